What follows belongs to an exercise in optimizing a design on an open flow for small area, a short achievable clock period and few clock cycles; a production flow would make more cautious choices.
Where RTL was checked, it was by simulation tests only, not by an equivalence proof against the original.
The runs stand in the order in which they began. Some may have run side by side, so a run need not build on the results above it, and the first need not be the original design.
Not every run is shown, and edits may drop behaviour that the tests do not exercise.
For runs 3 to 6 and 8 to 10, only the layout was checked, not whether the RTL still works.

==> design.v <==
module xcpu (
    input  logic        clk,
    input  logic        rst,         
    input  logic        start,
    output logic        busy,
    output logic        mem_req,
    output logic        mem_we,
    output logic [7:0]  mem_addr,
    output logic [31:0] mem_wdata,
    input  logic        mem_ready,
    input  logic [31:0] mem_rdata,
    output logic        out_valid,
    output logic [31:0] out_data,
    input  logic        out_ready,
    input  logic [3:0]  dbg_sel,
    output logic [31:0] dbg_data,
    output logic [7:0]  flags
);
    localparam int N = 256;
    localparam logic [3:0] R0  = 4'd0;
    localparam logic [3:0] XP  = 4'd8;
    localparam logic [3:0] IP  = 4'd9;
    localparam logic [3:0] SP  = 4'd10;
    localparam logic [3:0] RP  = 4'd11;
    localparam logic [3:0] EXP = 4'd12;
    localparam logic [3:0] EIP = 4'd13;
    localparam logic [4:0] OP_HALT = 5'd0,  OP_INT   = 5'd1,
                           OP_SET  = 5'd3,  OP_LOAD  = 5'd4,  OP_STORE = 5'd5,
                           OP_MOVE = 5'd6,  OP_PUSH  = 5'd7,  OP_POP   = 5'd8,
                           OP_INC  = 5'd9,  OP_DEC   = 5'd10, OP_CSTR  = 5'd11,
                           OP_TEST = 5'd12, OP_JUMP  = 5'd13, OP_JZ    = 5'd14,
                           OP_JNZ  = 5'd15, OP_JE    = 5'd16, OP_JNE   = 5'd17,
                           OP_CALL = 5'd18, OP_RET   = 5'd19, OP_SETTRAP = 5'd20,
                           OP_RAISE = 5'd21, OP_RESUME = 5'd22;
    typedef enum logic [3:0] {
        S_IDLE,        
        S_FETCH,       
        S_DECODE,      
        S_OPND,        
        S_EXEC,        
        S_MEM,         
        S_CSTR,        
        S_SVC,         
        S_EMIT_CHR,    
        S_PSTR_RD,     
        S_PSTR_EMIT,   
        S_PINT_CONV,   
        S_PINT_SIGN,   
        S_PINT_SKIP,   
        S_PINT_EMIT,   
        S_END          
    } state_t;
    state_t state;
    logic [13:0][31:0] rf;
    logic        f_halt, f_exc, f_zero, f_equal, f_greater, f_less, f_intr, f_invaddr;
    logic [31:0] intid;
    logic [31:0] opcode;
    logic [1:0]  n_opnd;       
    logic        opnd_idx;     
    logic [31:0] w1, w2;       
    logic [31:0] sptr;         
    logic [31:0] obuf;         
    logic        pint_neg;
    logic [31:0] pint_bin;
    logic [39:0] pint_bcd;
    logic [5:0]  pint_cnt;
    logic [3:0]  pint_dig;     
    function automatic logic valid_addr(input logic [31:0] a);
        valid_addr = (a[31] == 1'b0) && (a < N);
    endfunction
    function automatic logic valid_reg(input logic [31:0] k);
        valid_reg = (k[31] == 1'b0) && (k <= 32'd13);
    endfunction
    logic        op_known;
    logic [4:0]  op;
    logic [1:0]  op_nopnd;
    logic        op_r1, op_r2;   
    assign op_known = (opcode[31:5] == 27'd0) && (opcode[4:0] <= 5'd22);
    assign op       = opcode[4:0];
    always_comb begin
        op_nopnd = 2'd0;
        op_r1    = 1'b0;
        op_r2    = 1'b0;
        case (op)
            OP_INT:                              op_nopnd = 2'd1;
            OP_SET, OP_LOAD, OP_STORE:   begin   op_nopnd = 2'd2; op_r1 = 1'b1; end
            OP_MOVE, OP_TEST:            begin   op_nopnd = 2'd2; op_r1 = 1'b1; op_r2 = 1'b1; end
            OP_PUSH, OP_POP, OP_INC, OP_DEC: begin op_nopnd = 2'd1; op_r1 = 1'b1; end
            OP_JUMP, OP_JZ, OP_JNZ, OP_JE, OP_JNE, OP_CALL, OP_SETTRAP:
                                                 op_nopnd = 2'd1;
            default: ;
        endcase
    end
    logic [31:0] rd1, rd2;
    assign rd1 = rf[w1[3:0]];
    assign rd2 = rf[w2[3:0]];
    logic [31:0] data_addr;
    assign data_addr = (op == OP_LOAD || op == OP_STORE) ? w2 : rf[SP];
    logic        gw_en;
    logic [31:0] gw_val;
    always_comb begin
        gw_en  = 1'b0;
        gw_val = mem_rdata;
        if (state == S_EXEC) begin
            case (op)
                OP_SET:  begin gw_en = 1'b1; gw_val = w2;          end
                OP_MOVE: begin gw_en = 1'b1; gw_val = rd2;         end
                OP_INC:  begin gw_en = 1'b1; gw_val = rd1 + 32'd1; end
                OP_DEC:  begin gw_en = 1'b1; gw_val = rd1 - 32'd1; end
                default: ;
            endcase
        end else if (state == S_MEM) begin
            gw_en = (op == OP_LOAD || op == OP_POP) && valid_addr(data_addr) && mem_ready;
        end
    end
    logic [39:0] bcd_adj;
    always_comb begin
        for (int d = 0; d < 10; d++) begin
            bcd_adj[4*d +: 4] = (pint_bcd[4*d +: 4] >= 4'd5) ? pint_bcd[4*d +: 4] + 4'd3
                                                              : pint_bcd[4*d +: 4];
        end
    end
    logic [3:0] cur_digit;
    assign cur_digit = pint_bcd[4*pint_dig +: 4];
    always_comb begin
        mem_req   = 1'b0;
        mem_we    = 1'b0;
        mem_addr  = rf[XP][7:0];
        mem_wdata = rd1;
        case (state)
            S_FETCH, S_OPND, S_CSTR: mem_req = valid_addr(rf[XP]);
            S_MEM: begin
                mem_req  = valid_addr(data_addr);
                mem_we   = (op == OP_STORE) || (op == OP_PUSH);
                mem_addr = data_addr[7:0];
            end
            S_PSTR_RD: begin
                mem_req  = valid_addr(sptr);
                mem_addr = sptr[7:0];
            end
            default: ;
        endcase
    end
    always_comb begin
        out_valid = 1'b0;
        out_data  = obuf;
        case (state)
            S_EMIT_CHR, S_PSTR_EMIT: out_valid = 1'b1;
            S_PINT_SIGN: begin out_valid = 1'b1; out_data = 32'd45; end
            S_PINT_EMIT: begin out_valid = 1'b1; out_data = 32'd48 + {28'd0, cur_digit}; end
            default: ;
        endcase
    end
    assign busy  = (state != S_IDLE);
    assign flags = {f_invaddr, f_intr, f_less, f_greater, f_equal, f_zero, f_exc, f_halt};
    assign dbg_data = (dbg_sel <= 4'd13) ? rf[dbg_sel] : (dbg_sel == 4'd14) ? intid : 32'd0;
    always_ff @(posedge clk) begin
        if (rst) begin
            state     <= S_IDLE;
            rf        <= '0;
            f_halt    <= 1'b0;
            f_exc     <= 1'b0;
            f_zero    <= 1'b0;
            f_equal   <= 1'b0;
            f_greater <= 1'b0;
            f_less    <= 1'b0;
            f_intr    <= 1'b0;
            f_invaddr <= 1'b0;
            intid     <= '0;
            opcode    <= '0;
            n_opnd    <= '0;
            opnd_idx  <= 1'b0;
            w1        <= '0;
            w2        <= '0;
            sptr      <= '0;
            obuf      <= '0;
            pint_neg  <= 1'b0;
            pint_bin  <= '0;
            pint_bcd  <= '0;
            pint_cnt  <= '0;
            pint_dig  <= '0;
        end else begin
            for (int i = 0; i < 14; i++) begin
                if (gw_en && w1[3:0] == 4'(i)) rf[i] <= gw_val;
            end
            case (state)
                S_IDLE: begin
                    if (start) begin
                        f_halt  <= 1'b0;
                        rf[XP]  <= 32'd0;
                        rf[IP]  <= 32'd0;
                        rf[SP]  <= N - 1;
                        rf[RP]  <= 32'd0;
                        state   <= S_FETCH;
                    end
                end
                S_FETCH: begin
                    if (!valid_addr(rf[XP])) begin
                        f_invaddr <= 1'b1;
                        f_exc     <= 1'b1;
                        rf[IP]    <= rf[XP];
                        rf[EIP]   <= rf[XP];
                        rf[XP]    <= rf[EXP];
                        state     <= S_END;
                    end else if (mem_ready) begin
                        rf[IP]   <= rf[XP];
                        rf[XP]   <= rf[XP] + 32'd1;
                        opcode   <= mem_rdata;
                        state    <= S_DECODE;
                    end
                end
                S_DECODE: begin
                    if (!op_known) begin
                        f_exc   <= 1'b1;
                        rf[EIP] <= rf[IP];
                        rf[XP]  <= rf[EXP];
                        state   <= S_END;
                    end else if (op == OP_CSTR) begin
                        state <= S_CSTR;
                    end else begin
                        n_opnd   <= op_nopnd;
                        opnd_idx <= 1'b0;
                        state    <= (op_nopnd == 2'd0) ? S_EXEC : S_OPND;
                    end
                end
                S_OPND: begin
                    if (!valid_addr(rf[XP])) begin
                        f_invaddr <= 1'b1;
                        f_exc     <= 1'b1;
                        rf[EIP]   <= rf[IP];
                        rf[XP]    <= rf[EXP];
                        state     <= S_END;
                    end else if (mem_ready) begin
                        if (((opnd_idx == 1'b0) ? op_r1 : op_r2) && !valid_reg(mem_rdata)) begin
                            f_exc   <= 1'b1;
                            rf[EIP] <= rf[IP];
                            rf[XP]  <= rf[EXP];
                            state   <= S_END;
                        end else begin
                            rf[XP] <= rf[XP] + 32'd1;
                            if (opnd_idx == 1'b0) w1 <= mem_rdata;
                            else                  w2 <= mem_rdata;
                            if (n_opnd == 2'd2 && opnd_idx == 1'b0) opnd_idx <= 1'b1;
                            else                                    state    <= S_EXEC;
                        end
                    end
                end
                S_EXEC: begin
                    state <= S_END;
                    case (op)
                        OP_HALT: f_halt <= 1'b1;
                        OP_INT: begin
                            intid  <= w1;
                            f_intr <= 1'b1;
                            state  <= S_SVC;
                        end
                        OP_LOAD, OP_STORE, OP_PUSH: state <= S_MEM;
                        OP_POP: begin
                            rf[SP] <= rf[SP] + 32'd1;
                            state  <= S_MEM;
                        end
                        OP_TEST: begin
                            f_zero    <= (rd1 == 32'd0);
                            f_equal   <= (rd1 == rd2);
                            f_greater <= ($signed(rd1) > $signed(rd2));
                            f_less    <= ($signed(rd1) < $signed(rd2));
                        end
                        OP_JUMP: rf[XP] <= w1;
                        OP_JZ:   if (f_zero)   rf[XP] <= w1;
                        OP_JNZ:  if (!f_zero)  rf[XP] <= w1;
                        OP_JE:   if (f_equal)  rf[XP] <= w1;
                        OP_JNE:  if (!f_equal) rf[XP] <= w1;
                        OP_CALL: begin
                            rf[RP] <= rf[XP];
                            rf[XP] <= w1;
                        end
                        OP_RET:     rf[XP]  <= rf[RP];
                        OP_SETTRAP: rf[EXP] <= w1;
                        OP_RAISE: begin
                            f_exc   <= 1'b1;
                            rf[EIP] <= rf[IP];
                            rf[XP]  <= rf[EXP];
                        end
                        OP_RESUME: begin
                            f_exc  <= 1'b0;
                            rf[XP] <= rf[EIP];
                        end
                        default: ;   
                    endcase
                end
                S_MEM: begin
                    if (!valid_addr(data_addr)) begin
                        f_invaddr <= 1'b1;
                        f_exc     <= 1'b1;
                        rf[EIP]   <= rf[IP];
                        rf[XP]    <= rf[EXP];
                        state     <= S_END;
                    end else if (mem_ready) begin
                        if (op == OP_PUSH) rf[SP] <= rf[SP] - 32'd1;
                        state <= S_END;
                    end
                end
                S_CSTR: begin
                    if (!valid_addr(rf[XP])) begin
                        f_invaddr <= 1'b1;
                        f_exc     <= 1'b1;
                        rf[EIP]   <= rf[IP];
                        rf[XP]    <= rf[EXP];
                        state     <= S_END;
                    end else if (mem_ready) begin
                        rf[XP] <= rf[XP] + 32'd1;
                        if (mem_rdata == 32'd0) state <= S_END;
                    end
                end
                S_SVC: begin
                    case (intid)
                        32'd0: begin
                            pint_neg <= rf[R0][31];
                            pint_bin <= rf[R0][31] ? (32'd0 - rf[R0]) : rf[R0];
                            pint_bcd <= '0;
                            pint_cnt <= '0;
                            state    <= S_PINT_CONV;
                        end
                        32'd1: begin
                            obuf  <= rf[R0];
                            state <= S_EMIT_CHR;
                        end
                        32'd2: begin
                            sptr  <= rf[R0];
                            state <= S_PSTR_RD;
                        end
                        default: state <= S_END;   
                    endcase
                end
                S_EMIT_CHR: begin
                    if (out_ready) state <= S_END;
                end
                S_PSTR_RD: begin
                    if (!valid_addr(sptr)) begin
                        f_invaddr <= 1'b1;
                        f_exc     <= 1'b1;
                        rf[EIP]   <= rf[IP];
                        rf[XP]    <= rf[EXP];
                        state     <= S_END;
                    end else if (mem_ready) begin
                        if (mem_rdata == 32'd0) begin
                            state <= S_END;
                        end else begin
                            obuf  <= mem_rdata;
                            state <= S_PSTR_EMIT;
                        end
                    end
                end
                S_PSTR_EMIT: begin
                    if (out_ready) begin
                        sptr  <= sptr + 32'd1;
                        state <= S_PSTR_RD;
                    end
                end
                S_PINT_CONV: begin
                    {pint_bcd, pint_bin} <= {bcd_adj, pint_bin} << 1;
                    pint_cnt <= pint_cnt + 6'd1;
                    if (pint_cnt == 6'd31) begin
                        pint_dig <= 4'd9;
                        state    <= pint_neg ? S_PINT_SIGN : S_PINT_SKIP;
                    end
                end
                S_PINT_SIGN: begin
                    if (out_ready) state <= S_PINT_SKIP;
                end
                S_PINT_SKIP: begin
                    if (cur_digit == 4'd0 && pint_dig != 4'd0) pint_dig <= pint_dig - 4'd1;
                    else                                       state    <= S_PINT_EMIT;
                end
                S_PINT_EMIT: begin
                    if (out_ready) begin
                        if (pint_dig == 4'd0) state <= S_END;
                        else                  pint_dig <= pint_dig - 4'd1;
                    end
                end
                S_END: begin
                    f_intr <= 1'b0;
                    state  <= f_halt ? S_IDLE : S_FETCH;
                end
                default: state <= S_IDLE;
            endcase
        end
    end
endmodule
==> run.sh <==
#!/bin/bash
# synth_recipe.tcl (not shown) runs the flow's synth.tcl, then flattens the netlist and writes it again
# the make line also repeats each setting of config.mk as NAME=value (left out here)
make -C /OpenROAD-flow-scripts/flow DESIGN_CONFIG=/design/flow/config.mk WORK_HOME=/design/flow/orfs CLKGATE_MAP_FILE= SYNTH_SCRIPT=/design/flow/synth_recipe.tcl finish
==> config.mk <==
export PLATFORM = sky130hd
export DESIGN_NAME = xcpu
export DESIGN_NICKNAME = xcpu
export VERILOG_FILES = /design/flow/design.v
export SDC_FILE = /design/flow/constraint.sdc
export NUM_CORES = 4
export LEC_CHECK = 0
export CAP_MARGIN = 30
export CORE_MARGIN = 2
export CORE_UTILIZATION = 35
export PLACE_DENSITY = 0.5
export SLEW_MARGIN = 30
==> constraint.sdc <==
create_clock -name core_clock -period 10.0 [get_ports {clk}]
set_input_delay 2.0000 -clock core_clock [delete_from_list [all_inputs] [get_ports {clk}]]
set_output_delay 2.0000 -clock core_clock [all_outputs]
set_load 0.01 [all_outputs]
==> results of run 1 <==
-- layout make-up --
class / instances / area (sq um)
diodes: 9 / 22.5
well taps: 1917 / 2400
inverters: 75 / 282
flip-flops and latches: 742 / 14900
repair buffers: 470 / 3980
fillers: 15000 / 86800
clock buffers: 128 / 2720
clock inverters: 48 / 753
multi-input cells: 5048 / 34200
-- worst max-delay path by stage --
| stage | slack (ps) | from | cells after the start | endpoint |
|---|---|---|---|---|
| final | 2540 | dbg_sel[2] | 8 | dbg_data[2] |
| after global routing | 2430 | dbg_sel[2] | 8 | dbg_data[2] |
| after CTS | 2690 | dbg_sel[2] | 8 | dbg_data[2] |
| after detailed placement | 2700 | dbg_sel[2] | 8 | dbg_data[2] |
| after global placement | 2520 | dbg_sel[0] | 7 | dbg_data[2] |
| after floorplan | 4150 | dbg_sel[0] | 7 | dbg_data[21] |
-- critical path, delay by kind of cell --
family | cells | cell delay [ps]
buffers and inverters | 5 | 2100
AND/OR/NAND/NOR | 1 | 690
AO/OA/AOI/OAI | 2 | 620
-- cell families after synthesis --
logic type      after synthesis
xor+xnor                     84
compound gates             1913
buf+inv                     721
simple gates               2402
flops                       742
fa+ha+maj                    92
mux                         557
-- layer usage --
layer | GRT usage (%) | up-vias | wire length (um)
met1 | 47.6 | 28000 | 112000
met2 | 55.3 | 4134 | 123000
met5 | 0 | - | 69
li1 | - | 23900 | -
met4 | 27.0 | 12 | 26600
met3 | 13.7 | 1046 | 38900
-- state kept, by name (all words and copies together), names as in the netlist, 6 cells and up --
signal / cells
obuf: 32
sptr: 32
pint_bin: 32
pint_bcd: 40
w1: 32
intid: 32
pint_cnt: 6
rf: 448
w2: 32
opcode: 32
-- cells in the final DEF (no fill, tap or decap), types with 38 or more instances in the layout --
cell type	n
a211oi_1	82
a21o_1	46
a21oi_1	695
a221oi_1	113
a222oi_1	64
a22oi_1	57
a311oi_1	61
a31oi_1	53
and2_1	44
buf_4	303
clkbuf_16	95
clkdlybuf4s50_1	152
dfxtp_1	735
ha_1	89
inv_1	73
mux2_2	43
mux2i_1	231
mux4_2	283
nand2_1	1192
nand2b_1	38
nand3_1	132
nand4_1	52
nor2_1	599
nor3_1	88
nor4_1	60
o21ai_0	339
o22ai_1	50
xnor2_1	38
xor2_1	46
-- through the flow --
stage          cell area [sq um]  hold slack, ps  cells  setup slack [ps]  util (%)
6_report                   59300             458   8437              2540      40.6
5_1_grt                    59300             485   8430              2430      40.6
4_1_cts                    59200             457   8424              2690      40.5
3_5_place_dp               55700             448   8248              2700      38.1
3_3_place_gp               55600             448   8243              2520      38.0
2_1_floorplan              51600             432   6511              4150         -
==> flow_metrics.env, run 1 <==
export IMPL_fin_crit_ps=7460
export IMPL_crit_required_ps=8000
export IMPL_r2r_end="rf[282]$_SDFF_PP0_"
export IMPL_avgRoutedWirePerCell_um=35.6
export IMPL_worstRegToRegCells=18
export IMPL_syn_to_final_growth_pct=14.8
export IMPL_io_pins=157
export IMPL_synth_most_common_cell="nand2_1"
export IMPL_holdBufCountCts=0
export IMPL_initial_core_util_pct=35.3
export IMPL_status="no timing/DRC/antenna violations"
export IMPL_worstSetupPathType="in2out"
export IMPL_place_hpwl_um=214000
export IMPL_synth_nets=6642
export IMPL_synth_xor_area_share_pct=1.42
export IMPL_yosysTopAreaCellShare_pct=28.8
export IMPL_cpMostUsedCell="buf_4"
export IMPL_synth_compound_area_share_pct=24.0
export IMPL_yosys_area_top_type="dfxtp_1"
export IMPL_remaining_drc_errors=0
export IMPL_clkTransAtPathRegs_ps=60
export IMPL_reg2reg_slack_ps=3210
export IMPL_synth_commonest_cells="nand2_1, dfxtp_1, a21oi_1"
export IMPL_globalplace_congestion=1.04
export IMPL_min_from="pint_bin[31]$_SDFFE_PP0P_"
export IMPL_numClockSinks=742
export IMPL_die_w_um=388
export IMPL_rsz0062_at_grt="false"
export IMPL_cts_resized=0
export IMPL_fp_coreArea_sq_mm=0.146
export IMPL_slew_violations=0
export IMPL_synth_area_mux_share_pct=17.8
export IMPL_portBuffers=156
export IMPL_final_hold_violation_count=0
export IMPL_cp_start_kind="input port"
export IMPL_ant_nets=0
export IMPL_arrival_ps=5460
export IMPL_grt_max_degree=108
export IMPL_cts_buffer_depth=3
export IMPL_critPathMaxStageDelay_ps=690
export IMPL_viasPerCell=6.77
export IMPL_fin_setup_tns_ps=0
export IMPL_overflow=0
export IMPL_synth_edf_count=0
export IMPL_clk_latency_ps=780
export IMPL_syn_area_per_cell_sq_um=7.93
export IMPL_drv_cap=0
export IMPL_synth_simple_area_share_pct=20.2
export IMPL_r2r_start="w1[2]$_SDFFE_PP0P_"
export IMPL_finClkSkew_ps=71.0
export IMPL_wl_um=300000
export IMPL_vias=57100
export IMPL_ys_seq_area_share_pct=28.8
export IMPL_async_reset_ff_share_pct=0
export IMPL_synth_comb_area_leader="compound AO/OA/AOI/OAI gates"
export IMPL_cts_root_buf="clkbuf_16"
export IMPL_yosys_most_used_dff="dfxtp_1"
export IMPL_path_max_fanout=35
export IMPL_ys_types=101
export IMPL_cts_tree="built"
export IMPL_die_area_sq_mm=0.151
export IMPL_htreeDepth=3
export IMPL_tightest_slew_ps=1200
export IMPL_die_h_um=388
export IMPL_nets=6563
export IMPL_syn_instance_count=6511
export IMPL_postCtsSetupRepairBufs=0
export IMPL_crit_slowest_cell="nor2b_2"
export IMPL_synthAdderAreaFrac_pct=2.23
export IMPL_slew_headroom_pct=19.9
export IMPL_drive_gt1_share_pct=14.5
export IMPL_netlist_area_sq_mm=0.0516
export IMPL_rows=140
export IMPL_grt_pass1_wl_um=415000
export IMPL_drt_pass1_iterations=11
export IMPL_setup_violations_final=0
export IMPL_holdPathStages=2
export IMPL_path_cells="clkdlybuf4s50_1 -> buf_4 -> nor2b_2 -> buf_4 -> a221oi_1 -> o21ai_1 -> buf_4 -> clkdlybuf4s50_1"
export IMPL_ys_ff_latch=742
export IMPL_hold_end="pint_bcd[0]$_SDFFE_PP0P_"
export IMPL_min_path_type="reg2reg"
export IMPL_endpoint_kind="output port"
export IMPL_cts_buffers=95
export IMPL_antenna_found_initial=19
export IMPL_ys_warn_count=1
export IMPL_drt_iter0_markers=8318
export IMPL_grt_total_usage_pct=38.4
export IMPL_max_freq_mhz=134
export IMPL_finalCritPeriodShare_pct=74.6
export IMPL_synth_area_top_cells="dfxtp_1, mux4_2, nand2_1, a21oi_1, nor2_1"
export IMPL_grt_pass1_vias=51800
Testbench counts, summed over its fixed seeds: cycles 96,734.
Power of run 1 is not shown: the default activity estimate is doubtful for this run.
==> run 2, diff against run 1 <==
==> design.v (replaced) <==
module xcpu (
    input  logic        clk,
    input  logic        rst,         
    input  logic        start,
    output logic        busy,
    output logic        mem_req,
    output logic        mem_we,
    output logic [7:0]  mem_addr,
    output logic [31:0] mem_wdata,
    input  logic        mem_ready,
    input  logic [31:0] mem_rdata,
    output logic        out_valid,
    output logic [31:0] out_data,
    input  logic        out_ready,
    input  logic [3:0]  dbg_sel,
    output logic [31:0] dbg_data,
    output logic [7:0]  flags
);
    localparam int BPC = 2;
    localparam logic [3:0] XP = 4'd8, IP = 4'd9, SP = 4'd10, RP = 4'd11,
                           EXP = 4'd12, EIP = 4'd13;
    localparam logic [4:0] OP_HALT = 5'd0,  OP_INT   = 5'd1,  OP_NOOP = 5'd2,
                           OP_SET  = 5'd3,  OP_LOAD  = 5'd4,  OP_STORE = 5'd5,
                           OP_MOVE = 5'd6,  OP_PUSH  = 5'd7,  OP_POP   = 5'd8,
                           OP_INC  = 5'd9,  OP_DEC   = 5'd10, OP_CSTR  = 5'd11,
                           OP_TEST = 5'd12, OP_JUMP  = 5'd13, OP_JZ    = 5'd14,
                           OP_JNZ  = 5'd15, OP_JE    = 5'd16, OP_JNE   = 5'd17,
                           OP_CALL = 5'd18, OP_RET   = 5'd19, OP_SETTRAP = 5'd20,
                           OP_RAISE = 5'd21, OP_RESUME = 5'd22;
    typedef enum logic [3:0] {
        S_IDLE,    
        S_OPC,     
        S_OP1,     
        S_OP2,     
        S_DMEM,    
        S_EXEC,    
        S_TMP,     
        S_CSTR,    
        S_PSTR,    
        S_SVCW     
    } state_t;
    state_t state;
    logic [7:0][31:0] gr;      
    logic [31:0] xp, ip, sp, rp, expr, eip;
    logic        f_halt, f_exc, f_zero, f_equal, f_greater, f_less, f_invaddr;
    logic [31:0] intid;
    logic [4:0]  op;           
    logic [3:0]  ra;           
    logic [3:0]  rb;           
    logic [7:0]  daddr;        
    logic        dvalid;       
    logic [7:0]  sptr;         
    logic        svalid;       
    logic [31:0] tmp;          
    logic        pend;
    logic [1:0]  pkind;
    localparam logic [1:0] K_MOVE = 2'd0, K_INC = 2'd1, K_DEC = 2'd2, K_TEST = 2'd3;
    function automatic logic valid_addr(input logic [31:0] a);
        valid_addr = (a[31:8] == 24'd0);
    endfunction
    function automatic logic valid_reg(input logic [31:0] k);
        valid_reg = (k[31:4] == 28'd0) && (k[3:0] <= 4'd13);
    endfunction
    logic exec;                
    assign exec = pend && (state == S_OPC || state == S_EXEC);
    logic [3:0]  idx_a;
    logic [31:0] rda;
    always_comb begin
        case (state)
            S_IDLE:        idx_a = dbg_sel;
            S_OPC, S_EXEC: idx_a = (pkind == K_MOVE || pkind == K_TEST) ? rb : ra;
            S_OP1, S_SVCW: idx_a = 4'd0;
            default:       idx_a = ra;
        endcase
    end
    always_comb begin
        case (idx_a)
            4'd8:    rda = xp;
            4'd9:    rda = ip;
            4'd10:   rda = sp;
            4'd11:   rda = rp;
            4'd12:   rda = expr;
            4'd13:   rda = eip;
            4'd14:   rda = intid;
            4'd15:   rda = 32'd0;
            default: rda = gr[idx_a[2:0]];
        endcase
    end
    logic        alu_pass, alu_inv_in, alu_inv_out;
    logic [31:0] alu_inc, alu_res;
    always_comb begin
        if (exec) begin
            alu_pass    = (pkind == K_MOVE);
            alu_inv_in  = (pkind == K_DEC);
            alu_inv_out = (pkind == K_DEC);
        end else begin                          
            alu_pass    = !rda[31];
            alu_inv_in  = 1'b1;
            alu_inv_out = 1'b0;
        end
    end
    assign alu_inc = (rda ^ {32{alu_inv_in}}) + 32'd1;
    assign alu_res = alu_pass ? rda : (alu_inc ^ {32{alu_inv_out}});
    logic xp_valid, sp_valid, sp1_valid;
    assign xp_valid  = valid_addr(xp);
    assign sp_valid  = valid_addr(sp);
    assign sp1_valid = (sp_valid && sp[7:0] != 8'hFF) || (sp == 32'hFFFF_FFFF);
    logic [31:0] xp_inc;
    assign xp_inc = xp + 32'd1;
    logic [4:0] rop;
    logic       rop_known;
    assign rop       = mem_rdata[4:0];
    assign rop_known = (mem_rdata[31:5] == 27'd0) && (rop <= 5'd22);
    logic op_r1;
    assign op_r1 = (op == OP_SET) || (op == OP_LOAD) || (op == OP_STORE) ||
                   (op == OP_MOVE) || (op == OP_TEST) || (op == OP_PUSH) ||
                   (op == OP_POP) || (op == OP_INC) || (op == OP_DEC);
    logic hold;
    assign hold = pend && (pkind != K_TEST) && (ra >= RP) &&
                  (!xp_valid || !rop_known ||
                   (rop == OP_RET) || (rop == OP_RAISE) || (rop == OP_RESUME));
    logic ld_st, d_valid;
    assign ld_st   = (op == OP_LOAD) || (op == OP_STORE);
    assign d_valid = ld_st ? dvalid : (op == OP_POP) ? sp1_valid : sp_valid;
    typedef enum logic [2:0] { P_IDLE, P_CHAR, P_CONV, P_SKIP, P_EMIT } pmode_t;
    pmode_t      pmode;
    logic [31:0] pdata;        
    logic [37:0] pbcd;         
    logic        psign;        
    logic [4:0]  pcnt;
    logic [3:0]  pdig;
    logic p_free;              
    assign p_free = (pmode == P_IDLE) || (pmode == P_CHAR && out_ready) ||
                    (pmode == P_EMIT && !psign && pdig == 4'd0 && out_ready);
    logic [39:0] bcd_step [BPC+1];
    logic [31:0] bin_step [BPC+1];
    always_comb begin
        bcd_step[0] = {2'b00, pbcd};
        bin_step[0] = pdata;
        for (int s = 0; s < BPC; s++) begin
            logic [39:0] adj;
            for (int d = 0; d < 10; d++)
                adj[4*d +: 4] = (bcd_step[s][4*d +: 4] >= 4'd5) ? bcd_step[s][4*d +: 4] + 4'd3
                                                                : bcd_step[s][4*d +: 4];
            {bcd_step[s+1], bin_step[s+1]} = {adj, bin_step[s]} << 1;
        end
    end
    logic [3:0] msd;           
    always_comb begin
        msd = 4'd0;
        for (int d = 1; d < 10; d++)
            if (bcd_step[0][4*d +: 4] != 4'd0) msd = 4'(d);
    end
    logic [3:0] cur_digit;
    assign cur_digit = bcd_step[0][4*pdig +: 4];
    always_comb begin
        out_valid = 1'b0;
        out_data  = pdata;
        if (pmode == P_CHAR) begin
            out_valid = 1'b1;
        end else if (pmode != P_IDLE && psign) begin
            out_valid = 1'b1;
            out_data  = 32'd45;
        end else if (pmode == P_EMIT) begin
            out_valid = 1'b1;
            out_data  = {28'd3, cur_digit};
        end
    end
    always_comb begin
        mem_req   = 1'b0;
        mem_we    = 1'b0;
        mem_addr  = xp[7:0];
        mem_wdata = rda;
        case (state)
            S_OPC, S_OP1, S_OP2, S_CSTR: mem_req = xp_valid;
            S_DMEM: begin
                mem_req  = d_valid;
                mem_we   = (op == OP_STORE) || (op == OP_PUSH);
                mem_addr = ld_st ? daddr : (op == OP_POP) ? sp[7:0] + 8'd1 : sp[7:0];
            end
            S_PSTR: begin
                mem_req  = svalid;
                mem_addr = sptr;
            end
            default: ;
        endcase
    end
    assign busy  = (state != S_IDLE) || (pmode != P_IDLE);
    assign flags = {f_invaddr, 1'b0, f_less, f_greater, f_equal, f_zero, f_exc, f_halt};
    assign dbg_data = rda;
    typedef enum logic [2:0] { X_KEEP, X_INC, X_WB, X_RP, X_EXP, X_EIP, X_ZERO } xsrc_t;
    state_t      nstate;
    logic        gw;               
    logic [31:0] wb;
    xsrc_t       xp_src;
    logic        ip_we;            
    logic        run_init;         
    logic        rp_call;          
    logic        exp_set;          
    logic        eip_ip, eip_xp;   
    logic        set_exc, set_inv, clr_exc, set_halt;
    logic        op_ld, ra_ld, rb_ld, ra_sp, intid_ld;
    logic        pend_set, pend_clr;
    logic [1:0]  pkind_n;
    logic        sptr_ld, sptr_inc;
    logic        pj_int, pj_chr;
    assign wb = exec ? alu_res : mem_rdata;
    always_comb begin
        nstate   = state;
        gw       = 1'b0;
        xp_src   = X_KEEP;
        ip_we    = 1'b0;
        run_init = 1'b0;
        rp_call  = 1'b0;
        exp_set  = 1'b0;
        eip_ip   = 1'b0;
        eip_xp   = 1'b0;
        set_exc  = 1'b0;
        set_inv  = 1'b0;
        clr_exc  = 1'b0;
        set_halt = 1'b0;
        op_ld    = 1'b0;
        ra_ld    = 1'b0;
        rb_ld    = 1'b0;
        ra_sp    = 1'b0;
        intid_ld = 1'b0;
        pend_set = 1'b0;
        pend_clr = exec;
        pkind_n  = pkind;
        sptr_ld  = 1'b0;
        sptr_inc = 1'b0;
        pj_int   = 1'b0;
        pj_chr   = 1'b0;
        if (exec && pkind != K_TEST && ra != IP) gw = 1'b1;
        case (state)
            S_IDLE: begin
                if (start && pmode == P_IDLE) begin
                    run_init = 1'b1;
                    nstate   = S_OPC;
                end
            end
            S_OPC: begin
                if (hold) begin
                end else if (!xp_valid) begin
                    set_inv = 1'b1;
                    set_exc = 1'b1;
                    ip_we   = 1'b1;
                    eip_xp  = 1'b1;
                    xp_src  = X_EXP;
                end else if (mem_ready) begin
                    ip_we  = 1'b1;
                    op_ld  = 1'b1;
                    xp_src = X_INC;
                    if (!rop_known || rop == OP_RAISE) begin
                        set_exc = 1'b1;
                        eip_xp  = 1'b1;
                        xp_src  = X_EXP;
                    end else begin
                        case (rop)
                            OP_HALT: begin
                                set_halt = 1'b1;
                                nstate   = S_IDLE;
                            end
                            OP_NOOP: ;
                            OP_RET:  xp_src = X_RP;
                            OP_RESUME: begin
                                clr_exc = 1'b1;
                                xp_src  = X_EIP;
                            end
                            OP_CSTR: nstate = S_CSTR;
                            default: nstate = S_OP1;
                        endcase
                    end
                end
            end
            S_OP1: begin
                if (!xp_valid) begin
                    set_inv = 1'b1;
                    set_exc = 1'b1;
                end else if (mem_ready) begin
                    if (op_r1 && !valid_reg(mem_rdata)) begin
                        set_exc = 1'b1;
                    end else begin
                        xp_src = X_INC;
                        ra_ld  = 1'b1;
                        nstate = S_OPC;
                        case (op)
                            OP_INT: begin
                                intid_ld = 1'b1;
                                if (mem_rdata == 32'd2) begin
                                    sptr_ld = 1'b1;
                                    nstate  = S_PSTR;
                                end else if (mem_rdata[31:1] == 31'd0) begin
                                    if (p_free) begin
                                        pj_int = !mem_rdata[0];
                                        pj_chr = mem_rdata[0];
                                    end else begin
                                        nstate = S_SVCW;
                                    end
                                end
                            end
                            OP_PUSH, OP_POP: nstate = S_DMEM;
                            OP_INC, OP_DEC: begin
                                pend_set = 1'b1;
                                pkind_n  = (op == OP_INC) ? K_INC : K_DEC;
                                if (mem_rdata[3:0] == XP) nstate = S_EXEC;
                            end
                            OP_JUMP: xp_src = X_WB;
                            OP_JZ:   if (f_zero)   xp_src = X_WB;
                            OP_JNZ:  if (!f_zero)  xp_src = X_WB;
                            OP_JE:   if (f_equal)  xp_src = X_WB;
                            OP_JNE:  if (!f_equal) xp_src = X_WB;
                            OP_CALL: begin
                                rp_call = 1'b1;
                                xp_src  = X_WB;
                            end
                            OP_SETTRAP: exp_set = 1'b1;
                            default: nstate = S_OP2;   
                        endcase
                    end
                end
            end
            S_OP2: begin
                if (!xp_valid) begin
                    set_inv = 1'b1;
                    set_exc = 1'b1;
                end else if (mem_ready) begin
                    if ((op == OP_MOVE || op == OP_TEST) && !valid_reg(mem_rdata)) begin
                        set_exc = 1'b1;
                    end else begin
                        xp_src = X_INC;
                        rb_ld  = 1'b1;
                        nstate = S_OPC;
                        case (op)
                            OP_SET: if (ra != IP) gw = 1'b1;
                            OP_LOAD, OP_STORE: nstate = S_DMEM;
                            OP_MOVE: begin
                                pend_set = 1'b1;
                                pkind_n  = K_MOVE;
                                if (ra == XP) nstate = S_EXEC;
                            end
                            default: begin   
                                pend_set = 1'b1;
                                pkind_n  = K_TEST;
                                if (ra == XP) nstate = S_TMP;
                            end
                        endcase
                    end
                end
            end
            S_TMP: nstate = S_OPC;    
            S_DMEM: begin
                if (!d_valid || mem_ready) begin
                    nstate = S_OPC;
                    if (op == OP_PUSH || op == OP_POP) begin
                        ra_sp   = 1'b1;
                        pkind_n = (op == OP_PUSH) ? K_DEC : K_INC;
                    end
                    if (!d_valid) begin
                        set_inv  = 1'b1;
                        set_exc  = 1'b1;
                        pend_set = (op == OP_POP);
                    end else begin
                        if ((op == OP_LOAD || op == OP_POP) && ra != IP) gw = 1'b1;
                        pend_set = (op == OP_PUSH) || (op == OP_POP && ra != SP);
                    end
                end
            end
            S_EXEC: nstate = S_OPC;
            S_CSTR: begin
                if (!xp_valid) begin
                    set_inv = 1'b1;
                    set_exc = 1'b1;
                end else if (mem_ready) begin
                    xp_src = X_INC;
                    if (mem_rdata == 32'd0) nstate = S_OPC;
                end
            end
            S_PSTR: begin
                if (!svalid) begin
                    set_inv = 1'b1;
                    set_exc = 1'b1;
                end else if (mem_ready && p_free) begin
                    if (mem_rdata == 32'd0) begin
                        nstate = S_OPC;
                    end else begin
                        pj_chr   = 1'b1;
                        sptr_inc = 1'b1;
                    end
                end
            end
            S_SVCW: begin
                if (p_free) begin
                    pj_int = !intid[0];
                    pj_chr = intid[0];
                    nstate = S_OPC;
                end
            end
            default: nstate = S_IDLE;
        endcase
        if (set_exc && state != S_OPC) begin
            eip_ip = 1'b1;
            xp_src = X_EXP;
            nstate = S_OPC;
        end
        if (run_init) xp_src = X_ZERO;
    end
    logic [31:0] wbz;          
    assign wbz = rst ? 32'd0 : wb;
    logic [31:0] xp_d;
    always_comb begin
        case (xp_src)
            X_INC:   xp_d = xp_inc;
            X_RP:    xp_d = rp;
            X_EXP:   xp_d = expr;
            X_EIP:   xp_d = eip;
            X_ZERO:  xp_d = 32'd0;
            default: xp_d = wb;
        endcase
    end
    for (genvar i = 0; i < 8; i++) begin : g_gr
        always_ff @(posedge clk)
            if (rst || (gw && ra == 4'(i))) gr[i] <= wbz;
    end
    always_ff @(posedge clk) begin
        if (rst)                               xp <= 32'd0;
        else if (gw && ra == XP)               xp <= wb;
        else if (xp_src != X_KEEP)             xp <= xp_d;
        if (rst)                               ip <= 32'd0;
        else if (ip_we)                        ip <= xp;
        if (rst)                               sp <= 32'd0;
        else if (gw && ra == SP)               sp <= wb;
        else if (run_init)                     sp <= 32'd255;
        if (rst || run_init)                   rp <= 32'd0;
        else if (gw && ra == RP)               rp <= wb;
        else if (rp_call)                      rp <= xp_inc;
        if (rst)                               expr <= 32'd0;
        else if ((gw && ra == EXP) || exp_set) expr <= wb;
        if (rst)                               eip <= 32'd0;
        else if (eip_ip)                       eip <= ip;
        else if (eip_xp)                       eip <= xp;
        else if (gw && ra == EIP)              eip <= wb;
        if (rst)                               intid <= 32'd0;
        else if (intid_ld)                     intid <= mem_rdata;
    end
    always_ff @(posedge clk) begin
        if (rst) begin
            state     <= S_IDLE;
            f_halt    <= 1'b0;
            f_exc     <= 1'b0;
            f_zero    <= 1'b0;
            f_equal   <= 1'b0;
            f_greater <= 1'b0;
            f_less    <= 1'b0;
            f_invaddr <= 1'b0;
            pend      <= 1'b0;
        end else begin
            state <= nstate;
            if (run_init) f_halt <= 1'b0;
            if (set_halt) f_halt <= 1'b1;
            if (clr_exc)  f_exc  <= 1'b0;
            if (set_exc)  f_exc  <= 1'b1;
            if (set_inv)  f_invaddr <= 1'b1;
            if (exec && pkind == K_TEST) begin
                f_zero    <= (tmp == 32'd0);
                f_equal   <= (tmp == rda);
                f_greater <= ($signed(tmp) > $signed(rda));
                f_less    <= ($signed(tmp) < $signed(rda));
            end
            if (pend_set)      pend <= 1'b1;
            else if (pend_clr) pend <= 1'b0;
        end
    end
    always_ff @(posedge clk) begin
        tmp <= rda;
        if (op_ld) op <= rop;
        if (ra_ld) ra <= mem_rdata[3:0];
        if (ra_sp) ra <= SP;
        if (rb_ld) begin
            rb     <= mem_rdata[3:0];
            daddr  <= mem_rdata[7:0];
            dvalid <= valid_addr(mem_rdata);
        end
        if (pend_set) pkind <= pkind_n;
        if (sptr_ld) begin
            sptr   <= rda[7:0];
            svalid <= valid_addr(rda);
        end
        if (sptr_inc) begin
            sptr <= sptr + 8'd1;
            if (sptr == 8'd255) svalid <= 1'b0;
        end
    end
    always_ff @(posedge clk) begin
        if (rst) begin
            pmode <= P_IDLE;
            psign <= 1'b0;
        end else begin
            case (pmode)
                P_CHAR: if (out_ready) pmode <= P_IDLE;
                P_CONV: begin
                    if (psign && out_ready) psign <= 1'b0;
                    pbcd  <= bcd_step[BPC][37:0];
                    pdata <= bin_step[BPC];
                    pcnt  <= pcnt + 5'd1;
                    if (pcnt == 5'(32 / BPC - 1)) pmode <= P_SKIP;
                end
                P_SKIP: begin
                    if (psign && out_ready) psign <= 1'b0;
                    pdig  <= msd;
                    pmode <= P_EMIT;
                end
                P_EMIT: begin
                    if (psign) begin
                        if (out_ready) psign <= 1'b0;
                    end else if (out_ready) begin
                        if (pdig == 4'd0) pmode <= P_IDLE;
                        else              pdig  <= pdig - 4'd1;
                    end
                end
                default: ;
            endcase
            if (pj_chr) begin
                pmode <= P_CHAR;
                pdata <= (state == S_PSTR) ? mem_rdata : rda;
            end else if (pj_int) begin
                pmode <= P_CONV;
                pdata <= alu_res;
                psign <= rda[31];
                pbcd  <= '0;
                pcnt  <= '0;
            end
        end
    end
endmodule
==> run 2 against run 1 <==
  * Still clean on timing, DRC and antenna
  * Via count is 42% lower
  * Area after synthesis down 30%
  * Clock skew decreased by 41 ps
  * Sequential share of layout area rose by 14 points
  * Die area shrank 29%
  * Hold slack got worse by 0.85 ps
  * Routed wire length down 49%
  * Utilization is essentially flat
  * Final cell count shrank 36%
  * Highest routed layer is now met4
==> flow_metrics.env, run 2 <==
export IMPL_status="no timing/DRC/antenna violations"
export IMPL_finalCritPeriodShare_pct=80.7
export IMPL_overflow=0
export IMPL_tightest_slew_ps=1090
export IMPL_r2r_start="state[3]$_SDFFE_PP0P_"
export IMPL_ys_seq_area_share_pct=44.9
export IMPL_netlist_area_sq_mm=0.0364
export IMPL_reg2reg_slack_ps=2530
export IMPL_drt_iter0_markers=3715
export IMPL_htreeDepth=3
export IMPL_synth_commonest_cells="nand2_1, edfxtp_1, nor2_1"
export IMPL_nets=4084
export IMPL_whs_ps=457
export IMPL_setup_violations_final=0
export IMPL_antenna_found_initial=1
export IMPL_mostFrequentLayoutCell="nand2_1"
export IMPL_ys_warn_count=3
export IMPL_vias=33000
export IMPL_portBuffers=155
export IMPL_cts_tree="built"
export IMPL_r2r_end="f_greater$_SDFFE_PP0P_"
export IMPL_max_freq_mhz=124
export IMPL_arrival_ps=6070
export IMPL_slew_violations=0
export IMPL_fin_setup_tns_ps=0
export IMPL_rsz0062_at_grt="false"
export IMPL_grt_max_degree=124
export IMPL_numClockSinks=636
export IMPL_drv_cap=0
export IMPL_regMostFlops="gr"
export IMPL_remaining_drc_errors=0
export IMPL_final_hold_violation_count=0
export IMPL_io_pins=157
export IMPL_synth_nets=4056
export IMPL_ant_nets=0
export IMPL_die_area_sq_mm=0.107
export IMPL_min_path_type="reg2reg"
export IMPL_fin_crit_ps=8070
export IMPL_ys_types=108
export IMPL_avgRoutedWirePerCell_um=28.6
export IMPL_endpoint_kind="output port"
export IMPL_initial_core_util_pct=35.2
export IMPL_yosys_most_used_dff="edfxtp_1"
export IMPL_yosysTopAreaCellShare_pct=29.6
export IMPL_finClkSkew_ps=29.7
export IMPL_die_w_um=326
export IMPL_globalplace_congestion=0.955
export IMPL_syn_area_per_cell_sq_um=9.24
export IMPL_cts_buffers=76
export IMPL_place_hpwl_um=106000
export IMPL_drive_gt1_share_pct=10.4
export IMPL_filler_cell_count=10200
export IMPL_worstRegToRegCells=22
export IMPL_postCtsSetupRepairBufs=0
export IMPL_largest_reg_flops=256
export IMPL_ys_ff_latch=636
export IMPL_syn_to_final_growth_pct=15.4
export IMPL_grt_total_usage_pct=28.1
export IMPL_viasPerCell=6.10
export IMPL_slew_headroom_pct=26.6
export IMPL_reg_top3="gr x256, pbcd x38"
export IMPL_cts_root_buf="clkbuf_16"
export IMPL_drt_pass1_iterations=7
export IMPL_path_max_fanout=25
export IMPL_grt_pass1_wl_um=223000
export IMPL_design_area_sq_mm=0.0420
export IMPL_crit_required_ps=8000
export IMPL_holdBufCountCts=0
export IMPL_async_reset_ff_share_pct=0
export IMPL_wl_um=154000
export IMPL_synth_most_common_cell="nand2_1"
export IMPL_holdPathStages=2
export IMPL_syn_instance_count=3937
export IMPL_synth_edf_count=359
export IMPL_synth_area_top_cells="edfxtp_1, dfxtp_1, nand2_1, a21oi_1, nor2_1"
export IMPL_die_h_um=326
export IMPL_clkTransAtPathRegs_ps=60
export IMPL_rows=118
export IMPL_cts_resized=0
export IMPL_cp_start_kind="input port"
export IMPL_min_from="intid[6]$_SDFFE_PP0P_"
export IMPL_mostFrequentLayoutCells="nand2_1, edfxtp_1, nor2_1, a21oi_1, dfxtp_1"
export IMPL_clk_latency_ps=670
export IMPL_placed_area_sq_mm=0.0394
export IMPL_grt_pass1_vias=30800
export IMPL_hold_end="intid[6]$_SDFFE_PP0P_"
export IMPL_worstSetupPathType="in2out"
export IMPL_yosys_area_top_type="edfxtp_1"
export IMPL_fp_coreArea_sq_mm=0.103
export IMPL_cts_buffer_depth=3
run 2: changes by cell type in the layout (fill, tap and decap cells not counted), sizes merged, moves of 48 or more:
cell / previous run / this run
a222oi: 64 / 3
a311oi: 61 / 12
mux4: 283 / 8
nor2: 627 / 351
and3: 22 / 70
mux2i: 231 / 111
a221oi: 118 / 32
o21ai: 358 / 240
nand2: 1199 / 422
a21oi: 698 / 301
dfxtp: 742 / 277
a211oi: 82 / 140
edfxtp: 0 / 359
buf: 316 / 130
run 2: layout make-up:
class / instances / area, sq um / share of cell area (%)
Timing Repair Buffer: 284 / 2600 / 6.19
Sequential cell: 636 / 16300 / 38.9
Antenna cell: 1 / 2.50 / 0.00596
Tap cell: 1380 / 1730 / 4.11
Clock inverter: 40 / 448 / 1.07
Clock buffer: 98 / 2110 / 5.02
Multi-Input combinational cell: 2871 / 18400 / 43.9
Inverter: 96 / 363 / 0.864
run 2: metrics by stage:
step	util [%]	std cells	worst slack, ps
after floorplan	-	3937	1750
after global placement	38.1	5266	1740
after detailed placement	38.1	5266	1760
after CTS	40.6	5404	2050
after global routing	40.6	5405	1780
final	40.6	5406	1930
run 2: how the worst max path moves through the flow:
stage | startpoint | to | cells past startpoint
2_1_floorplan | mem_rdata[21] | gr[128]$_DFFE_PP_ | 9
3_3_place_gp | dbg_sel[1] | f_greater$_SDFFE_PP0P_ | 21
3_5_place_dp | dbg_sel[0] | f_greater$_SDFFE_PP0P_ | 21
4_1_cts | dbg_sel[1] | dbg_data[14] | 9
5_1_grt | dbg_sel[0] | mem_wdata[15] | 11
6_report | dbg_sel[0] | mem_wdata[15] | 11
run 2: layer usage:
metal	part of all wire (%)	vias to the layer above	track usage, %	wire length, um
met5	0	-	0	0
met4	4.7	0	12.6	7240
met3	8.5	339	5.19	13100
met2	45	1692	43.4	68800
met1	42	16200	38.3	65400
li1	-	14700	-	-
run 2: kinds of logic after synthesis:
logic type,count (synthesis),share of synthesized area [%]
multiplexers,148,4.45
AO/OA/AOI/OAI,1179,22.3
buffers and inverters,430,5.39
flip-flops,636,44.9
XOR/XNOR,102,2.46
adder cells (fa/ha/maj),80,2.74
AND/OR/NAND/NOR,1361,17.8
other,1,0.0103
run 2: critical path, cell delays in order:
cell	delay, ps
clkdlybuf4s50_1	470
o2bb2ai_2	150
buf_4	290
nor2_4	570
buf_4	450
mux2i_1	130
a32oi_1	590
nand2_1	180
or2_2	380
inv_1	250
clkdlybuf4s50_1	600
Testbench counts for the RTL of run 2, summed over its fixed seeds: cycles 37,369.
Power of run 2 is not shown: the default activity estimate is doubtful for this run.
==> run 3, diff against run 2 <==
--- a/design.v
+++ b/design.v
@@ -41,16 +41,16 @@
     } state_t;
     state_t state;
     logic [7:0][31:0] gr;      
-    logic [31:0] xp, ip, sp, rp, expr, eip;
+    logic [31:0] xp, sp, rp, expr, eip;
+    logic [7:0]  ip;           
     logic        f_halt, f_exc, f_zero, f_equal, f_greater, f_less, f_invaddr;
     logic [31:0] intid;
     logic [4:0]  op;           
     logic [3:0]  ra;           
-    logic [3:0]  rb;           
     logic [7:0]  daddr;        
+    logic [3:0]  rb;
+    assign rb = daddr[3:0];
     logic        dvalid;       
-    logic [7:0]  sptr;         
-    logic        svalid;       
     logic [31:0] tmp;          
     logic        pend;
     logic [1:0]  pkind;
@@ -61,22 +61,19 @@
     function automatic logic valid_reg(input logic [31:0] k);
         valid_reg = (k[31:4] == 28'd0) && (k[3:0] <= 4'd13);
     endfunction
+    logic t_eq, t_lt;          
+    assign t_eq = (tmp == rda);
+    assign t_lt = ($signed(tmp) < $signed(rda));
     logic exec;                
     assign exec = pend && (state == S_OPC || state == S_EXEC);
-    logic [3:0]  idx_a;
+    logic [3:0]  idx_a, ia_q, ia_n;
+    logic        idle;         
     logic [31:0] rda;
-    always_comb begin
-        case (state)
-            S_IDLE:        idx_a = dbg_sel;
-            S_OPC, S_EXEC: idx_a = (pkind == K_MOVE || pkind == K_TEST) ? rb : ra;
-            S_OP1, S_SVCW: idx_a = 4'd0;
-            default:       idx_a = ra;
-        endcase
-    end
+    assign idx_a = idle ? dbg_sel : ia_q;
     always_comb begin
         case (idx_a)
             4'd8:    rda = xp;
-            4'd9:    rda = ip;
+            4'd9:    rda = {24'd0, ip};
             4'd10:   rda = sp;
             4'd11:   rda = rp;
             4'd12:   rda = expr;
@@ -94,7 +91,7 @@
             alu_inv_in  = (pkind == K_DEC);
             alu_inv_out = (pkind == K_DEC);
         end else begin                          
-            alu_pass    = !rda[31];
+            alu_pass    = !rda[31] || ((state == S_OP1) ? mem_rdata[0] : intid[0]);
             alu_inv_in  = 1'b1;
             alu_inv_out = 1'b0;
         end
@@ -110,7 +107,13 @@
     logic [4:0] rop;
     logic       rop_known;
     assign rop       = mem_rdata[4:0];
-    assign rop_known = (mem_rdata[31:5] == 27'd0) && (rop <= 5'd22);
+    logic rd_hi0, rd_reg, rd_zero, rd_two, rd_01;
+    assign rd_hi0    = (mem_rdata[31:8] == 24'd0);
+    assign rop_known = rd_hi0 && (mem_rdata[7:5] == 3'd0) && (rop <= 5'd22);
+    assign rd_reg    = rd_hi0 && (mem_rdata[7:4] == 4'd0) && (mem_rdata[3:0] <= 4'd13);
+    assign rd_zero   = rd_hi0 && (mem_rdata[7:0] == 8'd0);
+    assign rd_two    = rd_hi0 && (mem_rdata[7:0] == 8'd2);
+    assign rd_01     = rd_hi0 && (mem_rdata[7:1] == 7'd0);
     logic op_r1;
     assign op_r1 = (op == OP_SET) || (op == OP_LOAD) || (op == OP_STORE) ||
                    (op == OP_MOVE) || (op == OP_TEST) || (op == OP_PUSH) ||
@@ -124,38 +127,36 @@
     assign d_valid = ld_st ? dvalid : (op == OP_POP) ? sp1_valid : sp_valid;
     typedef enum logic [2:0] { P_IDLE, P_CHAR, P_CONV, P_SKIP, P_EMIT } pmode_t;
     pmode_t      pmode;
-    logic [31:0] pdata;        
-    logic [37:0] pbcd;         
+    logic [39:0] prr;
     logic        psign;        
-    logic [4:0]  pcnt;
+    localparam int CW = $clog2(32 / BPC);
+    logic [CW-1:0] pcnt;
     logic [3:0]  pdig;
     logic p_free;              
     assign p_free = (pmode == P_IDLE) || (pmode == P_CHAR && out_ready) ||
                     (pmode == P_EMIT && !psign && pdig == 4'd0 && out_ready);
-    logic [39:0] bcd_step [BPC+1];
-    logic [31:0] bin_step [BPC+1];
+    logic [39:0] dd_step [BPC+1];
     always_comb begin
-        bcd_step[0] = {2'b00, pbcd};
-        bin_step[0] = pdata;
+        dd_step[0] = prr;
         for (int s = 0; s < BPC; s++) begin
             logic [39:0] adj;
             for (int d = 0; d < 10; d++)
-                adj[4*d +: 4] = (bcd_step[s][4*d +: 4] >= 4'd5) ? bcd_step[s][4*d +: 4] + 4'd3
-                                                                : bcd_step[s][4*d +: 4];
-            {bcd_step[s+1], bin_step[s+1]} = {adj, bin_step[s]} << 1;
+                adj[4*d +: 4] = ((int'(pcnt) * BPC + s >= 4 * d - 4) && dd_step[s][4*d +: 4] >= 4'd5)
+                                ? dd_step[s][4*d +: 4] + 4'd3 : dd_step[s][4*d +: 4];
+            dd_step[s+1] = {adj[38:0], adj[39]};
         end
     end
     logic [3:0] msd;           
     always_comb begin
         msd = 4'd0;
         for (int d = 1; d < 10; d++)
-            if (bcd_step[0][4*d +: 4] != 4'd0) msd = 4'(d);
+            if (prr[4*d +: 4] != 4'd0) msd = 4'(d);
     end
     logic [3:0] cur_digit;
-    assign cur_digit = bcd_step[0][4*pdig +: 4];
+    assign cur_digit = prr[4*pdig +: 4];
     always_comb begin
         out_valid = 1'b0;
-        out_data  = pdata;
+        out_data  = prr[39:8];
         if (pmode == P_CHAR) begin
             out_valid = 1'b1;
         end else if (pmode != P_IDLE && psign) begin
@@ -179,8 +180,8 @@
                 mem_addr = ld_st ? daddr : (op == OP_POP) ? sp[7:0] + 8'd1 : sp[7:0];
             end
             S_PSTR: begin
-                mem_req  = svalid;
-                mem_addr = sptr;
+                mem_req  = dvalid;
+                mem_addr = daddr;
             end
             default: ;
         endcase
@@ -204,7 +205,7 @@
     logic [1:0]  pkind_n;
     logic        sptr_ld, sptr_inc;
     logic        pj_int, pj_chr;
-    assign wb = exec ? alu_res : mem_rdata;
+    assign wb = (exec || (state == S_OP1 && op == OP_INT) || state == S_SVCW) ? alu_res : mem_rdata;
     always_comb begin
         nstate   = state;
         gw       = 1'b0;
@@ -278,7 +279,7 @@
                     set_inv = 1'b1;
                     set_exc = 1'b1;
                 end else if (mem_ready) begin
-                    if (op_r1 && !valid_reg(mem_rdata)) begin
+                    if (op_r1 && !rd_reg) begin
                         set_exc = 1'b1;
                     end else begin
                         xp_src = X_INC;
@@ -287,10 +288,10 @@
                         case (op)
                             OP_INT: begin
                                 intid_ld = 1'b1;
-                                if (mem_rdata == 32'd2) begin
+                                if (rd_two) begin
                                     sptr_ld = 1'b1;
                                     nstate  = S_PSTR;
-                                end else if (mem_rdata[31:1] == 31'd0) begin
+                                end else if (rd_01) begin
                                     if (p_free) begin
                                         pj_int = !mem_rdata[0];
                                         pj_chr = mem_rdata[0];
@@ -325,7 +326,7 @@
                     set_inv = 1'b1;
                     set_exc = 1'b1;
                 end else if (mem_ready) begin
-                    if ((op == OP_MOVE || op == OP_TEST) && !valid_reg(mem_rdata)) begin
+                    if ((op == OP_MOVE || op == OP_TEST) && !rd_reg) begin
                         set_exc = 1'b1;
                     end else begin
                         xp_src = X_INC;
@@ -373,15 +374,15 @@
                     set_exc = 1'b1;
                 end else if (mem_ready) begin
                     xp_src = X_INC;
-                    if (mem_rdata == 32'd0) nstate = S_OPC;
+                    if (rd_zero) nstate = S_OPC;
                 end
             end
             S_PSTR: begin
-                if (!svalid) begin
+                if (!dvalid) begin
                     set_inv = 1'b1;
                     set_exc = 1'b1;
                 end else if (mem_ready && p_free) begin
-                    if (mem_rdata == 32'd0) begin
+                    if (rd_zero) begin
                         nstate = S_OPC;
                     end else begin
                         pj_chr   = 1'b1;
@@ -426,8 +427,8 @@
         if (rst)                               xp <= 32'd0;
         else if (gw && ra == XP)               xp <= wb;
         else if (xp_src != X_KEEP)             xp <= xp_d;
-        if (rst)                               ip <= 32'd0;
-        else if (ip_we)                        ip <= xp;
+        if (rst)                               ip <= 8'd0;
+        else if (ip_we)                        ip <= xp[7:0];
         if (rst)                               sp <= 32'd0;
         else if (gw && ra == SP)               sp <= wb;
         else if (run_init)                     sp <= 32'd255;
@@ -437,7 +438,7 @@
         if (rst)                               expr <= 32'd0;
         else if ((gw && ra == EXP) || exp_set) expr <= wb;
         if (rst)                               eip <= 32'd0;
-        else if (eip_ip)                       eip <= ip;
+        else if (eip_ip)                       eip <= {24'd0, ip};
         else if (eip_xp)                       eip <= xp;
         else if (gw && ra == EIP)              eip <= wb;
         if (rst)                               intid <= 32'd0;
@@ -463,32 +464,45 @@
             if (set_inv)  f_invaddr <= 1'b1;
             if (exec && pkind == K_TEST) begin
                 f_zero    <= (tmp == 32'd0);
-                f_equal   <= (tmp == rda);
-                f_greater <= ($signed(tmp) > $signed(rda));
-                f_less    <= ($signed(tmp) < $signed(rda));
+                f_equal   <= t_eq;
+                f_greater <= !t_lt && !t_eq;
+                f_less    <= t_lt;
             end
             if (pend_set)      pend <= 1'b1;
             else if (pend_clr) pend <= 1'b0;
         end
     end
+    logic [3:0] ra_n, rb_n;
+    logic [1:0] pk_n;
+    always_comb begin
+        ra_n = ra_ld ? mem_rdata[3:0] : ra_sp ? SP : ra;
+        rb_n = rb_ld ? mem_rdata[3:0] : rb;
+        pk_n = pend_set ? pkind_n : pkind;
+        case (nstate)
+            S_OPC, S_EXEC: ia_n = (pk_n == K_MOVE || pk_n == K_TEST) ? rb_n : ra_n;
+            S_OP1, S_SVCW: ia_n = 4'd0;
+            default:       ia_n = ra_n;
+        endcase
+    end
     always_ff @(posedge clk) begin
+        idle <= rst || nstate == S_IDLE;
+        ia_q <= ia_n;
         tmp <= rda;
         if (op_ld) op <= rop;
         if (ra_ld) ra <= mem_rdata[3:0];
         if (ra_sp) ra <= SP;
         if (rb_ld) begin
-            rb     <= mem_rdata[3:0];
             daddr  <= mem_rdata[7:0];
-            dvalid <= valid_addr(mem_rdata);
+            dvalid <= rd_hi0;
         end
         if (pend_set) pkind <= pkind_n;
         if (sptr_ld) begin
-            sptr   <= rda[7:0];
-            svalid <= valid_addr(rda);
+            daddr  <= rda[7:0];
+            dvalid <= valid_addr(rda);
         end
         if (sptr_inc) begin
-            sptr <= sptr + 8'd1;
-            if (sptr == 8'd255) svalid <= 1'b0;
+            daddr <= daddr + 8'd1;
+            if (daddr == 8'd255) dvalid <= 1'b0;
         end
     end
     always_ff @(posedge clk) begin
@@ -500,10 +514,9 @@
                 P_CHAR: if (out_ready) pmode <= P_IDLE;
                 P_CONV: begin
                     if (psign && out_ready) psign <= 1'b0;
-                    pbcd  <= bcd_step[BPC][37:0];
-                    pdata <= bin_step[BPC];
-                    pcnt  <= pcnt + 5'd1;
-                    if (pcnt == 5'(32 / BPC - 1)) pmode <= P_SKIP;
+                    prr   <= dd_step[BPC];
+                    pcnt  <= pcnt + 1'b1;
+                    if (pcnt == CW'(32 / BPC - 1)) pmode <= P_SKIP;
                 end
                 P_SKIP: begin
                     if (psign && out_ready) psign <= 1'b0;
@@ -522,12 +535,11 @@
             endcase
             if (pj_chr) begin
                 pmode <= P_CHAR;
-                pdata <= (state == S_PSTR) ? mem_rdata : rda;
+                prr   <= {wb, 8'd0};
             end else if (pj_int) begin
                 pmode <= P_CONV;
-                pdata <= alu_res;
+                prr   <= {wb, 8'd0};
                 psign <= rda[31];
-                pbcd  <= '0;
                 pcnt  <= '0;
             end
         end
--- a/config.mk
+++ b/config.mk
@@ -9,4 +9,5 @@
 export CORE_MARGIN = 2
 export CORE_UTILIZATION = 35
 export PLACE_DENSITY = 0.5
+export SETUP_SLACK_MARGIN = 3
 export SLEW_MARGIN = 30
==> run 3 against run 2 <==
  * Critical endpoint is now dbg_data[12]
  * Largest cell class unchanged
  * Sequential share of layout area fell by 1.5 points
  * Global-route usage rose by 3.3 points
  * Worst setup slack improved by 960 ps
  * Critical path depth fell by 2
  * Register-to-register slack improved by 1000 ps
  * First-iteration DRC count rose by 37%
==> flow_metrics.env, run 3 <==
export IMPL_crit_start="dbg_sel[0]"
export IMPL_path_max_fanout=29
export IMPL_cp_depth=9
export IMPL_crit_slowest_cell="o21ai_0"
export IMPL_r2r_start="ia_q[0]$_DFF_P_"
export IMPL_cts_tree="built"
export IMPL_portBuffers=155
export IMPL_ys_warn_count=2
export IMPL_synth_edf_count=317
export IMPL_clk_latency_ps=660
export IMPL_synth_nets=3720
export IMPL_reg_top3="gr x256, prr x40"
export IMPL_dp_cells=4837
export IMPL_worstSetupPathType="in2out"
export IMPL_die_h_um=314
export IMPL_holdBufCountCts=0
export IMPL_yosysTopAreaCellShare_pct=28.3
export IMPL_globalplace_congestion=1.01
export IMPL_ant_nets=0
export IMPL_max_freq_mhz=141
export IMPL_min_from="f_less$_SDFFE_PP0P_"
export IMPL_avgRoutedWirePerCell_um=32.0
export IMPL_drt_pass1_iterations=9
export IMPL_cts_buffer_depth=3
export IMPL_grt_max_degree=124
export IMPL_cts_root_buf="clkbuf_16"
export IMPL_htreeDepth=3
export IMPL_antenna_found_initial=9
export IMPL_synth_area_mux_share_pct=6.04
export IMPL_ys_ff_latch=577
export IMPL_synth_xor_area_share_pct=2.13
export IMPL_fp_coreArea_sq_mm=0.0952
export IMPL_cts_buffers=70
export IMPL_die_area_sq_mm=0.0986
export IMPL_netlist_area_sq_mm=0.0336
export IMPL_endpoint_kind="output port"
export IMPL_synth_area_top_cells="edfxtp_1, dfxtp_1, mux2i_1, nor2_1, nand2_1"
export IMPL_yosys_most_used_dff="edfxtp_1"
export IMPL_cpMostUsedCell="buf_4"
export IMPL_synthAdderAreaFrac_pct=2.70
export IMPL_rsz0062_at_grt="true"
export IMPL_regMostFlops="gr"
export IMPL_async_reset_ff_share_pct=0
export IMPL_path_buf_inv=4
export IMPL_initial_core_util_pct=35.4
export IMPL_rows=113
export IMPL_reg2reg_slack_ps=3530
export IMPL_crit_required_ps=8000
export IMPL_path_cells="buf_6 -> buf_4 -> and3b_1 -> buf_4 -> o21ai_0 -> nand4_1 -> a21oi_1 -> nor2_4 -> clkdlybuf4s50_1"
export IMPL_ys_types=106
export IMPL_clkTransAtPathRegs_ps=60
export IMPL_slew_violations=0
export IMPL_min_path_type="reg2reg"
export IMPL_setup_violations_final=0
export IMPL_viasPerCell=6.42
export IMPL_fin_setup_tns_ps=0
export IMPL_synth_comb_area_leader="compound AO/OA/AOI/OAI gates"
export IMPL_tightest_slew_ps=1090
export IMPL_slew_headroom_pct=26.9
export IMPL_mostFrequentLayoutCells="edfxtp_1, nor2_1, nand2_1, dfxtp_1, a21oi_1"
export IMPL_remaining_drc_errors=0
export IMPL_fin_crit_ps=7110
export IMPL_drt_iter0_markers=5090
export IMPL_r2r_end="gr[111]$_DFFE_PP_"
export IMPL_synth_most_common_cell="edfxtp_1"
export IMPL_arrival_ps=5110
export IMPL_finalCritPeriodShare_pct=71.1
export IMPL_mostFrequentLayoutCell="edfxtp_1"
export IMPL_status="no timing/DRC/antenna violations"
export IMPL_finClkSkew_ps=38.8
export IMPL_cp_start_kind="input port"
export IMPL_drv_cap=0
export IMPL_fin_ws_ps=2890
export IMPL_overflow=0
export IMPL_numClockSinks=577
export IMPL_syn_to_final_growth_pct=17.1
export IMPL_synth_simple_area_share_pct=17.8
export IMPL_synth_compound_area_share_pct=22.1
export IMPL_wl_um=159000
export IMPL_die_w_um=314
export IMPL_drive_gt1_share_pct=12.0
export IMPL_final_hold_violation_count=0
export IMPL_endpoint="dbg_data[12]"
export IMPL_grt_pass1_vias=29800
export IMPL_ys_seq_area_share_pct=43.8
export IMPL_layoutNonFillerInstCount=4977
export IMPL_syn_instance_count=3608
export IMPL_grt_total_usage_pct=31.4
export IMPL_vias=32000
export IMPL_synth_commonest_cells="edfxtp_1, nor2_1, nand2_1"
export IMPL_critPathMaxStageDelay_ps=600
export IMPL_place_hpwl_um=111000
export IMPL_largest_reg_flops=256
export IMPL_io_pins=157
export IMPL_grt_pass1_wl_um=226000
export IMPL_worstRegToRegCells=14
export IMPL_yosys_area_top_type="edfxtp_1"
export IMPL_nets=3766
export IMPL_cpLargestDelayFamily="buffers and inverters"
export IMPL_syn_area_per_cell_sq_um=9.32
export IMPL_pre_cts_slack_ps=1640
## run 3: changes by cell type in the layout (fill, tap and decap cells not counted), moves of 37 or more
cell	change
and3_1	-37
nand3_1	-61
a222oi_1	+49
edfxtp_1	-42
nor2_1	-40
nand2_1	-125
a211oi_1	-74
a21oi_1	-77
## run 3: cells by family after synthesis
| group | after synthesis |
|---|---|
| compound gates | 1074 |
| xor+xnor | 82 |
| fa+ha+maj | 73 |
| buf+inv | 401 |
| flops | 577 |
| mux | 185 |
| other cells | 1 |
| simple gates | 1215 |
## run 3: stage by stage
stage,util [%],area (sq um),hold slack (ps)
finish,41.4,39400,476
global route,41.4,39400,507
CTS,41.3,39300,477
detailed placement,38.4,36600,469
global placement,38.3,36500,459
floorplan,-,33700,444
## run 3: final cells by class
type | count | area [sq um]
timing repair buffer | 289 | 2610
clock buffer | 93 | 2050
fill | 9385 | 55800
multi-input combinational | 2630 | 17700
inverter | 86 | 323
sequential | 577 | 14700
clock inverter | 36 | 394
tap | 1265 | 1580
antenna | 1 | 2.50
## run 3: worst register-to-register path, stage by stage (launching register included)
cell      delay (ps)
dfxtp_2          690
buf_4            400
buf_4            400
nand3b_1         310
nand2_4          310
buf_4            370
a22oi_1          140
a211o_1          470
or3_1            410
nand4b_1         390
a21oi_1          550
nand3_1          230
nand4_1          150
nand4b_1         660
and2_1           630
## run 3: repair_timing
item	4_1_cts	5_1_grt
pin swaps	5	3
setup buffers	9	0
gates cloned	0	0
setup endpoints to repair	315	278
resized for setup	56	21
hold endpoints to repair	0	0
## run 3: how the worst min path moves through the flow
| stage | endpoint | slack, ps | depth (start not counted) |
|---|---|---|---|
| global placement | f_exc$_SDFFE_PP0P_ | 460 | 2 |
| global route | f_exc$_SDFFE_PP0P_ | 510 | 2 |
| detailed placement | f_exc$_SDFFE_PP0P_ | 470 | 2 |
| CTS | f_exc$_SDFFE_PP0P_ | 480 | 2 |
| finish | f_less$_SDFFE_PP0P_ | 480 | 2 |
| floorplan | expr[16]$_SDFFE_PP0P_ | 440 | 2 |
## run 3: metal layers
layer / GRT usage, % / share of wire (%) / up-vias / wire (um)
li1: - / - / 13800 / -
met1: 41.6 / 40 / 15700 / 63500
met2: 47.1 / 43 / 2036 / 68300
met3: 7.76 / 11 / 449 / 17100
met4: 17.0 / 6.3 / 6 / 10100
met5: 0 / 0.025 / - / 39
Power of run 3 is not shown: the default activity estimate is doubtful for this run.
==> run 4, diff against run 3 <==
--- a/config.mk
+++ b/config.mk
@@ -8,6 +8,6 @@
 export CAP_MARGIN = 30
 export CORE_MARGIN = 2
 export CORE_UTILIZATION = 35
+export CTS_BUF_LIST = sky130_fd_sc_hd__clkbuf_4 sky130_fd_sc_hd__clkbuf_8
 export PLACE_DENSITY = 0.5
-export SETUP_SLACK_MARGIN = 3
 export SLEW_MARGIN = 30
==> run 4 against run 3 <==
  * Still clean on timing, DRC and antenna
  * Die area is the same
  * Routed wire length up 1.3%
  * Sequential share of layout area is 0.59 points higher
  * Non-clock buffer count is 6 lower
  * Clock skew grew 26 ps
  * Final area down 1.5%
  * Largest cell class unchanged
  * Highest routed layer is now met4
==> flow_metrics.env, run 4 <==
export IMPL_status="no timing/DRC/antenna violations"
export IMPL_drive_gt1_share_pct=12.3
export IMPL_cts_tree="built"
export IMPL_mostFrequentLayoutCells="edfxtp_1, nor2_1, nand2_1, dfxtp_1, a21oi_1"
export IMPL_die_area_sq_mm=0.0986
export IMPL_syn_to_final_growth_pct=15.3
export IMPL_die_h_um=314
export IMPL_numClockSinks=577
export IMPL_cts_buffers=102
export IMPL_fin_setup_tns_ps=0
export IMPL_min_path_type="reg2reg"
export IMPL_grt_pass1_wl_um=227000
export IMPL_synth_most_common_cell="edfxtp_1"
export IMPL_ys_types=106
export IMPL_cts_buffer_depth=3
export IMPL_viasPerCell=6.43
export IMPL_io_pins=157
export IMPL_setup_violations_final=0
export IMPL_slew_violations=0
export IMPL_regMostFlops="gr"
export IMPL_cts_root_buf="clkbuf_8"
export IMPL_drt_pass1_iterations=10
export IMPL_rows=113
export IMPL_ys_ff_latch=577
export IMPL_mostFrequentLayoutCell="edfxtp_1"
export IMPL_final_hold_violation_count=0
export IMPL_portBuffers=155
export IMPL_async_reset_ff_share_pct=0
export IMPL_worstSetupPathType="in2out"
export IMPL_clkTransAtPathRegs_ps=60
export IMPL_synth_commonest_cells="edfxtp_1, nor2_1, nand2_1"
export IMPL_slew_headroom_pct=23.7
export IMPL_die_w_um=314
export IMPL_path_max_fanout=23
export IMPL_ant_nets=0
export IMPL_finalCritPeriodShare_pct=81.3
export IMPL_remaining_drc_errors=0
export IMPL_largest_reg_flops=256
export IMPL_globalplace_congestion=1.01
export IMPL_reg_top3="gr x256, prr x40"
export IMPL_grt_max_degree=69
export IMPL_synth_area_top_cells="edfxtp_1, dfxtp_1, mux2i_1, nor2_1, nand2_1"
export IMPL_cp_start_kind="input port"
export IMPL_postCtsSetupRepairBufs=0
export IMPL_rsz0062_at_grt="false"
export IMPL_wl_um=161000
export IMPL_vias=32300
export IMPL_syn_area_per_cell_sq_um=9.32
export IMPL_endpoint_kind="output port"
export IMPL_finClkSkew_ps=64.8
export IMPL_antenna_found_initial=4
export IMPL_ys_seq_area_share_pct=43.8
export IMPL_clk_latency_ps=790
export IMPL_fp_coreArea_sq_mm=0.0952
export IMPL_yosys_area_top_type="edfxtp_1"
export IMPL_avgRoutedWirePerCell_um=32.0
export IMPL_drv_cap=0
export IMPL_yosys_most_used_dff="edfxtp_1"
export IMPL_overflow=0
export IMPL_initial_core_util_pct=35.4
export IMPL_yosysTopAreaCellShare_pct=28.3
export IMPL_grt_pass1_vias=30000
export IMPL_synth_edf_count=317
export IMPL_ys_warn_count=2
export IMPL_htreeDepth=3
export IMPL_drt_iter0_markers=4839
export IMPL_crit_required_ps=8000
export IMPL_place_hpwl_um=113000
export IMPL_cts_resized=0
export IMPL_grt_total_usage_pct=31.7
export IMPL_fin_crit_ps=8130
export IMPL_tightest_slew_ps=1140
export IMPL_nets=3792
export IMPL_synth_nets=3720
export IMPL_arrival_ps=6130
export IMPL_syn_instance_count=3608
export IMPL_max_freq_mhz=123
export IMPL_holdBufCountCts=0
export IMPL_netlist_area_sq_mm=0.0336
run 4: cell counts after synthesis:
No cell type changed its count.
run 4: final timing paths:
path / start / to / slack [ps] / cells past startpoint
setup / recovery: dbg_sel[2] / dbg_data[10] / 1870 / 8
hold / removal: f_less$_SDFFE_PP0P_ / f_less$_SDFFE_PP0P_ / 470 / 2
setup reg to reg: idle$_DFF_P_ / gr[12]$_DFFE_PP_ / 2750 / 15
hold reg to reg: f_less$_SDFFE_PP0P_ / f_less$_SDFFE_PP0P_ / 470 / 2
run 4: area by class of cell:
type,instances,area (sq um)
Fill cell,9429,56400
Multi-Input combinational cell,2630,17400
Sequential cell,577,14700
Timing Repair Buffer,283,2560
Clock buffer,153,1880
Tap cell,1265,1580
Inverter,86,323
Clock inverter,33,280
Antenna cell,6,15.0
run 4: per-layer routing:
layer / routed length, um / GRT usage (%) / vias up
met5: 0 / 0 / -
met1: 66200 / 42.9 / 16000
li1: - / - / 13800
met3: 16100 / 6.77 / 452
met2: 69000 / 47.0 / 2046
met4: 9820 / 17.6 / 0
run 4: kinds of logic (layout without fill, tap and decap cells):
family	count (synthesis)	count (layout)	share of synthesized area [%]
muxes	185	185	6.04
other	1	7	0.0111
AOI/OAI and AO/OA	1074	1074	22.1
DFF	577	577	43.8
xor gates and xnor gates	82	82	2.13
and+or+nand+nor	1215	1215	17.8
buffers and inverters	401	555	5.41
adders and majority gates	73	73	2.70
run 4: per-stage QoR:
step	setup slack [ps]	utilization [%]	cells	cell area [sq um]	hold WS, ps
floorplan	2750	-	3608	33600	444
detailed placement	1440	38.4	4840	36600	466
global placement	1580	38.3	4836	36400	461
CTS	1880	40.7	5026	38700	475
finish	1870	40.8	5033	38800	473
global route	1840	40.7	5028	38800	493
run 4: worst max-delay path, stage by stage:
cell	delay, ps
clkdlybuf4s50_1	830
mux2_2	750
buf_4	340
nand2_1	100
o22ai_1	80
nor4_1	950
nor2_1	450
clkdlybuf4s50_1	590
Power of run 4 is not shown: the default activity estimate is doubtful for this run.
==> run 5, diff against run 4 <==
--- a/design.v
+++ b/design.v
@@ -16,7 +16,7 @@
     output logic [31:0] dbg_data,
     output logic [7:0]  flags
 );
-    localparam int BPC = 2;
+    localparam int BPC = 4;
     localparam logic [3:0] XP = 4'd8, IP = 4'd9, SP = 4'd10, RP = 4'd11,
                            EXP = 4'd12, EIP = 4'd13;
     localparam logic [4:0] OP_HALT = 5'd0,  OP_INT   = 5'd1,  OP_NOOP = 5'd2,
==> flow/run.sh (new file) <==
#!/bin/bash
# The standard layout (standard.sh), with two changes to how it builds:
# the port buffers are buf_1 cells, and the clock tree uses clkbuf_4/8
# cells without dummy loads.
set -euo pipefail
export BUFFER_PORTS_ARGS="-buffer_cell sky130_fd_sc_hd__buf_1"
export CTS_ARGS="-sink_clustering_enable -repair_clock_nets -buf_list {sky130_fd_sc_hd__clkbuf_4 sky130_fd_sc_hd__clkbuf_8} -dont_use_dummy_load"
bash standard.sh > make_flow.log 2>&1
==> standard.sh (new file) <==
#!/bin/bash
# synth_recipe.tcl (not shown) runs the flow's synth.tcl, then flattens the netlist and writes it again
# the make line also repeats each setting of config.mk as NAME=value (left out here)
make -C /OpenROAD-flow-scripts/flow DESIGN_CONFIG=/design/flow/config.mk WORK_HOME=/design/flow/orfs CLKGATE_MAP_FILE= SYNTH_SCRIPT=/design/flow/synth_recipe.tcl "${@:-finish}"
--- a/config.mk
+++ b/config.mk
@@ -8,6 +8,6 @@
 export CAP_MARGIN = 30
 export CORE_MARGIN = 2
 export CORE_UTILIZATION = 35
-export CTS_BUF_LIST = sky130_fd_sc_hd__clkbuf_4 sky130_fd_sc_hd__clkbuf_8
 export PLACE_DENSITY = 0.5
+export SETUP_SLACK_MARGIN = 4
 export SLEW_MARGIN = 30
removed: run.sh
==> run 5 against run 4 <==
  * Register-to-register slack better by 1600 ps
  * Critical path depth up 1
  * Via count down 0.43%
  * Flip-flop and latch count down 1
  * Die area up 1.7%
  * Final cell count up 2.4%
  * Sequential share of layout area down 1.2 points
  * Final area up 3.0%
  * Routed wire length down 6.3%
  * Clock skew up 98 ps
  * Fmax up 33%
==> flow_metrics.env, run 5 <==
export IMPL_setup_violations_final=0
export IMPL_yosys_most_used_dff="edfxtp_1"
export IMPL_ys_seq_area_share_pct=42.9
export IMPL_grt_pass1_vias=29500
export IMPL_io_pins=157
export IMPL_syn_area_per_cell_sq_um=9.35
export IMPL_synth_edf_count=316
export IMPL_worstRegToRegCells=25
export IMPL_synth_xor_area_share_pct=2.66
export IMPL_cts_buffer_depth=3
export IMPL_r2r_start="prr[20]$_DFFE_PP_"
export IMPL_worstSetupPathType="in2out"
export IMPL_holdBufCountCts=0
export IMPL_htreeDepth=3
export IMPL_rows=114
export IMPL_ant_nets=0
export IMPL_drv_cap=0
export IMPL_synth_comb_area_leader="compound AO/OA/AOI/OAI gates"
export IMPL_max_freq_mhz=164
export IMPL_yosysTopAreaCellShare_pct=27.7
export IMPL_min_path_type="reg2reg"
export IMPL_reg2reg_slack_ps=4350
export IMPL_mostFrequentLayoutCells="nand2_1, edfxtp_1, dfxtp_1, nor2_1, a21oi_1"
export IMPL_regMostFlops="gr"
export IMPL_die_w_um=317
export IMPL_r2r_end="prr[30]$_DFFE_PP_"
export IMPL_place_hpwl_um=101000
export IMPL_crit_required_ps=8000
export IMPL_portBuffers=155
export IMPL_finalCritPeriodShare_pct=61.0
export IMPL_finClkSkew_ps=163
export IMPL_reg_top3="gr x256, prr x40"
export IMPL_cp_start_kind="input port"
export IMPL_die_h_um=317
export IMPL_ys_ff_latch=576
export IMPL_wl_um=151000
export IMPL_grt_pass1_wl_um=214000
export IMPL_async_reset_ff_share_pct=0
export IMPL_endpoint_kind="output port"
export IMPL_drt_pass1_iterations=10
export IMPL_status="no timing/DRC/antenna violations"
export IMPL_cts_tree="built"
export IMPL_clkTransAtPathRegs_ps=50
export IMPL_tightest_slew_ps=1090
export IMPL_netlist_area_sq_mm=0.0342
export IMPL_cts_root_buf="clkbuf_8"
export IMPL_drive_gt1_share_pct=16.2
export IMPL_fin_crit_ps=6100
export IMPL_viasPerCell=6.25
export IMPL_globalplace_congestion=0.955
export IMPL_synth_commonest_cells="nand2_1, edfxtp_1, dfxtp_1"
export IMPL_synth_area_mux_share_pct=5.73
export IMPL_clk_latency_ps=800
export IMPL_cts_buffers=107
export IMPL_final_util_pct=41.3
export IMPL_ys_types=102
export IMPL_endpoint="mem_wdata[13]"
export IMPL_antenna_found_initial=10
export IMPL_avgRoutedWirePerCell_um=29.3
export IMPL_slew_violations=0
export IMPL_synth_simple_area_share_pct=17.0
export IMPL_filler_cell_count=9634
export IMPL_synth_area_top_cells="edfxtp_1, dfxtp_1, nand2_1, ha_1, mux2i_1"
export IMPL_yosys_area_top_type="edfxtp_1"
export IMPL_remaining_drc_errors=0
export IMPL_largest_reg_flops=256
export IMPL_syn_instance_count=3661
export IMPL_final_hold_violation_count=0
export IMPL_slew_headroom_pct=26.9
export IMPL_arrival_ps=4100
export IMPL_ys_warn_count=2
export IMPL_path_max_fanout=13
export IMPL_initial_core_util_pct=35.3
export IMPL_fin_setup_tns_ps=0
export IMPL_synthAdderAreaFrac_pct=4.04
export IMPL_drt_iter0_markers=4255
export IMPL_crit_start="dbg_sel[1]"
export IMPL_fin_ws_ps=3900
export IMPL_rsz0062_at_grt="true"
export IMPL_synth_most_common_cell="nand2_1"
export IMPL_numClockSinks=576
export IMPL_mostFrequentLayoutCell="nand2_1"
export IMPL_syn_to_final_growth_pct=16.8
export IMPL_pre_cts_slack_ps=1730
export IMPL_grt_total_usage_pct=29.1
export IMPL_fp_coreArea_sq_mm=0.0969
export IMPL_nets=4022
export IMPL_die_area_sq_mm=0.100
export IMPL_synth_nets=3810
export IMPL_vias=32200
export IMPL_overflow=0
export IMPL_synth_compound_area_share_pct=22.5
export IMPL_grt_max_degree=60
==> run 5: cell count changes after synthesis, moves of 16 or more <==
cell / previous run / this run
o21ai_0: 212 / 174
nand4_1: 62 / 46
nand3_1: 104 / 87
inv_1: 81 / 111
a211oi_1: 62 / 44
nand2b_1: 41 / 61
ha_1: 71 / 108
mux2_2: 45 / 27
xnor2_1: 57 / 74
nor3_1: 92 / 73
nor2_1: 314 / 252
nand2_1: 298 / 381
==> run 5: logic make-up after synthesis <==
| logic type | count (synthesis) |
|---|---|
| simple gates | 1189 |
| compound gates | 1102 |
| flops | 576 |
| buf+inv | 398 |
| mux | 180 |
| fa+ha+maj | 111 |
| xor+xnor | 104 |
| other cells | 1 |
==> run 5: final cells by class <==
type	instances	area (sq um)	share of cell area, %
well taps	1276	1600	4.00
flip-flops and latches	576	14700	36.8
inverters	121	498	1.25
diodes	7	17.5	0.0438
repair buffers	372	2610	6.53
multi-input cells	2695	19100	47.7
clock buffers	107	1470	3.69
==> run 5: worst max-delay path, stage by stage <==
cell and delay, ps:
buf_12 120, nand3b_1 190, buf_4 180, nand2_4 80, buf_12 150, a222oi_1 660, a2bb2oi_2 300, and2_4 260
buf_1 130
==> run 5: through the flow <==
step,hold WS [ps],std cells,area [sq um]
2_1_floorplan,434,3661,34400
3_3_place_gp,448,4912,36200
3_5_place_dp,457,4913,36200
4_1_cts,469,5099,39100
5_1_grt,484,5151,39900
6_report,467,5154,40000
==> run 5: metal layers <==
| layer | routed length, um | part of all wire, % | track usage (%) |
|---|---|---|---|
| met3 | 16900 | 11 | 7.14 |
| met5 | 10 | 0.0066 | 0 |
| met1 | 63200 | 42 | 40.6 |
| met2 | 63700 | 42 | 42.8 |
| met4 | 7090 | 4.7 | 12.6 |
==> run 5: worst min path at each step <==
| stage | slack, ps | endpoint | startpoint | depth (start not counted) |
|---|---|---|---|---|
| 3_5_place_dp | 460 | intid[2]$_SDFFE_PP0P_ | intid[2]$_SDFFE_PP0P_ | 2 |
| 3_3_place_gp | 450 | intid[18]$_SDFFE_PP0P_ | intid[18]$_SDFFE_PP0P_ | 2 |
| 2_1_floorplan | 430 | intid[2]$_SDFFE_PP0P_ | intid[2]$_SDFFE_PP0P_ | 2 |
| 5_1_grt | 480 | intid[14]$_SDFFE_PP0P_ | intid[14]$_SDFFE_PP0P_ | 2 |
| 4_1_cts | 470 | intid[18]$_SDFFE_PP0P_ | intid[18]$_SDFFE_PP0P_ | 2 |
| 6_report | 470 | intid[18]$_SDFFE_PP0P_ | intid[18]$_SDFFE_PP0P_ | 2 |
==> run 5: timing repair <==
item	CTS	global route
hold endpoints to repair	0	0
gates cloned	10	2
gates resized for setup	160	93
setup buffers	69	46
endpoints found under the setup margin	521	258
pin swaps	20	25
Power of run 5 is not shown: the default activity estimate is doubtful for this run.
==> run 6, diff against run 5 <==
--- a/config.mk
+++ b/config.mk
@@ -7,7 +7,7 @@
 export LEC_CHECK = 0
 export CAP_MARGIN = 30
 export CORE_MARGIN = 2
-export CORE_UTILIZATION = 35
-export PLACE_DENSITY = 0.5
+export CORE_UTILIZATION = 55
+export PLACE_DENSITY = 0.65
 export SETUP_SLACK_MARGIN = 4
 export SLEW_MARGIN = 30
==> run 6 against run 5 <==
  * The layout now fails its checks (capacitance limit)
  * Register-to-register slack lost 90 ps
  * Critical path depth grew 2
  * Highest routed layer unchanged
  * First-iteration DRC count grew 42%
  * Routed wire length grew 0.51%
  * Final cell count shrank 8.4%
  * Area after synthesis is the same
  * Via count grew 6.2%
  * Largest cell class unchanged
  * Count of clock-buffer cells in the layout shrank 9
  * Final area shrank 0.97%
  * Clock skew shrank 90 ps
  * Hold slack lost 7.3 ps
  * Die area shrank 36%
==> flow_metrics.env, run 6 <==
export IMPL_async_reset_ff_share_pct=0
export IMPL_rsz0062_at_grt="true"
export IMPL_status="complete, but fails checks"
export IMPL_remaining_drc_errors=0
export IMPL_synth_commonest_cells="nand2_1, edfxtp_1, dfxtp_1"
export IMPL_final_hold_violation_count=0
export IMPL_yosys_area_top_type="edfxtp_1"
export IMPL_die_w_um=253
export IMPL_antenna_found_initial=7
export IMPL_register_area_sq_mm=0.0147
export IMPL_regMostFlops="gr"
export IMPL_slew_headroom_pct=1.73
export IMPL_numClockSinks=576
export IMPL_fin_ws_ps=3890
export IMPL_initial_core_util_pct=55.5
export IMPL_ant_nets=0
export IMPL_arrival_ps=4110
export IMPL_clkTransAtPathRegs_ps=50
export IMPL_die_area_sq_mm=0.0642
export IMPL_htreeDepth=3
export IMPL_dp_cells=4471
export IMPL_pre_cts_slack_ps=1980
export IMPL_crit_slowest_cell="nand2b_2"
export IMPL_drv_cap=1
export IMPL_finClkSkew_ps=72.7
export IMPL_drt_pass1_iterations=9
export IMPL_layoutNonFillerInstCount=4721
export IMPL_yosysTopAreaCellShare_pct=27.7
export IMPL_path_buf_inv=6
export IMPL_rows=91
export IMPL_tightest_slew_ps=1450
export IMPL_path_cells="buf_16 -> nand3b_1 -> buf_4 -> buf_4 -> a21oi_1 -> buf_6 -> a21oi_1 -> o221a_1 -> nand2b_2 -> clkinv_4 -> buf_1"
export IMPL_slew_violations=0
export IMPL_wl_um=152000
export IMPL_cts_buffers=98
export IMPL_critPathMaxStageDelay_ps=330
export IMPL_cpLargestDelayFamily="buffers and inverters"
export IMPL_grt_max_degree=51
export IMPL_synth_nets=3810
export IMPL_syn_to_final_growth_pct=15.6
export IMPL_drive_gt1_share_pct=16.6
export IMPL_grt_pass1_wl_um=212000
export IMPL_ys_warn_count=2
export IMPL_synth_edf_count=316
export IMPL_vias=34200
export IMPL_ys_types=102
export IMPL_grt_total_usage_pct=45.3
export IMPL_ys_seq_area_share_pct=42.9
export IMPL_crit_required_ps=8000
export IMPL_mostFrequentLayoutCells="nand2_1, edfxtp_1, dfxtp_1, nor2_1, a21oi_1"
export IMPL_syn_instance_count=3661
export IMPL_finalCritPeriodShare_pct=61.1
export IMPL_synth_most_common_cell="nand2_1"
export IMPL_largest_reg_flops=256
export IMPL_avgRoutedWirePerCell_um=32.1
export IMPL_worstSetupPathType="in2out"
export IMPL_cts_root_buf="clkbuf_8"
export IMPL_cts_buffer_depth=3
export IMPL_drt_iter0_markers=6055
export IMPL_endpoint_kind="output port"
export IMPL_place_hpwl_um=101000
export IMPL_cts_tree="built"
export IMPL_syn_area_per_cell_sq_um=9.35
export IMPL_filler_cell_count=5071
export IMPL_min_path_type="reg2reg"
export IMPL_setup_violations_final=0
export IMPL_synth_area_top_cells="edfxtp_1, dfxtp_1, nand2_1, ha_1, mux2i_1"
export IMPL_holdBufCountCts=0
export IMPL_nets=4030
export IMPL_cp_start_kind="input port"
export IMPL_grt_pass1_vias=31400
export IMPL_fin_crit_ps=6110
export IMPL_viasPerCell=7.24
export IMPL_ys_ff_latch=576
export IMPL_globalplace_congestion=1.04
export IMPL_die_h_um=253
export IMPL_yosys_most_used_dff="edfxtp_1"
export IMPL_fin_setup_tns_ps=0
export IMPL_reg_top3="gr x256, prr x40"
export IMPL_fp_coreArea_sq_mm=0.0616
export IMPL_violations="capacitance limit"
export IMPL_path_max_fanout=10
export IMPL_mostFrequentLayoutCell="nand2_1"
export IMPL_portBuffers=155
export IMPL_max_freq_mhz=164
export IMPL_clk_latency_ps=720
export IMPL_multi_input_area_sq_mm=0.0190
export IMPL_overflow=0
export IMPL_io_pins=157
export IMPL_netlist_area_sq_mm=0.0342
[run 6: cell counts after synthesis]
Identical to the previous run, type by type.
[run 6: tightest hold or removal path: cells and delay by family (launching register included)]
family             cells  cell delay, ps
and+or+nand+nor        1              50
AOI/OAI and AO/OA      1              50
DFF                    1             310
[run 6: final timing paths]
kind                            slack (ps)  cells past startpoint                   start                     end
worst max-delay path                  3890                     11              dbg_sel[0]            mem_wdata[8]
worst min-delay path                   460                      2  intid[20]$_SDFFE_PP0P_  intid[20]$_SDFFE_PP0P_
worst min register to register         460                      2  intid[20]$_SDFFE_PP0P_  intid[20]$_SDFFE_PP0P_
worst max register to register        4260                     24       prr[13]$_DFFE_PP_       prr[16]$_DFFE_PP_
[run 6: cell families (layout without fill, tap and decap cells)]
family / count (synthesis) / count (layout) / share of synthesized area [%]
mux: 180 / 182 / 5.73
other cells: 1 / 6 / 0.0110
buf+inv: 398 / 610 / 5.08
fa+ha+maj: 111 / 111 / 4.04
flops: 576 / 576 / 42.9
simple gates: 1189 / 1193 / 17.0
xor+xnor: 104 / 104 / 2.66
compound gates: 1102 / 1102 / 22.5
[run 6: cell type report]
cell class | instances | share of cell area (%)
Sequential cell | 576 | 37.1
Clock buffer | 98 | 3.41
Multi-Input combinational cell | 2693 | 48.0
Tap cell | 837 | 2.65
Antenna cell | 5 | 0.0316
Timing Repair Buffer | 391 | 7.41
Inverter | 121 | 1.33
[run 6: what timing repair did]
action                     CTS  global route
setup buffers               53            81
resized for setup          187           134
pin swaps                   21            46
setup endpoints to repair  539           322
gates cloned                 7             6
[run 6: per-stage QoR]
step,area (sq um),util (%),hold WS [ps]
floorplan,34400,-,434
detailed placement,35600,57.7,454
global route,39600,64.2,480
global placement,35500,57.7,446
CTS,38200,62.0,460
finish,39600,64.2,460
[run 6: metal layers]
layer / part of all wire, % / GRT usage (%) / vias to the layer above / wire length, um
met1: 36 / 58.5 / 16400 / 54800
met2: 42 / 66.2 / 2962 / 63500
met5: 0.12 / 1.70 / - / 189
li1: - / - / 14200 / -
met4: 6.7 / 26.7 / 8 / 10100
met3: 15 / 14.5 / 648 / 22900
Power of run 6 is not shown: the default activity estimate is doubtful for this run.
==> run 7, diff against run 6 <==
--- a/design.v
+++ b/design.v
@@ -129,7 +129,7 @@
     pmode_t      pmode;
     logic [39:0] prr;
     logic        psign;        
-    localparam int CW = $clog2(32 / BPC);
+    localparam int CW = (BPC == 1) ? 5 : (BPC == 2) ? 4 : (BPC == 4) ? 3 : 2;
     logic [CW-1:0] pcnt;
     logic [3:0]  pdig;
     logic p_free;              
@@ -141,7 +141,7 @@
         for (int s = 0; s < BPC; s++) begin
             logic [39:0] adj;
             for (int d = 0; d < 10; d++)
-                adj[4*d +: 4] = ((int'(pcnt) * BPC + s >= 4 * d - 4) && dd_step[s][4*d +: 4] >= 4'd5)
+                adj[4*d +: 4] = ((7'(pcnt) * 7'(BPC) + 7'(s + 4) >= 7'(4 * d)) && dd_step[s][4*d +: 4] >= 4'd5)
                                 ? dd_step[s][4*d +: 4] + 4'd3 : dd_step[s][4*d +: 4];
             dd_step[s+1] = {adj[38:0], adj[39]};
         end
--- a/config.mk
+++ b/config.mk
@@ -7,7 +7,7 @@
 export LEC_CHECK = 0
 export CAP_MARGIN = 30
 export CORE_MARGIN = 2
-export CORE_UTILIZATION = 55
-export PLACE_DENSITY = 0.65
+export CORE_UTILIZATION = 35
+export PLACE_DENSITY = 0.5
 export SETUP_SLACK_MARGIN = 4
 export SLEW_MARGIN = 30
==> run 7 against run 6 <==
  * The run now finishes clean
  * Hold slack gained 24 ps
  * Non-clock buffer count increased by 33
  * Final area grew 7.5%
  * Via count rose by 2.2%
  * Critical path type unchanged
  * Critical endpoint is now mem_wdata[29]
  * Highest routed layer unchanged
==> flow_metrics.env, run 7 <==
export IMPL_status="no timing/DRC/antenna violations"
export IMPL_cts_tree="built"
export IMPL_rsz0062_at_grt="true"
export IMPL_mostFrequentLayoutCell="nor2_1"
export IMPL_final_hold_violation_count=0
export IMPL_avgRoutedWirePerCell_um=29.8
export IMPL_grt_pass1_wl_um=235000
export IMPL_holdBufCountCts=0
export IMPL_drive_gt1_share_pct=16.6
export IMPL_io_pins=157
export IMPL_fin_setup_tns_ps=0
export IMPL_fin_crit_ps=6060
export IMPL_yosysTopAreaCellShare_pct=26.1
export IMPL_ant_nets=0
export IMPL_syn_area_per_cell_sq_um=9.15
export IMPL_netlist_area_sq_mm=0.0364
export IMPL_path_buf_inv=7
export IMPL_ys_warn_count=2
export IMPL_async_reset_ff_share_pct=0
export IMPL_mostFrequentLayoutCells="nor2_1, edfxtp_1, nand2_1, dfxtp_1, o21ai_0"
export IMPL_die_h_um=327
export IMPL_drt_iter0_markers=4571
export IMPL_slew_headroom_pct=23.4
export IMPL_synth_most_common_cell="nor2_1"
export IMPL_syn_to_final_growth_pct=16.8
export IMPL_fp_coreArea_sq_mm=0.103
export IMPL_worstSetupPathType="in2out"
export IMPL_worstRegToRegCells=20
export IMPL_die_w_um=327
export IMPL_crit_slowest_cell="or2_4"
export IMPL_cpMostUsedCell="buf_12"
export IMPL_numClockSinks=576
export IMPL_path_cells="buf_12 -> buf_8 -> and3_4 -> or2_4 -> buf_12 -> buf_16 -> buf_4 -> a221oi_2 -> o21ai_2 -> a31oi_4 -> inv_2 -> buf_2"
export IMPL_synth_area_top_cells="edfxtp_1, dfxtp_1, mux2i_1, o21ai_0, nor2_1"
export IMPL_cpLargestDelayFamily="buffers and inverters"
export IMPL_arrival_ps=4060
export IMPL_die_area_sq_mm=0.107
export IMPL_antenna_found_initial=7
export IMPL_cts_buffers=101
export IMPL_htreeDepth=3
export IMPL_largest_reg_flops=256
export IMPL_clkTransAtPathRegs_ps=60
export IMPL_nets=4328
export IMPL_yosys_area_top_type="edfxtp_1"
export IMPL_holdPathStages=2
export IMPL_grt_pass1_vias=32300
export IMPL_portBuffers=155
export IMPL_filler_cell_count=10300
export IMPL_slew_violations=0
export IMPL_cts_root_buf="clkbuf_8"
export IMPL_crit_required_ps=8000
export IMPL_synth_nets=4124
export IMPL_tightest_slew_ps=1140
export IMPL_rows=118
export IMPL_yosys_most_used_dff="edfxtp_1"
export IMPL_finClkSkew_ps=104
export IMPL_path_max_fanout=7
export IMPL_cp_start_kind="input port"
export IMPL_synth_commonest_cells="nor2_1, edfxtp_1, nand2_1"
export IMPL_grt_total_usage_pct=29.9
export IMPL_overflow=0
export IMPL_critPathMaxStageDelay_ps=290
export IMPL_ys_types=118
export IMPL_ys_seq_area_share_pct=40.3
export IMPL_regMostFlops="gr"
export IMPL_remaining_drc_errors=0
export IMPL_endpoint_kind="output port"
export IMPL_min_path_type="reg2reg"
export IMPL_max_freq_mhz=165
export IMPL_vias=35000
export IMPL_cp_depth=12
export IMPL_ys_ff_latch=576
export IMPL_globalplace_congestion=0.949
export IMPL_initial_core_util_pct=35.2
export IMPL_whs_ps=484
export IMPL_syn_instance_count=3982
export IMPL_setup_violations_final=0
export IMPL_viasPerCell=6.28
export IMPL_cts_buffer_depth=3
export IMPL_drt_pass1_iterations=7
export IMPL_wl_um=166000
export IMPL_reg_top3="gr x256, prr x40"
export IMPL_synth_edf_count=316
export IMPL_clk_latency_ps=780
export IMPL_place_hpwl_um=113000
export IMPL_grt_max_degree=57
export IMPL_drv_cap=0
export IMPL_finalCritPeriodShare_pct=60.6
-- run 7: timing repair --
| action | 4_1_cts | 5_1_grt |
|---|---|---|
| resized for setup | 183 | 120 |
| setup endpoints to repair | 776 | 282 |
| pin swaps | 48 | 41 |
| setup buffers | 103 | 41 |
| cloned | 8 | 5 |
| hold endpoints to repair | 0 | 0 |
-- run 7: worst reg2reg max path, stage by stage (launching register included) --
cell and delay [ps]:
dfxtp_2 310, buf_4 530, and3b_1 290, buf_6 240, or2_4 370, buf_12 160, buf_12 130, a221o_1 380
o2bb2ai_4 280, nor2_4 130, xnor2_1 170, ha_1 270, nand3_1 130, or4_1 500, a2bb2oi_4 200, buf_12 150
a31oi_1 150, nor4_4 390, xnor2_2 210, a21boi_4 140, nor2_2 300
-- run 7: final timing paths --
kind | to | startpoint | slack, ps
max reg2reg | gr[120]$_DFFE_PP_ | idle$_DFF_P_ | 4340
min | rp[28]$_SDFFE_PP0P_ | rp[28]$_SDFFE_PP0P_ | 480
min reg2reg | rp[28]$_SDFFE_PP0P_ | rp[28]$_SDFFE_PP0P_ | 480
max | mem_wdata[29] | dbg_sel[0] | 3940
-- run 7: metal layers --
metal / track usage [%] / share of wire (%) / wire length, um
met2: 45.1 / 43 / 71200
met5: 0 / 0.028 / 46
met1: 40.6 / 41 / 67900
met3: 7.03 / 11 / 17800
met4: 13.1 / 5.3 / 8770
-- run 7: cell type report --
cell class	instances	area (sq um)	share of cell area, %
timing repair buffer	424	3330	7.82
antenna	2	5.00	0.0118
clock buffer	101	1390	3.27
sequential	576	14700	34.6
tap	1380	1730	4.06
inverter	123	492	1.16
multi-input combinational	2960	20900	49.1
-- run 7: stage by stage --
| stage | utilization (%) | setup slack, ps | cells | cell area [sq um] |
|---|---|---|---|---|
| global route | 41.2 | 3920 | 5565 | 42500 |
| floorplan | - | 3910 | 3982 | 36500 |
| global placement | 37.1 | 1850 | 5301 | 38300 |
| CTS | 40.3 | 3820 | 5517 | 41700 |
| detailed placement | 37.2 | 1860 | 5305 | 38400 |
| finish | 41.2 | 3940 | 5566 | 42500 |
-- run 7: logic make-up (layout without fill, tap and decap cells) --
| logic type | Yosys count | after routing | share of synthesized area, % |
|---|---|---|---|
| DFF | 576 | 576 | 40.3 |
| muxes | 242 | 242 | 7.22 |
| and+or+nand+nor | 1309 | 1311 | 18.1 |
| adders and majority gates | 103 | 103 | 3.53 |
| other | 1 | 3 | 0.0103 |
| buffers and inverters | 449 | 648 | 5.50 |
| xor gates and xnor gates | 101 | 101 | 2.47 |
| AOI/OAI and AO/OA | 1201 | 1202 | 22.8 |
Testbench counts for the RTL of run 7, summed over its fixed seeds: cycles 35,918.
Power of run 7 is not shown: the default activity estimate is doubtful for this run.
==> run 8, diff against run 7 <==
--- a/design.v
+++ b/design.v
@@ -16,7 +16,7 @@
     output logic [31:0] dbg_data,
     output logic [7:0]  flags
 );
-    localparam int BPC = 4;
+    localparam int BPC = 2;
     localparam logic [3:0] XP = 4'd8, IP = 4'd9, SP = 4'd10, RP = 4'd11,
                            EXP = 4'd12, EIP = 4'd13;
     localparam logic [4:0] OP_HALT = 5'd0,  OP_INT   = 5'd1,  OP_NOOP = 5'd2,
@@ -472,16 +472,17 @@
             else if (pend_clr) pend <= 1'b0;
         end
     end
-    logic [3:0] ra_n, rb_n;
-    logic [1:0] pk_n;
     always_comb begin
-        ra_n = ra_ld ? mem_rdata[3:0] : ra_sp ? SP : ra;
-        rb_n = rb_ld ? mem_rdata[3:0] : rb;
-        pk_n = pend_set ? pkind_n : pkind;
-        case (nstate)
-            S_OPC, S_EXEC: ia_n = (pk_n == K_MOVE || pk_n == K_TEST) ? rb_n : ra_n;
-            S_OP1, S_SVCW: ia_n = 4'd0;
-            default:       ia_n = ra_n;
+        case (state)
+            S_OP1, S_OP2, S_DMEM: ia_n = ia_q;    
+            S_TMP:   ia_n = rb;
+            default: ia_n = 4'd0;
+        endcase
+        if (mem_ready || (state == S_DMEM && !d_valid)) case (state)
+            S_OP1:   ia_n = (op == OP_INT) ? 4'd0 : mem_rdata[3:0];
+            S_OP2:   ia_n = (ld_st || (op == OP_TEST && ra == XP)) ? ra : mem_rdata[3:0];
+            S_DMEM:  ia_n = SP;
+            default: ;
         endcase
     end
     always_ff @(posedge clk) begin
@@ -538,9 +539,17 @@
                 prr   <= {wb, 8'd0};
             end else if (pj_int) begin
                 pmode <= P_CONV;
-                prr   <= {wb, 8'd0};
                 psign <= rda[31];
-                pcnt  <= '0;
+                if (wb[31:8] == 24'd0) begin
+                    prr  <= {wb[7:0], 32'd0};
+                    pcnt <= CW'(24 / BPC);
+                end else if (wb[31:16] == 16'd0) begin
+                    prr  <= {wb[15:0], 24'd0};
+                    pcnt <= CW'(16 / BPC);
+                end else begin
+                    prr  <= {wb, 8'd0};
+                    pcnt <= '0;
+                end
             end
         end
     end
==> run 8 against run 7 <==
  * Largest cell class unchanged
  * Hold slack lost 24 ps
  * Flip-flop and latch count increased by 1
  * Still clean
  * Synthesized cell count down 8.9%
  * First-iteration DRC count rose by 13%
  * Worst setup slack worse by 210 ps
  * Utilization rose by 2.4 points
==> flow_metrics.env, run 8 <==
export IMPL_status="no timing/DRC/antenna violations"
export IMPL_holdBufCountCts=0
export IMPL_syn_instance_count=3628
export IMPL_io_pins=157
export IMPL_met1_length_um=64900
export IMPL_cts_buffers=105
export IMPL_crit_required_ps=10530
export IMPL_die_h_um=313
export IMPL_cp_start_kind="input port"
export IMPL_crit_slowest_cell="or4_4"
export IMPL_cpLargestDelayFamily="compound AO/OA/AOI/OAI gates"
export IMPL_synth_nets=3751
export IMPL_wl_met2_um=67600
export IMPL_remaining_drc_errors=0
export IMPL_wl_um=164000
export IMPL_crit_start="dbg_sel[2]"
export IMPL_max_freq_mhz=160
export IMPL_fin_setup_tns_ps=0
export IMPL_portBuffers=155
export IMPL_worstRegToRegCells=24
export IMPL_grt_pass1_vias=30700
export IMPL_synth_edf_count=319
export IMPL_critPathMaxStageDelay_ps=540
export IMPL_path_buf_inv=6
export IMPL_overflow=0
export IMPL_ys_ff_latch=577
export IMPL_synth_most_common_cell="nand2_1"
export IMPL_syn_area_per_cell_sq_um=9.21
export IMPL_path_max_fanout=11
export IMPL_grt_pass1_wl_um=227000
export IMPL_min_path_type="reg2reg"
export IMPL_cp_depth=20
export IMPL_die_w_um=313
export IMPL_yosys_most_used_dff="edfxtp_1"
export IMPL_mostFrequentLayoutCell="nand2_1"
export IMPL_drive_gt1_share_pct=21.4
export IMPL_path_cells="buf_4 -> nand2b_2 -> o22ai_4 -> buf_4 -> a2111oi_2 -> o21ai_1 -> o311a_4 -> or4_4 -> a221oi_4 -> o211ai_4 -> or3_4 -> o21a_1 -> a221oi_4 -> nor4b_4 -> buf_6 -> buf_6 -> and3_4 -> buf_6 -> buf_4 -> a311oi_2"
export IMPL_cts_tree="built"
export IMPL_grt_total_usage_pct=31.9
export IMPL_tightest_slew_ps=1070
export IMPL_antenna_found_initial=7
export IMPL_ys_types=128
export IMPL_fin_crit_ps=6260
export IMPL_initial_core_util_pct=35.3
export IMPL_syn_to_final_growth_pct=23.5
export IMPL_place_hpwl_um=105000
export IMPL_avgRoutedWirePerCell_um=31.2
export IMPL_synth_area_top_cells="edfxtp_1, dfxtp_1, nand2_1, a21oi_1, nor2_1"
export IMPL_synth_commonest_cells="nand2_1, nor2_1, edfxtp_1"
export IMPL_yosysTopAreaCellShare_pct=28.7
export IMPL_viasPerCell=6.31
export IMPL_slew_violations=0
export IMPL_vias=33300
export IMPL_reg2reg_slack_ps=3810
export IMPL_drt_iter0_markers=5173
export IMPL_clk_latency_ps=760
export IMPL_die_area_sq_mm=0.0979
export IMPL_finalCritPeriodShare_pct=62.6
export IMPL_netlist_area_sq_mm=0.0334
export IMPL_cts_root_buf="clkbuf_8"
export IMPL_setup_violations_final=0
export IMPL_async_reset_ff_share_pct=0
export IMPL_worstSetupPathType="in2reg"
export IMPL_finClkSkew_ps=65.0
export IMPL_rows=113
export IMPL_globalplace_congestion=0.986
export IMPL_top_layer="met5"
export IMPL_drv_cap=0
export IMPL_final_hold_violation_count=0
export IMPL_ys_seq_area_share_pct=44.1
export IMPL_htreeDepth=3
export IMPL_nets=4121
export IMPL_ys_warn_count=2
export IMPL_arrival_ps=6800
export IMPL_endpoint="prr[35]$_DFFE_PP_"
export IMPL_grt_max_degree=56
export IMPL_dr_wl_met3_um=19700
export IMPL_clkTransAtPathRegs_ps=60
export IMPL_r2r_start="ia_q[0]$_DFF_P_"
export IMPL_slew_headroom_pct=28.3
export IMPL_yosys_area_top_type="edfxtp_1"
export IMPL_cts_buffer_depth=3
export IMPL_endpoint_kind="flip-flop"
export IMPL_drt_pass1_iterations=10
export IMPL_numClockSinks=577
export IMPL_mostFrequentLayoutCells="nand2_1, nor2_1, edfxtp_1, a21oi_1, buf_4"
export IMPL_r2r_end="prr[17]$_DFFE_PP_"
export IMPL_ant_nets=0
export IMPL_whs_ps=460
export IMPL_reg_top3="gr x256, prr x40"
export IMPL_rsz0062_at_grt="true"
export IMPL_fp_coreArea_sq_mm=0.0947
export IMPL_largest_reg_flops=256
export IMPL_regMostFlops="gr"
[run 8: cell count changes after synthesis, sizes merged, moves of 35 or more]
cell | before | now
a21oi | 208 | 306
a222oi | 25 | 83
mux2 | 45 | 10
mux2i | 189 | 69
nand2 | 294 | 437
nand3 | 119 | 82
nor3 | 101 | 60
o21a | 43 | 8
o21ai | 291 | 204
[run 8: worst min path at each step]
stage	from	to	slack [ps]	cells past startpoint
6_report	intid[22]$_SDFFE_PP0P_	intid[22]$_SDFFE_PP0P_	460	2
5_1_grt	intid[15]$_SDFFE_PP0P_	intid[15]$_SDFFE_PP0P_	490	2
4_1_cts	intid[22]$_SDFFE_PP0P_	intid[22]$_SDFFE_PP0P_	460	2
3_5_place_dp	intid[22]$_SDFFE_PP0P_	intid[22]$_SDFFE_PP0P_	450	2
3_3_place_gp	intid[22]$_SDFFE_PP0P_	intid[22]$_SDFFE_PP0P_	450	2
2_1_floorplan	intid[31]$_SDFFE_PP0P_	intid[31]$_SDFFE_PP0P_	430	2
[run 8: logic make-up after synthesis]
| kind of cell | count (synthesis) | synth area share (%) |
|---|---|---|
| and+or+nand+nor | 1286 | 18.5 |
| AOI/OAI and AO/OA | 1095 | 22.9 |
| DFF | 577 | 44.1 |
| buffers and inverters | 401 | 5.71 |
| xor gates and xnor gates | 98 | 2.57 |
| muxes | 88 | 3.07 |
| adders and majority gates | 82 | 3.07 |
| other | 1 | 0.0112 |
[run 8: timing repair]
action,in CTS,in global routing
resized for setup,315,144
endpoints found under the setup margin,782,442
cloned,22,6
setup buffers,173,78
pin swaps,87,63
[run 8: worst register-to-register path, delay by kind of cell (launching register included)]
kind / cells / cell delay [ps]
AND/OR/NAND/NOR: 8 / 2710
buffers and inverters: 10 / 1800
flip-flops: 1 / 300
multiplexers: 1 / 100
AO/OA/AOI/OAI: 5 / 990
[run 8: layer usage]
layer  GRT usage, %  vias up
met5          0.435        -
met1           42.2    16100
li1               -    14200
met4           18.7        3
met3           9.40      580
met2           46.2     2353
[run 8: through the flow]
stage,cells,util [%],cell area (sq um),setup WS [ps]
after detailed placement,4877,37.3,35400,1350
after CTS,5177,42.2,40000,3870
after floorplan,3628,-,33600,3580
final,5266,43.6,41300,3740
after global placement,4876,37.3,35300,1410
after global routing,5263,43.6,41300,3730
[run 8: cell type report]
| cell class | count | area (sq um) |
|---|---|---|
| diodes | 5 | 12.5 |
| repair buffers | 538 | 4530 |
| fillers | 9319 | 53500 |
| inverters | 103 | 454 |
| multi-input cells | 2672 | 18500 |
| clock buffers | 105 | 1450 |
| flip-flops and latches | 577 | 14700 |
| repair inverters | 1 | 5.00 |
| well taps | 1265 | 1580 |
Power of run 8 is not shown: the default activity estimate is doubtful for this run.
==> run 9, diff against run 8 <==
--- a/design.v
+++ b/design.v
@@ -405,6 +405,19 @@
             nstate = S_OPC;
         end
         if (run_init) xp_src = X_ZERO;
+        gw       = (exec && pkind != K_TEST && ra != IP) ||
+                   (state == S_OP2 && xp_valid && mem_ready && op == OP_SET && ra != IP) ||
+                   (state == S_DMEM && d_valid && mem_ready &&
+                    (op == OP_LOAD || op == OP_POP) && ra != IP);
+        intid_ld = state == S_OP1 && xp_valid && mem_ready && op == OP_INT;
+        exp_set  = state == S_OP1 && xp_valid && mem_ready && op == OP_SETTRAP;
+        rp_call  = state == S_OP1 && xp_valid && mem_ready && op == OP_CALL;
+        ip_we    = state == S_OPC && (mem_ready || !xp_valid);
+        op_ld    = state == S_OPC && mem_ready;
+        ra_ld    = state == S_OP1 && mem_ready;
+        rb_ld    = state == S_OP2 && mem_ready;
+        sptr_ld  = state == S_OP1 && op == OP_INT;
+        sptr_inc = state == S_PSTR && dvalid && mem_ready && p_free;
     end
     logic [31:0] wbz;          
     assign wbz = rst ? 32'd0 : wb;
--- a/config.mk
+++ b/config.mk
@@ -9,5 +9,5 @@
 export CORE_MARGIN = 2
 export CORE_UTILIZATION = 35
 export PLACE_DENSITY = 0.5
-export SETUP_SLACK_MARGIN = 4
+export SETUP_SLACK_MARGIN = 4.5
 export SLEW_MARGIN = 30
==> run 9 against run 8 <==
  * Clock skew rose by 8.0 ps
  * Utilization rose by 1.4 points
  * Sequential share of layout area fell by 1.3 points
  * Highest routed layer unchanged
==> flow_metrics.env, run 9 <==
export IMPL_status="no timing/DRC/antenna violations"
export IMPL_fp_coreArea_sq_mm=0.0952
export IMPL_htreeDepth=3
export IMPL_cpMostUsedCell="buf_4"
export IMPL_finClkSkew_ps=73.0
export IMPL_initial_core_util_pct=35.4
export IMPL_tightest_slew_ps=1030
export IMPL_largest_reg_flops=256
export IMPL_die_w_um=314
export IMPL_endpoint="prr[8]$_DFFE_PP_"
export IMPL_register_area_sq_mm=0.0147
export IMPL_holdBufCountCts=0
export IMPL_slew_headroom_pct=30.6
export IMPL_worstSetupPathType="in2reg"
export IMPL_vias=34200
export IMPL_portBuffers=155
export IMPL_nets=4224
export IMPL_netlist_area_sq_mm=0.0337
export IMPL_grt_pass1_vias=31800
export IMPL_critPathMaxStageDelay_ps=570
export IMPL_worstRegToRegCells=21
export IMPL_final_hold_violation_count=0
export IMPL_r2r_end="prr[8]$_DFFE_PP_"
export IMPL_yosys_most_used_dff="edfxtp_1"
export IMPL_ys_warn_count=2
export IMPL_mostFrequentLayoutCell="nand2_1"
export IMPL_antenna_found_initial=8
export IMPL_die_area_sq_mm=0.0988
export IMPL_syn_instance_count=3718
export IMPL_finalCritPeriodShare_pct=64.3
export IMPL_slew_violations=0
export IMPL_path_max_fanout=14
export IMPL_clk_latency_ps=780
export IMPL_async_reset_ff_share_pct=0
export IMPL_remaining_drc_errors=0
export IMPL_path_cells="buf_4 -> nor2b_4 -> a21oi_2 -> buf_4 -> a31o_2 -> a31oi_1 -> or3_4 -> buf_4 -> nand2_2 -> nor2_1 -> a221oi_1 -> mux2i_2 -> buf_6 -> or4_4 -> nor4_4 -> buf_6 -> and3b_4 -> o21a_4 -> o22ai_1"
export IMPL_io_pins=157
export IMPL_avgRoutedWirePerCell_um=31.8
export IMPL_whs_ps=457
export IMPL_ant_nets=0
export IMPL_drive_gt1_share_pct=24.0
export IMPL_synth_area_top_cells="edfxtp_1, dfxtp_1, nand2_1, a21oi_1, nor2_1"
export IMPL_clkTransAtPathRegs_ps=50
export IMPL_r2r_start="ia_q[1]$_DFF_P_"
export IMPL_syn_area_per_cell_sq_um=9.06
export IMPL_yosysTopAreaCellShare_pct=28.4
export IMPL_ys_types=108
export IMPL_grt_pass1_wl_um=238000
export IMPL_synth_nets=3841
export IMPL_drv_cap=0
export IMPL_crit_start="dbg_sel[3]"
export IMPL_grt_max_degree=90
export IMPL_arrival_ps=6870
export IMPL_multi_input_area_sq_mm=0.0195
export IMPL_endpoint_kind="flip-flop"
export IMPL_min_path_type="reg2reg"
export IMPL_final_util_pct=45.0
export IMPL_setup_violations_final=0
export IMPL_fin_setup_tns_ps=0
export IMPL_cp_start_kind="input port"
export IMPL_synth_most_common_cell="nand2_1"
export IMPL_synth_commonest_cells="nand2_1, nor2_1, edfxtp_1"
export IMPL_cts_buffer_depth=3
export IMPL_yosys_area_top_type="edfxtp_1"
export IMPL_reg2reg_slack_ps=3760
export IMPL_ys_ff_latch=577
export IMPL_grt_total_usage_pct=33.3
export IMPL_overflow=0
export IMPL_crit_slowest_cell="or3_4"
export IMPL_cts_tree="built"
export IMPL_cts_buffers=107
export IMPL_syn_to_final_growth_pct=27.1
export IMPL_drt_pass1_iterations=9
export IMPL_rows=113
export IMPL_regMostFlops="gr"
export IMPL_crit_required_ps=10440
export IMPL_fin_crit_ps=6430
export IMPL_filler_cell_count=9223
export IMPL_mostFrequentLayoutCells="nand2_1, edfxtp_1, nor2_1, buf_4, dfxtp_1"
export IMPL_wl_um=171000
export IMPL_max_freq_mhz=155
export IMPL_viasPerCell=6.37
export IMPL_die_h_um=314
export IMPL_cts_root_buf="clkbuf_8"
export IMPL_globalplace_congestion=1.02
export IMPL_rsz0062_at_grt="true"
export IMPL_reg_top3="gr x256, prr x40"
export IMPL_synth_edf_count=319
export IMPL_numClockSinks=577
export IMPL_place_hpwl_um=112000
export IMPL_drt_iter0_markers=4917
export IMPL_ys_seq_area_share_pct=43.8
[run 9: cell count changes after synthesis, moves of 13 or more]
cell	before	now
nor4_1	44	58
a22oi_1	63	87
nand2_1	433	415
a22o_1	23	36
a21oi_1	303	269
a222oi_1	83	38
and3_1	43	29
mux2i_1	66	107
a221oi_1	36	55
nand3_1	79	109
nor3_1	57	94
[run 9: cell families (layout without fill, tap and decap cells)]
logic type	Yosys count	in the layout	share of synthesized area [%]
compound gates	1063	1064	21.3
other cells	1	6	0.0111
xor+xnor	101	101	2.63
simple gates	1348	1358	19.2
fa+ha+maj	84	84	3.10
buf+inv	404	773	5.46
mux	140	141	4.56
flops	577	577	43.8
[run 9: worst min path at each step]
stage                                      start                      to  cells after the start  slack (ps)
after global routing      intid[20]$_SDFFE_PP0P_  intid[20]$_SDFFE_PP0P_                      2         470
final                     intid[20]$_SDFFE_PP0P_  intid[20]$_SDFFE_PP0P_                      2         460
after floorplan            intid[1]$_SDFFE_PP0P_   intid[1]$_SDFFE_PP0P_                      2         430
after CTS                  intid[1]$_SDFFE_PP0P_   intid[1]$_SDFFE_PP0P_                      2         450
after global placement    intid[16]$_SDFFE_PP0P_  intid[16]$_SDFFE_PP0P_                      2         440
after detailed placement  intid[16]$_SDFFE_PP0P_  intid[16]$_SDFFE_PP0P_                      2         450
[run 9: area by class of cell]
class / count / area share (%)
multi-input combinational: 2749 / 45.6
clock buffer: 107 / 3.44
inverter: 98 / 0.947
sequential: 577 / 34.4
timing repair buffer: 568 / 11.8
tap: 1265 / 3.70
antenna: 5 / 0.0292
[run 9: worst max-delay path: cells and delay by family]
| family | cells | cell delay [ps] |
|---|---|---|
| compound gates | 6 | 1450 |
| buf+inv | 5 | 1080 |
| simple gates | 7 | 2150 |
| mux | 1 | 130 |
[run 9: per-stage QoR]
| step | std cells | worst slack (ps) | area (sq um) |
|---|---|---|---|
| floorplan | 3718 | 3670 | 34500 |
| global placement | 4951 | 1410 | 36000 |
| detailed placement | 4951 | 1220 | 36000 |
| CTS | 5288 | 3730 | 41200 |
| global route | 5369 | 3570 | 42800 |
| finish | 5369 | 3570 | 42800 |
[run 9: metal layers]
layer	wire length, um	GRT usage [%]	part of all wire, %	vias up
met5	59	0	0.035	-
met4	11800	20.1	6.9	5
met3	20200	9.86	12	591
met2	71700	48.3	42	2360
met1	66800	43.7	39	16700
li1	-	-	-	14600
[run 9: repair_timing]
| action | in CTS | in global routing |
|---|---|---|
| cloned | 19 | 3 |
| pin swaps | 119 | 97 |
| setup buffers | 211 | 73 |
| setup endpoints to repair | 782 | 393 |
| gates resized for setup | 404 | 194 |
Power of run 9 is not shown: the default activity estimate is doubtful for this run.
==> run 10, diff against run 9 <==
==> flow/run.sh (replaced) <==
#!/bin/bash
# The standard layout (standard.sh), with two changes to how it builds:
# the port buffers are buf_1 cells, and the clock tree uses clkbuf_8/16
# cells without dummy loads.
set -euo pipefail
export BUFFER_PORTS_ARGS="-buffer_cell sky130_fd_sc_hd__buf_1"
export CTS_ARGS="-sink_clustering_enable -repair_clock_nets -buf_list {sky130_fd_sc_hd__clkbuf_8 sky130_fd_sc_hd__clkbuf_16} -sink_clustering_size 30 -sink_clustering_max_diameter 80 -dont_use_dummy_load"
bash standard.sh > make_flow.log 2>&1
--- a/config.mk
+++ b/config.mk
@@ -9,5 +9,5 @@
 export CORE_MARGIN = 2
 export CORE_UTILIZATION = 35
 export PLACE_DENSITY = 0.5
-export SETUP_SLACK_MARGIN = 4.5
+export SETUP_SLACK_MARGIN = 4
 export SLEW_MARGIN = 30
==> run 10 against run 9 <==
  * Die area is the same
  * Highest routed layer is now met4
  * Still clean on timing, DRC and antenna
  * Via count is 3.2% lower
  * Count of clock-buffer cells in the layout fell by 67
  * Non-clock buffer count fell by 56
  * Final area fell by 4.3%
  * First-iteration DRC count shrank 12%
  * Final cell count shrank 2.5%
==> flow_metrics.env, run 10 <==
export IMPL_cts_buffer_depth=3
export IMPL_overflow=0
export IMPL_ys_ff_latch=577
export IMPL_crit_required_ps=10380
export IMPL_largest_reg_flops=256
export IMPL_ys_types=108
export IMPL_cts_buffers=40
export IMPL_fp_coreArea_sq_mm=0.0952
export IMPL_ys_warn_count=2
export IMPL_nets=4094
export IMPL_yosysTopAreaCellShare_pct=28.4
export IMPL_async_reset_ff_share_pct=0
export IMPL_grt_max_degree=52
export IMPL_synth_nets=3841
export IMPL_slew_violations=0
export IMPL_ant_nets=0
export IMPL_yosys_most_used_dff="edfxtp_1"
export IMPL_synth_simple_area_share_pct=19.2
export IMPL_globalplace_congestion=1.01
export IMPL_die_area_sq_mm=0.0988
export IMPL_synth_comb_area_leader="compound AO/OA/AOI/OAI gates"
export IMPL_worstSetupPathType="in2reg"
export IMPL_regMostFlops="gr"
export IMPL_fin_crit_ps=6420
export IMPL_drive_gt1_share_pct=19.5
export IMPL_avgRoutedWirePerCell_um=31.2
export IMPL_fin_setup_tns_ps=0
export IMPL_synth_commonest_cells="nand2_1, nor2_1, edfxtp_1"
export IMPL_synth_most_common_cell="nand2_1"
export IMPL_synthAdderAreaFrac_pct=3.10
export IMPL_placed_area_sq_mm=0.0360
export IMPL_finClkSkew_ps=78.0
export IMPL_final_hold_violation_count=0
export IMPL_place_hpwl_um=113000
export IMPL_die_h_um=314
export IMPL_mostFrequentLayoutCell="nand2_1"
export IMPL_rsz0062_at_grt="true"
export IMPL_min_path_type="reg2reg"
export IMPL_syn_area_per_cell_sq_um=9.06
export IMPL_finalCritPeriodShare_pct=64.2
export IMPL_htreeDepth=2
export IMPL_status="no timing/DRC/antenna violations"
export IMPL_drt_pass1_iterations=8
export IMPL_cts_root_buf="clkbuf_16"
export IMPL_vias=33100
export IMPL_grt_pass1_vias=30300
export IMPL_design_area_sq_mm=0.0410
export IMPL_synth_xor_area_share_pct=2.63
export IMPL_grt_pass1_wl_um=228000
export IMPL_synth_area_top_cells="edfxtp_1, dfxtp_1, nand2_1, a21oi_1, nor2_1"
export IMPL_endpoint_kind="flip-flop"
export IMPL_slew_headroom_pct=30.7
export IMPL_wl_um=164000
export IMPL_viasPerCell=6.32
export IMPL_grt_busiest_layer="met2"
export IMPL_setup_violations_final=0
export IMPL_grt_use_met2_pct=48.5
export IMPL_arrival_ps=6800
export IMPL_antenna_found_initial=2
export IMPL_grt_total_usage_pct=31.8
export IMPL_syn_to_final_growth_pct=21.7
export IMPL_cp_start_kind="input port"
export IMPL_portBuffers=155
export IMPL_ys_seq_area_share_pct=43.8
export IMPL_cts_tree="built"
export IMPL_netlist_area_sq_mm=0.0337
export IMPL_clk_latency_ps=660
export IMPL_synth_area_mux_share_pct=4.56
export IMPL_yosys_area_top_type="edfxtp_1"
export IMPL_synth_compound_area_share_pct=21.3
export IMPL_clkTransAtPathRegs_ps=90
export IMPL_synth_edf_count=319
export IMPL_tightest_slew_ps=1030
export IMPL_max_freq_mhz=156
export IMPL_grt_met1_usage_pct=42.8
export IMPL_drt_iter0_markers=4347
export IMPL_initial_core_util_pct=35.4
export IMPL_met3_usage_pct=6.43
export IMPL_die_w_um=314
export IMPL_remaining_drc_errors=0
export IMPL_path_max_fanout=8
export IMPL_reg_top3="gr x256, prr x40"
export IMPL_drv_cap=0
export IMPL_rows=113
export IMPL_syn_instance_count=3718
export IMPL_numClockSinks=577
export IMPL_mostFrequentLayoutCells="nand2_1, nor2_1, edfxtp_1, a21oi_1, buf_4"
export IMPL_io_pins=157
run 10: cell counts after synthesis:
No cell type changed its count.
run 10: per-layer routing:
layer / up-vias / wire, um
met5: - / 0
met4: 0 / 9250
met1: 16400 / 66000
li1: 14300 / -
met3: 424 / 16500
met2: 1968 / 71900
run 10: final timing paths:
path	from	endpoint	slack (ps)	cells past startpoint
worst max-delay path	dbg_sel[0]	prr[24]$_DFFE_PP_	3580	21
worst min-delay path	intid[16]$_SDFFE_PP0P_	intid[16]$_SDFFE_PP0P_	460	2
worst max register to register	ia_q[1]$_DFF_P_	prr[24]$_DFFE_PP_	3650	21
worst min register to register	intid[16]$_SDFFE_PP0P_	intid[16]$_SDFFE_PP0P_	460	2
run 10: cell type report:
class,instances,area (sq um)
inverters,98,388
clock buffers,40,1000
fillers,9336,54200
diodes,2,5.00
flip-flops and latches,577,14700
repair buffers,512,4190
well taps,1265,1580
multi-input cells,2742,19100
run 10: cells by family (layout without fill, tap and decap cells):
family                     after synthesis  count (layout)
DFF                                    577             577
muxes                                  140             141
xor gates and xnor gates               101             101
adders and majority gates               84              84
and+or+nand+nor                       1348            1351
other                                    1               3
AOI/OAI and AO/OA                     1063            1064
buffers and inverters                  404             650
run 10: worst max-delay path: stages:
cell,delay (ps)
clkbuf_16,140
buf_12,130
and3b_2,230
buf_12,160
a32o_2,340
a2111oi_4,660
a311oi_4,70
buf_12,180
xnor2_4,140
ha_2,210
inv_1,60
a221o_2,380
nor3_4,210
mux2_4,330
a211oi_4,360
nor4_4,100
and3b_2,250
buf_12,150
buf_8,130
a311o_1,310
and3_1,180
run 10: what timing repair did:
item | in CTS | in global routing
setup buffers | 123 | 83
pin swaps | 65 | 68
endpoints found under the hold margin | 0 | 0
gates resized for setup | 263 | 226
cloned | 5 | 3
endpoints found under the setup margin | 461 | 207
hold buffers | 0 | 0
run 10: through the flow:
stage	setup slack, ps	instances	utilization [%]	hold WS, ps
after floorplan	3670	3718	-	433
after global placement	1510	4979	37.8	443
after detailed placement	1360	4980	37.9	448
after CTS	3690	5148	41.4	458
after global routing	3570	5234	43.1	479
final	3580	5236	43.1	459
Power of run 10 is not shown: the default activity estimate is doubtful for this run.
==> run 11, diff against run 10 <==
--- a/design.v
+++ b/design.v
@@ -132,6 +132,9 @@
     localparam int CW = (BPC == 1) ? 5 : (BPC == 2) ? 4 : (BPC == 4) ? 3 : 2;
     logic [CW-1:0] pcnt;
     logic [3:0]  pdig;
+    logic r0_lt8, r0_lt16;
+    assign r0_lt8  = (rda[31:8] == 24'd0) || (rda[31:8] == 24'hFF_FFFF && rda[7:0] != 8'd0);
+    assign r0_lt16 = (rda[31:16] == 16'd0) || (rda[31:16] == 16'hFFFF && rda[15:0] != 16'd0);
     logic p_free;              
     assign p_free = (pmode == P_IDLE) || (pmode == P_CHAR && out_ready) ||
                     (pmode == P_EMIT && !psign && pdig == 4'd0 && out_ready);
@@ -553,10 +556,10 @@
             end else if (pj_int) begin
                 pmode <= P_CONV;
                 psign <= rda[31];
-                if (wb[31:8] == 24'd0) begin
+                if (r0_lt8) begin
                     prr  <= {wb[7:0], 32'd0};
                     pcnt <= CW'(24 / BPC);
-                end else if (wb[31:16] == 16'd0) begin
+                end else if (r0_lt16) begin
                     prr  <= {wb[15:0], 24'd0};
                     pcnt <= CW'(16 / BPC);
                 end else begin
==> flow/run.sh (replaced) <==
#!/bin/bash
# The standard layout (standard.sh), with two changes to how it builds:
# the port buffers are buf_1 cells, and the clock tree uses clkbuf_4/8
# cells without dummy loads.
set -euo pipefail
export BUFFER_PORTS_ARGS="-buffer_cell sky130_fd_sc_hd__buf_1"
export CTS_ARGS="-sink_clustering_enable -repair_clock_nets -buf_list {sky130_fd_sc_hd__clkbuf_4 sky130_fd_sc_hd__clkbuf_8} -dont_use_dummy_load"
bash standard.sh > make_flow.log 2>&1
==> run 11 against run 10 <==
  * Critical path type is now in2out
  * Worst setup slack better by 330 ps
  * Final area decreased by 3.5%
  * Count of clock-buffer cells in the layout increased by 64
  * Clock skew is 57 ps higher
  * Via count rose by 1.9%
  * Register-to-register slack gained 420 ps
==> flow_metrics.env, run 11 <==
export IMPL_regMostFlops="gr"
export IMPL_synth_area_top_cells="edfxtp_1, dfxtp_1, nand2_1, a21oi_1, o21ai_0"
export IMPL_status="no timing/DRC/antenna violations"
export IMPL_fp_coreArea_sq_mm=0.0980
export IMPL_synth_area_mux_share_pct=4.47
export IMPL_synth_most_common_cell="nand2_1"
export IMPL_drt_pass1_iterations=8
export IMPL_fin_crit_ps=6090
export IMPL_max_freq_mhz=164
export IMPL_synth_edf_count=319
export IMPL_avgRoutedWirePerCell_um=31.3
export IMPL_cts_buffer_depth=3
export IMPL_async_reset_ff_share_pct=0
export IMPL_nets=4075
export IMPL_synth_nets=3900
export IMPL_synth_simple_area_share_pct=19.0
export IMPL_cts_buffers=104
export IMPL_synth_comb_area_leader="compound AO/OA/AOI/OAI gates"
export IMPL_cts_root_buf="clkbuf_8"
export IMPL_finalCritPeriodShare_pct=60.9
export IMPL_rsz0062_at_grt="true"
export IMPL_synth_commonest_cells="nand2_1, edfxtp_1, nor2_1"
export IMPL_clk_latency_ps=790
export IMPL_crit_start="dbg_sel[1]"
export IMPL_largest_reg_flops=256
export IMPL_ys_seq_area_share_pct=42.8
export IMPL_synth_xor_area_share_pct=2.24
export IMPL_r2r_start="idle$_DFF_P_"
export IMPL_syn_instance_count=3777
export IMPL_slew_headroom_pct=27.9
export IMPL_slew_violations=0
export IMPL_synthAdderAreaFrac_pct=3.04
export IMPL_cp_start_kind="input port"
export IMPL_arrival_ps=4090
export IMPL_die_area_sq_mm=0.101
export IMPL_yosys_area_top_type="edfxtp_1"
export IMPL_path_max_fanout=7
export IMPL_io_pins=157
export IMPL_viasPerCell=6.44
export IMPL_setup_violations_final=0
export IMPL_globalplace_congestion=0.951
export IMPL_synth_compound_area_share_pct=23.1
export IMPL_ys_types=123
export IMPL_grt_pass1_wl_um=231000
export IMPL_min_path_type="reg2reg"
export IMPL_ant_nets=0
export IMPL_vias=33700
export IMPL_drv_cap=0
export IMPL_grt_max_degree=125
export IMPL_mostFrequentLayoutCells="nand2_1, edfxtp_1, nor2_1, a21oi_1, dfxtp_1"
export IMPL_htreeDepth=3
export IMPL_die_h_um=318
export IMPL_portBuffers=155
export IMPL_endpoint_kind="output port"
export IMPL_filler_cell_count=9865
export IMPL_drive_gt1_share_pct=14.5
export IMPL_tightest_slew_ps=1080
export IMPL_syn_to_final_growth_pct=14.9
export IMPL_mostFrequentLayoutCell="nand2_1"
export IMPL_syn_area_per_cell_sq_um=9.12
export IMPL_remaining_drc_errors=0
export IMPL_netlist_area_sq_mm=0.0344
export IMPL_clkTransAtPathRegs_ps=60
export IMPL_final_hold_violation_count=0
export IMPL_place_hpwl_um=109000
export IMPL_fin_setup_tns_ps=0
export IMPL_reg2reg_slack_ps=4070
export IMPL_antenna_found_initial=10
export IMPL_grt_pass1_vias=31500
export IMPL_drt_iter0_markers=4829
export IMPL_die_w_um=318
export IMPL_cts_tree="built"
export IMPL_wl_um=164000
export IMPL_worstSetupPathType="in2out"
export IMPL_initial_core_util_pct=35.2
export IMPL_yosysTopAreaCellShare_pct=27.8
export IMPL_yosys_most_used_dff="edfxtp_1"
export IMPL_crit_required_ps=8000
export IMPL_ys_ff_latch=577
export IMPL_min_from="intid[30]$_SDFFE_PP0P_"
export IMPL_overflow=0
export IMPL_rows=115
export IMPL_numClockSinks=577
export IMPL_reg_top3="gr x256, prr x40"
export IMPL_holdBufCountCts=0
export IMPL_ys_warn_count=2
export IMPL_finClkSkew_ps=135
export IMPL_grt_total_usage_pct=31.0
## run 11: worst max-delay path, stage by stage
cell       delay, ps
clkbuf_16        150
or3b_4           440
nand2_8          100
buf_16           150
buf_8            120
a222oi_1          80
a22o_1           310
o211ai_1         380
buf_4            230
buf_6            110
## run 11: timing repair
action                     CTS  global route
setup buffers               57            25
setup endpoints to repair  504           172
pin swaps                   28            27
cloned                      11             3
resized for setup          135            67
## run 11: area by class of cell
| cell class | count | area, sq um | area share (%) |
|---|---|---|---|
| clock buffers | 104 | 1430 | 3.62 |
| well taps | 1287 | 1610 | 4.07 |
| multi-input cells | 2805 | 18800 | 47.5 |
| diodes | 4 | 10.0 | 0.0253 |
| flip-flops and latches | 577 | 14700 | 37.3 |
| inverters | 99 | 380 | 0.961 |
| repair buffers | 365 | 2580 | 6.52 |
## run 11: cells by family (layout without fill, tap and decap cells)
group           count (synthesis)  after routing
xor+xnor                       88             88
other cells                     1              5
flops                         577            577
mux                           139            140
buf+inv                       402            568
simple gates                 1333           1338
fa+ha+maj                      84             84
compound gates               1153           1154
## run 11: worst paths after layout
path              cells past startpoint                     end
setup / recovery                     10           mem_wdata[29]
hold / removal                        2  intid[30]$_SDFFE_PP0P_
setup reg to reg                     14       gr[231]$_DFFE_PP_
hold reg to reg                       2  intid[30]$_SDFFE_PP0P_
## run 11: per-stage QoR
stage | instance area (sq um) | worst slack (ps) | hold slack (ps) | instances | utilization [%]
final | 39600 | 3910 | 464 | 5241 | 40.4
after global routing | 39600 | 3930 | 480 | 5238 | 40.4
after CTS | 39000 | 3950 | 458 | 5209 | 39.8
after detailed placement | 36300 | 1840 | 451 | 5037 | 37.0
after global placement | 36300 | 1790 | 447 | 5036 | 37.0
after floorplan | 34500 | 3930 | 431 | 3777 | -
## run 11: per-layer routing
metal / routed length [um] / up-vias / global-route usage, %
li1: - / 14500 / -
met1: 65200 / 16500 / 40.8
met2: 70600 / 2132 / 46.8
met3: 18100 / 503 / 7.65
met4: 9850 / 12 / 17.1
met5: 79 / - / 0
Testbench counts for the RTL of run 11, summed over its fixed seeds: cycles 36,233.
Power of run 11 is not shown: the default activity estimate is doubtful for this run.
==> run 12, diff against run 11 <==
--- a/design.v
+++ b/design.v
@@ -69,7 +69,20 @@
     logic [3:0]  idx_a, ia_q, ia_n;
     logic        idle;         
     logic [31:0] rda;
-    assign idx_a = idle ? dbg_sel : ia_q;
+    assign idx_a = ia_q;
+    always_comb begin
+        case (dbg_sel)
+            4'd8:    dbg_data = xp;
+            4'd9:    dbg_data = {24'd0, ip};
+            4'd10:   dbg_data = sp;
+            4'd11:   dbg_data = rp;
+            4'd12:   dbg_data = expr;
+            4'd13:   dbg_data = eip;
+            4'd14:   dbg_data = intid;
+            4'd15:   dbg_data = 32'd0;
+            default: dbg_data = gr[dbg_sel[2:0]];
+        endcase
+    end
     always_comb begin
         case (idx_a)
             4'd8:    rda = xp;
@@ -191,7 +204,6 @@
     end
     assign busy  = (state != S_IDLE) || (pmode != P_IDLE);
     assign flags = {f_invaddr, 1'b0, f_less, f_greater, f_equal, f_zero, f_exc, f_halt};
-    assign dbg_data = rda;
     typedef enum logic [2:0] { X_KEEP, X_INC, X_WB, X_RP, X_EXP, X_EIP, X_ZERO } xsrc_t;
     state_t      nstate;
     logic        gw;               
==> run 12 against run 11 <==
  * Still clean on timing, DRC and antenna
  * Hold slack gained 25 ps
  * Routed wire length shrank 5.4%
  * Clock skew shrank 19 ps
  * Via count shrank 3.2%
  * Critical endpoint is now gr[216]$_DFFE_PP_
==> flow_metrics.env, run 12 <==
export IMPL_cpLargestDelayFamily="buffers and inverters"
export IMPL_ys_warn_count=2
export IMPL_place_hpwl_um=109000
export IMPL_synth_most_common_cell="nand2_1"
export IMPL_reg2reg_slack_ps=4030
export IMPL_slew_headroom_pct=26.8
export IMPL_cts_buffer_depth=3
export IMPL_drive_gt1_share_pct=14.4
export IMPL_dr_wl_met3_um=15100
export IMPL_vias=32600
export IMPL_cp_start_kind="flip-flop"
export IMPL_largest_reg_flops=256
export IMPL_grt_max_degree=132
export IMPL_arrival_ps=6430
export IMPL_drv_cap=0
export IMPL_ys_ff_latch=576
export IMPL_async_reset_ff_share_pct=0
export IMPL_holdPathStages=2
export IMPL_slew_violations=0
export IMPL_yosys_area_top_type="edfxtp_1"
export IMPL_hold_end="eip[0]$_SDFFE_PP0P_"
export IMPL_status="no timing/DRC/antenna violations"
export IMPL_die_area_sq_mm=0.105
export IMPL_whs_ps=488
export IMPL_synth_commonest_cells="nand2_1, edfxtp_1, nor2_1"
export IMPL_syn_instance_count=3654
export IMPL_met1_length_um=63900
export IMPL_fin_setup_tns_ps=0
export IMPL_mostFrequentLayoutCells="nand2_1, edfxtp_1, nor2_1, dfxtp_1, a21oi_1"
export IMPL_reg_top3="gr x256, prr x40"
export IMPL_design_area_sq_mm=0.0400
export IMPL_overflow=0
export IMPL_fp_coreArea_sq_mm=0.102
export IMPL_globalplace_congestion=0.972
export IMPL_htreeDepth=3
export IMPL_grt_pass1_vias=30800
export IMPL_setup_violations_final=0
export IMPL_netlist_area_sq_mm=0.0359
export IMPL_die_w_um=324
export IMPL_grt_total_usage_pct=28.9
export IMPL_tightest_slew_ps=1100
export IMPL_finClkSkew_ps=116
export IMPL_cts_buffers=105
export IMPL_path_buf_inv=3
export IMPL_placed_area_sq_mm=0.0379
export IMPL_endpoint_kind="flip-flop"
export IMPL_finalCritPeriodShare_pct=59.7
export IMPL_wl_um=155000
export IMPL_yosysTopAreaCellShare_pct=26.7
export IMPL_yosys_most_used_dff="edfxtp_1"
export IMPL_numClockSinks=576
export IMPL_crit_required_ps=10450
export IMPL_die_h_um=324
export IMPL_remaining_drc_errors=0
export IMPL_wl_met2_um=68600
export IMPL_ys_types=125
export IMPL_syn_area_per_cell_sq_um=9.82
export IMPL_min_path_type="reg2reg"
export IMPL_r2r_end="gr[216]$_DFFE_PP_"
export IMPL_cts_root_buf="clkbuf_8"
export IMPL_path_max_fanout=131
export IMPL_fin_crit_ps=5970
export IMPL_io_pins=157
export IMPL_path_cells="buf_12 -> clkinv_1 -> a41oi_1 -> a31oi_2 -> buf_4 -> xnor2_1 -> ha_1 -> and3b_1 -> and4_1 -> mux2i_1 -> o211a_1 -> nor2_1"
export IMPL_drt_pass1_iterations=7
export IMPL_cts_tree="built"
export IMPL_regMostFlops="gr"
export IMPL_synth_edf_count=319
export IMPL_rsz0062_at_grt="false"
export IMPL_mostFrequentLayoutCell="nand2_1"
export IMPL_synth_nets=3777
export IMPL_nets=3874
export IMPL_max_freq_mhz=167
export IMPL_crit_slowest_cell="clkinv_1"
export IMPL_ys_seq_area_share_pct=41.0
export IMPL_syn_to_final_growth_pct=11.3
export IMPL_holdBufCountCts=0
export IMPL_avgRoutedWirePerCell_um=30.3
export IMPL_portBuffers=155
export IMPL_initial_core_util_pct=35.3
export IMPL_r2r_start="ia_q[2]$_DFF_P_"
export IMPL_final_hold_violation_count=0
export IMPL_worstRegToRegCells=12
export IMPL_ant_nets=0
export IMPL_clk_latency_ps=790
export IMPL_min_from="eip[0]$_SDFFE_PP0P_"
export IMPL_worstSetupPathType="reg2reg"
export IMPL_top_layer="met4"
export IMPL_grt_pass1_wl_um=222000
export IMPL_rows=117
export IMPL_antenna_found_initial=5
export IMPL_synth_area_top_cells="edfxtp_1, dfxtp_1, mux4_2, nand2_1, a21oi_1"
export IMPL_critPathMaxStageDelay_ps=840
export IMPL_viasPerCell=6.38
export IMPL_drt_iter0_markers=4366
export IMPL_clkTransAtPathRegs_ps=50
## run 12: per-stage QoR
stage | worst slack (ps) | cells | utilization (%)
2_1_floorplan | 4240 | 3654 | -
3_5_place_dp | 2590 | 4996 | 37.3
4_1_cts | 3970 | 5110 | 39.1
5_1_grt | 4000 | 5119 | 39.3
6_report | 4030 | 5120 | 39.3
3_3_place_gp | 2700 | 4996 | 37.3
## run 12: worst min-delay path, cell delays in order, from the launching register on
cell	delay [ps]
dfxtp_1	330
nand2_1	60
a21oi_1	50
## run 12: how the worst max path moves through the flow
stage | end | cells after the start | startpoint
2_1_floorplan | dbg_data[0] | 7 | dbg_sel[0]
3_3_place_gp | xp[23]$_SDFFE_PP0P_ | 13 | mem_rdata[24]
3_5_place_dp | xp[23]$_SDFFE_PP0P_ | 13 | mem_rdata[19]
4_1_cts | xp[23]$_SDFFE_PP0P_ | 13 | mem_rdata[21]
5_1_grt | dbg_data[13] | 9 | dbg_sel[1]
6_report | gr[216]$_DFFE_PP_ | 12 | ia_q[2]$_DFF_P_
## run 12: routing by layer
layer / vias up / track usage [%]
met1: 16200 / 39.3
li1: 14200 / -
met2: 1921 / 44.7
met3: 380 / 6.12
met5: - / 0
met4: 0 / 11.9
## run 12: area by class of cell
cell class / count / area [sq um]
diodes: 3 / 7.51
repair buffers: 275 / 1690
clock buffers: 105 / 1450
well taps: 1368 / 1710
multi-input cells: 2688 / 20000
fillers: 10200 / 61800
inverters: 105 / 397
flip-flops and latches: 576 / 14700
## run 12: what timing repair did
item                                    CTS  global route
gates resized for setup                  64            23
gates cloned                              1             0
endpoints found under the setup margin  121           146
pin swaps                                 5             3
hold endpoints to repair                  0             0
setup buffers                             8             6
## run 12: kinds of logic (layout without fill, tap and decap cells)
group	after synthesis	in the layout	synth area share (%)
compound gates	1037	1037	20.3
buf+inv	390	485	4.73
xor+xnor	84	84	2.05
fa+ha+maj	84	84	2.91
simple gates	1218	1218	17.0
flops	576	576	41.0
mux	264	264	12.0
other cells	1	4	0.0104
Testbench counts for the RTL of run 12, summed over its fixed seeds: cycles 36,233.
Power of run 12 is not shown: the default activity estimate is doubtful for this run.
==> run 13, diff against run 12 <==
--- a/config.mk
+++ b/config.mk
@@ -9,5 +9,5 @@
 export CORE_MARGIN = 2
 export CORE_UTILIZATION = 35
 export PLACE_DENSITY = 0.5
-export SETUP_SLACK_MARGIN = 4
+export SETUP_SLACK_MARGIN = 4.5
 export SLEW_MARGIN = 30
==> run 13 against run 12 <==
  * Worst setup slack improved by 140 ps
  * Hold slack improved by 0.91 ps
  * Critical path depth increased by 1
  * Highest routed layer is now met5
  * Register-to-register slack improved by 610 ps
  * Final cell count increased by 1.9%
  * Global-route usage increased by 0.84 points
  * Synthesized cell count unchanged
  * Largest cell class unchanged
  * Clock skew decreased by 6.8 ps
  * Non-clock buffer count increased by 99
  * First-iteration DRC count increased by 7.9%
  * Count of clock-buffer cells in the layout decreased by 3
  * Utilization increased by 1.9 points
==> flow_metrics.env, run 13 <==
export IMPL_status="no timing/DRC/antenna violations"
export IMPL_rows=117
export IMPL_place_hpwl_um=108000
export IMPL_ys_types=125
export IMPL_overflow=0
export IMPL_drv_cap=0
export IMPL_holdBufCountCts=0
export IMPL_reg_top3="gr x256, prr x40"
export IMPL_grt_total_usage_pct=29.8
export IMPL_slew_violations=0
export IMPL_cts_buffers=102
export IMPL_mostFrequentLayoutCells="nand2_1, edfxtp_1, nor2_1, dfxtp_1, a21oi_1"
export IMPL_drive_gt1_share_pct=19.7
export IMPL_path_max_fanout=7
export IMPL_design_area_sq_mm=0.0418
export IMPL_register_area_sq_mm=0.0147
export IMPL_setup_violations_final=0
export IMPL_grt_pass1_wl_um=227000
export IMPL_ys_seq_area_share_pct=41.0
export IMPL_cts_tree="built"
export IMPL_numClockSinks=576
export IMPL_drt_pass1_iterations=9
export IMPL_fin_ws_ps=4160
export IMPL_fin_crit_ps=5840
export IMPL_largest_reg_flops=256
export IMPL_remaining_drc_errors=0
export IMPL_syn_instance_count=3654
export IMPL_rsz0062_at_grt="true"
export IMPL_r2r_start="ia_q[1]$_DFF_P_"
export IMPL_syn_area_per_cell_sq_um=9.82
export IMPL_die_area_sq_mm=0.105
export IMPL_crit_required_ps=8000
export IMPL_slew_headroom_pct=28.2
export IMPL_mostFrequentLayoutCell="nand2_1"
export IMPL_cts_buffer_depth=3
export IMPL_synth_commonest_cells="nand2_1, edfxtp_1, nor2_1"
export IMPL_io_pins=157
export IMPL_synth_area_top_cells="edfxtp_1, dfxtp_1, mux4_2, nand2_1, a21oi_1"
export IMPL_layoutNonFillerInstCount=5216
export IMPL_pre_cts_slack_ps=2770
export IMPL_ant_nets=0
export IMPL_finClkSkew_ps=109
export IMPL_avgRoutedWirePerCell_um=30.8
export IMPL_yosys_most_used_dff="edfxtp_1"
export IMPL_min_path_type="reg2reg"
export IMPL_yosys_area_top_type="edfxtp_1"
export IMPL_crit_start="dbg_sel[2]"
export IMPL_synth_most_common_cell="nand2_1"
export IMPL_die_w_um=324
export IMPL_clk_latency_ps=800
export IMPL_netlist_area_sq_mm=0.0359
export IMPL_viasPerCell=6.40
export IMPL_async_reset_ff_share_pct=0
export IMPL_globalplace_congestion=0.962
export IMPL_drt_iter0_markers=4710
export IMPL_htreeDepth=3
export IMPL_finalCritPeriodShare_pct=58.4
export IMPL_filler_cell_count=9954
export IMPL_arrival_ps=3840
export IMPL_max_freq_mhz=171
export IMPL_wl_um=160000
export IMPL_vias=33400
export IMPL_multi_input_area_sq_mm=0.0205
export IMPL_regMostFlops="gr"
export IMPL_die_h_um=324
export IMPL_min_from="f_exc$_SDFFE_PP0P_"
export IMPL_grt_max_degree=86
export IMPL_tightest_slew_ps=1080
export IMPL_antenna_found_initial=12
export IMPL_fp_coreArea_sq_mm=0.102
export IMPL_nets=3970
export IMPL_syn_to_final_growth_pct=16.6
export IMPL_grt_pass1_vias=31300
export IMPL_cp_start_kind="input port"
export IMPL_endpoint_kind="output port"
export IMPL_dp_cells=5004
export IMPL_ys_ff_latch=576
export IMPL_initial_core_util_pct=35.3
export IMPL_synth_edf_count=319
export IMPL_ys_warn_count=2
export IMPL_cts_root_buf="clkbuf_8"
export IMPL_fin_setup_tns_ps=0
export IMPL_worstSetupPathType="in2out"
export IMPL_yosysTopAreaCellShare_pct=26.7
export IMPL_synth_nets=3777
export IMPL_final_hold_violation_count=0
export IMPL_clkTransAtPathRegs_ps=60
export IMPL_placed_area_sq_mm=0.0380
export IMPL_portBuffers=155
-- run 13: layer usage --
metal | vias up | GRT usage [%] | wire length (um)
met5 | - | 0 | 36
met1 | 16600 | 39.5 | 64300
met3 | 445 | 7.70 | 16900
met2 | 1899 | 45.2 | 70400
met4 | 6 | 14.2 | 8890
li1 | 14400 | - | -
-- run 13: per-stage QoR --
step | hold WS, ps | utilization, %
3_5_place_dp | 475 | 37.3
3_3_place_gp | 469 | 37.3
6_report | 489 | 41.1
4_1_cts | 487 | 40.6
5_1_grt | 500 | 41.1
2_1_floorplan | 441 | -
-- run 13: final cells by class --
type,instances,share of cell area (%)
multi-input cells,2688,48.9
flip-flops and latches,576,35.2
repair buffers,374,7.43
well taps,1368,4.09
clock buffers,102,3.36
inverters,105,0.975
diodes,3,0.0179
-- run 13: worst paths after layout --
kind | slack [ps] | cells past startpoint | endpoint
worst max register to register | 4640 | 12 | prr[32]$_DFFE_PP_
worst max-delay path | 4160 | 13 | dbg_data[14]
worst min register to register | 490 | 2 | f_exc$_SDFFE_PP0P_
worst min-delay path | 490 | 2 | f_exc$_SDFFE_PP0P_
-- run 13: logic make-up after synthesis --
family,after synthesis,synth area share [%]
xor gates and xnor gates,84,2.05
and+or+nand+nor,1218,17.0
other,1,0.0104
muxes,264,12.0
AOI/OAI and AO/OA,1037,20.3
buffers and inverters,390,4.73
adders and majority gates,84,2.91
DFF,576,41.0
-- run 13: worst max-delay path, cell delays in order --
cell	delay (ps)
clkbuf_16	100
buf_12	110
nand2b_4	140
buf_6	100
nor3_4	40
buf_12	130
buf_6	110
buf_16	140
a22oi_2	160
nand2_2	100
a221oi_4	360
o21ai_2	140
buf_2	170
-- run 13: timing repair --
item,CTS,global route
setup endpoints to repair,394,184
resized for setup,244,53
pin swaps,39,26
setup buffers,53,34
gates cloned,16,2
Power of run 13 is not shown: the default activity estimate is doubtful for this run.
==> run 14, diff against run 13 <==
--- a/design.v
+++ b/design.v
@@ -151,6 +151,10 @@
     logic p_free;              
     assign p_free = (pmode == P_IDLE) || (pmode == P_CHAR && out_ready) ||
                     (pmode == P_EMIT && !psign && pdig == 4'd0 && out_ready);
+    logic p_ld, p_ld_chr;
+    assign p_ld     = p_free && ((state == S_OP1 && op == OP_INT) || state == S_SVCW ||
+                                 (state == S_PSTR && dvalid && mem_ready));
+    assign p_ld_chr = (state == S_OP1) ? mem_rdata[0] : (state == S_SVCW) ? intid[0] : 1'b1;
     logic [39:0] dd_step [BPC+1];
     always_comb begin
         dd_step[0] = prr;
@@ -562,22 +566,18 @@
                 end
                 default: ;
             endcase
+            if (p_ld) begin
+                if (p_ld_chr)     prr <= {wb, 8'd0};
+                else if (r0_lt8)  prr <= {wb[7:0], 32'd0};
+                else if (r0_lt16) prr <= {wb[15:0], 24'd0};
+                else              prr <= {wb, 8'd0};
+            end
             if (pj_chr) begin
                 pmode <= P_CHAR;
-                prr   <= {wb, 8'd0};
             end else if (pj_int) begin
                 pmode <= P_CONV;
                 psign <= rda[31];
-                if (r0_lt8) begin
-                    prr  <= {wb[7:0], 32'd0};
-                    pcnt <= CW'(24 / BPC);
-                end else if (r0_lt16) begin
-                    prr  <= {wb[15:0], 24'd0};
-                    pcnt <= CW'(16 / BPC);
-                end else begin
-                    prr  <= {wb, 8'd0};
-                    pcnt <= '0;
-                end
+                pcnt  <= r0_lt8 ? CW'(24 / BPC) : r0_lt16 ? CW'(16 / BPC) : '0;
             end
         end
     end
--- a/config.mk
+++ b/config.mk
@@ -9,5 +9,5 @@
 export CORE_MARGIN = 2
 export CORE_UTILIZATION = 35
 export PLACE_DENSITY = 0.5
-export SETUP_SLACK_MARGIN = 4.5
+export SETUP_SLACK_MARGIN = 4
 export SLEW_MARGIN = 30
==> run 14 against run 13 <==
  * First-iteration DRC count decreased by 6.2%
  * Hold slack got worse by 5.5 ps
  * Global-route usage increased by 1.0 points
  * Utilization decreased by 1.4 points
==> flow_metrics.env, run 14 <==
export IMPL_multi_input_area_sq_mm=0.0203
export IMPL_drt_iter0_markers=4417
export IMPL_yosys_area_top_type="edfxtp_1"
export IMPL_ys_types=114
export IMPL_holdBufCountCts=0
export IMPL_io_pins=157
export IMPL_drv_cap=0
export IMPL_pre_cts_slack_ps=2720
export IMPL_syn_to_final_growth_pct=12.3
export IMPL_slew_violations=0
export IMPL_portBuffers=155
export IMPL_die_h_um=326
export IMPL_status="no timing/DRC/antenna violations"
export IMPL_vias=33700
export IMPL_syn_instance_count=3723
export IMPL_largest_reg_flops=256
export IMPL_clkTransAtPathRegs_ps=50
export IMPL_synth_area_top_cells="edfxtp_1, dfxtp_1, mux4_2, nand2_1, a21oi_1"
export IMPL_fin_crit_ps=6030
export IMPL_reg_top3="gr x256, prr x40"
export IMPL_yosysTopAreaCellShare_pct=26.5
export IMPL_rsz0062_at_grt="true"
export IMPL_clk_latency_ps=830
export IMPL_globalplace_congestion=1.01
export IMPL_drt_pass1_iterations=6
export IMPL_ys_warn_count=2
export IMPL_place_hpwl_um=117000
export IMPL_viasPerCell=6.45
export IMPL_avgRoutedWirePerCell_um=32.3
export IMPL_grt_total_usage_pct=30.8
export IMPL_max_freq_mhz=166
export IMPL_synth_most_common_cell="nand2_1"
export IMPL_fp_coreArea_sq_mm=0.102
export IMPL_crit_slowest_cell="a221oi_1"
export IMPL_synth_edf_count=319
export IMPL_initial_core_util_pct=35.4
export IMPL_syn_area_per_cell_sq_um=9.72
export IMPL_regMostFlops="gr"
export IMPL_filler_cell_count=10300
export IMPL_synth_commonest_cells="nand2_1, nor2_1, edfxtp_1"
export IMPL_slew_headroom_pct=32.3
export IMPL_remaining_drc_errors=0
export IMPL_grt_pass1_wl_um=238000
export IMPL_cts_root_buf="clkbuf_8"
export IMPL_arrival_ps=4030
export IMPL_mostFrequentLayoutCell="nand2_1"
export IMPL_die_w_um=326
export IMPL_drive_gt1_share_pct=15.1
export IMPL_final_hold_violation_count=0
export IMPL_endpoint_kind="output port"
export IMPL_fin_setup_tns_ps=0
export IMPL_rows=117
export IMPL_grt_max_degree=54
export IMPL_tightest_slew_ps=1010
export IMPL_cts_tree="built"
export IMPL_mostFrequentLayoutCells="nand2_1, edfxtp_1, nor2_1, dfxtp_1, a21oi_1"
export IMPL_synth_nets=3846
export IMPL_worstSetupPathType="in2out"
export IMPL_crit_required_ps=8000
export IMPL_overflow=0
export IMPL_numClockSinks=576
export IMPL_finClkSkew_ps=130
export IMPL_fin_ws_ps=3970
export IMPL_async_reset_ff_share_pct=0
export IMPL_die_area_sq_mm=0.106
export IMPL_yosys_most_used_dff="edfxtp_1"
export IMPL_ant_nets=0
export IMPL_design_area_sq_mm=0.0406
export IMPL_grt_pass1_vias=31500
export IMPL_cts_buffers=107
export IMPL_path_max_fanout=29
export IMPL_setup_violations_final=0
export IMPL_cp_start_kind="input port"
export IMPL_placed_area_sq_mm=0.0384
export IMPL_critPathMaxStageDelay_ps=320
export IMPL_whs_ps=484
export IMPL_path_cells="buf_2 -> buf_16 -> nand2b_2 -> nor2_2 -> buf_6 -> a22oi_1 -> nand2_1 -> a221oi_1 -> o21ai_0 -> buf_1"
export IMPL_ys_ff_latch=576
export IMPL_cts_buffer_depth=3
export IMPL_register_area_sq_mm=0.0147
export IMPL_min_path_type="reg2reg"
export IMPL_reg2reg_slack_ps=4040
export IMPL_ys_seq_area_share_pct=40.7
export IMPL_antenna_found_initial=16
export IMPL_htreeDepth=3
export IMPL_finalCritPeriodShare_pct=60.3
export IMPL_nets=3967
export IMPL_netlist_area_sq_mm=0.0362
export IMPL_wl_um=169000
[run 14: logic make-up (layout without fill, tap and decap cells)]
family          Yosys count  after routing  synth area share, %
buf+inv                 393            512                 4.80
xor+xnor                 96             96                 2.32
fa+ha+maj                82             82                 2.84
mux                     277            277                 12.4
simple gates           1232           1232                 16.6
flops                   576            576                 40.7
compound gates         1066           1066                 20.3
other cells               1              6               0.0104
[run 14: final cells by class]
type                    instances  share of cell area (%)
diodes                          5                  0.0308
multi-input cells            2754                    50.0
well taps                    1368                    4.21
clock buffers                 107                    3.62
inverters                     102                   0.945
flip-flops and latches        576                    36.3
repair buffers                303                    4.94
[run 14: what timing repair did]
item	CTS	global route
pin swaps	3	1
setup buffers	6	7
gates resized for setup	73	44
cloned	3	1
endpoints found under the setup margin	168	183
[run 14: per-stage QoR]
step / util [%] / instances
6_report: 39.8 / 5215
5_1_grt: 39.8 / 5211
4_1_cts: 39.5 / 5202
3_5_place_dp: 37.6 / 5086
3_3_place_gp: 37.5 / 5082
2_1_floorplan: - / 3723
[run 14: final timing paths]
| kind | start | endpoint | depth (start not counted) |
|---|---|---|---|
| min reg2reg | f_halt$_SDFFE_PP0P_ | f_halt$_SDFFE_PP0P_ | 2 |
| min | f_halt$_SDFFE_PP0P_ | f_halt$_SDFFE_PP0P_ | 2 |
| max reg2reg | ia_q[1]$_DFF_P_ | gr[123]$_DFFE_PP_ | 11 |
| max | dbg_sel[2] | dbg_data[28] | 10 |
[run 14: layer usage]
layer	vias to the layer above	wire (um)	GRT usage [%]	part of all wire [%]
met3	518	17800	7.45	11
met2	2265	72800	46.5	43
met5	-	46	0	0.027
met1	16500	66200	40.1	39
li1	14400	-	-	-
met4	6	11700	18.2	6.9
[run 14: critical path, delay by kind of cell]
kind            cells  cell delay, ps
simple gates        3             360
buf+inv             4             850
compound gates      3             780
Testbench counts for the RTL of run 14, summed over its fixed seeds: cycles 36,233.
Power of run 14 is not shown: the default activity estimate is doubtful for this run.
==> run 15, diff against run 14 <==
==> flow/run.sh (replaced) <==
#!/bin/bash
# The standard layout (standard.sh), with two changes to how it builds:
# the port buffers are buf_1 cells, and the clock tree uses clkbuf_8/16
# cells in clusters of up to 20 sinks, without dummy loads.
set -euo pipefail
export BUFFER_PORTS_ARGS="-buffer_cell sky130_fd_sc_hd__buf_1"
export CTS_ARGS="-sink_clustering_enable -repair_clock_nets -buf_list {sky130_fd_sc_hd__clkbuf_8 sky130_fd_sc_hd__clkbuf_16} -sink_clustering_size 20 -sink_clustering_max_diameter 60 -dont_use_dummy_load"
bash standard.sh > make_flow.log 2>&1
==> run 15 against run 14 <==
  * Via count fell by 0.43%
  * Global-route usage barely moved
  * Critical path depth did not move
  * Die area unchanged
  * Count of clock-buffer cells in the layout fell by 36
  * Final cell count is 0.63% lower
  * Flip-flop and latch count unchanged
  * First-iteration DRC count fell by 3.1%
  * Synthesized cell count unchanged
  * Register-to-register slack better by 40 ps
  * Routed wire length down 0.12%
  * Largest cell class unchanged
  * Still clean
==> flow_metrics.env, run 15 <==
export IMPL_ant_nets=0
export IMPL_fin_crit_ps=6080
export IMPL_fin_setup_tns_ps=0
export IMPL_mostFrequentLayoutCell="nand2_1"
export IMPL_synth_nets=3846
export IMPL_syn_instance_count=3723
export IMPL_max_freq_mhz=164
export IMPL_viasPerCell=6.47
export IMPL_die_h_um=326
export IMPL_die_w_um=326
export IMPL_ys_ff_latch=576
export IMPL_cts_tree="built"
export IMPL_finClkSkew_ps=82.9
export IMPL_largest_reg_flops=256
export IMPL_min_from="f_halt$_SDFFE_PP0P_"
export IMPL_die_area_sq_mm=0.106
export IMPL_vias=33500
export IMPL_drive_gt1_share_pct=14.3
export IMPL_cts_buffers=71
export IMPL_clk_latency_ps=660
export IMPL_initial_core_util_pct=35.4
export IMPL_place_hpwl_um=117000
export IMPL_path_max_fanout=29
export IMPL_cts_root_buf="clkbuf_16"
export IMPL_final_hold_violation_count=0
export IMPL_io_pins=157
export IMPL_yosys_area_top_type="edfxtp_1"
export IMPL_worstSetupPathType="in2out"
export IMPL_async_reset_ff_share_pct=0
export IMPL_grt_pass1_vias=31200
export IMPL_grt_max_degree=54
export IMPL_slew_headroom_pct=30.2
export IMPL_grt_total_usage_pct=30.8
export IMPL_crit_required_ps=8000
export IMPL_arrival_ps=4080
export IMPL_yosysTopAreaCellShare_pct=26.5
export IMPL_tightest_slew_ps=1040
export IMPL_remaining_drc_errors=0
export IMPL_syn_area_per_cell_sq_um=9.72
export IMPL_cts_buffer_depth=3
export IMPL_grt_pass1_wl_um=238000
export IMPL_portBuffers=155
export IMPL_netlist_area_sq_mm=0.0362
export IMPL_drt_iter0_markers=4278
export IMPL_status="no timing/DRC/antenna violations"
export IMPL_drt_pass1_iterations=8
export IMPL_crit_start="dbg_sel[2]"
export IMPL_wl_um=168000
export IMPL_ys_types=114
export IMPL_r2r_start="ia_q[2]$_DFF_P_"
export IMPL_mostFrequentLayoutCells="nand2_1, edfxtp_1, nor2_1, dfxtp_1, a21oi_1"
export IMPL_numClockSinks=576
export IMPL_rsz0062_at_grt="true"
export IMPL_cp_start_kind="input port"
export IMPL_syn_to_final_growth_pct=13.3
export IMPL_fp_coreArea_sq_mm=0.102
export IMPL_endpoint_kind="output port"
export IMPL_drv_cap=0
export IMPL_ys_warn_count=2
export IMPL_antenna_found_initial=14
export IMPL_synth_most_common_cell="nand2_1"
export IMPL_finalCritPeriodShare_pct=60.8
export IMPL_htreeDepth=3
export IMPL_reg2reg_slack_ps=4080
export IMPL_overflow=0
export IMPL_slew_violations=0
export IMPL_synth_edf_count=319
export IMPL_setup_violations_final=0
export IMPL_clkTransAtPathRegs_ps=60
export IMPL_ys_seq_area_share_pct=40.7
export IMPL_regMostFlops="gr"
export IMPL_globalplace_congestion=1.01
export IMPL_synth_commonest_cells="nand2_1, nor2_1, edfxtp_1"
export IMPL_synth_area_top_cells="edfxtp_1, dfxtp_1, mux4_2, nand2_1, a21oi_1"
export IMPL_min_path_type="reg2reg"
export IMPL_avgRoutedWirePerCell_um=32.5
export IMPL_yosys_most_used_dff="edfxtp_1"
export IMPL_nets=3932
export IMPL_rows=117
export IMPL_reg_top3="gr x256, prr x40"
-- run 15: cell types whose count changed in the layout (fill, tap and decap cells not counted), moves of 4 or more --
cell and change:
clkbuf_8 -108, a221oi_2 -4, clkbuf_16 +71, a221oi_1 +4
-- run 15: routing by layer --
metal / global-route usage (%) / routed length [um] / vias up
met5: 0 / 63 / -
met4: 17.8 / 11400 / 10
met3: 7.69 / 17900 / 511
met2: 46.3 / 72600 / 2134
met1: 40.3 / 66300 / 16500
li1: - / - / 14400
-- run 15: cells by family (layout without fill, tap and decap cells) --
group,Yosys count,in the layout,synth area share (%)
and+or+nand+nor,1232,1232,16.6
AOI/OAI and AO/OA,1066,1066,20.3
DFF,576,576,40.7
buffers and inverters,393,477,4.80
muxes,277,277,12.4
xor gates and xnor gates,96,96,2.32
adders and majority gates,82,82,2.84
other,1,8,0.0104
-- run 15: path summary, 6_finish.rpt --
kind                    endpoint  depth (start not counted)
max                 dbg_data[31]                         10
min          f_halt$_SDFFE_PP0P_                          2
max reg2reg    gr[123]$_DFFE_PP_                         14
min reg2reg  f_halt$_SDFFE_PP0P_                          2
-- run 15: stage by stage --
step / instance area (sq um) / cells / utilization (%) / setup WS (ps) / hold slack [ps]
5_1_grt: 41000 / 5176 / 40.1 / 3850 / 512
6_report: 41000 / 5182 / 40.1 / 3920 / 483
3_5_place_dp: 38400 / 5086 / 37.6 / 2720 / 475
3_3_place_gp: 38300 / 5082 / 37.5 / 2290 / 463
2_1_floorplan: 36200 / 3723 / - / 4060 / 445
4_1_cts: 40600 / 5164 / 39.8 / 3960 / 484
-- run 15: final cells by class --
class,count,area [sq um]
antenna,7,17.5
clock buffer,71,1780
fill,10200,61200
inverter,102,384
multi-input combinational,2754,20300
sequential,576,14700
tap,1368,1710
timing repair buffer,304,2030
-- run 15: critical path, stage by stage --
cell and delay [ps]:
buf_2 220, buf_16 220, nand2b_2 220, nor2_2 60
buf_6 230, a22oi_1 230, nand2_1 70, a221oi_1 340
o21ai_1 280, buf_1 190
-- run 15: timing repair --
| item | 4_1_cts | 5_1_grt |
|---|---|---|
| resized for setup | 71 | 46 |
| hold buffers | 0 | 0 |
| cloned | 3 | 1 |
| pin swaps | 2 | 3 |
| setup endpoints to repair | 181 | 216 |
| setup buffers | 4 | 10 |
Power of run 15 is not shown: the default activity estimate is doubtful for this run.
==> run 16, diff against run 15 <==
--- a/design.v
+++ b/design.v
@@ -151,10 +151,6 @@
     logic p_free;              
     assign p_free = (pmode == P_IDLE) || (pmode == P_CHAR && out_ready) ||
                     (pmode == P_EMIT && !psign && pdig == 4'd0 && out_ready);
-    logic p_ld, p_ld_chr;
-    assign p_ld     = p_free && ((state == S_OP1 && op == OP_INT) || state == S_SVCW ||
-                                 (state == S_PSTR && dvalid && mem_ready));
-    assign p_ld_chr = (state == S_OP1) ? mem_rdata[0] : (state == S_SVCW) ? intid[0] : 1'b1;
     logic [39:0] dd_step [BPC+1];
     always_comb begin
         dd_step[0] = prr;
@@ -566,18 +562,22 @@
                 end
                 default: ;
             endcase
-            if (p_ld) begin
-                if (p_ld_chr)     prr <= {wb, 8'd0};
-                else if (r0_lt8)  prr <= {wb[7:0], 32'd0};
-                else if (r0_lt16) prr <= {wb[15:0], 24'd0};
-                else              prr <= {wb, 8'd0};
-            end
             if (pj_chr) begin
                 pmode <= P_CHAR;
+                prr   <= {wb, 8'd0};
             end else if (pj_int) begin
                 pmode <= P_CONV;
                 psign <= rda[31];
-                pcnt  <= r0_lt8 ? CW'(24 / BPC) : r0_lt16 ? CW'(16 / BPC) : '0;
+                if (r0_lt8) begin
+                    prr  <= {wb[7:0], 32'd0};
+                    pcnt <= CW'(24 / BPC);
+                end else if (r0_lt16) begin
+                    prr  <= {wb[15:0], 24'd0};
+                    pcnt <= CW'(16 / BPC);
+                end else begin
+                    prr  <= {wb, 8'd0};
+                    pcnt <= '0;
+                end
             end
         end
     end
==> run 16 against run 15 <==
  * Still clean on timing, DRC and antenna
  * Via count fell by 3.4%
  * First-iteration DRC count rose by 0.63%
  * Non-clock buffer count shrank 29
  * Critical path type unchanged
==> flow_metrics.env, run 16 <==
export IMPL_status="no timing/DRC/antenna violations"
export IMPL_min_path_type="reg2reg"
export IMPL_reg2reg_slack_ps=4040
export IMPL_drv_cap=0
export IMPL_numClockSinks=576
export IMPL_r2r_end="gr[88]$_DFFE_PP_"
export IMPL_synth_area_top_cells="edfxtp_1, dfxtp_1, mux4_2, nand2_1, a21oi_1"
export IMPL_cts_tree="built"
export IMPL_design_area_sq_mm=0.0400
export IMPL_portBuffers=155
export IMPL_yosys_most_used_dff="edfxtp_1"
export IMPL_crit_required_ps=8000
export IMPL_synth_nets=3777
export IMPL_max_freq_mhz=166
export IMPL_finClkSkew_ps=114
export IMPL_crit_slowest_cell="a221oi_4"
export IMPL_arrival_ps=4030
export IMPL_reg_top3="gr x256, prr x40"
export IMPL_die_w_um=324
export IMPL_path_max_fanout=16
export IMPL_ys_warn_count=2
export IMPL_r2r_start="ia_q[2]$_DFF_P_"
export IMPL_worstSetupPathType="in2out"
export IMPL_mostFrequentLayoutCells="nand2_1, edfxtp_1, nor2_1, dfxtp_1, a21oi_1"
export IMPL_holdBufCountCts=0
export IMPL_synth_commonest_cells="nand2_1, edfxtp_1, nor2_1"
export IMPL_grt_pass1_wl_um=220000
export IMPL_syn_to_final_growth_pct=11.5
export IMPL_synth_edf_count=319
export IMPL_ys_types=125
export IMPL_grt_total_usage_pct=28.7
export IMPL_holdPathStages=2
export IMPL_nets=3830
export IMPL_cp_start_kind="input port"
export IMPL_wl_um=154000
export IMPL_rows=117
export IMPL_htreeDepth=2
export IMPL_grt_max_degree=132
export IMPL_cts_buffers=61
export IMPL_placed_area_sq_mm=0.0379
export IMPL_place_hpwl_um=109000
export IMPL_mostFrequentLayoutCell="nand2_1"
export IMPL_slew_headroom_pct=27.4
export IMPL_drt_pass1_iterations=8
export IMPL_endpoint_kind="output port"
export IMPL_ant_nets=0
export IMPL_cts_root_buf="clkbuf_16"
export IMPL_io_pins=157
export IMPL_slew_violations=0
export IMPL_tightest_slew_ps=1090
export IMPL_drt_iter0_markers=4305
export IMPL_fin_setup_tns_ps=0
export IMPL_async_reset_ff_share_pct=0
export IMPL_die_area_sq_mm=0.105
export IMPL_fp_coreArea_sq_mm=0.102
export IMPL_cts_buffer_depth=3
export IMPL_avgRoutedWirePerCell_um=30.4
export IMPL_path_buf_inv=5
export IMPL_regMostFlops="gr"
export IMPL_syn_area_per_cell_sq_um=9.82
export IMPL_vias=32400
export IMPL_finalCritPeriodShare_pct=60.3
export IMPL_critPathMaxStageDelay_ps=370
export IMPL_cpMostUsedCell="buf_4"
export IMPL_fin_crit_ps=6030
export IMPL_drive_gt1_share_pct=13.3
export IMPL_initial_core_util_pct=35.3
export IMPL_rsz0062_at_grt="true"
export IMPL_grt_pass1_vias=30500
export IMPL_clk_latency_ps=710
export IMPL_ys_seq_area_share_pct=41.0
export IMPL_hold_end="eip[0]$_SDFFE_PP0P_"
export IMPL_final_hold_violation_count=0
export IMPL_remaining_drc_errors=0
export IMPL_cpLargestDelayFamily="buffers and inverters"
export IMPL_globalplace_congestion=0.972
export IMPL_die_h_um=324
export IMPL_worstRegToRegCells=12
export IMPL_clkTransAtPathRegs_ps=60
export IMPL_ys_ff_latch=576
export IMPL_viasPerCell=6.38
export IMPL_antenna_found_initial=3
export IMPL_whs_ps=489
export IMPL_filler_cell_count=10100
export IMPL_largest_reg_flops=256
export IMPL_setup_violations_final=0
export IMPL_min_from="eip[0]$_SDFFE_PP0P_"
export IMPL_netlist_area_sq_mm=0.0359
export IMPL_synth_most_common_cell="nand2_1"
export IMPL_yosys_area_top_type="edfxtp_1"
export IMPL_overflow=0
export IMPL_yosysTopAreaCellShare_pct=26.7
export IMPL_path_cells="clkbuf_8 -> buf_12 -> nand2_2 -> nor3_4 -> buf_4 -> buf_4 -> a22oi_1 -> nand2_1 -> a221oi_4 -> o21ai_0 -> buf_1"
export IMPL_syn_instance_count=3654
## run 16: changes by cell type after synthesis, moves of 12 or more
cell,delta
o221ai_1,-17
a21oi_1,-25
nor2_1,-35
nor3b_1,+15
nand2_1,+14
a22o_1,-17
a222oi_1,+43
a22oi_1,-14
and3_1,+12
## run 16: final cells by class
cell class              count  area [sq um]  area share (%)
well taps                1368          1710            4.28
diodes                      2          5.00          0.0125
multi-input cells        2688         20000            49.9
repair buffers            275          1700            4.24
flip-flops and latches    576         14700            36.8
clock buffers              61          1530            3.81
inverters                 105           397           0.991
## run 16: per-stage QoR
step | instances | worst slack, ps | util (%)
3_3_place_gp | 4996 | 2700 | 37.3
6_report | 5075 | 3970 | 39.3
2_1_floorplan | 3654 | 4240 | -
5_1_grt | 5074 | 3960 | 39.3
3_5_place_dp | 4996 | 2590 | 37.3
4_1_cts | 5064 | 4000 | 39.2
## run 16: worst max path at each step
stage / start / endpoint / cells past startpoint
floorplan: dbg_sel[0] / dbg_data[0] / 7
global placement: mem_rdata[24] / xp[23]$_SDFFE_PP0P_ / 13
detailed placement: mem_rdata[19] / xp[23]$_SDFFE_PP0P_ / 13
CTS: dbg_sel[2] / dbg_data[18] / 10
global route: mem_rdata[19] / xp[23]$_SDFFE_PP0P_ / 13
finish: dbg_sel[2] / dbg_data[10] / 11
## run 16: what timing repair did
item                                    4_1_cts  5_1_grt
cloned                                        1        0
endpoints found under the setup margin      124      108
setup buffers                                 6        8
resized for setup                            61       22
endpoints found under the hold margin         0        0
pin swaps                                     3        3
## run 16: tightest hold or removal path, cell delays in order, from the launching register on
cell	delay [ps]
dfxtp_1	330
nand2_1	60
a21oi_1	50
## run 16: logic make-up (layout without fill, tap and decap cells)
kind of cell / Yosys count / count (layout) / share of synthesized area (%)
simple gates: 1218 / 1218 / 17.0
xor+xnor: 84 / 84 / 2.05
mux: 264 / 264 / 12.0
other cells: 1 / 3 / 0.0104
flops: 576 / 576 / 41.0
buf+inv: 390 / 441 / 4.73
fa+ha+maj: 84 / 84 / 2.91
compound gates: 1037 / 1037 / 20.3
## run 16: routing by layer
metal  GRT usage [%]  vias up  part of all wire (%)
li1                -    14100                     -
met1            38.7    16100                    41
met2            44.5     1807                    44
met3            6.24      364                   9.9
met4            12.0        4                   4.7
met5               0        -                 0.014
Testbench counts for the RTL of run 16, summed over its fixed seeds: cycles 36,233.
Power of run 16 is not shown: the default activity estimate is doubtful for this run.
==> run 17, diff against run 16 <==
==> flow/run.sh (replaced) <==
#!/bin/bash
# The standard layout (standard.sh), with two changes to how it builds:
# the port buffers are buf_1 cells, and the clock tree uses clkbuf_4/8
# cells without dummy loads.
set -euo pipefail
export BUFFER_PORTS_ARGS="-buffer_cell sky130_fd_sc_hd__buf_1"
export CTS_ARGS="-sink_clustering_enable -repair_clock_nets -buf_list {sky130_fd_sc_hd__clkbuf_4 sky130_fd_sc_hd__clkbuf_8} -dont_use_dummy_load"
bash standard.sh > make_flow.log 2>&1
--- a/config.mk
+++ b/config.mk
@@ -5,9 +5,9 @@
 export SDC_FILE = /design/flow/constraint.sdc
 export NUM_CORES = 4
 export LEC_CHECK = 0
-export CAP_MARGIN = 30
+export CAP_MARGIN = 20
 export CORE_MARGIN = 2
 export CORE_UTILIZATION = 35
 export PLACE_DENSITY = 0.5
 export SETUP_SLACK_MARGIN = 4
-export SLEW_MARGIN = 30
+export SLEW_MARGIN = 20
==> run 17 against run 16 <==
  * Synthesized cell count unchanged
  * Count of clock-buffer cells in the layout up 43
  * Final area decreased by 0.32%
  * Non-clock buffer count is 4 lower
  * Final cell count is 0.79% higher
  * Via count increased by 0.56%
  * First-iteration DRC count up 2.3%
  * Fmax up 1.0%
  * Register-to-register slack improved by 30 ps
  * Critical endpoint is now dbg_data[12]
  * Largest cell class unchanged
==> flow_metrics.env, run 17 <==
export IMPL_status="no timing/DRC/antenna violations"
export IMPL_critPathMaxStageDelay_ps=290
export IMPL_filler_cell_count=10100
export IMPL_die_h_um=324
export IMPL_hold_end="eip[0]$_SDFFE_PP0P_"
export IMPL_finClkSkew_ps=116
export IMPL_htreeDepth=3
export IMPL_min_path_type="reg2reg"
export IMPL_worstSetupPathType="in2out"
export IMPL_tightest_slew_ps=1190
export IMPL_synth_xor_area_share_pct=2.05
export IMPL_ys_warn_count=2
export IMPL_fin_ws_ps=4030
export IMPL_reg_top3="gr x256, prr x40"
export IMPL_crit_slowest_cell="a221oi_1"
export IMPL_grt_pass1_vias=30700
export IMPL_io_pins=157
export IMPL_ys_seq_area_share_pct=41.0
export IMPL_globalplace_congestion=0.972
export IMPL_fin_crit_ps=5970
export IMPL_grt_pass1_wl_um=223000
export IMPL_synth_commonest_cells="nand2_1, edfxtp_1, nor2_1"
export IMPL_synth_compound_area_share_pct=20.3
export IMPL_antenna_found_initial=8
export IMPL_slew_headroom_pct=20.5
export IMPL_ys_types=125
export IMPL_wl_um=155000
export IMPL_endpoint_kind="output port"
export IMPL_ys_ff_latch=576
export IMPL_path_max_fanout=20
export IMPL_r2r_end="gr[249]$_DFFE_PP_"
export IMPL_cp_start_kind="input port"
export IMPL_numClockSinks=576
export IMPL_portBuffers=155
export IMPL_synth_area_mux_share_pct=12.0
export IMPL_yosys_area_top_type="edfxtp_1"
export IMPL_syn_instance_count=3654
export IMPL_grt_max_degree=132
export IMPL_path_cells="clkbuf_8 -> buf_12 -> nand2b_2 -> nor2_4 -> buf_4 -> a22oi_1 -> nand2_1 -> a221oi_1 -> o21ai_1 -> buf_1"
export IMPL_syn_area_per_cell_sq_um=9.82
export IMPL_grt_total_usage_pct=29.0
export IMPL_r2r_start="ia_q[2]$_DFF_P_"
export IMPL_reg2reg_slack_ps=4070
export IMPL_worstRegToRegCells=12
export IMPL_min_from="eip[0]$_SDFFE_PP0P_"
export IMPL_crit_required_ps=8000
export IMPL_clkTransAtPathRegs_ps=50
export IMPL_register_area_sq_mm=0.0147
export IMPL_async_reset_ff_share_pct=0
export IMPL_vias=32600
export IMPL_die_w_um=324
export IMPL_initial_core_util_pct=35.3
export IMPL_drive_gt1_share_pct=14.3
export IMPL_synth_comb_area_leader="compound AO/OA/AOI/OAI gates"
export IMPL_cts_tree="built"
export IMPL_design_area_sq_mm=0.0399
export IMPL_fin_setup_tns_ps=0
export IMPL_largest_reg_flops=256
export IMPL_setup_violations_final=0
export IMPL_arrival_ps=3970
export IMPL_clk_latency_ps=790
export IMPL_synth_simple_area_share_pct=17.0
export IMPL_overflow=0
export IMPL_netlist_area_sq_mm=0.0359
export IMPL_synth_area_top_cells="edfxtp_1, dfxtp_1, mux4_2, nand2_1, a21oi_1"
export IMPL_placed_area_sq_mm=0.0379
export IMPL_die_area_sq_mm=0.105
export IMPL_ant_nets=0
export IMPL_multi_input_area_sq_mm=0.0200
export IMPL_mostFrequentLayoutCells="nand2_1, edfxtp_1, nor2_1, dfxtp_1, a21oi_1"
export IMPL_nets=3869
export IMPL_cts_buffers=104
export IMPL_place_hpwl_um=108000
export IMPL_path_buf_inv=4
export IMPL_max_freq_mhz=167
export IMPL_drt_iter0_markers=4402
export IMPL_synth_most_common_cell="nand2_1"
export IMPL_synth_edf_count=319
export IMPL_cpLargestDelayFamily="buffers and inverters"
export IMPL_rows=117
export IMPL_cts_root_buf="clkbuf_8"
export IMPL_holdPathStages=2
export IMPL_finalCritPeriodShare_pct=59.7
export IMPL_mostFrequentLayoutCell="nand2_1"
export IMPL_viasPerCell=6.37
export IMPL_slew_violations=0
export IMPL_fp_coreArea_sq_mm=0.102
export IMPL_synthAdderAreaFrac_pct=2.91
export IMPL_avgRoutedWirePerCell_um=30.3
export IMPL_pre_cts_slack_ps=2600
export IMPL_synth_nets=3777
export IMPL_drt_pass1_iterations=9
export IMPL_regMostFlops="gr"
export IMPL_yosysTopAreaCellShare_pct=26.7
export IMPL_yosys_most_used_dff="edfxtp_1"
export IMPL_whs_ps=489
export IMPL_syn_to_final_growth_pct=11.2
export IMPL_cts_buffer_depth=3
export IMPL_remaining_drc_errors=0
export IMPL_drv_cap=0
export IMPL_final_hold_violation_count=0
export IMPL_rsz0062_at_grt="true"
[run 17: cells by family after synthesis]
family,after synthesis
AO/OA/AOI/OAI,1037
XOR/XNOR,84
adder cells (fa/ha/maj),84
buffers and inverters,390
flip-flops,576
multiplexers,264
other,1
AND/OR/NAND/NOR,1218
[run 17: worst max path at each step]
stage	startpoint	to	slack, ps	depth (start not counted)
floorplan	dbg_sel[0]	dbg_data[0]	4240	7
global placement	mem_rdata[24]	xp[23]$_SDFFE_PP0P_	2700	13
detailed placement	mem_rdata[19]	xp[23]$_SDFFE_PP0P_	2600	13
CTS	dbg_sel[2]	dbg_data[22]	4000	10
global route	dbg_sel[2]	dbg_data[31]	3970	10
finish	dbg_sel[2]	dbg_data[12]	4030	10
[run 17: layout make-up]
type	count	area share, %
Tap cell	1368	4.29
Inverter	105	0.994
Sequential cell	576	36.9
Multi-Input combinational cell	2688	50.0
Clock buffer	104	3.59
Antenna cell	3	0.0188
Timing Repair Buffer	271	4.14
[run 17: layer usage]
metal	global-route usage (%)	routed length (um)	vias up
met2	44.6	68600	1815
met3	6.49	15500	353
met5	0	28	-
met4	12.2	7100	4
met1	39.1	63800	16200
li1	-	-	14200
[run 17: repair_timing]
action                     4_1_cts  5_1_grt
hold buffers                     0        0
cloned                           1        0
setup endpoints to repair      123      149
pin swaps                        6        1
resized for setup               75       18
setup buffers                    8        3
[run 17: per-stage QoR]
stage / cells / utilization [%]
after floorplan: 3654 / -
after global placement: 4996 / 37.3
after detailed placement: 4996 / 37.3
after CTS: 5109 / 39.1
after global routing: 5115 / 39.2
final: 5115 / 39.2
[run 17: tightest hold or removal path: stages, from the launching register on]
cell	delay [ps]
dfxtp_1	330
nand2_1	60
a21oi_1	50
Power of run 17 is not shown: the default activity estimate is doubtful for this run.
==> run 18, diff against run 17 <==
--- a/config.mk
+++ b/config.mk
@@ -5,9 +5,9 @@
 export SDC_FILE = /design/flow/constraint.sdc
 export NUM_CORES = 4
 export LEC_CHECK = 0
-export CAP_MARGIN = 20
+export CAP_MARGIN = 10
 export CORE_MARGIN = 2
 export CORE_UTILIZATION = 35
 export PLACE_DENSITY = 0.5
 export SETUP_SLACK_MARGIN = 4
-export SLEW_MARGIN = 20
+export SLEW_MARGIN = 10
==> run 18 against run 17 <==
  * Sequential share of layout area is the same
  * Via count unchanged
  * Non-clock buffer count unchanged
  * Still clean
  * Final area unchanged
  * Area after synthesis stayed put
  * Routed wire length stayed put
  * Synthesized cell count did not move
  * Hold slack unchanged
  * Critical path depth unchanged
==> flow_metrics.env, run 18 <==
export IMPL_status="no timing/DRC/antenna violations"
export IMPL_grt_pass1_vias=30700
export IMPL_pre_cts_slack_ps=2600
export IMPL_min_path_type="reg2reg"
export IMPL_ys_types=125
export IMPL_drt_iter0_markers=4402
export IMPL_cts_buffer_depth=3
export IMPL_ant_nets=0
export IMPL_tightest_slew_ps=1190
export IMPL_remaining_drc_errors=0
export IMPL_slew_headroom_pct=20.5
export IMPL_finalCritPeriodShare_pct=59.7
export IMPL_avgRoutedWirePerCell_um=30.3
export IMPL_mostFrequentLayoutCell="nand2_1"
export IMPL_worstRegToRegCells=12
export IMPL_ys_ff_latch=576
export IMPL_drv_cap=0
export IMPL_place_hpwl_um=108000
export IMPL_netlist_area_sq_mm=0.0359
export IMPL_cts_buffers=104
export IMPL_fin_crit_ps=5970
export IMPL_grt_total_usage_pct=29.0
export IMPL_slew_violations=0
export IMPL_async_reset_ff_share_pct=0
export IMPL_synth_edf_count=319
export IMPL_cts_tree="built"
export IMPL_vias=32600
export IMPL_syn_instance_count=3654
export IMPL_r2r_end="gr[249]$_DFFE_PP_"
export IMPL_synth_area_top_cells="edfxtp_1, dfxtp_1, mux4_2, nand2_1, a21oi_1"
export IMPL_fp_coreArea_sq_mm=0.102
export IMPL_min_from="eip[0]$_SDFFE_PP0P_"
export IMPL_cp_start_kind="input port"
export IMPL_clk_latency_ps=790
export IMPL_io_pins=157
export IMPL_endpoint_kind="output port"
export IMPL_overflow=0
export IMPL_register_area_sq_mm=0.0147
export IMPL_worstSetupPathType="in2out"
export IMPL_finClkSkew_ps=116
export IMPL_rsz0062_at_grt="true"
export IMPL_die_w_um=324
export IMPL_r2r_start="ia_q[2]$_DFF_P_"
export IMPL_hold_end="eip[0]$_SDFFE_PP0P_"
export IMPL_grt_max_degree=132
export IMPL_clkTransAtPathRegs_ps=50
export IMPL_filler_cell_count=10100
export IMPL_yosysTopAreaCellShare_pct=26.7
export IMPL_die_area_sq_mm=0.105
export IMPL_reg_top3="gr x256, prr x40"
export IMPL_numClockSinks=576
export IMPL_synth_most_common_cell="nand2_1"
export IMPL_portBuffers=155
export IMPL_wl_um=155000
export IMPL_synth_nets=3777
export IMPL_setup_violations_final=0
export IMPL_syn_to_final_growth_pct=11.2
export IMPL_cts_root_buf="clkbuf_8"
export IMPL_holdPathStages=2
export IMPL_syn_area_per_cell_sq_um=9.82
export IMPL_holdBufCountCts=0
export IMPL_regMostFlops="gr"
export IMPL_yosys_area_top_type="edfxtp_1"
export IMPL_path_max_fanout=20
export IMPL_fin_ws_ps=4030
export IMPL_largest_reg_flops=256
export IMPL_drt_pass1_iterations=9
export IMPL_globalplace_congestion=0.972
export IMPL_htreeDepth=3
export IMPL_grt_pass1_wl_um=223000
export IMPL_drive_gt1_share_pct=14.3
export IMPL_arrival_ps=3970
export IMPL_reg2reg_slack_ps=4070
export IMPL_multi_input_area_sq_mm=0.0200
export IMPL_die_h_um=324
export IMPL_ys_seq_area_share_pct=41.0
export IMPL_ys_warn_count=2
export IMPL_initial_core_util_pct=35.3
export IMPL_viasPerCell=6.37
export IMPL_rows=117
export IMPL_yosys_most_used_dff="edfxtp_1"
export IMPL_synth_commonest_cells="nand2_1, edfxtp_1, nor2_1"
export IMPL_max_freq_mhz=167
export IMPL_antenna_found_initial=8
export IMPL_mostFrequentLayoutCells="nand2_1, edfxtp_1, nor2_1, dfxtp_1, a21oi_1"
export IMPL_nets=3869
export IMPL_final_hold_violation_count=0
export IMPL_fin_setup_tns_ps=0
export IMPL_crit_required_ps=8000
-- run 18: cell families after synthesis --
| group | count (synthesis) | share of synthesized area, % |
|---|---|---|
| and+or+nand+nor | 1218 | 17.0 |
| other | 1 | 0.0104 |
| DFF | 576 | 41.0 |
| adders and majority gates | 84 | 2.91 |
| AOI/OAI and AO/OA | 1037 | 20.3 |
| buffers and inverters | 390 | 4.73 |
| muxes | 264 | 12.0 |
| xor gates and xnor gates | 84 | 2.05 |
-- run 18: metrics by stage --
stage	util [%]	cells	hold slack, ps	cell area (sq um)
after global routing	39.2	5115	521	39900
after detailed placement	37.3	4996	482	37900
after CTS	39.1	5109	489	39800
after floorplan	-	3654	441	35900
final	39.2	5115	489	39900
after global placement	37.3	4996	476	37900
-- run 18: how the worst max path moves through the flow --
stage,from,end,slack [ps],cells after the start
5_1_grt,dbg_sel[2],dbg_data[31],3970,10
2_1_floorplan,dbg_sel[0],dbg_data[0],4240,7
4_1_cts,dbg_sel[2],dbg_data[22],4000,10
3_3_place_gp,mem_rdata[24],xp[23]$_SDFFE_PP0P_,2700,13
6_report,dbg_sel[2],dbg_data[12],4030,10
3_5_place_dp,mem_rdata[19],xp[23]$_SDFFE_PP0P_,2600,13
-- run 18: what timing repair did --
action | 4_1_cts | 5_1_grt
endpoints found under the setup margin | 123 | 149
resized for setup | 75 | 18
cloned | 1 | 0
pin swaps | 6 | 1
setup buffers | 8 | 3
-- run 18: worst max-delay path, cell delays in order --
cell and delay [ps]:
clkbuf_8 180, buf_12 200, nand2b_2 220, nor2_4 70, buf_4 240, a22oi_1 260, nand2_1 80, a221oi_1 290
o21ai_1 230, buf_1 180
-- run 18: per-layer routing --
layer | part of all wire, % | vias up | track usage (%)
met5 | 0.018 | - | 0
met1 | 41 | 16200 | 39.1
li1 | - | 14200 | -
met4 | 4.6 | 4 | 12.2
met3 | 10 | 353 | 6.49
met2 | 44 | 1815 | 44.6
-- run 18: layout make-up --
type / instances / area share [%]
multi-input combinational: 2688 / 50.0
sequential: 576 / 36.9
tap: 1368 / 4.29
timing repair buffer: 271 / 4.14
clock buffer: 104 / 3.59
inverter: 105 / 0.994
antenna: 3 / 0.0188
Power of run 18 is not shown: the default activity estimate is doubtful for this run.

static timing again, ports no longer ideal:
How much do the figures lean on ideal ports? The routed layouts below were timed once more, with nothing changed but the port constraints.
Step 1 assumes that a clkbuf_16 drives the clock port and a buf_2 every other input.
Step 2 times the ports against the registers' clock, not the clock port: input delays grow and output delays shrink by t, the midpoint of the rising clock arrivals with the driver on.
Three values: no drivers, after step 1, after step 2; two values: the first two.
run	t (ns)	slack for setup (ns)	latest minus earliest clock arrival (ns)	worst slew at a driven data input, ns
run 1	0.823	2.537 / 2.514 / 2.514	0.071 / 0.071	0.05
run 2	0.726	1.927 / 1.892 / 1.550	0.030 / 0.030	0.07
run 3	0.701	2.889 / 2.847 / 2.313	0.039 / 0.039	0.08
run 4	0.828	1.869 / 1.828 / 1.075	0.064 / 0.065	0.06
run 5	0.779	3.904 / 3.762 / 3.263	0.163 / 0.163	0.15
run 6	0.745	3.890 / 3.789 / 3.200	0.073 / 0.072	0.15
run 7	0.796	3.942 / 3.773 / 3.157	0.103 / 0.103	0.20
run 8	0.797	3.735 / 3.663 / 2.865	0.065 / 0.065	0.14
run 9	0.810	3.568 / 3.576 / 2.766	0.073 / 0.073	0.11
run 10	0.682	3.583 / 3.610 / 2.927	0.085 / 0.085	0.11
run 11	0.783	3.908 / 3.759 / 3.014	0.135 / 0.135	0.21
run 12	0.802	4.026 / 4.011 / 3.463	0.115 / 0.115	0.08
run 13	0.819	4.164 / 4.109 / 3.847	0.112 / 0.111	0.14
run 14	0.834	3.969 / 3.886 / 3.431	0.130 / 0.129	0.15
run 15	0.698	3.919 / 3.829 / 3.442	0.083 / 0.083	0.17
run 16	0.732	3.969 / 3.941 / 3.351	0.114 / 0.114	0.09
run 17	0.797	4.029 / 3.994 / 3.415	0.116 / 0.116	0.09
run 18	0.797	4.029 / 3.994 / 3.415	0.116 / 0.116	0.09
The setup slack of run 11, which loses most, moves by -0.149 ns with the drivers and by -0.894 ns with both steps.
